Context: an optimization exercise on an open-source flow, tuned for small area, a short achievable clock period and few clock cycles per item. The choices shown serve that exercise and are no tape-out recipe.
The RTL was checked by simulation tests, not by an equivalence proof against the original design.
Order is by start time. A run may have started before the one above it ended, and the first run may already hold edits.
The series may have gaps, and a smaller design here may also do less where the tests do not look.
Power figures rest on the tool's default switching activity, not on a simulated workload.

===== flow/design.v =====
module gamma_lut (
    input  wire [9:0] v,
    output reg  [9:0] duty
);
    always @(*) begin
        case (v)
            10'd0: duty = 10'd0;
            10'd1: duty = 10'd0;
            10'd2: duty = 10'd0;
            10'd3: duty = 10'd0;
            10'd4: duty = 10'd0;
            10'd5: duty = 10'd0;
            10'd6: duty = 10'd0;
            10'd7: duty = 10'd0;
            10'd8: duty = 10'd0;
            10'd9: duty = 10'd0;
            10'd10: duty = 10'd0;
            10'd11: duty = 10'd0;
            10'd12: duty = 10'd0;
            10'd13: duty = 10'd0;
            10'd14: duty = 10'd0;
            10'd15: duty = 10'd0;
            10'd16: duty = 10'd0;
            10'd17: duty = 10'd0;
            10'd18: duty = 10'd0;
            10'd19: duty = 10'd0;
            10'd20: duty = 10'd0;
            10'd21: duty = 10'd0;
            10'd22: duty = 10'd0;
            10'd23: duty = 10'd0;
            10'd24: duty = 10'd0;
            10'd25: duty = 10'd0;
            10'd26: duty = 10'd0;
            10'd27: duty = 10'd0;
            10'd28: duty = 10'd0;
            10'd29: duty = 10'd0;
            10'd30: duty = 10'd0;
            10'd31: duty = 10'd0;
            10'd32: duty = 10'd1;
            10'd33: duty = 10'd1;
            10'd34: duty = 10'd1;
            10'd35: duty = 10'd1;
            10'd36: duty = 10'd1;
            10'd37: duty = 10'd1;
            10'd38: duty = 10'd1;
            10'd39: duty = 10'd1;
            10'd40: duty = 10'd1;
            10'd41: duty = 10'd1;
            10'd42: duty = 10'd1;
            10'd43: duty = 10'd1;
            10'd44: duty = 10'd1;
            10'd45: duty = 10'd1;
            10'd46: duty = 10'd1;
            10'd47: duty = 10'd1;
            10'd48: duty = 10'd1;
            10'd49: duty = 10'd1;
            10'd50: duty = 10'd1;
            10'd51: duty = 10'd1;
            10'd52: duty = 10'd1;
            10'd53: duty = 10'd2;
            10'd54: duty = 10'd2;
            10'd55: duty = 10'd2;
            10'd56: duty = 10'd2;
            10'd57: duty = 10'd2;
            10'd58: duty = 10'd2;
            10'd59: duty = 10'd2;
            10'd60: duty = 10'd2;
            10'd61: duty = 10'd2;
            10'd62: duty = 10'd2;
            10'd63: duty = 10'd2;
            10'd64: duty = 10'd2;
            10'd65: duty = 10'd2;
            10'd66: duty = 10'd2;
            10'd67: duty = 10'd3;
            10'd68: duty = 10'd3;
            10'd69: duty = 10'd3;
            10'd70: duty = 10'd3;
            10'd71: duty = 10'd3;
            10'd72: duty = 10'd3;
            10'd73: duty = 10'd3;
            10'd74: duty = 10'd3;
            10'd75: duty = 10'd3;
            10'd76: duty = 10'd3;
            10'd77: duty = 10'd3;
            10'd78: duty = 10'd4;
            10'd79: duty = 10'd4;
            10'd80: duty = 10'd4;
            10'd81: duty = 10'd4;
            10'd82: duty = 10'd4;
            10'd83: duty = 10'd4;
            10'd84: duty = 10'd4;
            10'd85: duty = 10'd4;
            10'd86: duty = 10'd4;
            10'd87: duty = 10'd5;
            10'd88: duty = 10'd5;
            10'd89: duty = 10'd5;
            10'd90: duty = 10'd5;
            10'd91: duty = 10'd5;
            10'd92: duty = 10'd5;
            10'd93: duty = 10'd5;
            10'd94: duty = 10'd5;
            10'd95: duty = 10'd5;
            10'd96: duty = 10'd6;
            10'd97: duty = 10'd6;
            10'd98: duty = 10'd6;
            10'd99: duty = 10'd6;
            10'd100: duty = 10'd6;
            10'd101: duty = 10'd6;
            10'd102: duty = 10'd6;
            10'd103: duty = 10'd7;
            10'd104: duty = 10'd7;
            10'd105: duty = 10'd7;
            10'd106: duty = 10'd7;
            10'd107: duty = 10'd7;
            10'd108: duty = 10'd7;
            10'd109: duty = 10'd7;
            10'd110: duty = 10'd8;
            10'd111: duty = 10'd8;
            10'd112: duty = 10'd8;
            10'd113: duty = 10'd8;
            10'd114: duty = 10'd8;
            10'd115: duty = 10'd8;
            10'd116: duty = 10'd9;
            10'd117: duty = 10'd9;
            10'd118: duty = 10'd9;
            10'd119: duty = 10'd9;
            10'd120: duty = 10'd9;
            10'd121: duty = 10'd9;
            10'd122: duty = 10'd10;
            10'd123: duty = 10'd10;
            10'd124: duty = 10'd10;
            10'd125: duty = 10'd10;
            10'd126: duty = 10'd10;
            10'd127: duty = 10'd10;
            10'd128: duty = 10'd11;
            10'd129: duty = 10'd11;
            10'd130: duty = 10'd11;
            10'd131: duty = 10'd11;
            10'd132: duty = 10'd11;
            10'd133: duty = 10'd11;
            10'd134: duty = 10'd12;
            10'd135: duty = 10'd12;
            10'd136: duty = 10'd12;
            10'd137: duty = 10'd12;
            10'd138: duty = 10'd12;
            10'd139: duty = 10'd13;
            10'd140: duty = 10'd13;
            10'd141: duty = 10'd13;
            10'd142: duty = 10'd13;
            10'd143: duty = 10'd13;
            10'd144: duty = 10'd14;
            10'd145: duty = 10'd14;
            10'd146: duty = 10'd14;
            10'd147: duty = 10'd14;
            10'd148: duty = 10'd15;
            10'd149: duty = 10'd15;
            10'd150: duty = 10'd15;
            10'd151: duty = 10'd15;
            10'd152: duty = 10'd15;
            10'd153: duty = 10'd16;
            10'd154: duty = 10'd16;
            10'd155: duty = 10'd16;
            10'd156: duty = 10'd16;
            10'd157: duty = 10'd17;
            10'd158: duty = 10'd17;
            10'd159: duty = 10'd17;
            10'd160: duty = 10'd17;
            10'd161: duty = 10'd18;
            10'd162: duty = 10'd18;
            10'd163: duty = 10'd18;
            10'd164: duty = 10'd18;
            10'd165: duty = 10'd18;
            10'd166: duty = 10'd19;
            10'd167: duty = 10'd19;
            10'd168: duty = 10'd19;
            10'd169: duty = 10'd19;
            10'd170: duty = 10'd20;
            10'd171: duty = 10'd20;
            10'd172: duty = 10'd20;
            10'd173: duty = 10'd21;
            10'd174: duty = 10'd21;
            10'd175: duty = 10'd21;
            10'd176: duty = 10'd21;
            10'd177: duty = 10'd22;
            10'd178: duty = 10'd22;
            10'd179: duty = 10'd22;
            10'd180: duty = 10'd22;
            10'd181: duty = 10'd23;
            10'd182: duty = 10'd23;
            10'd183: duty = 10'd23;
            10'd184: duty = 10'd23;
            10'd185: duty = 10'd24;
            10'd186: duty = 10'd24;
            10'd187: duty = 10'd24;
            10'd188: duty = 10'd25;
            10'd189: duty = 10'd25;
            10'd190: duty = 10'd25;
            10'd191: duty = 10'd25;
            10'd192: duty = 10'd26;
            10'd193: duty = 10'd26;
            10'd194: duty = 10'd26;
            10'd195: duty = 10'd27;
            10'd196: duty = 10'd27;
            10'd197: duty = 10'd27;
            10'd198: duty = 10'd28;
            10'd199: duty = 10'd28;
            10'd200: duty = 10'd28;
            10'd201: duty = 10'd29;
            10'd202: duty = 10'd29;
            10'd203: duty = 10'd29;
            10'd204: duty = 10'd29;
            10'd205: duty = 10'd30;
            10'd206: duty = 10'd30;
            10'd207: duty = 10'd30;
            10'd208: duty = 10'd31;
            10'd209: duty = 10'd31;
            10'd210: duty = 10'd31;
            10'd211: duty = 10'd32;
            10'd212: duty = 10'd32;
            10'd213: duty = 10'd32;
            10'd214: duty = 10'd33;
            10'd215: duty = 10'd33;
            10'd216: duty = 10'd33;
            10'd217: duty = 10'd34;
            10'd218: duty = 10'd34;
            10'd219: duty = 10'd34;
            10'd220: duty = 10'd35;
            10'd221: duty = 10'd35;
            10'd222: duty = 10'd35;
            10'd223: duty = 10'd36;
            10'd224: duty = 10'd36;
            10'd225: duty = 10'd37;
            10'd226: duty = 10'd37;
            10'd227: duty = 10'd37;
            10'd228: duty = 10'd38;
            10'd229: duty = 10'd38;
            10'd230: duty = 10'd38;
            10'd231: duty = 10'd39;
            10'd232: duty = 10'd39;
            10'd233: duty = 10'd39;
            10'd234: duty = 10'd40;
            10'd235: duty = 10'd40;
            10'd236: duty = 10'd41;
            10'd237: duty = 10'd41;
            10'd238: duty = 10'd41;
            10'd239: duty = 10'd42;
            10'd240: duty = 10'd42;
            10'd241: duty = 10'd43;
            10'd242: duty = 10'd43;
            10'd243: duty = 10'd43;
            10'd244: duty = 10'd44;
            10'd245: duty = 10'd44;
            10'd246: duty = 10'd44;
            10'd247: duty = 10'd45;
            10'd248: duty = 10'd45;
            10'd249: duty = 10'd46;
            10'd250: duty = 10'd46;
            10'd251: duty = 10'd46;
            10'd252: duty = 10'd47;
            10'd253: duty = 10'd47;
            10'd254: duty = 10'd48;
            10'd255: duty = 10'd48;
            10'd256: duty = 10'd49;
            10'd257: duty = 10'd49;
            10'd258: duty = 10'd49;
            10'd259: duty = 10'd50;
            10'd260: duty = 10'd50;
            10'd261: duty = 10'd51;
            10'd262: duty = 10'd51;
            10'd263: duty = 10'd52;
            10'd264: duty = 10'd52;
            10'd265: duty = 10'd52;
            10'd266: duty = 10'd53;
            10'd267: duty = 10'd53;
            10'd268: duty = 10'd54;
            10'd269: duty = 10'd54;
            10'd270: duty = 10'd55;
            10'd271: duty = 10'd55;
            10'd272: duty = 10'd55;
            10'd273: duty = 10'd56;
            10'd274: duty = 10'd56;
            10'd275: duty = 10'd57;
            10'd276: duty = 10'd57;
            10'd277: duty = 10'd58;
            10'd278: duty = 10'd58;
            10'd279: duty = 10'd59;
            10'd280: duty = 10'd59;
            10'd281: duty = 10'd60;
            10'd282: duty = 10'd60;
            10'd283: duty = 10'd61;
            10'd284: duty = 10'd61;
            10'd285: duty = 10'd61;
            10'd286: duty = 10'd62;
            10'd287: duty = 10'd62;
            10'd288: duty = 10'd63;
            10'd289: duty = 10'd63;
            10'd290: duty = 10'd64;
            10'd291: duty = 10'd64;
            10'd292: duty = 10'd65;
            10'd293: duty = 10'd65;
            10'd294: duty = 10'd66;
            10'd295: duty = 10'd66;
            10'd296: duty = 10'd67;
            10'd297: duty = 10'd67;
            10'd298: duty = 10'd68;
            10'd299: duty = 10'd68;
            10'd300: duty = 10'd69;
            10'd301: duty = 10'd69;
            10'd302: duty = 10'd70;
            10'd303: duty = 10'd70;
            10'd304: duty = 10'd71;
            10'd305: duty = 10'd71;
            10'd306: duty = 10'd72;
            10'd307: duty = 10'd72;
            10'd308: duty = 10'd73;
            10'd309: duty = 10'd73;
            10'd310: duty = 10'd74;
            10'd311: duty = 10'd75;
            10'd312: duty = 10'd75;
            10'd313: duty = 10'd76;
            10'd314: duty = 10'd76;
            10'd315: duty = 10'd77;
            10'd316: duty = 10'd77;
            10'd317: duty = 10'd78;
            10'd318: duty = 10'd78;
            10'd319: duty = 10'd79;
            10'd320: duty = 10'd79;
            10'd321: duty = 10'd80;
            10'd322: duty = 10'd80;
            10'd323: duty = 10'd81;
            10'd324: duty = 10'd82;
            10'd325: duty = 10'd82;
            10'd326: duty = 10'd83;
            10'd327: duty = 10'd83;
            10'd328: duty = 10'd84;
            10'd329: duty = 10'd84;
            10'd330: duty = 10'd85;
            10'd331: duty = 10'd85;
            10'd332: duty = 10'd86;
            10'd333: duty = 10'd87;
            10'd334: duty = 10'd87;
            10'd335: duty = 10'd88;
            10'd336: duty = 10'd88;
            10'd337: duty = 10'd89;
            10'd338: duty = 10'd89;
            10'd339: duty = 10'd90;
            10'd340: duty = 10'd91;
            10'd341: duty = 10'd91;
            10'd342: duty = 10'd92;
            10'd343: duty = 10'd92;
            10'd344: duty = 10'd93;
            10'd345: duty = 10'd94;
            10'd346: duty = 10'd94;
            10'd347: duty = 10'd95;
            10'd348: duty = 10'd95;
            10'd349: duty = 10'd96;
            10'd350: duty = 10'd97;
            10'd351: duty = 10'd97;
            10'd352: duty = 10'd98;
            10'd353: duty = 10'd98;
            10'd354: duty = 10'd99;
            10'd355: duty = 10'd100;
            10'd356: duty = 10'd100;
            10'd357: duty = 10'd101;
            10'd358: duty = 10'd102;
            10'd359: duty = 10'd102;
            10'd360: duty = 10'd103;
            10'd361: duty = 10'd103;
            10'd362: duty = 10'd104;
            10'd363: duty = 10'd105;
            10'd364: duty = 10'd105;
            10'd365: duty = 10'd106;
            10'd366: duty = 10'd107;
            10'd367: duty = 10'd107;
            10'd368: duty = 10'd108;
            10'd369: duty = 10'd109;
            10'd370: duty = 10'd109;
            10'd371: duty = 10'd110;
            10'd372: duty = 10'd110;
            10'd373: duty = 10'd111;
            10'd374: duty = 10'd112;
            10'd375: duty = 10'd112;
            10'd376: duty = 10'd113;
            10'd377: duty = 10'd114;
            10'd378: duty = 10'd114;
            10'd379: duty = 10'd115;
            10'd380: duty = 10'd116;
            10'd381: duty = 10'd116;
            10'd382: duty = 10'd117;
            10'd383: duty = 10'd118;
            10'd384: duty = 10'd118;
            10'd385: duty = 10'd119;
            10'd386: duty = 10'd120;
            10'd387: duty = 10'd121;
            10'd388: duty = 10'd121;
            10'd389: duty = 10'd122;
            10'd390: duty = 10'd123;
            10'd391: duty = 10'd123;
            10'd392: duty = 10'd124;
            10'd393: duty = 10'd125;
            10'd394: duty = 10'd125;
            10'd395: duty = 10'd126;
            10'd396: duty = 10'd127;
            10'd397: duty = 10'd127;
            10'd398: duty = 10'd128;
            10'd399: duty = 10'd129;
            10'd400: duty = 10'd130;
            10'd401: duty = 10'd130;
            10'd402: duty = 10'd131;
            10'd403: duty = 10'd132;
            10'd404: duty = 10'd132;
            10'd405: duty = 10'd133;
            10'd406: duty = 10'd134;
            10'd407: duty = 10'd135;
            10'd408: duty = 10'd135;
            10'd409: duty = 10'd136;
            10'd410: duty = 10'd137;
            10'd411: duty = 10'd138;
            10'd412: duty = 10'd138;
            10'd413: duty = 10'd139;
            10'd414: duty = 10'd140;
            10'd415: duty = 10'd141;
            10'd416: duty = 10'd141;
            10'd417: duty = 10'd142;
            10'd418: duty = 10'd143;
            10'd419: duty = 10'd144;
            10'd420: duty = 10'd144;
            10'd421: duty = 10'd145;
            10'd422: duty = 10'd146;
            10'd423: duty = 10'd147;
            10'd424: duty = 10'd147;
            10'd425: duty = 10'd148;
            10'd426: duty = 10'd149;
            10'd427: duty = 10'd150;
            10'd428: duty = 10'd150;
            10'd429: duty = 10'd151;
            10'd430: duty = 10'd152;
            10'd431: duty = 10'd153;
            10'd432: duty = 10'd154;
            10'd433: duty = 10'd154;
            10'd434: duty = 10'd155;
            10'd435: duty = 10'd156;
            10'd436: duty = 10'd157;
            10'd437: duty = 10'd157;
            10'd438: duty = 10'd158;
            10'd439: duty = 10'd159;
            10'd440: duty = 10'd160;
            10'd441: duty = 10'd161;
            10'd442: duty = 10'd161;
            10'd443: duty = 10'd162;
            10'd444: duty = 10'd163;
            10'd445: duty = 10'd164;
            10'd446: duty = 10'd165;
            10'd447: duty = 10'd166;
            10'd448: duty = 10'd166;
            10'd449: duty = 10'd167;
            10'd450: duty = 10'd168;
            10'd451: duty = 10'd169;
            10'd452: duty = 10'd170;
            10'd453: duty = 10'd170;
            10'd454: duty = 10'd171;
            10'd455: duty = 10'd172;
            10'd456: duty = 10'd173;
            10'd457: duty = 10'd174;
            10'd458: duty = 10'd175;
            10'd459: duty = 10'd175;
            10'd460: duty = 10'd176;
            10'd461: duty = 10'd177;
            10'd462: duty = 10'd178;
            10'd463: duty = 10'd179;
            10'd464: duty = 10'd180;
            10'd465: duty = 10'd181;
            10'd466: duty = 10'd181;
            10'd467: duty = 10'd182;
            10'd468: duty = 10'd183;
            10'd469: duty = 10'd184;
            10'd470: duty = 10'd185;
            10'd471: duty = 10'd186;
            10'd472: duty = 10'd187;
            10'd473: duty = 10'd187;
            10'd474: duty = 10'd188;
            10'd475: duty = 10'd189;
            10'd476: duty = 10'd190;
            10'd477: duty = 10'd191;
            10'd478: duty = 10'd192;
            10'd479: duty = 10'd193;
            10'd480: duty = 10'd194;
            10'd481: duty = 10'd194;
            10'd482: duty = 10'd195;
            10'd483: duty = 10'd196;
            10'd484: duty = 10'd197;
            10'd485: duty = 10'd198;
            10'd486: duty = 10'd199;
            10'd487: duty = 10'd200;
            10'd488: duty = 10'd201;
            10'd489: duty = 10'd202;
            10'd490: duty = 10'd203;
            10'd491: duty = 10'd203;
            10'd492: duty = 10'd204;
            10'd493: duty = 10'd205;
            10'd494: duty = 10'd206;
            10'd495: duty = 10'd207;
            10'd496: duty = 10'd208;
            10'd497: duty = 10'd209;
            10'd498: duty = 10'd210;
            10'd499: duty = 10'd211;
            10'd500: duty = 10'd212;
            10'd501: duty = 10'd213;
            10'd502: duty = 10'd214;
            10'd503: duty = 10'd215;
            10'd504: duty = 10'd216;
            10'd505: duty = 10'd216;
            10'd506: duty = 10'd217;
            10'd507: duty = 10'd218;
            10'd508: duty = 10'd219;
            10'd509: duty = 10'd220;
            10'd510: duty = 10'd221;
            10'd511: duty = 10'd222;
            10'd512: duty = 10'd223;
            10'd513: duty = 10'd224;
            10'd514: duty = 10'd225;
            10'd515: duty = 10'd226;
            10'd516: duty = 10'd227;
            10'd517: duty = 10'd228;
            10'd518: duty = 10'd229;
            10'd519: duty = 10'd230;
            10'd520: duty = 10'd231;
            10'd521: duty = 10'd232;
            10'd522: duty = 10'd233;
            10'd523: duty = 10'd234;
            10'd524: duty = 10'd235;
            10'd525: duty = 10'd236;
            10'd526: duty = 10'd237;
            10'd527: duty = 10'd238;
            10'd528: duty = 10'd239;
            10'd529: duty = 10'd240;
            10'd530: duty = 10'd241;
            10'd531: duty = 10'd242;
            10'd532: duty = 10'd243;
            10'd533: duty = 10'd244;
            10'd534: duty = 10'd245;
            10'd535: duty = 10'd246;
            10'd536: duty = 10'd247;
            10'd537: duty = 10'd248;
            10'd538: duty = 10'd249;
            10'd539: duty = 10'd250;
            10'd540: duty = 10'd251;
            10'd541: duty = 10'd252;
            10'd542: duty = 10'd253;
            10'd543: duty = 10'd254;
            10'd544: duty = 10'd255;
            10'd545: duty = 10'd256;
            10'd546: duty = 10'd257;
            10'd547: duty = 10'd258;
            10'd548: duty = 10'd259;
            10'd549: duty = 10'd260;
            10'd550: duty = 10'd261;
            10'd551: duty = 10'd262;
            10'd552: duty = 10'd263;
            10'd553: duty = 10'd264;
            10'd554: duty = 10'd265;
            10'd555: duty = 10'd266;
            10'd556: duty = 10'd267;
            10'd557: duty = 10'd269;
            10'd558: duty = 10'd270;
            10'd559: duty = 10'd271;
            10'd560: duty = 10'd272;
            10'd561: duty = 10'd273;
            10'd562: duty = 10'd274;
            10'd563: duty = 10'd275;
            10'd564: duty = 10'd276;
            10'd565: duty = 10'd277;
            10'd566: duty = 10'd278;
            10'd567: duty = 10'd279;
            10'd568: duty = 10'd280;
            10'd569: duty = 10'd281;
            10'd570: duty = 10'd283;
            10'd571: duty = 10'd284;
            10'd572: duty = 10'd285;
            10'd573: duty = 10'd286;
            10'd574: duty = 10'd287;
            10'd575: duty = 10'd288;
            10'd576: duty = 10'd289;
            10'd577: duty = 10'd290;
            10'd578: duty = 10'd291;
            10'd579: duty = 10'd292;
            10'd580: duty = 10'd294;
            10'd581: duty = 10'd295;
            10'd582: duty = 10'd296;
            10'd583: duty = 10'd297;
            10'd584: duty = 10'd298;
            10'd585: duty = 10'd299;
            10'd586: duty = 10'd300;
            10'd587: duty = 10'd301;
            10'd588: duty = 10'd303;
            10'd589: duty = 10'd304;
            10'd590: duty = 10'd305;
            10'd591: duty = 10'd306;
            10'd592: duty = 10'd307;
            10'd593: duty = 10'd308;
            10'd594: duty = 10'd309;
            10'd595: duty = 10'd311;
            10'd596: duty = 10'd312;
            10'd597: duty = 10'd313;
            10'd598: duty = 10'd314;
            10'd599: duty = 10'd315;
            10'd600: duty = 10'd316;
            10'd601: duty = 10'd317;
            10'd602: duty = 10'd319;
            10'd603: duty = 10'd320;
            10'd604: duty = 10'd321;
            10'd605: duty = 10'd322;
            10'd606: duty = 10'd323;
            10'd607: duty = 10'd324;
            10'd608: duty = 10'd326;
            10'd609: duty = 10'd327;
            10'd610: duty = 10'd328;
            10'd611: duty = 10'd329;
            10'd612: duty = 10'd330;
            10'd613: duty = 10'd332;
            10'd614: duty = 10'd333;
            10'd615: duty = 10'd334;
            10'd616: duty = 10'd335;
            10'd617: duty = 10'd336;
            10'd618: duty = 10'd338;
            10'd619: duty = 10'd339;
            10'd620: duty = 10'd340;
            10'd621: duty = 10'd341;
            10'd622: duty = 10'd342;
            10'd623: duty = 10'd344;
            10'd624: duty = 10'd345;
            10'd625: duty = 10'd346;
            10'd626: duty = 10'd347;
            10'd627: duty = 10'd348;
            10'd628: duty = 10'd350;
            10'd629: duty = 10'd351;
            10'd630: duty = 10'd352;
            10'd631: duty = 10'd353;
            10'd632: duty = 10'd355;
            10'd633: duty = 10'd356;
            10'd634: duty = 10'd357;
            10'd635: duty = 10'd358;
            10'd636: duty = 10'd360;
            10'd637: duty = 10'd361;
            10'd638: duty = 10'd362;
            10'd639: duty = 10'd363;
            10'd640: duty = 10'd365;
            10'd641: duty = 10'd366;
            10'd642: duty = 10'd367;
            10'd643: duty = 10'd368;
            10'd644: duty = 10'd370;
            10'd645: duty = 10'd371;
            10'd646: duty = 10'd372;
            10'd647: duty = 10'd373;
            10'd648: duty = 10'd375;
            10'd649: duty = 10'd376;
            10'd650: duty = 10'd377;
            10'd651: duty = 10'd378;
            10'd652: duty = 10'd380;
            10'd653: duty = 10'd381;
            10'd654: duty = 10'd382;
            10'd655: duty = 10'd384;
            10'd656: duty = 10'd385;
            10'd657: duty = 10'd386;
            10'd658: duty = 10'd387;
            10'd659: duty = 10'd389;
            10'd660: duty = 10'd390;
            10'd661: duty = 10'd391;
            10'd662: duty = 10'd393;
            10'd663: duty = 10'd394;
            10'd664: duty = 10'd395;
            10'd665: duty = 10'd397;
            10'd666: duty = 10'd398;
            10'd667: duty = 10'd399;
            10'd668: duty = 10'd401;
            10'd669: duty = 10'd402;
            10'd670: duty = 10'd403;
            10'd671: duty = 10'd405;
            10'd672: duty = 10'd406;
            10'd673: duty = 10'd407;
            10'd674: duty = 10'd409;
            10'd675: duty = 10'd410;
            10'd676: duty = 10'd411;
            10'd677: duty = 10'd413;
            10'd678: duty = 10'd414;
            10'd679: duty = 10'd415;
            10'd680: duty = 10'd417;
            10'd681: duty = 10'd418;
            10'd682: duty = 10'd419;
            10'd683: duty = 10'd421;
            10'd684: duty = 10'd422;
            10'd685: duty = 10'd423;
            10'd686: duty = 10'd425;
            10'd687: duty = 10'd426;
            10'd688: duty = 10'd427;
            10'd689: duty = 10'd429;
            10'd690: duty = 10'd430;
            10'd691: duty = 10'd432;
            10'd692: duty = 10'd433;
            10'd693: duty = 10'd434;
            10'd694: duty = 10'd436;
            10'd695: duty = 10'd437;
            10'd696: duty = 10'd438;
            10'd697: duty = 10'd440;
            10'd698: duty = 10'd441;
            10'd699: duty = 10'd443;
            10'd700: duty = 10'd444;
            10'd701: duty = 10'd445;
            10'd702: duty = 10'd447;
            10'd703: duty = 10'd448;
            10'd704: duty = 10'd450;
            10'd705: duty = 10'd451;
            10'd706: duty = 10'd452;
            10'd707: duty = 10'd454;
            10'd708: duty = 10'd455;
            10'd709: duty = 10'd457;
            10'd710: duty = 10'd458;
            10'd711: duty = 10'd459;
            10'd712: duty = 10'd461;
            10'd713: duty = 10'd462;
            10'd714: duty = 10'd464;
            10'd715: duty = 10'd465;
            10'd716: duty = 10'd467;
            10'd717: duty = 10'd468;
            10'd718: duty = 10'd469;
            10'd719: duty = 10'd471;
            10'd720: duty = 10'd472;
            10'd721: duty = 10'd474;
            10'd722: duty = 10'd475;
            10'd723: duty = 10'd477;
            10'd724: duty = 10'd478;
            10'd725: duty = 10'd480;
            10'd726: duty = 10'd481;
            10'd727: duty = 10'd483;
            10'd728: duty = 10'd484;
            10'd729: duty = 10'd485;
            10'd730: duty = 10'd487;
            10'd731: duty = 10'd488;
            10'd732: duty = 10'd490;
            10'd733: duty = 10'd491;
            10'd734: duty = 10'd493;
            10'd735: duty = 10'd494;
            10'd736: duty = 10'd496;
            10'd737: duty = 10'd497;
            10'd738: duty = 10'd499;
            10'd739: duty = 10'd500;
            10'd740: duty = 10'd502;
            10'd741: duty = 10'd503;
            10'd742: duty = 10'd505;
            10'd743: duty = 10'd506;
            10'd744: duty = 10'd508;
            10'd745: duty = 10'd509;
            10'd746: duty = 10'd511;
            10'd747: duty = 10'd512;
            10'd748: duty = 10'd514;
            10'd749: duty = 10'd515;
            10'd750: duty = 10'd517;
            10'd751: duty = 10'd518;
            10'd752: duty = 10'd520;
            10'd753: duty = 10'd521;
            10'd754: duty = 10'd523;
            10'd755: duty = 10'd524;
            10'd756: duty = 10'd526;
            10'd757: duty = 10'd527;
            10'd758: duty = 10'd529;
            10'd759: duty = 10'd530;
            10'd760: duty = 10'd532;
            10'd761: duty = 10'd534;
            10'd762: duty = 10'd535;
            10'd763: duty = 10'd537;
            10'd764: duty = 10'd538;
            10'd765: duty = 10'd540;
            10'd766: duty = 10'd541;
            10'd767: duty = 10'd543;
            10'd768: duty = 10'd544;
            10'd769: duty = 10'd546;
            10'd770: duty = 10'd548;
            10'd771: duty = 10'd549;
            10'd772: duty = 10'd551;
            10'd773: duty = 10'd552;
            10'd774: duty = 10'd554;
            10'd775: duty = 10'd555;
            10'd776: duty = 10'd557;
            10'd777: duty = 10'd559;
            10'd778: duty = 10'd560;
            10'd779: duty = 10'd562;
            10'd780: duty = 10'd563;
            10'd781: duty = 10'd565;
            10'd782: duty = 10'd567;
            10'd783: duty = 10'd568;
            10'd784: duty = 10'd570;
            10'd785: duty = 10'd571;
            10'd786: duty = 10'd573;
            10'd787: duty = 10'd575;
            10'd788: duty = 10'd576;
            10'd789: duty = 10'd578;
            10'd790: duty = 10'd579;
            10'd791: duty = 10'd581;
            10'd792: duty = 10'd583;
            10'd793: duty = 10'd584;
            10'd794: duty = 10'd586;
            10'd795: duty = 10'd587;
            10'd796: duty = 10'd589;
            10'd797: duty = 10'd591;
            10'd798: duty = 10'd592;
            10'd799: duty = 10'd594;
            10'd800: duty = 10'd596;
            10'd801: duty = 10'd597;
            10'd802: duty = 10'd599;
            10'd803: duty = 10'd601;
            10'd804: duty = 10'd602;
            10'd805: duty = 10'd604;
            10'd806: duty = 10'd605;
            10'd807: duty = 10'd607;
            10'd808: duty = 10'd609;
            10'd809: duty = 10'd610;
            10'd810: duty = 10'd612;
            10'd811: duty = 10'd614;
            10'd812: duty = 10'd615;
            10'd813: duty = 10'd617;
            10'd814: duty = 10'd619;
            10'd815: duty = 10'd620;
            10'd816: duty = 10'd622;
            10'd817: duty = 10'd624;
            10'd818: duty = 10'd625;
            10'd819: duty = 10'd627;
            10'd820: duty = 10'd629;
            10'd821: duty = 10'd631;
            10'd822: duty = 10'd632;
            10'd823: duty = 10'd634;
            10'd824: duty = 10'd636;
            10'd825: duty = 10'd637;
            10'd826: duty = 10'd639;
            10'd827: duty = 10'd641;
            10'd828: duty = 10'd642;
            10'd829: duty = 10'd644;
            10'd830: duty = 10'd646;
            10'd831: duty = 10'd648;
            10'd832: duty = 10'd649;
            10'd833: duty = 10'd651;
            10'd834: duty = 10'd653;
            10'd835: duty = 10'd654;
            10'd836: duty = 10'd656;
            10'd837: duty = 10'd658;
            10'd838: duty = 10'd660;
            10'd839: duty = 10'd661;
            10'd840: duty = 10'd663;
            10'd841: duty = 10'd665;
            10'd842: duty = 10'd667;
            10'd843: duty = 10'd668;
            10'd844: duty = 10'd670;
            10'd845: duty = 10'd672;
            10'd846: duty = 10'd674;
            10'd847: duty = 10'd675;
            10'd848: duty = 10'd677;
            10'd849: duty = 10'd679;
            10'd850: duty = 10'd681;
            10'd851: duty = 10'd682;
            10'd852: duty = 10'd684;
            10'd853: duty = 10'd686;
            10'd854: duty = 10'd688;
            10'd855: duty = 10'd689;
            10'd856: duty = 10'd691;
            10'd857: duty = 10'd693;
            10'd858: duty = 10'd695;
            10'd859: duty = 10'd697;
            10'd860: duty = 10'd698;
            10'd861: duty = 10'd700;
            10'd862: duty = 10'd702;
            10'd863: duty = 10'd704;
            10'd864: duty = 10'd705;
            10'd865: duty = 10'd707;
            10'd866: duty = 10'd709;
            10'd867: duty = 10'd711;
            10'd868: duty = 10'd713;
            10'd869: duty = 10'd714;
            10'd870: duty = 10'd716;
            10'd871: duty = 10'd718;
            10'd872: duty = 10'd720;
            10'd873: duty = 10'd722;
            10'd874: duty = 10'd724;
            10'd875: duty = 10'd725;
            10'd876: duty = 10'd727;
            10'd877: duty = 10'd729;
            10'd878: duty = 10'd731;
            10'd879: duty = 10'd733;
            10'd880: duty = 10'd735;
            10'd881: duty = 10'd736;
            10'd882: duty = 10'd738;
            10'd883: duty = 10'd740;
            10'd884: duty = 10'd742;
            10'd885: duty = 10'd744;
            10'd886: duty = 10'd746;
            10'd887: duty = 10'd747;
            10'd888: duty = 10'd749;
            10'd889: duty = 10'd751;
            10'd890: duty = 10'd753;
            10'd891: duty = 10'd755;
            10'd892: duty = 10'd757;
            10'd893: duty = 10'd759;
            10'd894: duty = 10'd760;
            10'd895: duty = 10'd762;
            10'd896: duty = 10'd764;
            10'd897: duty = 10'd766;
            10'd898: duty = 10'd768;
            10'd899: duty = 10'd770;
            10'd900: duty = 10'd772;
            10'd901: duty = 10'd774;
            10'd902: duty = 10'd776;
            10'd903: duty = 10'd777;
            10'd904: duty = 10'd779;
            10'd905: duty = 10'd781;
            10'd906: duty = 10'd783;
            10'd907: duty = 10'd785;
            10'd908: duty = 10'd787;
            10'd909: duty = 10'd789;
            10'd910: duty = 10'd791;
            10'd911: duty = 10'd793;
            10'd912: duty = 10'd795;
            10'd913: duty = 10'd796;
            10'd914: duty = 10'd798;
            10'd915: duty = 10'd800;
            10'd916: duty = 10'd802;
            10'd917: duty = 10'd804;
            10'd918: duty = 10'd806;
            10'd919: duty = 10'd808;
            10'd920: duty = 10'd810;
            10'd921: duty = 10'd812;
            10'd922: duty = 10'd814;
            10'd923: duty = 10'd816;
            10'd924: duty = 10'd818;
            10'd925: duty = 10'd820;
            10'd926: duty = 10'd822;
            10'd927: duty = 10'd824;
            10'd928: duty = 10'd826;
            10'd929: duty = 10'd828;
            10'd930: duty = 10'd829;
            10'd931: duty = 10'd831;
            10'd932: duty = 10'd833;
            10'd933: duty = 10'd835;
            10'd934: duty = 10'd837;
            10'd935: duty = 10'd839;
            10'd936: duty = 10'd841;
            10'd937: duty = 10'd843;
            10'd938: duty = 10'd845;
            10'd939: duty = 10'd847;
            10'd940: duty = 10'd849;
            10'd941: duty = 10'd851;
            10'd942: duty = 10'd853;
            10'd943: duty = 10'd855;
            10'd944: duty = 10'd857;
            10'd945: duty = 10'd859;
            10'd946: duty = 10'd861;
            10'd947: duty = 10'd863;
            10'd948: duty = 10'd865;
            10'd949: duty = 10'd867;
            10'd950: duty = 10'd869;
            10'd951: duty = 10'd871;
            10'd952: duty = 10'd873;
            10'd953: duty = 10'd875;
            10'd954: duty = 10'd877;
            10'd955: duty = 10'd879;
            10'd956: duty = 10'd881;
            10'd957: duty = 10'd883;
            10'd958: duty = 10'd885;
            10'd959: duty = 10'd887;
            10'd960: duty = 10'd889;
            10'd961: duty = 10'd892;
            10'd962: duty = 10'd894;
            10'd963: duty = 10'd896;
            10'd964: duty = 10'd898;
            10'd965: duty = 10'd900;
            10'd966: duty = 10'd902;
            10'd967: duty = 10'd904;
            10'd968: duty = 10'd906;
            10'd969: duty = 10'd908;
            10'd970: duty = 10'd910;
            10'd971: duty = 10'd912;
            10'd972: duty = 10'd914;
            10'd973: duty = 10'd916;
            10'd974: duty = 10'd918;
            10'd975: duty = 10'd920;
            10'd976: duty = 10'd922;
            10'd977: duty = 10'd925;
            10'd978: duty = 10'd927;
            10'd979: duty = 10'd929;
            10'd980: duty = 10'd931;
            10'd981: duty = 10'd933;
            10'd982: duty = 10'd935;
            10'd983: duty = 10'd937;
            10'd984: duty = 10'd939;
            10'd985: duty = 10'd941;
            10'd986: duty = 10'd943;
            10'd987: duty = 10'd945;
            10'd988: duty = 10'd948;
            10'd989: duty = 10'd950;
            10'd990: duty = 10'd952;
            10'd991: duty = 10'd954;
            10'd992: duty = 10'd956;
            10'd993: duty = 10'd958;
            10'd994: duty = 10'd960;
            10'd995: duty = 10'd962;
            10'd996: duty = 10'd965;
            10'd997: duty = 10'd967;
            10'd998: duty = 10'd969;
            10'd999: duty = 10'd971;
            10'd1000: duty = 10'd973;
            10'd1001: duty = 10'd975;
            10'd1002: duty = 10'd977;
            10'd1003: duty = 10'd980;
            10'd1004: duty = 10'd982;
            10'd1005: duty = 10'd984;
            10'd1006: duty = 10'd986;
            10'd1007: duty = 10'd988;
            10'd1008: duty = 10'd990;
            10'd1009: duty = 10'd992;
            10'd1010: duty = 10'd995;
            10'd1011: duty = 10'd997;
            10'd1012: duty = 10'd999;
            10'd1013: duty = 10'd1001;
            10'd1014: duty = 10'd1003;
            10'd1015: duty = 10'd1005;
            10'd1016: duty = 10'd1008;
            10'd1017: duty = 10'd1010;
            10'd1018: duty = 10'd1012;
            10'd1019: duty = 10'd1014;
            10'd1020: duty = 10'd1016;
            10'd1021: duty = 10'd1019;
            10'd1022: duty = 10'd1021;
            10'd1023: duty = 10'd1023;
            default: duty = 10'd0;
        endcase
    end
endmodule
module ir_decoder (
    input  wire        clk,
    input  wire        rst,
    input  wire        do_edge,      
    input  wire        edge_pol,     
    input  wire        do_tick,      
    input  wire [15:0] ts,           
    input  wire        do_deframe,   
    output reg         frame_ready,
    output reg         out_valid,    
    output reg         out_repeat,   
    output wire [15:0] out_addr,
    output wire [7:0]  out_cmd
);
    localparam [17:0] T_UNIT_X2 = 18'd1125;
    localparam [15:0] ACCEPTED_ADDRESS = 16'hEF00;
    localparam [2:0]  REPEAT_CAP = 3'd4;
    localparam [17:0] START_LO  = 16 * T_UNIT_X2;
    localparam [17:0] START_HI  = 3 * 16 * T_UNIT_X2;
    localparam [17:0] LEAD_LO   = 4 * T_UNIT_X2;
    localparam [17:0] LEAD_HI   = 3 * 8 * T_UNIT_X2;
    localparam [17:0] LEAD_MID  = (4 + 8) * T_UNIT_X2;
    localparam [17:0] BITP_LO   = 1 * T_UNIT_X2;
    localparam [17:0] BITP_HI   = 3 * 1 * T_UNIT_X2;
    localparam [17:0] PAUSE_LO  = 1 * T_UNIT_X2;
    localparam [17:0] PAUSE_HI  = 3 * 3 * T_UNIT_X2;
    localparam [17:0] PAUSE_MID = (1 + 3) * T_UNIT_X2;
    reg  [6:0]  pos;
    reg  [15:0] baseline;
    reg  [7:0]  cmd_sr;       
    reg         addr_ok;      
    reg         chk_ok;       
    reg  [2:0]  repeat_cnt;
    reg         last_ok;      
    reg  [7:0]  last_cmd;
    assign out_addr = ACCEPTED_ADDRESS;
    assign out_cmd  = last_cmd;
    wire [15:0] d  = ts - baseline;
    wire [17:0] d4 = {d, 2'b00};
    wire        pulse = edge_pol;
    wire start_ok  = pulse  && d4 >= START_LO && d4 <= START_HI;
    wire lead_ok   = !pulse && d4 >= LEAD_LO  && d4 <= LEAD_HI;
    wire lead_rep  = d4 < LEAD_MID;
    wire bitp_ok   = pulse  && d4 >= BITP_LO  && d4 <= BITP_HI;
    wire pause_ok  = !pulse && d4 >= PAUSE_LO && d4 <= PAUSE_HI;
    wire pause_bit = !(d4 < PAUSE_MID);
    wire [6:0]  pm3   = pos - 7'd3;
    wire [4:0]  bit_k = pm3[5:1];
    always @(posedge clk) begin
        if (rst) begin
            pos         <= 7'd0;
            frame_ready <= 1'b0;
            baseline    <= 16'd0;
            cmd_sr      <= 8'd0;
            addr_ok     <= 1'b0;
            chk_ok      <= 1'b0;
            repeat_cnt  <= REPEAT_CAP;
            last_ok     <= 1'b0;
            last_cmd    <= 8'd0;
            out_valid   <= 1'b0;
            out_repeat  <= 1'b0;
        end else begin
            out_valid <= 1'b0;
            if (do_edge) begin
                baseline <= ts;
                if (!frame_ready) begin
                    if (pos == 7'd0) begin
                        if (start_ok)
                            pos <= 7'd1;
                    end else if (pos == 7'd1) begin
                        if (lead_ok) begin
                            if (lead_rep) begin
                                pos <= 7'd0;
                                if (repeat_cnt < REPEAT_CAP) begin
                                    repeat_cnt <= 3'd0;
                                    if (last_ok) begin
                                        out_valid  <= 1'b1;
                                        out_repeat <= 1'b1;
                                    end
                                end
                            end else begin
                                pos <= 7'd2;
                            end
                        end else begin
                            pos <= 7'd0;
                        end
                    end else if (!pos[0]) begin
                        if (bitp_ok)
                            pos <= pos + 7'd1;
                        else
                            pos <= 7'd0;
                    end else begin
                        if (pause_ok) begin
                            if (!bit_k[4]) begin
                                addr_ok <= (addr_ok || bit_k == 5'd0) &&
                                           (pause_bit == ACCEPTED_ADDRESS[bit_k[3:0]]);
                            end else if (!bit_k[3]) begin
                                cmd_sr <= {pause_bit, cmd_sr[7:1]};
                            end else begin
                                chk_ok <= (chk_ok || bit_k == 5'd24) &&
                                          (pause_bit != cmd_sr[0]);
                                cmd_sr <= {cmd_sr[0], cmd_sr[7:1]};
                            end
                            pos <= pos + 7'd1;
                            if (pos == 7'd65)
                                frame_ready <= 1'b1;
                        end else begin
                            pos <= 7'd0;
                        end
                    end
                end
            end
            if (do_tick) begin
                if (repeat_cnt < REPEAT_CAP)
                    repeat_cnt <= repeat_cnt + 3'd1;
                pos      <= 7'd0;
                baseline <= ts;
            end
            if (do_deframe && frame_ready) begin
                if (chk_ok) begin
                    last_cmd   <= cmd_sr;
                    last_ok    <= addr_ok;
                    repeat_cnt <= 3'd0;
                    if (addr_ok) begin
                        out_valid  <= 1'b1;
                        out_repeat <= 1'b0;
                    end
                end
                frame_ready <= 1'b0;
                pos         <= 7'd0;
            end
        end
    end
endmodule
module cmd_queue (
    input  wire       clk,
    input  wire       rst,
    input  wire       do_enq,
    input  wire [7:0] enq_byte,
    input  wire       do_deq,
    output wire [7:0] head
);
    reg [7:0] slot [0:14];
    reg [3:0] wr;
    reg [3:0] rd;
    reg       full;
    wire       empty = (wr == rd) && !full;
    wire [3:0] wr_n  = (wr == 4'd14) ? 4'd0 : wr + 4'd1;
    wire [3:0] rd_n  = (rd == 4'd14) ? 4'd0 : rd + 4'd1;
    assign head = empty ? 8'h00 : slot[rd];
    always @(posedge clk) begin
        if (do_enq && !full)
            slot[wr] <= enq_byte;
    end
    always @(posedge clk) begin
        if (rst) begin
            wr   <= 4'd0;
            rd   <= 4'd0;
            full <= 1'b0;
        end else begin
            if (do_enq && !full) begin
                wr <= wr_n;
                if (wr_n == rd)
                    full <= 1'b1;
            end
            if (do_deq && !empty) begin
                rd   <= rd_n;
                full <= 1'b0;
            end
        end
    end
endmodule
module out_stage (
    input  wire        clk,
    input  wire        rst,
    input  wire        do_write,      
    input  wire [9:0]  v_r,
    input  wire [9:0]  v_g,
    input  wire [9:0]  v_b,
    input  wire        do_rollover,   
    input  wire        do_drain,      
    input  wire        do_pwr_off,    
    input  wire        do_pwr_on,     
    output reg  [9:0]  comm_r,
    output reg  [9:0]  comm_g,
    output reg  [9:0]  comm_b,
    output reg  [2:0]  ch_en,
    output reg         gen_run,
    output reg  [7:0]  ticks,
    output reg         busy           
);
    localparam [7:0] TICK_SAT_MAX = 8'd255;
    reg  [9:0] pend_r, pend_g, pend_b;
    reg  [2:0] raw;                   
    wire sel_r = raw[0];
    wire sel_g = !raw[0] && raw[1];
    wire sel_b = !raw[0] && !raw[1] && raw[2];
    wire [9:0] lut_in = raw[0] ? pend_r : raw[1] ? pend_g : pend_b;
    wire [9:0] lut_out;
    gamma_lut u_lut (.v(lut_in), .duty(lut_out));
    wire [9:0] next_r = sel_r ? lut_out : pend_r;
    wire [9:0] next_g = sel_g ? lut_out : pend_g;
    wire [9:0] next_b = sel_b ? lut_out : pend_b;
    wire conv_done = !(raw[1] && raw[0]) && !(raw[2] && (raw[0] || raw[1]));
    wire roll_req = (do_rollover && gen_run) || busy;
    wire commit   = roll_req && conv_done;
    always @(posedge clk) begin
        if (rst) begin
            pend_r  <= 10'd0;
            pend_g  <= 10'd0;
            pend_b  <= 10'd0;
            raw     <= 3'b000;
            comm_r  <= 10'd0;
            comm_g  <= 10'd0;
            comm_b  <= 10'd0;
            ch_en   <= 3'b000;
            gen_run <= 1'b1;
            ticks   <= 8'd0;
            busy    <= 1'b0;
        end else begin
            if (do_write) begin
                pend_r <= v_r;
                pend_g <= v_g;
                pend_b <= v_b;
                raw    <= 3'b111;
            end else begin
                pend_r <= next_r;
                pend_g <= next_g;
                pend_b <= next_b;
                raw    <= {raw[2] && !sel_b, raw[1] && !sel_g, 1'b0};
            end
            busy <= roll_req && !conv_done;
            if (commit) begin
                comm_r   <= next_r;
                comm_g   <= next_g;
                comm_b   <= next_b;
                ch_en[0] <= (next_r[9:1] != 9'd0);
                ch_en[1] <= (next_g[9:1] != 9'd0);
                ch_en[2] <= (next_b[9:1] != 9'd0);
                if (ticks != TICK_SAT_MAX)
                    ticks <= ticks + 8'd1;
            end
            if (do_drain)
                ticks <= 8'd0;
            if (do_pwr_off) begin
                gen_run <= 1'b0;
                ch_en   <= 3'b000;
            end
            if (do_pwr_on)
                gen_run <= 1'b1;
        end
    end
endmodule
module rgb_ir_block (
    input  wire        clk,
    input  wire        rst,           
    input  wire        op_valid,
    output wire        op_ready,
    input  wire [31:0] op_word,
    output reg         res_valid,     
    output reg  [7:0]  res_data,
    output wire        ir_valid,      
    output wire        ir_repeat,
    output wire [15:0] ir_addr,
    output wire [7:0]  ir_cmd,
    output wire [9:0]  duty_r,        
    output wire [9:0]  duty_g,
    output wire [9:0]  duty_b,
    output wire [2:0]  ch_en,
    output wire        gen_run,
    output wire        frame_ready,
    output reg         refused
);
    wire [3:0] op = op_word[31:28];
    wire is_out_write = (op_word[31:30] == 2'b11);
    wire is_edge      = (op == 4'h1) && (op_word[27:17] == 11'd0);
    wire is_tick      = (op == 4'h2) && (op_word[27:16] == 12'd0);
    wire is_deframe   = (op_word == 32'h3000_0000);
    wire is_enq       = (op_word[31:8] == 24'h40_0000);
    wire is_deq       = (op_word == 32'h5000_0000);
    wire is_rollover  = (op_word == 32'h6000_0000);
    wire is_drain     = (op_word == 32'h7000_0000);
    wire is_pwr_off   = (op_word == 32'h8000_0000);
    wire is_pwr_on    = (op_word == 32'h9000_0000);
    wire is_legal = is_out_write | is_edge | is_tick | is_deframe | is_enq |
                    is_deq | is_rollover | is_drain | is_pwr_off | is_pwr_on;
    wire busy;
    assign op_ready = !busy;
    wire go = op_valid && op_ready && !refused;
    always @(posedge clk) begin
        if (rst)
            refused <= 1'b0;
        else if (go && !is_legal)
            refused <= 1'b1;
    end
    wire [7:0] head;
    wire [7:0] ticks;
    ir_decoder u_ir (
        .clk         (clk),
        .rst         (rst),
        .do_edge     (go && is_edge),
        .edge_pol    (op_word[16]),
        .do_tick     (go && is_tick),
        .ts          (op_word[15:0]),
        .do_deframe  (go && is_deframe),
        .frame_ready (frame_ready),
        .out_valid   (ir_valid),
        .out_repeat  (ir_repeat),
        .out_addr    (ir_addr),
        .out_cmd     (ir_cmd)
    );
    cmd_queue u_queue (
        .clk       (clk),
        .rst       (rst),
        .do_enq    (go && is_enq),
        .enq_byte  (op_word[7:0]),
        .do_deq    (go && is_deq),
        .head      (head)
    );
    out_stage u_out (
        .clk         (clk),
        .rst         (rst),
        .do_write    (go && is_out_write),
        .v_r         (op_word[29:20]),
        .v_g         (op_word[19:10]),
        .v_b         (op_word[9:0]),
        .do_rollover (go && is_rollover),
        .do_drain    (go && is_drain),
        .do_pwr_off  (go && is_pwr_off),
        .do_pwr_on   (go && is_pwr_on),
        .comm_r      (duty_r),
        .comm_g      (duty_g),
        .comm_b      (duty_b),
        .ch_en       (ch_en),
        .gen_run     (gen_run),
        .ticks       (ticks),
        .busy        (busy)
    );
    always @(posedge clk) begin
        if (rst) begin
            res_valid <= 1'b0;
            res_data  <= 8'd0;
        end else begin
            res_valid <= go && (is_deq || is_drain);
            if (go && is_deq)
                res_data <= head;
            else if (go && is_drain)
                res_data <= ticks;
        end
    end
endmodule

===== flow/run.sh =====
#!/bin/bash
# synth_recipe.tcl (not shown) runs the flow's synth.tcl, then flattens the netlist and writes it again
# the make line also repeats each setting of config.mk as NAME=value (left out here)
make -C /OpenROAD-flow-scripts/flow DESIGN_CONFIG=/design/flow/config.mk WORK_HOME=/design/flow/orfs CLKGATE_MAP_FILE= SYNTH_SCRIPT=/design/flow/synth_recipe.tcl finish

===== flow/config.mk =====
export PLATFORM = sky130hd
export DESIGN_NAME = rgb_ir_block
export DESIGN_NICKNAME = rgb_ir_block
export VERILOG_FILES = /design/flow/design.v
export SDC_FILE = /design/flow/constraint.sdc
export NUM_CORES = 4
export LEC_CHECK = 0
export CAP_MARGIN = 20
export CORE_MARGIN = 2
export CORE_UTILIZATION = 40
export SLEW_MARGIN = 20
export SYNTH_MEMORY_MAX_BITS = 65536

===== flow/constraint.sdc =====
create_clock -name core_clock -period 6.5 [get_ports {clk}]
set_input_delay 1.3000 -clock core_clock [delete_from_list [all_inputs] [get_ports {clk}]]
set_output_delay 1.3000 -clock core_clock [all_outputs]
set_load 0.01 [all_outputs]

==> flow_summary.ini, run 1 <==
[drt]
wire_per_inst_um = 26.9
routed_via_density = 6.64
drtPass1Iterations = 19
routed_wl_um = 77700
dr_total_vias = 19200
drtIter0Drc = 2843
ant_nets = 0
drc = 0

[yosys]
synth-edff-count = 120
synthArstFlopShare_pct = 0
synth_area_sq_mm = 0.0190
seq_area_frac_synth_pct = 34.5
ys_seq_elements = 267
yosysWarnings = 5
synth-simple-area-share_pct = 19.6
synthCells = 2255
synthAdderAreaFrac_pct = 2.85
synth-compound-area-share_pct = 27.8
synth_xor_area_share_pct = 1.51
synth-main-ff-cell = dfxtp_1
synth.avg_cell_area_sq_um = 8.41
synth_cell_types = 106
synth_comb_area_leader = compound AO/OA/AOI/OAI gates
synth_mux_area_share_pct = 7.31

[power_and_ir_drop]
pwr_density_cell_mw_per_mm2 = 199
p_leak_uw = 0.00682
ir_drop_mv = 0.168

[layout]
design_area_sq_mm = 0.0212
fill_cells = 4643
area_growth_pct = 11.8
drive_gt1_share_pct = 9.91
final_cell_mix = 281 x nand2_1, 211 x a21oi_1, 195 x nor2_1, 145 x dfxtp_1, 126 x o21ai_0
layout.cells.non_filler = 2889
layout.nets = 2338
layout_commonest_cell = nand2_1

[run_status]
status = no timing/DRC/antenna violations

[timing]
finalSetupTns_ps = 0
fmax_mhz = 174
fin_crit_ps = 5760
setup_viol = 0
hold_viol_final = 0
slew_violations = 0
period_share_pct = 88.6
rsz0062_at_grt = no
slew_headroom_pct = 19.5
tightest_slew_ps = 1210
fin_skew_ps = 20.8

[placed_design]
dp.cells = 2841
dp_hpwl_um = 54100
dpl_cell_area_sq_mm = 0.0203
portBuffers = 90
gp_congestion = 1.02

[clocking]
cts.clk_slew.worst_paths_ps = 60
cts_tree = done
cts_setup_buffers = 0
cts-root-buf = clkbuf_16
cts_hold_buf = 0
clk_latency_ps = 540
cts_buffers = 25
cts-resized-gates = 0
clock_sinks = 267
clock_path_buffers = 3
htreeDepth = 1

[flow_run]
maxCapViolCount = 0

[worst_setup_path]
cp.required_ps = 6910
crit_family = compound AO/OA/AOI/OAI gates
crit_path_top_delay_cell = a21oi_1
slowest_delay_ps = 980
worst_ep_arrival_time_ps = 6170
crit_chain = inv_1 > mux2i_4 > buf_4 > inv_1 > ha_1 > nor2_1 > a21oi_1 > nand2_1 > a21oi_1 > o31ai_1 > or4b_2 > o211ai_1 > o21ai_1 > a2111oi_2 > a21oi_1
critPathCaptureType = register
crit_buf_inv = 3
crit_top_cell = a21oi_1
path_class = register to register
worst_setup_path_start_kind = register
critPathMaxFanout = 16

[grt]
grt_overflow_total = 0
grt_pass1_vias = 18100
grt_pass1_wl_um = 117000
grt_usage_pct = 30.6
grt_max_degree = 119
antenna_found_initial = 1

[floorplan]
die_w_um = 222
dieArea_sq_mm = 0.0492
start_util_pct = 40.7
die_y_um = 222
rows = 79
num_io_pins = 107
core_area_sq_mm = 0.0467

[min_path]
hold_class = register to register
## worst reg2reg max path, stage by stage (launching register included)
cell,delay (ps)
dfxtp_2,620
inv_1,180
mux2i_4,220
buf_4,220
inv_1,380
ha_1,480
nor2_1,130
a21oi_1,980
nand2_1,350
a21oi_1,250
o31ai_1,80
or4b_2,680
o211ai_1,290
o21ai_1,290
a2111oi_2,360
a21oi_1,110
## path summary, 6_finish.rpt
kind / from / to / slack, ps / depth (start not counted)
max: u_out.raw[0] / u_out.ch_en[0] / 740 / 15
max reg2reg: u_out.raw[0] / u_out.ch_en[0] / 740 / 15
min: u_out.comm_g[1] / u_out.comm_g[1] / 450 / 2
min reg2reg: u_out.comm_g[1] / u_out.comm_g[1] / 450 / 2
## area by class of cell
| cell class | count | area, sq um | share of cell area (%) |
|---|---|---|---|
| Antenna cell | 1 | 2.50 | 0.0118 |
| Sequential cell | 267 | 6550 | 30.9 |
| Clock buffer | 37 | 712 | 3.36 |
| Inverter | 41 | 154 | 0.726 |
| Multi-Input combinational cell | 1750 | 11300 | 53.3 |
| Timing Repair Buffer | 177 | 1600 | 7.53 |
| Clock inverter | 9 | 125 | 0.590 |
| Tap cell | 607 | 759 | 3.58 |
## metrics by stage
step / total power, uW / utilization (%) / setup WS, ps / hold slack, ps
final: 4210 / 45.4 / 740 / 453
after global routing: 4340 / 45.4 / 591 / 462
after CTS: 4190 / 45.4 / 1060 / 452
after detailed placement: 2680 / 43.6 / 938 / 443
after global placement: 2690 / 43.6 / 979 / 440
after floorplan: 2370 / - / 2100 / 427
## cells in the mapped netlist (26+ instances only)
| cell type | n | area share, % |
|---|---|---|
| mux4_2 | 28 | 3.3 |
| dfxtp_1 | 147 | 16 |
| mux2i_1 | 55 | 2.9 |
| edfxtp_1 | 120 | 19 |
| nand2b_1 | 29 | 0.96 |
| o21ai_0 | 126 | 3.3 |
| inv_1 | 38 | 0.75 |
| a31oi_1 | 52 | 1.7 |
| buf_2 | 62 | 1.6 |
| nor2_1 | 197 | 3.9 |
| nor3_1 | 64 | 1.7 |
| a211oi_1 | 65 | 2.6 |
| buf_4 | 26 | 1.0 |
| ha_1 | 40 | 2.6 |
| nand3_1 | 40 | 1.1 |
| a21oi_1 | 211 | 5.6 |
| clkbuf_1 | 98 | 1.9 |
| nand2_1 | 281 | 5.6 |
| o211ai_1 | 48 | 1.9 |
## logic make-up (layout without fill, tap and decap cells)
logic type      Yosys count  in the layout
simple gates            784            784
compound gates          777            777
flops                   267            267
buf+inv                 252            264
mux                      99             99
fa+ha+maj                43             43
xor+xnor                 31             31
other cells               2             17
## power by group
group	total (uW)	leakage, uW	internal (uW)	switching [uW]
logic	917	0.00415	278	639
registers	1770	0.00227	1760	12.0
clock network	1520	0.000406	880	641
## layer usage
metal	routed length (um)	vias to the layer above	global-route usage, %
met5	0	-	0
met4	4760	0	16.4
met3	6370	300	4.59
met2	34800	1065	48.4
met1	31700	9301	40.3
li1	-	8510	-
## registers in the layout (all words and copies together), names as in the netlist, 10 cells and up, named ones only
name	flops
u_out.pend_g	10
u_ir.baseline	16
u_out.pend_b	10
u_out.comm_g	10
u_out.comm_r	10
u_out.pend_r	10
u_queue.slot	120
u_out.comm_b	10
Testbench counts, summed over its fixed seeds: cycles 165,875, ops 160,000.
==> run 2, diff against run 1 <==
--- a/flow/design.v
+++ b/flow/design.v
@@ -1046,19 +1046,22 @@
     output wire [15:0] out_addr,
-    output wire [7:0]  out_cmd
+    output wire [7:0]  out_cmd,
+    output reg         stall         
 );
-    localparam [17:0] T_UNIT_X2 = 18'd1125;
     localparam [15:0] ACCEPTED_ADDRESS = 16'hEF00;
     localparam [2:0]  REPEAT_CAP = 3'd4;
-    localparam [17:0] START_LO  = 16 * T_UNIT_X2;
-    localparam [17:0] START_HI  = 3 * 16 * T_UNIT_X2;
-    localparam [17:0] LEAD_LO   = 4 * T_UNIT_X2;
-    localparam [17:0] LEAD_HI   = 3 * 8 * T_UNIT_X2;
-    localparam [17:0] LEAD_MID  = (4 + 8) * T_UNIT_X2;
-    localparam [17:0] BITP_LO   = 1 * T_UNIT_X2;
-    localparam [17:0] BITP_HI   = 3 * 1 * T_UNIT_X2;
-    localparam [17:0] PAUSE_LO  = 1 * T_UNIT_X2;
-    localparam [17:0] PAUSE_HI  = 3 * 3 * T_UNIT_X2;
-    localparam [17:0] PAUSE_MID = (1 + 3) * T_UNIT_X2;
-    reg  [6:0]  pos;
+    localparam [15:0] START_LO  = 16'd4500;
+    localparam [15:0] START_HI  = 16'd13500;
+    localparam [15:0] LEAD_LO   = 16'd1125;
+    localparam [15:0] LEAD_HI   = 16'd6750;
+    localparam [15:0] LEAD_MID  = 16'd3375;
+    localparam [15:0] BITP_LO   = 16'd282;
+    localparam [15:0] BITP_HI   = 16'd843;
+    localparam [15:0] PAUSE_LO  = 16'd282;
+    localparam [15:0] PAUSE_HI  = 16'd2531;
+    localparam [15:0] PAUSE_MID = 16'd1125;
     reg  [15:0] baseline;
+    reg         e_valid;      
+    reg         e_pol;
+    reg  [15:0] e_d;          
+    reg  [6:0]  pos;
     reg  [7:0]  cmd_sr;       
@@ -1071,18 +1074,37 @@
     assign out_cmd  = last_cmd;
-    wire [15:0] d  = ts - baseline;
-    wire [17:0] d4 = {d, 2'b00};
-    wire        pulse = edge_pol;
-    wire start_ok  = pulse  && d4 >= START_LO && d4 <= START_HI;
-    wire lead_ok   = !pulse && d4 >= LEAD_LO  && d4 <= LEAD_HI;
-    wire lead_rep  = d4 < LEAD_MID;
-    wire bitp_ok   = pulse  && d4 >= BITP_LO  && d4 <= BITP_HI;
-    wire pause_ok  = !pulse && d4 >= PAUSE_LO && d4 <= PAUSE_HI;
-    wire pause_bit = !(d4 < PAUSE_MID);
+    wire [15:0] d     = e_d;
+    wire        pulse = e_pol;
+    wire start_ok  = pulse  && d >= START_LO && d <= START_HI;
+    wire lead_ok   = !pulse && d >= LEAD_LO  && d <= LEAD_HI;
+    wire lead_rep  = d < LEAD_MID;
+    wire bitp_ok   = pulse  && d >= BITP_LO  && d <= BITP_HI;
+    wire pause_ok  = !pulse && d >= PAUSE_LO && d <= PAUSE_HI;
+    wire pause_bit = !(d < PAUSE_MID);
     wire [6:0]  pm3   = pos - 7'd3;
     wire [4:0]  bit_k = pm3[5:1];
+    reg  [6:0] pos_e;
+    always @(*) begin
+        if (pos == 7'd0)
+            pos_e = start_ok ? 7'd1 : 7'd0;
+        else if (pos == 7'd1)
+            pos_e = (lead_ok && !lead_rep) ? 7'd2 : 7'd0;
+        else if (!pos[0])
+            pos_e = bitp_ok ? pos + 7'd1 : 7'd0;
+        else
+            pos_e = pause_ok ? pos + 7'd1 : 7'd0;
+    end
+    wire e_act = e_valid && !frame_ready;
+    wire [6:0] pos_after = e_act ? pos_e : pos;
+    wire       rep_hit   = e_act && pos == 7'd1 && lead_ok && lead_rep &&
+                           repeat_cnt < REPEAT_CAP;
+    wire [2:0] rcnt_after = rep_hit ? 3'd0 : repeat_cnt;
     always @(posedge clk) begin
         if (rst) begin
+            baseline    <= 16'd0;
+            e_valid     <= 1'b0;
+            e_pol       <= 1'b0;
+            e_d         <= 16'd0;
+            stall       <= 1'b0;
             pos         <= 7'd0;
             frame_ready <= 1'b0;
-            baseline    <= 16'd0;
             cmd_sr      <= 8'd0;
@@ -1097,49 +1119,32 @@
             out_valid <= 1'b0;
-            if (do_edge) begin
+            e_valid <= do_edge;
+            e_pol   <= edge_pol;
+            e_d     <= ts - baseline;
+            if (do_edge || do_tick)
                 baseline <= ts;
-                if (!frame_ready) begin
-                    if (pos == 7'd0) begin
-                        if (start_ok)
-                            pos <= 7'd1;
-                    end else if (pos == 7'd1) begin
-                        if (lead_ok) begin
-                            if (lead_rep) begin
-                                pos <= 7'd0;
-                                if (repeat_cnt < REPEAT_CAP) begin
-                                    repeat_cnt <= 3'd0;
-                                    if (last_ok) begin
-                                        out_valid  <= 1'b1;
-                                        out_repeat <= 1'b1;
-                                    end
-                                end
-                            end else begin
-                                pos <= 7'd2;
-                            end
-                        end else begin
-                            pos <= 7'd0;
-                        end
-                    end else if (!pos[0]) begin
-                        if (bitp_ok)
-                            pos <= pos + 7'd1;
-                        else
-                            pos <= 7'd0;
+            stall <= do_edge && !frame_ready &&
+                     ((pos_after == 7'd1 && last_ok && repeat_cnt < REPEAT_CAP) ||
+                      pos_after == 7'd65);
+            if (e_act) begin
+                pos <= pos_e;
+                if (rep_hit) begin
+                    repeat_cnt <= 3'd0;
+                    if (last_ok) begin
+                        out_valid  <= 1'b1;
+                        out_repeat <= 1'b1;
+                    end
+                end
+                if (pos != 7'd1 && pos[0] && pause_ok) begin
+                    if (!bit_k[4]) begin
+                        addr_ok <= (addr_ok || bit_k == 5'd0) &&
+                                   (pause_bit == ACCEPTED_ADDRESS[bit_k[3:0]]);
+                    end else if (!bit_k[3]) begin
+                        cmd_sr <= {pause_bit, cmd_sr[7:1]};
                     end else begin
-                        if (pause_ok) begin
-                            if (!bit_k[4]) begin
-                                addr_ok <= (addr_ok || bit_k == 5'd0) &&
-                                           (pause_bit == ACCEPTED_ADDRESS[bit_k[3:0]]);
-                            end else if (!bit_k[3]) begin
-                                cmd_sr <= {pause_bit, cmd_sr[7:1]};
-                            end else begin
-                                chk_ok <= (chk_ok || bit_k == 5'd24) &&
-                                          (pause_bit != cmd_sr[0]);
-                                cmd_sr <= {cmd_sr[0], cmd_sr[7:1]};
-                            end
-                            pos <= pos + 7'd1;
-                            if (pos == 7'd65)
-                                frame_ready <= 1'b1;
-                        end else begin
-                            pos <= 7'd0;
-                        end
+                        chk_ok <= (chk_ok || bit_k == 5'd24) &&
+                                  (pause_bit != cmd_sr[0]);
+                        cmd_sr <= {cmd_sr[0], cmd_sr[7:1]};
                     end
+                    if (pos == 7'd65)
+                        frame_ready <= 1'b1;
                 end
@@ -1147,6 +1152,5 @@
             if (do_tick) begin
-                if (repeat_cnt < REPEAT_CAP)
-                    repeat_cnt <= repeat_cnt + 3'd1;
-                pos      <= 7'd0;
-                baseline <= ts;
+                if (rcnt_after < REPEAT_CAP)
+                    repeat_cnt <= rcnt_after + 3'd1;
+                pos <= 7'd0;
             end
@@ -1226,22 +1230,16 @@
     localparam [7:0] TICK_SAT_MAX = 8'd255;
-    reg  [9:0] pend_r, pend_g, pend_b;
-    reg  [2:0] raw;                   
-    wire sel_r = raw[0];
-    wire sel_g = !raw[0] && raw[1];
-    wire sel_b = !raw[0] && !raw[1] && raw[2];
-    wire [9:0] lut_in = raw[0] ? pend_r : raw[1] ? pend_g : pend_b;
+    localparam [9:0] GE2_V = 10'd53;   
+    reg  [9:0] p0, p1, p2;             
+    reg  [1:0] left;                   
+    wire turn = (left != 2'd0);
     wire [9:0] lut_out;
-    gamma_lut u_lut (.v(lut_in), .duty(lut_out));
-    wire [9:0] next_r = sel_r ? lut_out : pend_r;
-    wire [9:0] next_g = sel_g ? lut_out : pend_g;
-    wire [9:0] next_b = sel_b ? lut_out : pend_b;
-    wire conv_done = !(raw[1] && raw[0]) && !(raw[2] && (raw[0] || raw[1]));
+    gamma_lut u_lut (.v(p0 & {10{turn}}), .duty(lut_out));
     wire roll_req = (do_rollover && gen_run) || busy;
-    wire commit   = roll_req && conv_done;
+    wire commit   = roll_req && !left[1];
     always @(posedge clk) begin
         if (rst) begin
-            pend_r  <= 10'd0;
-            pend_g  <= 10'd0;
-            pend_b  <= 10'd0;
-            raw     <= 3'b000;
+            p0      <= 10'd0;
+            p1      <= 10'd0;
+            p2      <= 10'd0;
+            left    <= 2'd0;
             comm_r  <= 10'd0;
@@ -1255,20 +1253,29 @@
             if (do_write) begin
-                pend_r <= v_r;
-                pend_g <= v_g;
-                pend_b <= v_b;
-                raw    <= 3'b111;
-            end else begin
-                pend_r <= next_r;
-                pend_g <= next_g;
-                pend_b <= next_b;
-                raw    <= {raw[2] && !sel_b, raw[1] && !sel_g, 1'b0};
+                p0   <= v_r;
+                p1   <= v_g;
+                p2   <= v_b;
+                left <= 2'd3;
+            end else if (turn) begin
+                p0   <= p1;
+                p1   <= p2;
+                p2   <= lut_out;
+                left <= left - 2'd1;
             end
-            busy <= roll_req && !conv_done;
+            busy <= roll_req && left[1];
             if (commit) begin
-                comm_r   <= next_r;
-                comm_g   <= next_g;
-                comm_b   <= next_b;
-                ch_en[0] <= (next_r[9:1] != 9'd0);
-                ch_en[1] <= (next_g[9:1] != 9'd0);
-                ch_en[2] <= (next_b[9:1] != 9'd0);
+                if (left[0]) begin
+                    comm_r   <= p1;
+                    comm_g   <= p2;
+                    comm_b   <= lut_out;
+                    ch_en[0] <= (p1[9:1] != 9'd0);
+                    ch_en[1] <= (p2[9:1] != 9'd0);
+                    ch_en[2] <= (p0 >= GE2_V);
+                end else begin
+                    comm_r   <= p0;
+                    comm_g   <= p1;
+                    comm_b   <= p2;
+                    ch_en[0] <= (p0[9:1] != 9'd0);
+                    ch_en[1] <= (p1[9:1] != 9'd0);
+                    ch_en[2] <= (p2[9:1] != 9'd0);
+                end
                 if (ticks != TICK_SAT_MAX)
@@ -1320,4 +1327,5 @@
                     is_deq | is_rollover | is_drain | is_pwr_off | is_pwr_on;
-    wire busy;
-    assign op_ready = !busy;
+    wire busy;       
+    wire ir_stall;   
+    assign op_ready = !busy && !ir_stall;
     wire go = op_valid && op_ready && !refused;
@@ -1343,3 +1351,4 @@
         .out_addr    (ir_addr),
-        .out_cmd     (ir_cmd)
+        .out_cmd     (ir_cmd),
+        .stall       (ir_stall)
     );
--- a/flow/config.mk
+++ b/flow/config.mk
@@ -7,2 +7,3 @@
 export LEC_CHECK = 0
+export ABC_AREA = 1
 export CAP_MARGIN = 20
@@ -10,2 +11,3 @@
 export CORE_UTILIZATION = 40
+export SETUP_SLACK_MARGIN = 3.5
 export SLEW_MARGIN = 20
==> run 2 against run 1 <==
Net effect: largest cell class unchanged; worst setup slack better by 2800 ps; sequential cell count up 18; highest routed layer unchanged; critical endpoint is now u_out.p2[5]; hold slack better by 9.4 ps; global-route usage down 0.066 points; sequential power up about 10%; synthesized cell count up 14%; critical path depth down 1; die area down 6.2%; core utilization up 5.2 points; non-clock buffer count up 66; combinational power up about 50%.
==> flow_summary.ini, run 2 <==
[layout]
antennaDiodeCount = 0
final_cell_mix = 615 x nand2_1, 221 x nor2_1, 212 x a21oi_1, 209 x o21ai_0, 197 x nand3_1
drive_gt1_share_pct = 15.1
layout_commonest_cell = nand2_1
reg_top3 = u_queue.slot x120, u_ir.baseline x16, u_ir.e_d x16
layout.nets = 2807
largest-register = u_queue.slot
largest_reg_flops = 120
area_growth_pct = 25.6

[timing]
hold_viol_final = 0
fin_crit_ps = 3000
fin_ws_ps = 3500
fin_skew_ps = 29.1
tightest_slew_ps = 954
worst_hold_slack_ps = 462
fmax_mhz = 333
setup_viol = 0
slew_headroom_pct = 36.2
finalSetupTns_ps = 0
period_share_pct = 46.2
slew_violations = 0
rsz0062_at_grt = yes

[placed_design]
portBuffers = 90
dp_hpwl_um = 48200
dpl_worst_slack_ps = 1920
gp_congestion = 1.04

[yosys]
synth_top_area_share_pct = 20.3
synthArstFlopShare_pct = 0
ys_seq_elements = 285
synth_area_sq_mm = 0.0178
synth_cell_types = 53
synth-edff-count = 120
yosysWarnings = 5
synth_top_area_cell = edfxtp_1
synthCells = 2575
synth-main-ff-cell = dfxtp_1
seq_area_frac_synth_pct = 38.9
synth.avg_cell_area_sq_um = 6.90
synth_area_leaders = edfxtp_1 20%, dfxtp_1 19%, nand2_1 14%
synth_commonest_cells = 654 x nand2_1, 257 x nor2_1, 223 x inv_1
yosysMostFrequentCell = nand2_1

[drt]
drtPass1Iterations = 7
drc = 0
drtIter0Drc = 2808
ant_nets = 0
dr_total_vias = 19900
wire_per_inst_um = 22.3
routed_wl_um = 74500
routed_via_density = 5.97

[floorplan]
die_w_um = 215
rows = 77
num_io_pins = 107
start_util_pct = 40.4
die_y_um = 215
dieArea_sq_mm = 0.0461
core_area_sq_mm = 0.0440

[worst_setup_path]
cp-endpoint = u_out.p2[5]
reg2regPathDepth = 14
crit_top_cell = nand3_1
cp-startpoint = u_out.p0[2]
critPathCaptureType = register
path_class = register to register
worst_setup_path_start_kind = register
slowest_delay_ps = 600
ff2ff_setup_slack_ps = 3500
rr_endpoint = u_out.p2[5]
crit_buf_inv = 3
cp.required_ps = 6900
crit_family = simple AND/OR/NAND/NOR gates
critPathMaxFanout = 8
crit_chain = inv_2 > nor2_4 > buf_4 > nand2_1 > nor2_2 > inv_1 > nand3_1 > nand3_1 > a21oi_1 > o21ai_1 > nand2_1 > nand3_1 > nand3_1 > a21oi_1
worst_ep_arrival_time_ps = 3410
crit_cells = 14
crit_path_top_delay_cell = dfxtp_2
rr_startpoint = u_out.p0[2]

[grt]
grt_max_degree = 60
grt_overflow_total = 0
antenna_found_initial = 1
grt_pass1_wl_um = 110000
grt_pass1_vias = 18700
grt_usage_pct = 30.5

[clocking]
htreeDepth = 2
cts.clk_slew.worst_paths_ps = 60
cts_hold_buf = 0
clock_path_buffers = 3
clk_latency_ps = 540
clock_sinks = 285
cts_buffers = 34
cts_tree = done
cts-root-buf = clkbuf_16

[min_path]
hold_class = register to register

[power_and_ir_drop]
ir_drop_mv = 0.208
p_leak_uw = 0.00890
pwr_density_cell_mw_per_mm2 = 231

[flow_run]
maxCapViolCount = 0

[run_status]
status = no timing/DRC/antenna violations
-- run 2: stage by stage --
step	cells	utilization (%)	area (sq um)	total power [uW]
after floorplan	2589	-	18000	2650
after global placement	3162	43.7	19200	2980
after detailed placement	3162	43.7	19200	2980
after CTS	3281	48.3	21300	4910
after global routing	3344	50.7	22300	5340
final	3344	50.7	22300	5150
-- run 2: worst min-delay path, delay by kind of cell (launching register included) --
| kind | cells | cell delay [ps] |
|---|---|---|
| buffers and inverters | 1 | 50 |
| DFF | 1 | 310 |
| AOI/OAI and AO/OA | 1 | 50 |
-- run 2: layer usage --
layer	share of wire, %	track usage (%)	up-vias
met3	11	5.93	294
met2	43	46.4	1252
met1	41	41.5	9359
met4	5.4	14.9	0
li1	-	-	9044
met5	0	0	-
-- run 2: cell type report --
| cell class | instances | area [sq um] |
|---|---|---|
| Clock buffer | 44 | 908 |
| Timing Repair Buffer | 243 | 2410 |
| Multi-Input combinational cell | 1924 | 10200 |
| Clock inverter | 12 | 130 |
| Tap cell | 592 | 741 |
| Timing Repair inverter | 6 | 43.8 |
| Inverter | 238 | 995 |
| Sequential cell | 285 | 6920 |
| Fill cell | 4381 | 21700 |
-- run 2: how the worst min path moves through the flow --
| stage | from | to | slack, ps | cells after the start |
|---|---|---|---|---|
| final | u_ir.out_repeat | u_ir.out_repeat | 460 | 2 |
| after global routing | u_ir.out_repeat | u_ir.out_repeat | 480 | 2 |
| after CTS | u_ir.out_repeat | u_ir.out_repeat | 460 | 2 |
| after detailed placement | u_ir.out_repeat | u_ir.out_repeat | 450 | 2 |
| after global placement | u_ir.out_repeat | u_ir.out_repeat | 450 | 2 |
| after floorplan | u_ir.chk_ok | u_ir.chk_ok | 420 | 2 |
-- run 2: kinds of logic after synthesis --
logic type	synth area share, %
simple gates	28.9
flops	38.9
other cells	0.0423
compound gates	19.6
fa+ha+maj	2.86
xor+xnor	0.641
buf+inv	9.06
-- run 2: power breakdown --
part           internal, uW  switching [uW]  total, uW
combinational           461             921       1380
clock                  1070             748       1810
sequential             1890            56.7       1950
-- run 2: repair_timing --
action | CTS | global route
pin swaps | 25 | 38
setup buffers | 57 | 52
gates cloned | 6 | 11
endpoints found under the setup margin | 260 | 249
gates resized for setup | 157 | 145
Testbench counts for the RTL of run 2, summed over its fixed seeds: cycles 167,566, ops 160,000.
==> run 3, diff against run 2 <==
==> flow/design.v (replaced) <==
module gamma_lut(v, duty);
  input [9:0] v;
  wire [9:0] v;
  output [9:0] duty;
  wire [9:0] duty;
  wire _0000_;
  wire _0001_;
  wire _0002_;
  wire _0003_;
  wire _0004_;
  wire _0005_;
  wire _0006_;
  wire _0007_;
  wire _0008_;
  wire _0009_;
  wire _0010_;
  wire _0011_;
  wire _0012_;
  wire _0013_;
  wire _0014_;
  wire _0015_;
  wire _0016_;
  wire _0017_;
  wire _0018_;
  wire _0019_;
  wire _0020_;
  wire _0021_;
  wire _0022_;
  wire _0023_;
  wire _0024_;
  wire _0025_;
  wire _0026_;
  wire _0027_;
  wire _0028_;
  wire _0029_;
  wire _0030_;
  wire _0031_;
  wire _0032_;
  wire _0033_;
  wire _0034_;
  wire _0035_;
  wire _0036_;
  wire _0037_;
  wire _0038_;
  wire _0039_;
  wire _0040_;
  wire _0041_;
  wire _0042_;
  wire _0043_;
  wire _0044_;
  wire _0045_;
  wire _0046_;
  wire _0047_;
  wire _0048_;
  wire _0049_;
  wire _0050_;
  wire _0051_;
  wire _0052_;
  wire _0053_;
  wire _0054_;
  wire _0055_;
  wire _0056_;
  wire _0057_;
  wire _0058_;
  wire _0059_;
  wire _0060_;
  wire _0061_;
  wire _0062_;
  wire _0063_;
  wire _0064_;
  wire _0065_;
  wire _0066_;
  wire _0067_;
  wire _0068_;
  wire _0069_;
  wire _0070_;
  wire _0071_;
  wire _0072_;
  wire _0073_;
  wire _0074_;
  wire _0075_;
  wire _0076_;
  wire _0077_;
  wire _0078_;
  wire _0079_;
  wire _0080_;
  wire _0081_;
  wire _0082_;
  wire _0083_;
  wire _0084_;
  wire _0085_;
  wire _0086_;
  wire _0087_;
  wire _0088_;
  wire _0089_;
  wire _0090_;
  wire _0091_;
  wire _0092_;
  wire _0093_;
  wire _0094_;
  wire _0095_;
  wire _0096_;
  wire _0097_;
  wire _0098_;
  wire _0099_;
  wire _0100_;
  wire _0101_;
  wire _0102_;
  wire _0103_;
  wire _0104_;
  wire _0105_;
  wire _0106_;
  wire _0107_;
  wire _0108_;
  wire _0109_;
  wire _0110_;
  wire _0111_;
  wire _0112_;
  wire _0113_;
  wire _0114_;
  wire _0115_;
  wire _0116_;
  wire _0117_;
  wire _0118_;
  wire _0119_;
  wire _0120_;
  wire _0121_;
  wire _0122_;
  wire _0123_;
  wire _0124_;
  wire _0125_;
  wire _0126_;
  wire _0127_;
  wire _0128_;
  wire _0129_;
  wire _0130_;
  wire _0131_;
  wire _0132_;
  wire _0133_;
  wire _0134_;
  wire _0135_;
  wire _0136_;
  wire _0137_;
  wire _0138_;
  wire _0139_;
  wire _0140_;
  wire _0141_;
  wire _0142_;
  wire _0143_;
  wire _0144_;
  wire _0145_;
  wire _0146_;
  wire _0147_;
  wire _0148_;
  wire _0149_;
  wire _0150_;
  wire _0151_;
  wire _0152_;
  wire _0153_;
  wire _0154_;
  wire _0155_;
  wire _0156_;
  wire _0157_;
  wire _0158_;
  wire _0159_;
  wire _0160_;
  wire _0161_;
  wire _0162_;
  wire _0163_;
  wire _0164_;
  wire _0165_;
  wire _0166_;
  wire _0167_;
  wire _0168_;
  wire _0169_;
  wire _0170_;
  wire _0171_;
  wire _0172_;
  wire _0173_;
  wire _0174_;
  wire _0175_;
  wire _0176_;
  wire _0177_;
  wire _0178_;
  wire _0179_;
  wire _0180_;
  wire _0181_;
  wire _0182_;
  wire _0183_;
  wire _0184_;
  wire _0185_;
  wire _0186_;
  wire _0187_;
  wire _0188_;
  wire _0189_;
  wire _0190_;
  wire _0191_;
  wire _0192_;
  wire _0193_;
  wire _0194_;
  wire _0195_;
  wire _0196_;
  wire _0197_;
  wire _0198_;
  wire _0199_;
  wire _0200_;
  wire _0201_;
  wire _0202_;
  wire _0203_;
  wire _0204_;
  wire _0205_;
  wire _0206_;
  wire _0207_;
  wire _0208_;
  wire _0209_;
  wire _0210_;
  wire _0211_;
  wire _0212_;
  wire _0213_;
  wire _0214_;
  wire _0215_;
  wire _0216_;
  wire _0217_;
  wire _0218_;
  wire _0219_;
  wire _0220_;
  wire _0221_;
  wire _0222_;
  wire _0223_;
  wire _0224_;
  wire _0225_;
  wire _0226_;
  wire _0227_;
  wire _0228_;
  wire _0229_;
  wire _0230_;
  wire _0231_;
  wire _0232_;
  wire _0233_;
  wire _0234_;
  wire _0235_;
  wire _0236_;
  wire _0237_;
  wire _0238_;
  wire _0239_;
  wire _0240_;
  wire _0241_;
  wire _0242_;
  wire _0243_;
  wire _0244_;
  wire _0245_;
  wire _0246_;
  wire _0247_;
  wire _0248_;
  wire _0249_;
  wire _0250_;
  wire _0251_;
  wire _0252_;
  wire _0253_;
  wire _0254_;
  wire _0255_;
  wire _0256_;
  wire _0257_;
  wire _0258_;
  wire _0259_;
  wire _0260_;
  wire _0261_;
  wire _0262_;
  wire _0263_;
  wire _0264_;
  wire _0265_;
  wire _0266_;
  wire _0267_;
  wire _0268_;
  wire _0269_;
  wire _0270_;
  wire _0271_;
  wire _0272_;
  wire _0273_;
  wire _0274_;
  wire _0275_;
  wire _0276_;
  wire _0277_;
  wire _0278_;
  wire _0279_;
  wire _0280_;
  wire _0281_;
  wire _0282_;
  wire _0283_;
  wire _0284_;
  wire _0285_;
  wire _0286_;
  wire _0287_;
  wire _0288_;
  wire _0289_;
  wire _0290_;
  wire _0291_;
  wire _0292_;
  wire _0293_;
  wire _0294_;
  wire _0295_;
  wire _0296_;
  wire _0297_;
  wire _0298_;
  wire _0299_;
  wire _0300_;
  wire _0301_;
  wire _0302_;
  wire _0303_;
  wire _0304_;
  wire _0305_;
  wire _0306_;
  wire _0307_;
  wire _0308_;
  wire _0309_;
  wire _0310_;
  wire _0311_;
  wire _0312_;
  wire _0313_;
  wire _0314_;
  wire _0315_;
  wire _0316_;
  wire _0317_;
  wire _0318_;
  wire _0319_;
  wire _0320_;
  wire _0321_;
  wire _0322_;
  wire _0323_;
  wire _0324_;
  wire _0325_;
  wire _0326_;
  wire _0327_;
  wire _0328_;
  wire _0329_;
  wire _0330_;
  wire _0331_;
  wire _0332_;
  wire _0333_;
  wire _0334_;
  wire _0335_;
  wire _0336_;
  wire _0337_;
  wire _0338_;
  wire _0339_;
  wire _0340_;
  wire _0341_;
  wire _0342_;
  wire _0343_;
  wire _0344_;
  wire _0345_;
  wire _0346_;
  wire _0347_;
  wire _0348_;
  wire _0349_;
  wire _0350_;
  wire _0351_;
  wire _0352_;
  wire _0353_;
  wire _0354_;
  wire _0355_;
  wire _0356_;
  wire _0357_;
  wire _0358_;
  wire _0359_;
  wire _0360_;
  wire _0361_;
  wire _0362_;
  wire _0363_;
  wire _0364_;
  wire _0365_;
  wire _0366_;
  wire _0367_;
  wire _0368_;
  wire _0369_;
  wire _0370_;
  wire _0371_;
  wire _0372_;
  wire _0373_;
  wire _0374_;
  wire _0375_;
  wire _0376_;
  wire _0377_;
  wire _0378_;
  wire _0379_;
  wire _0380_;
  wire _0381_;
  wire _0382_;
  wire _0383_;
  wire _0384_;
  wire _0385_;
  wire _0386_;
  wire _0387_;
  wire _0388_;
  wire _0389_;
  wire _0390_;
  wire _0391_;
  wire _0392_;
  wire _0393_;
  wire _0394_;
  wire _0395_;
  wire _0396_;
  wire _0397_;
  wire _0398_;
  wire _0399_;
  wire _0400_;
  wire _0401_;
  wire _0402_;
  wire _0403_;
  wire _0404_;
  wire _0405_;
  wire _0406_;
  wire _0407_;
  wire _0408_;
  wire _0409_;
  wire _0410_;
  wire _0411_;
  wire _0412_;
  wire _0413_;
  wire _0414_;
  wire _0415_;
  wire _0416_;
  wire _0417_;
  wire _0418_;
  wire _0419_;
  wire _0420_;
  wire _0421_;
  wire _0422_;
  wire _0423_;
  wire _0424_;
  wire _0425_;
  wire _0426_;
  wire _0427_;
  wire _0428_;
  wire _0429_;
  wire _0430_;
  wire _0431_;
  wire _0432_;
  wire _0433_;
  wire _0434_;
  wire _0435_;
  wire _0436_;
  wire _0437_;
  wire _0438_;
  wire _0439_;
  wire _0440_;
  wire _0441_;
  wire _0442_;
  wire _0443_;
  wire _0444_;
  wire _0445_;
  wire _0446_;
  wire _0447_;
  wire _0448_;
  wire _0449_;
  wire _0450_;
  wire _0451_;
  wire _0452_;
  wire _0453_;
  wire _0454_;
  wire _0455_;
  wire _0456_;
  wire _0457_;
  wire _0458_;
  wire _0459_;
  wire _0460_;
  wire _0461_;
  wire _0462_;
  wire _0463_;
  wire _0464_;
  wire _0465_;
  wire _0466_;
  wire _0467_;
  wire _0468_;
  wire _0469_;
  wire _0470_;
  wire _0471_;
  wire _0472_;
  wire _0473_;
  wire _0474_;
  wire _0475_;
  wire _0476_;
  wire _0477_;
  wire _0478_;
  wire _0479_;
  wire _0480_;
  wire _0481_;
  wire _0482_;
  wire _0483_;
  wire _0484_;
  wire _0485_;
  wire _0486_;
  wire _0487_;
  wire _0488_;
  wire _0489_;
  wire _0490_;
  wire _0491_;
  wire _0492_;
  wire _0493_;
  wire _0494_;
  wire _0495_;
  wire _0496_;
  wire _0497_;
  wire _0498_;
  wire _0499_;
  wire _0500_;
  wire _0501_;
  wire _0502_;
  wire _0503_;
  wire _0504_;
  wire _0505_;
  wire _0506_;
  wire _0507_;
  wire _0508_;
  wire _0509_;
  wire _0510_;
  wire _0511_;
  wire _0512_;
  wire _0513_;
  wire _0514_;
  wire _0515_;
  wire _0516_;
  wire _0517_;
  wire _0518_;
  wire _0519_;
  wire _0520_;
  wire _0521_;
  wire _0522_;
  wire _0523_;
  wire _0524_;
  wire _0525_;
  wire _0526_;
  wire _0527_;
  wire _0528_;
  wire _0529_;
  wire _0530_;
  wire _0531_;
  wire _0532_;
  wire _0533_;
  wire _0534_;
  wire _0535_;
  wire _0536_;
  wire _0537_;
  wire _0538_;
  wire _0539_;
  wire _0540_;
  wire _0541_;
  wire _0542_;
  wire _0543_;
  wire _0544_;
  wire _0545_;
  wire _0546_;
  wire _0547_;
  wire _0548_;
  wire _0549_;
  wire _0550_;
  wire _0551_;
  wire _0552_;
  wire _0553_;
  wire _0554_;
  wire _0555_;
  wire _0556_;
  wire _0557_;
  wire _0558_;
  wire _0559_;
  wire _0560_;
  wire _0561_;
  wire _0562_;
  wire _0563_;
  wire _0564_;
  wire _0565_;
  wire _0566_;
  wire _0567_;
  wire _0568_;
  wire _0569_;
  wire _0570_;
  wire _0571_;
  wire _0572_;
  wire _0573_;
  wire _0574_;
  wire _0575_;
  wire _0576_;
  wire _0577_;
  wire _0578_;
  wire _0579_;
  wire _0580_;
  wire _0581_;
  wire _0582_;
  wire _0583_;
  wire _0584_;
  wire _0585_;
  wire _0586_;
  wire _0587_;
  wire _0588_;
  wire _0589_;
  wire _0590_;
  wire _0591_;
  wire _0592_;
  wire _0593_;
  wire _0594_;
  wire _0595_;
  wire _0596_;
  wire _0597_;
  wire _0598_;
  wire _0599_;
  wire _0600_;
  wire _0601_;
  wire _0602_;
  wire _0603_;
  wire _0604_;
  wire _0605_;
  wire _0606_;
  wire _0607_;
  wire _0608_;
  wire _0609_;
  wire _0610_;
  wire _0611_;
  wire _0612_;
  wire _0613_;
  wire _0614_;
  wire _0615_;
  wire _0616_;
  wire _0617_;
  wire _0618_;
  wire _0619_;
  wire _0620_;
  wire _0621_;
  wire _0622_;
  wire _0623_;
  wire _0624_;
  wire _0625_;
  wire _0626_;
  wire _0627_;
  wire _0628_;
  wire _0629_;
  wire _0630_;
  wire _0631_;
  wire _0632_;
  wire _0633_;
  wire _0634_;
  wire _0635_;
  wire _0636_;
  wire _0637_;
  wire _0638_;
  wire _0639_;
  wire _0640_;
  wire _0641_;
  wire _0642_;
  wire _0643_;
  wire _0644_;
  wire _0645_;
  wire _0646_;
  wire _0647_;
  wire _0648_;
  wire _0649_;
  wire _0650_;
  wire _0651_;
  wire _0652_;
  wire _0653_;
  wire _0654_;
  wire _0655_;
  wire _0656_;
  wire _0657_;
  wire _0658_;
  wire _0659_;
  wire _0660_;
  wire _0661_;
  wire _0662_;
  wire _0663_;
  wire _0664_;
  wire _0665_;
  wire _0666_;
  wire _0667_;
  wire _0668_;
  wire _0669_;
  wire _0670_;
  wire _0671_;
  wire _0672_;
  wire _0673_;
  wire _0674_;
  wire _0675_;
  wire _0676_;
  wire _0677_;
  wire _0678_;
  wire _0679_;
  wire _0680_;
  wire _0681_;
  wire _0682_;
  wire _0683_;
  wire _0684_;
  wire _0685_;
  wire _0686_;
  wire _0687_;
  wire _0688_;
  wire _0689_;
  wire _0690_;
  wire _0691_;
  wire _0692_;
  wire _0693_;
  wire _0694_;
  wire _0695_;
  wire _0696_;
  wire _0697_;
  wire _0698_;
  wire _0699_;
  wire _0700_;
  wire _0701_;
  wire _0702_;
  wire _0703_;
  wire _0704_;
  wire _0705_;
  wire _0706_;
  wire _0707_;
  wire _0708_;
  wire _0709_;
  wire _0710_;
  wire _0711_;
  wire _0712_;
  wire _0713_;
  wire _0714_;
  wire _0715_;
  wire _0716_;
  wire _0717_;
  wire _0718_;
  wire _0719_;
  wire _0720_;
  wire _0721_;
  wire _0722_;
  wire _0723_;
  wire _0724_;
  wire _0725_;
  wire _0726_;
  wire _0727_;
  wire _0728_;
  wire _0729_;
  wire _0730_;
  wire _0731_;
  wire _0732_;
  wire _0733_;
  wire _0734_;
  wire _0735_;
  wire _0736_;
  wire _0737_;
  wire _0738_;
  wire _0739_;
  wire _0740_;
  wire _0741_;
  wire _0742_;
  wire _0743_;
  wire _0744_;
  wire _0745_;
  wire _0746_;
  wire _0747_;
  wire _0748_;
  wire _0749_;
  wire _0750_;
  wire _0751_;
  wire _0752_;
  wire _0753_;
  wire _0754_;
  wire _0755_;
  wire _0756_;
  wire _0757_;
  wire _0758_;
  wire _0759_;
  wire _0760_;
  wire _0761_;
  wire _0762_;
  wire _0763_;
  wire _0764_;
  wire _0765_;
  wire _0766_;
  wire _0767_;
  wire _0768_;
  wire _0769_;
  wire _0770_;
  wire _0771_;
  wire _0772_;
  wire _0773_;
  wire _0774_;
  wire _0775_;
  wire _0776_;
  wire _0777_;
  wire _0778_;
  wire _0779_;
  wire _0780_;
  wire _0781_;
  wire _0782_;
  wire _0783_;
  wire _0784_;
  wire _0785_;
  wire _0786_;
  wire _0787_;
  wire _0788_;
  wire _0789_;
  wire _0790_;
  wire _0791_;
  wire _0792_;
  wire _0793_;
  wire _0794_;
  wire _0795_;
  wire _0796_;
  wire _0797_;
  wire _0798_;
  wire _0799_;
  wire _0800_;
  wire _0801_;
  wire _0802_;
  wire _0803_;
  wire _0804_;
  wire _0805_;
  wire _0806_;
  wire _0807_;
  wire _0808_;
  wire _0809_;
  wire _0810_;
  wire _0811_;
  wire _0812_;
  wire _0813_;
  wire _0814_;
  wire _0815_;
  wire _0816_;
  wire _0817_;
  wire _0818_;
  wire _0819_;
  wire _0820_;
  wire _0821_;
  wire _0822_;
  wire _0823_;
  wire _0824_;
  wire _0825_;
  wire _0826_;
  wire _0827_;
  wire _0828_;
  wire _0829_;
  wire _0830_;
  wire _0831_;
  wire _0832_;
  wire _0833_;
  wire _0834_;
  wire _0835_;
  wire _0836_;
  wire _0837_;
  wire _0838_;
  wire _0839_;
  wire _0840_;
  wire _0841_;
  wire _0842_;
  wire _0843_;
  wire _0844_;
  wire _0845_;
  wire _0846_;
  wire _0847_;
  wire _0848_;
  wire _0849_;
  wire _0850_;
  wire _0851_;
  wire _0852_;
  wire _0853_;
  wire _0854_;
  wire _0855_;
  wire _0856_;
  wire _0857_;
  wire _0858_;
  wire _0859_;
  wire _0860_;
  wire _0861_;
  wire _0862_;
  wire _0863_;
  wire _0864_;
  wire _0865_;
  wire _0866_;
  wire _0867_;
  wire _0868_;
  wire _0869_;
  wire _0870_;
  wire _0871_;
  wire _0872_;
  wire _0873_;
  wire _0874_;
  wire _0875_;
  wire _0876_;
  wire _0877_;
  wire _0878_;
  wire _0879_;
  wire _0880_;
  wire _0881_;
  wire _0882_;
  wire _0883_;
  wire _0884_;
  wire _0885_;
  wire _0886_;
  wire _0887_;
  wire _0888_;
  wire _0889_;
  wire _0890_;
  wire _0891_;
  wire _0892_;
  wire _0893_;
  wire _0894_;
  wire _0895_;
  wire _0896_;
  wire _0897_;
  wire _0898_;
  wire _0899_;
  wire _0900_;
  wire _0901_;
  wire _0902_;
  wire _0903_;
  wire _0904_;
  wire _0905_;
  wire _0906_;
  wire _0907_;
  wire _0908_;
  wire _0909_;
  wire _0910_;
  wire _0911_;
  wire _0912_;
  wire _0913_;
  wire _0914_;
  wire _0915_;
  wire _0916_;
  wire _0917_;
  wire _0918_;
  wire _0919_;
  wire _0920_;
  wire _0921_;
  wire _0922_;
  wire _0923_;
  wire _0924_;
  wire _0925_;
  wire _0926_;
  wire _0927_;
  wire _0928_;
  wire _0929_;
  wire _0930_;
  wire _0931_;
  wire _0932_;
  wire _0933_;
  wire _0934_;
  wire _0935_;
  wire _0936_;
  wire _0937_;
  wire _0938_;
  wire _0939_;
  wire _0940_;
  wire _0941_;
  wire _0942_;
  wire _0943_;
  wire _0944_;
  wire _0945_;
  wire _0946_;
  wire _0947_;
  wire _0948_;
  wire _0949_;
  wire _0950_;
  wire _0951_;
  wire _0952_;
  wire _0953_;
  wire _0954_;
  wire _0955_;
  wire _0956_;
  wire _0957_;
  wire _0958_;
  wire _0959_;
  wire _0960_;
  wire _0961_;
  wire _0962_;
  wire _0963_;
  wire _0964_;
  wire _0965_;
  wire _0966_;
  wire _0967_;
  wire _0968_;
  wire _0969_;
  assign _0108_ = ~v[8];
  assign _0119_ = v[5] | v[6];
  assign _0130_ = ~(v[4] | v[3]);
  assign _0141_ = v[1] | v[2];
  assign _0152_ = _0130_ & ~(_0141_);
  assign _0163_ = _0152_ & ~(_0119_);
  assign _0174_ = v[7] & ~(_0163_);
  assign _0185_ = _0174_ & ~(_0108_);
  assign _0196_ = ~v[2];
  assign _0207_ = v[0] & v[1];
  assign _0217_ = _0196_ & ~(_0207_);
  assign _0228_ = v[3] & ~(_0217_);
  assign _0239_ = v[5] & ~(v[4]);
  assign _0250_ = _0239_ & ~(_0228_);
  assign _0261_ = ~v[7];
  assign _0272_ = v[5] & v[6];
  assign _0283_ = _0272_ & ~(_0261_);
  assign _0294_ = _0283_ & ~(_0250_);
  assign _0305_ = _0108_ & ~(_0294_);
  assign _0316_ = ~(v[7] | v[6]);
  assign _0327_ = ~_0316_;
  assign _0338_ = ~v[5];
  assign _0349_ = ~(v[3] | v[2]);
  assign _0360_ = v[0] | v[1];
  assign _0371_ = _0349_ & ~(_0360_);
  assign _0382_ = _0371_ & ~(v[4]);
  assign _0393_ = _0382_ | _0338_;
  assign _0403_ = _0393_ & ~(_0327_);
  assign _0414_ = _0403_ | ~(_0305_);
  assign _0425_ = _0414_ & ~(_0185_);
  assign duty[8] = v[9] & ~(_0425_);
  assign _0446_ = ~(v[1] & v[2]);
  assign _0457_ = v[3] & ~(_0446_);
  assign _0468_ = ~(v[5] | v[4]);
  assign _0479_ = _0468_ & ~(_0457_);
  assign _0490_ = _0479_ & ~(v[6]);
  assign _0501_ = _0490_ | v[9];
  assign _0512_ = _0185_ & ~(_0501_);
  assign _0523_ = _0294_ | _0261_;
  assign _0534_ = ~_0468_;
  assign _0545_ = ~(v[3] & v[2]);
  assign _0556_ = _0545_ | ~(_0207_);
  assign _0567_ = _0556_ & ~(_0534_);
  assign _0578_ = _0567_ & ~(v[6]);
  assign _0588_ = ~(_0578_ | _0523_);
  assign _0599_ = _0403_ | v[8];
  assign _0610_ = _0599_ | _0588_;
  assign _0621_ = ~v[9];
  assign _0632_ = v[5] & v[4];
  assign _0643_ = ~_0632_;
  assign _0654_ = _0228_ & ~(_0643_);
  assign _0665_ = _0654_ | _0327_;
  assign _0676_ = v[5] | ~(v[6]);
  assign _0687_ = ~(_0217_ & _0130_);
  assign _0698_ = ~(_0687_ | _0676_);
  assign _0709_ = v[6] & ~(_0698_);
  assign _0720_ = _0174_ & ~(_0709_);
  assign _0731_ = _0665_ & ~(_0720_);
  assign _0742_ = v[8] & ~(_0731_);
  assign _0753_ = _0742_ | _0621_;
  assign _0764_ = _0610_ & ~(_0753_);
  assign duty[7] = _0764_ | _0512_;
  assign _0785_ = ~v[6];
  assign _0795_ = v[4] & v[3];
  assign _0806_ = _0795_ & ~(_0446_);
  assign _0817_ = _0338_ & ~(_0806_);
  assign _0828_ = ~_0817_;
  assign _0839_ = _0785_ ? _0479_ : _0828_;
  assign _0850_ = _0839_ | _0261_;
  assign _0861_ = v[5] & ~(_0152_);
  assign _0872_ = _0316_ & ~(_0861_);
  assign _0883_ = v[8] & ~(_0872_);
  assign _0894_ = ~(_0883_ & _0621_);
  assign _0905_ = _0850_ & ~(_0894_);
  assign _0916_ = ~_0861_;
  assign _0927_ = ~(_0916_ & _0709_);
  assign _0938_ = _0349_ & ~(v[4]);
  assign _0949_ = _0938_ | _0338_;
  assign _0960_ = _0479_ | v[6];
  assign _0000_ = ~v[4];
  assign _0001_ = ~v[3];
  assign _0002_ = _0001_ & ~(_0141_);
  assign _0003_ = _0000_ & ~(_0002_);
  assign _0004_ = ~(_0003_ & _0785_);
  assign _0005_ = _0004_ & _0960_;
  assign _0006_ = _0949_ & ~(_0005_);
  assign _0007_ = _0006_ | _0261_;
  assign _0008_ = _0927_ & ~(_0007_);
  assign _0009_ = v[4] & ~(_0349_);
  assign _0010_ = _0338_ & ~(_0009_);
  assign _0011_ = _0316_ & ~(_0010_);
  assign _0012_ = _0011_ & ~(_0654_);
  assign _0013_ = v[6] & ~(v[7]);
  assign _0014_ = ~v[0];
  assign _0015_ = _0446_ | _0014_;
  assign _0016_ = _0795_ & ~(_0015_);
  assign _0017_ = _0338_ & ~(_0016_);
  assign _0018_ = _0013_ & ~(_0017_);
  assign _0019_ = _0018_ | _0108_;
  assign _0020_ = _0019_ | _0012_;
  assign _0021_ = _0020_ | _0008_;
  assign _0022_ = _0785_ & ~(_0567_);
  assign _0023_ = _0806_ & ~(_0338_);
  assign _0024_ = _0023_ & ~(_0014_);
  assign _0025_ = _0022_ & ~(_0024_);
  assign _0026_ = _0025_ | _0523_;
  assign _0027_ = _0795_ & ~(_0217_);
  assign _0028_ = _0338_ & ~(_0027_);
  assign _0029_ = _0013_ & ~(_0028_);
  assign _0030_ = _0029_ | _0599_;
  assign _0031_ = _0026_ & ~(_0030_);
  assign _0032_ = _0031_ | _0621_;
  assign _0033_ = _0021_ & ~(_0032_);
  assign duty[6] = _0033_ | _0905_;
  assign _0034_ = ~_0272_;
  assign _0035_ = _0349_ & ~(_0207_);
  assign _0036_ = v[4] & ~(_0676_);
  assign _0037_ = _0036_ & ~(_0035_);
  assign _0038_ = _0034_ & ~(_0037_);
  assign _0039_ = v[7] & ~(_0038_);
  assign _0040_ = _0039_ | v[8];
  assign _0041_ = v[5] & ~(v[6]);
  assign _0042_ = ~(_0041_ & _0795_);
  assign _0043_ = _0785_ ? _0479_ : _0817_;
  assign _0044_ = _0042_ & ~(_0043_);
  assign _0045_ = _0044_ | _0261_;
  assign _0046_ = ~_0013_;
  assign _0047_ = _0545_ | _0000_;
  assign _0048_ = _0360_ & ~(_0047_);
  assign _0049_ = _0338_ & ~(_0048_);
  assign _0050_ = _0049_ | _0046_;
  assign _0051_ = ~(_0050_ & _0883_);
  assign _0052_ = _0045_ & ~(_0051_);
  assign _0053_ = _0040_ & ~(_0052_);
  assign _0054_ = _0053_ | v[9];
  assign _0055_ = v[5] & ~(_0130_);
  assign _0056_ = _0055_ & ~(_0016_);
  assign _0057_ = _0022_ & ~(_0056_);
  assign _0058_ = v[6] & ~(_0250_);
  assign _0059_ = ~(v[0] | v[1]);
  assign _0060_ = v[2] & ~(_0059_);
  assign _0061_ = _0001_ & ~(_0060_);
  assign _0062_ = v[4] & ~(_0061_);
  assign _0063_ = _0058_ & ~(_0062_);
  assign _0064_ = _0063_ | _0523_;
  assign _0065_ = _0064_ | _0057_;
  assign _0066_ = ~(_0446_ & _0001_);
  assign _0067_ = ~(_0066_ & v[4]);
  assign _0068_ = _0338_ ? _0027_ : _0067_;
  assign _0069_ = _0013_ & ~(_0068_);
  assign _0070_ = _0016_ | _0393_;
  assign _0071_ = _0371_ & ~(_0534_);
  assign _0072_ = _0071_ | _0327_;
  assign _0073_ = _0070_ & ~(_0072_);
  assign _0074_ = _0073_ | _0069_;
  assign _0075_ = _0065_ & ~(_0074_);
  assign _0076_ = _0075_ | v[8];
  assign _0077_ = v[4] & ~(_0371_);
  assign _0078_ = _0152_ | _0785_;
  assign _0079_ = _0078_ | _0077_;
  assign _0080_ = _0009_ | _0938_;
  assign _0081_ = _0785_ & ~(_0080_);
  assign _0082_ = _0081_ | _0338_;
  assign _0083_ = _0079_ & ~(_0082_);
  assign _0084_ = v[4] & ~(v[5]);
  assign _0085_ = _0084_ & ~(_0035_);
  assign _0086_ = ~(_0085_ | _0698_);
  assign _0087_ = ~(_0086_ & _0174_);
  assign _0088_ = _0087_ | _0083_;
  assign _0089_ = _0545_ | _0059_;
  assign _0090_ = _0089_ & ~(v[4]);
  assign _0091_ = _0090_ | ~(_0017_);
  assign _0092_ = _0632_ & ~(_0371_);
  assign _0093_ = _0092_ | _0046_;
  assign _0094_ = _0091_ & ~(_0093_);
  assign _0095_ = _0055_ & ~(_0027_);
  assign _0096_ = _0011_ & ~(_0095_);
  assign _0097_ = _0096_ | _0108_;
  assign _0098_ = _0097_ | _0094_;
  assign _0099_ = _0088_ & ~(_0098_);
  assign _0100_ = _0099_ | _0621_;
  assign _0101_ = _0076_ & ~(_0100_);
  assign duty[5] = _0054_ & ~(_0101_);
  assign _0102_ = _0038_ | _0023_;
  assign _0103_ = _0014_ & ~(_0141_);
  assign _0104_ = _0795_ & ~(_0103_);
  assign _0105_ = ~(_0104_ | _0119_);
  assign _0106_ = _0105_ | _0261_;
  assign _0107_ = _0102_ & ~(_0106_);
  assign _0109_ = _0107_ | v[8];
  assign _0110_ = _0066_ & ~(_0643_);
  assign _0111_ = _0382_ | ~(_0049_);
  assign _0112_ = _0111_ & ~(_0110_);
  assign _0113_ = _0112_ | _0046_;
  assign _0114_ = _0795_ | _0338_;
  assign _0115_ = _0687_ & ~(_0114_);
  assign _0116_ = _0115_ | _0960_;
  assign _0117_ = _0545_ & ~(v[4]);
  assign _0118_ = _0817_ & ~(_0117_);
  assign _0120_ = v[6] & ~(_0632_);
  assign _0121_ = _0120_ & ~(_0118_);
  assign _0122_ = _0121_ | _0261_;
  assign _0123_ = _0122_ | ~(_0116_);
  assign _0124_ = ~(_0123_ & _0883_);
  assign _0125_ = _0113_ & ~(_0124_);
  assign _0126_ = _0109_ & ~(_0125_);
  assign _0127_ = _0126_ | v[9];
  assign _0128_ = ~(_0090_ | _0027_);
  assign _0129_ = _0338_ & ~(_0128_);
  assign _0131_ = v[3] & ~(v[4]);
  assign _0132_ = _0103_ | ~(_0131_);
  assign _0133_ = v[4] & ~(_0066_);
  assign _0134_ = _0133_ | _0338_;
  assign _0135_ = _0132_ & ~(_0134_);
  assign _0136_ = _0135_ | _0785_;
  assign _0137_ = _0136_ | _0129_;
  assign _0138_ = ~(_0077_ | _0382_);
  assign _0139_ = ~(_0138_ & _0643_);
  assign _0140_ = _0024_ | v[6];
  assign _0142_ = _0139_ & ~(_0140_);
  assign _0143_ = _0142_ | v[7];
  assign _0144_ = _0137_ & ~(_0143_);
  assign _0145_ = ~(v[1] | v[2]);
  assign _0146_ = v[3] & ~(_0145_);
  assign _0147_ = _0000_ & ~(_0146_);
  assign _0148_ = _0147_ | v[5];
  assign _0149_ = _0148_ | _0062_;
  assign _0150_ = _0110_ | _0250_;
  assign _0151_ = _0149_ & ~(_0150_);
  assign _0153_ = _0151_ | _0785_;
  assign _0154_ = _0556_ & ~(_0035_);
  assign _0155_ = v[4] & ~(_0154_);
  assign _0156_ = _0041_ & ~(_0131_);
  assign _0157_ = _0156_ & ~(_0155_);
  assign _0158_ = _0154_ | v[4];
  assign _0159_ = _0545_ & ~(_0000_);
  assign _0160_ = _0159_ | _0119_;
  assign _0161_ = _0158_ & ~(_0160_);
  assign _0162_ = _0161_ | _0261_;
  assign _0164_ = _0162_ | _0157_;
  assign _0165_ = _0153_ & ~(_0164_);
  assign _0166_ = _0165_ | v[8];
  assign _0167_ = _0166_ | _0144_;
  assign _0168_ = _0556_ & ~(_0067_);
  assign _0169_ = _0349_ | v[4];
  assign _0170_ = _0089_ & ~(_0169_);
  assign _0171_ = ~(_0170_ | _0168_);
  assign _0172_ = v[5] ? _0130_ : _0171_;
  assign _0173_ = _0146_ | _0338_;
  assign _0175_ = _0077_ & ~(_0173_);
  assign _0176_ = v[6] & ~(_0175_);
  assign _0177_ = _0176_ & ~(_0172_);
  assign _0178_ = _0077_ | _0130_;
  assign _0179_ = ~_0041_;
  assign _0180_ = _0179_ | _0027_;
  assign _0181_ = _0178_ & ~(_0180_);
  assign _0182_ = _0457_ | ~(_0009_);
  assign _0183_ = _0147_ | _0119_;
  assign _0184_ = _0182_ & ~(_0183_);
  assign _0186_ = _0184_ | _0181_;
  assign _0187_ = _0186_ | v[7];
  assign _0188_ = _0187_ | _0177_;
  assign _0189_ = _0228_ | v[5];
  assign _0190_ = ~_0035_;
  assign _0191_ = _0004_ & ~(_0190_);
  assign _0192_ = _0191_ | _0189_;
  assign _0193_ = _0001_ & ~(_0103_);
  assign _0194_ = _0193_ | _0147_;
  assign _0195_ = _0078_ | _0338_;
  assign _0197_ = _0194_ & ~(_0195_);
  assign _0198_ = _0349_ | ~(_0545_);
  assign _0199_ = ~(_0198_ | _0179_);
  assign _0200_ = _0199_ | _0197_;
  assign _0201_ = _0192_ & ~(_0200_);
  assign _0202_ = v[7] & ~(_0201_);
  assign _0203_ = _0202_ | _0108_;
  assign _0204_ = _0188_ & ~(_0203_);
  assign _0205_ = _0204_ | _0621_;
  assign _0206_ = _0167_ & ~(_0205_);
  assign duty[4] = _0127_ & ~(_0206_);
  assign _0208_ = _0062_ & ~(_0457_);
  assign _0209_ = v[5] ? _0795_ : _0208_;
  assign _0210_ = v[0] & ~(_0446_);
  assign _0211_ = _0001_ & ~(_0210_);
  assign _0212_ = _0239_ & ~(_0211_);
  assign _0213_ = ~(_0545_ & _0338_);
  assign _0214_ = _0003_ & ~(_0213_);
  assign _0215_ = ~(v[7] & v[6]);
  assign _0216_ = _0215_ | _0214_;
  assign _0218_ = _0216_ | _0212_;
  assign _0219_ = _0218_ | _0209_;
  assign _0220_ = _0111_ | _0567_;
  assign _0221_ = _0147_ | _0338_;
  assign _0222_ = _0067_ & ~(_0221_);
  assign _0223_ = _0071_ | _0046_;
  assign _0224_ = _0223_ | _0222_;
  assign _0225_ = _0220_ & ~(_0224_);
  assign _0226_ = _0219_ & ~(_0225_);
  assign _0227_ = v[4] ? _0001_ : _0457_;
  assign _0229_ = _0227_ | _0035_;
  assign _0230_ = v[5] & ~(_0229_);
  assign _0231_ = _0338_ & ~(_0104_);
  assign _0232_ = _0000_ & ~(_0457_);
  assign _0233_ = _0232_ & ~(_0002_);
  assign _0234_ = _0231_ & ~(_0233_);
  assign _0235_ = _0234_ | _0261_;
  assign _0236_ = _0235_ | _0230_;
  assign _0237_ = _0002_ & ~(_0000_);
  assign _0238_ = ~(_0237_ | _0003_);
  assign _0240_ = _0238_ | _0179_;
  assign _0241_ = ~_0119_;
  assign _0242_ = _0241_ & ~(_0077_);
  assign _0243_ = v[7] & ~(v[6]);
  assign _0244_ = _0243_ | _0242_;
  assign _0245_ = _0240_ & ~(_0244_);
  assign _0246_ = _0236_ & ~(_0245_);
  assign _0247_ = _0226_ & ~(_0246_);
  assign _0248_ = _0247_ | v[9];
  assign _0249_ = _0210_ | _0001_;
  assign _0251_ = _0141_ & ~(_0249_);
  assign _0252_ = ~(_0251_ | _0169_);
  assign _0253_ = _0252_ & ~(_0061_);
  assign _0254_ = v[2] ? v[1] : _0059_;
  assign _0255_ = _0001_ ? v[2] : _0254_;
  assign _0256_ = _0255_ | _0000_;
  assign _0257_ = _0256_ & ~(_0253_);
  assign _0258_ = _0257_ | v[5];
  assign _0259_ = ~_0077_;
  assign _0260_ = _0228_ & ~(_0210_);
  assign _0262_ = _0066_ & ~(_0260_);
  assign _0263_ = _0262_ | _0259_;
  assign _0264_ = _0001_ & ~(_0145_);
  assign _0265_ = _0360_ & ~(_0207_);
  assign _0266_ = _0265_ | ~(_0264_);
  assign _0267_ = _0266_ & ~(_0060_);
  assign _0268_ = _0267_ & ~(v[4]);
  assign _0269_ = _0268_ | _0338_;
  assign _0270_ = _0263_ & ~(_0269_);
  assign _0271_ = _0270_ | v[6];
  assign _0273_ = _0258_ & ~(_0271_);
  assign _0274_ = v[3] & ~(_0360_);
  assign _0275_ = _0274_ | _0196_;
  assign _0276_ = v[5] & ~(_0275_);
  assign _0277_ = _0120_ & ~(_0276_);
  assign _0278_ = _0145_ | ~(_0446_);
  assign _0279_ = _0001_ ? _0060_ : _0278_;
  assign _0280_ = _0279_ | ~(_0077_);
  assign _0281_ = v[6] & ~(_0280_);
  assign _0282_ = _0281_ | _0277_;
  assign _0284_ = _0237_ | ~(_0067_);
  assign _0285_ = _0260_ | ~(_0284_);
  assign _0286_ = _0103_ & ~(_0001_);
  assign _0287_ = _0275_ & ~(_0286_);
  assign _0288_ = _0000_ & ~(_0287_);
  assign _0289_ = _0288_ | v[5];
  assign _0290_ = _0285_ & ~(_0289_);
  assign _0291_ = _0282_ & ~(_0290_);
  assign _0292_ = _0291_ | v[7];
  assign _0293_ = _0292_ | _0273_;
  assign _0295_ = ~_0795_;
  assign _0296_ = ~(_0210_ | _0217_);
  assign _0297_ = _0296_ & _0295_;
  assign _0298_ = _0297_ | v[5];
  assign _0299_ = ~v[1];
  assign _0300_ = v[2] ? _0299_ : _0207_;
  assign _0301_ = ~_0300_;
  assign _0302_ = _0301_ & ~(_0298_);
  assign _0303_ = v[2] & ~(_0360_);
  assign _0304_ = _0196_ & ~(_0059_);
  assign _0306_ = _0304_ | _0303_;
  assign _0307_ = _0306_ & _0159_;
  assign _0308_ = v[5] & ~(_0307_);
  assign _0309_ = _0286_ | _0000_;
  assign _0310_ = _0308_ & ~(_0309_);
  assign _0311_ = _0089_ & ~(_0278_);
  assign _0312_ = _0239_ & ~(_0311_);
  assign _0313_ = _0312_ | _0785_;
  assign _0314_ = _0313_ | _0310_;
  assign _0315_ = _0314_ | _0302_;
  assign _0317_ = _0296_ | _0130_;
  assign _0318_ = _0278_ & _0130_;
  assign _0319_ = _0318_ | _0119_;
  assign _0320_ = _0317_ & ~(_0319_);
  assign _0321_ = _0041_ & ~(_0196_);
  assign _0322_ = _0321_ | _0261_;
  assign _0323_ = _0322_ | _0320_;
  assign _0324_ = _0315_ & ~(_0323_);
  assign _0325_ = _0324_ | _0621_;
  assign _0326_ = _0293_ & ~(_0325_);
  assign _0328_ = _0326_ | _0108_;
  assign _0329_ = _0248_ & ~(_0328_);
  assign _0330_ = _0066_ & ~(v[4]);
  assign _0331_ = _0228_ ? v[4] : _0330_;
  assign _0332_ = _0331_ | _0134_;
  assign _0333_ = v[3] ? _0217_ : _0060_;
  assign _0334_ = v[4] & ~(_0333_);
  assign _0335_ = _0338_ & ~(_0334_);
  assign _0336_ = _0333_ & _0147_;
  assign _0337_ = _0335_ & ~(_0336_);
  assign _0339_ = _0332_ & ~(_0337_);
  assign _0340_ = _0339_ | _0785_;
  assign _0341_ = _0249_ | _0103_;
  assign _0342_ = _0341_ & ~(_0035_);
  assign _0343_ = _0342_ | v[4];
  assign _0344_ = _0159_ & _0066_;
  assign _0345_ = _0344_ | _0119_;
  assign _0346_ = _0343_ & ~(_0345_);
  assign _0347_ = v[4] & ~(_0342_);
  assign _0348_ = _0446_ & ~(_0264_);
  assign _0350_ = _0000_ & ~(_0348_);
  assign _0351_ = _0041_ & ~(_0350_);
  assign _0352_ = _0351_ & ~(_0347_);
  assign _0353_ = _0352_ | _0261_;
  assign _0354_ = _0353_ | _0346_;
  assign _0355_ = _0340_ & ~(_0354_);
  assign _0356_ = _0001_ ? v[2] : _0217_;
  assign _0357_ = _0356_ | _0000_;
  assign _0358_ = ~_0084_;
  assign _0359_ = ~(_0066_ & _0338_);
  assign _0361_ = _0089_ & ~(_0359_);
  assign _0362_ = _0358_ & ~(_0361_);
  assign _0363_ = _0357_ & ~(_0362_);
  assign _0364_ = _0632_ & ~(_0344_);
  assign _0365_ = _0364_ | _0785_;
  assign _0366_ = ~(_0003_ & v[5]);
  assign _0367_ = _0341_ & ~(_0366_);
  assign _0368_ = _0367_ | _0365_;
  assign _0369_ = _0368_ | _0363_;
  assign _0370_ = _0286_ | _0632_;
  assign _0372_ = _0370_ | _0193_;
  assign _0373_ = _0632_ & ~(_0249_);
  assign _0374_ = _0373_ | v[6];
  assign _0375_ = _0372_ & ~(_0374_);
  assign _0376_ = _0375_ | v[7];
  assign _0377_ = _0369_ & ~(_0376_);
  assign _0378_ = _0377_ | _0621_;
  assign _0379_ = _0378_ | _0355_;
  assign _0380_ = ~(_0221_ | _0806_);
  assign _0381_ = ~(_0380_ | _0038_);
  assign _0383_ = _0785_ & ~(_0104_);
  assign _0384_ = _0383_ | _0241_;
  assign _0385_ = _0384_ & ~(_0231_);
  assign _0386_ = _0385_ | _0261_;
  assign _0387_ = _0386_ | _0381_;
  assign _0388_ = ~(_0446_ & _0000_);
  assign _0389_ = ~(_0388_ & _0055_);
  assign _0390_ = ~(_0389_ | _0046_);
  assign _0391_ = _0390_ | v[9];
  assign _0392_ = _0387_ & ~(_0391_);
  assign _0394_ = _0392_ | v[8];
  assign _0395_ = _0379_ & ~(_0394_);
  assign duty[3] = _0395_ | _0329_;
  assign _0396_ = _0254_ | _0001_;
  assign _0397_ = _0396_ & ~(_0035_);
  assign _0398_ = v[4] & ~(_0397_);
  assign _0399_ = _0338_ & ~(_0350_);
  assign _0400_ = _0399_ & ~(_0398_);
  assign _0401_ = _0239_ & ~(_0397_);
  assign _0402_ = _0632_ & ~(_0267_);
  assign _0404_ = _0402_ | v[6];
  assign _0405_ = _0404_ | _0401_;
  assign _0406_ = _0405_ | _0400_;
  assign _0407_ = _0264_ & ~(_0210_);
  assign _0408_ = _0117_ & ~(_0407_);
  assign _0409_ = _0217_ | v[4];
  assign _0410_ = _0409_ | _0408_;
  assign _0411_ = v[4] & ~(_0275_);
  assign _0412_ = _0411_ | _0034_;
  assign _0413_ = _0410_ & ~(_0412_);
  assign _0415_ = _0279_ | _0000_;
  assign _0416_ = _0408_ | _0676_;
  assign _0417_ = _0415_ & ~(_0416_);
  assign _0418_ = _0417_ | _0261_;
  assign _0419_ = _0418_ | _0413_;
  assign _0420_ = _0406_ & ~(_0419_);
  assign _0421_ = _0254_ & ~(_0138_);
  assign _0422_ = _0249_ & ~(_0421_);
  assign _0423_ = _0049_ & ~(_0422_);
  assign _0424_ = _0147_ & _0115_;
  assign _0426_ = _0424_ | _0365_;
  assign _0427_ = _0426_ | _0423_;
  assign _0428_ = _0795_ & ~(_0014_);
  assign _0429_ = _0173_ | _0428_;
  assign _0430_ = _0429_ | _0002_;
  assign _0431_ = ~_0371_;
  assign _0432_ = v[4] ? _0431_ : _0211_;
  assign _0433_ = _0432_ & _0231_;
  assign _0434_ = _0430_ & ~(_0433_);
  assign _0435_ = _0785_ & ~(_0434_);
  assign _0436_ = _0435_ | v[7];
  assign _0437_ = _0427_ & ~(_0436_);
  assign _0438_ = _0437_ | v[9];
  assign _0439_ = _0438_ | _0420_;
  assign _0440_ = v[1] & ~(v[2]);
  assign _0441_ = _0440_ | v[3];
  assign _0442_ = ~(_0441_ | _0303_);
  assign _0443_ = _0190_ & ~(_0442_);
  assign _0444_ = _0265_ & ~(_0196_);
  assign _0445_ = _0146_ & ~(_0444_);
  assign _0447_ = _0445_ | v[4];
  assign _0448_ = _0443_ & ~(_0447_);
  assign _0449_ = _0146_ & ~(_0265_);
  assign _0450_ = _0349_ & ~(_0059_);
  assign _0451_ = v[1] & ~(v[3]);
  assign _0452_ = _0451_ | _0450_;
  assign _0453_ = ~(_0452_ | _0449_);
  assign _0454_ = v[4] & ~(_0453_);
  assign _0455_ = _0454_ | _0338_;
  assign _0456_ = _0455_ | _0448_;
  assign _0458_ = ~_0442_;
  assign _0459_ = _0458_ & ~(_0445_);
  assign _0460_ = _0459_ | v[4];
  assign _0461_ = v[2] | ~(v[0]);
  assign _0462_ = v[3] & ~(v[1]);
  assign _0463_ = _0462_ & _0461_;
  assign _0464_ = _0440_ | _0207_;
  assign _0465_ = _0464_ & ~(v[3]);
  assign _0466_ = ~(_0465_ | _0463_);
  assign _0467_ = _0466_ & ~(_0000_);
  assign _0469_ = _0467_ | v[5];
  assign _0470_ = _0460_ & ~(_0469_);
  assign _0471_ = _0470_ | v[6];
  assign _0472_ = _0456_ & ~(_0471_);
  assign _0473_ = ~(_0447_ | _0451_);
  assign _0474_ = ~(_0265_ & v[4]);
  assign _0475_ = _0474_ | _0066_;
  assign _0476_ = _0009_ & ~(_0299_);
  assign _0477_ = v[5] & ~(_0476_);
  assign _0478_ = ~(_0477_ & _0475_);
  assign _0480_ = _0478_ | _0473_;
  assign _0481_ = _0001_ ? _0299_ : _0265_;
  assign _0482_ = _0481_ & ~(_0358_);
  assign _0483_ = _0479_ & ~(_0481_);
  assign _0484_ = _0483_ | _0785_;
  assign _0485_ = _0484_ | _0482_;
  assign _0486_ = _0480_ & ~(_0485_);
  assign _0487_ = _0486_ | v[7];
  assign _0488_ = _0487_ | _0472_;
  assign _0489_ = _0001_ ? v[1] : _0265_;
  assign _0491_ = ~(_0489_ & _0141_);
  assign _0492_ = _0491_ | v[4];
  assign _0493_ = v[0] ? v[1] : _0481_;
  assign _0494_ = v[4] & ~(_0493_);
  assign _0495_ = _0494_ | _0338_;
  assign _0496_ = _0492_ & ~(_0495_);
  assign _0497_ = _0047_ & ~(_0265_);
  assign _0498_ = _0817_ & ~(_0497_);
  assign _0499_ = _0498_ | _0785_;
  assign _0500_ = _0499_ | _0496_;
  assign _0502_ = _0481_ & ~(v[4]);
  assign _0503_ = _0474_ & ~(_0119_);
  assign _0504_ = _0503_ & ~(_0502_);
  assign _0505_ = ~(_0152_ & v[0]);
  assign _0506_ = ~(_0041_ & _0299_);
  assign _0507_ = _0505_ & ~(_0506_);
  assign _0508_ = _0507_ | _0261_;
  assign _0509_ = _0508_ | _0504_;
  assign _0510_ = _0500_ & ~(_0509_);
  assign _0511_ = _0510_ | _0621_;
  assign _0513_ = _0488_ & ~(_0511_);
  assign _0514_ = _0439_ & ~(_0513_);
  assign _0515_ = _0300_ & ~(_0001_);
  assign _0516_ = _0443_ & ~(_0515_);
  assign _0517_ = ~(_0066_ | _0217_);
  assign _0518_ = _0517_ | _0048_;
  assign _0519_ = _0518_ | _0516_;
  assign _0520_ = _0519_ & ~(_0034_);
  assign _0521_ = _0300_ | v[3];
  assign _0522_ = _0360_ & ~(_0521_);
  assign _0524_ = _0464_ | _0001_;
  assign _0525_ = _0461_ & ~(_0524_);
  assign _0526_ = _0525_ | _0000_;
  assign _0527_ = _0526_ | _0522_;
  assign _0528_ = _0000_ & ~(_0442_);
  assign _0529_ = _0528_ & ~(_0515_);
  assign _0530_ = _0529_ | _0179_;
  assign _0531_ = _0527_ & ~(_0530_);
  assign _0532_ = _0531_ | _0261_;
  assign _0533_ = _0532_ | _0520_;
  assign _0535_ = _0521_ & ~(_0525_);
  assign _0536_ = _0535_ ^ v[4];
  assign _0537_ = _0241_ & ~(_0536_);
  assign _0538_ = _0311_ | _0001_;
  assign _0539_ = _0460_ | ~(_0538_);
  assign _0540_ = v[4] & ~(_0516_);
  assign _0541_ = _0540_ | _0676_;
  assign _0542_ = _0539_ & ~(_0541_);
  assign _0543_ = _0542_ | _0537_;
  assign _0544_ = _0543_ | _0533_;
  assign _0546_ = _0296_ | _0001_;
  assign _0547_ = _0349_ | ~(_0632_);
  assign _0548_ = _0547_ | ~(_0546_);
  assign _0549_ = _0643_ & ~(_0306_);
  assign _0550_ = _0549_ | _0327_;
  assign _0551_ = _0548_ & ~(_0550_);
  assign _0552_ = _0001_ ? _0300_ : _0311_;
  assign _0553_ = _0000_ & ~(_0552_);
  assign _0554_ = _0450_ | _0000_;
  assign _0555_ = _0546_ & ~(_0554_);
  assign _0557_ = _0555_ | v[5];
  assign _0558_ = _0557_ | _0553_;
  assign _0559_ = _0458_ & ~(_0525_);
  assign _0560_ = _0239_ & ~(_0559_);
  assign _0561_ = _0001_ ? _0300_ : _0304_;
  assign _0562_ = _0561_ & ~(_0643_);
  assign _0563_ = _0562_ | _0046_;
  assign _0564_ = _0563_ | _0560_;
  assign _0565_ = _0558_ & ~(_0564_);
  assign _0566_ = _0565_ | _0551_;
  assign _0568_ = _0544_ & ~(_0566_);
  assign _0569_ = ~(_0359_ & _0147_);
  assign _0570_ = ~(_0569_ & _0383_);
  assign _0571_ = _0330_ | v[5];
  assign _0572_ = _0571_ | _0155_;
  assign _0573_ = _0182_ & ~(_0221_);
  assign _0574_ = _0573_ | _0785_;
  assign _0575_ = _0572_ & ~(_0574_);
  assign _0576_ = _0570_ & ~(_0575_);
  assign _0577_ = v[7] & ~(_0576_);
  assign _0579_ = _0046_ | _0479_;
  assign _0580_ = _0389_ & ~(_0579_);
  assign _0581_ = _0580_ | _0577_;
  assign _0582_ = v[9] ? _0568_ : _0581_;
  assign duty[2] = v[8] ? _0514_ : _0582_;
  assign _0583_ = _0014_ & ~(_0278_);
  assign _0584_ = _0265_ | v[2];
  assign _0585_ = v[1] & ~(v[0]);
  assign _0586_ = _0584_ & ~(_0585_);
  assign _0587_ = v[3] & ~(_0586_);
  assign _0589_ = _0587_ & ~(_0583_);
  assign _0590_ = _0000_ & ~(_0589_);
  assign _0591_ = v[2] ? _0299_ : _0265_;
  assign _0592_ = ~(_0591_ & _0001_);
  assign _0593_ = ~(_0592_ & _0590_);
  assign _0594_ = _0583_ | ~(_0587_);
  assign _0595_ = _0265_ & ~(_0278_);
  assign _0596_ = _0594_ & ~(_0595_);
  assign _0597_ = _0586_ & ~(v[3]);
  assign _0598_ = _0596_ & ~(_0597_);
  assign _0600_ = _0598_ | _0119_;
  assign _0601_ = _0593_ & ~(_0600_);
  assign _0602_ = ~(_0468_ & v[6]);
  assign _0603_ = _0596_ & ~(_0602_);
  assign _0604_ = _0014_ ? _0278_ : _0561_;
  assign _0605_ = _0036_ & ~(_0604_);
  assign _0606_ = _0605_ | _0261_;
  assign _0607_ = ~(v[0] ^ v[2]);
  assign _0608_ = _0607_ | _0059_;
  assign _0609_ = v[4] & ~(_0264_);
  assign _0611_ = _0608_ & ~(_0609_);
  assign _0612_ = ~(_0611_ & _0141_);
  assign _0613_ = _0444_ | _0295_;
  assign _0614_ = _0584_ & ~(_0613_);
  assign _0615_ = _0612_ & ~(_0614_);
  assign _0616_ = _0272_ & ~(_0615_);
  assign _0617_ = _0616_ | _0606_;
  assign _0618_ = _0617_ | _0603_;
  assign _0619_ = _0607_ & ~(_0066_);
  assign _0620_ = _0594_ & ~(_0619_);
  assign _0622_ = _0620_ ? v[4] : _0003_;
  assign _0623_ = _0041_ & ~(_0622_);
  assign _0624_ = _0623_ | _0618_;
  assign _0625_ = _0624_ | _0601_;
  assign _0626_ = v[5] & ~(_0594_);
  assign _0627_ = _0265_ & ~(_0626_);
  assign _0628_ = _0627_ | _0632_;
  assign _0629_ = _0632_ & ~(_0491_);
  assign _0630_ = _0629_ | _0327_;
  assign _0631_ = _0628_ & ~(_0630_);
  assign _0633_ = _0449_ | _0000_;
  assign _0634_ = ~(_0444_ | _0440_);
  assign _0635_ = _0001_ ? _0591_ : _0634_;
  assign _0636_ = _0635_ ? v[4] : _0633_;
  assign _0637_ = _0636_ | v[5];
  assign _0638_ = ~_0634_;
  assign _0639_ = v[3] ? _0586_ : _0638_;
  assign _0640_ = _0239_ & ~(_0639_);
  assign _0641_ = _0591_ ^ v[3];
  assign _0642_ = _0641_ & ~(_0643_);
  assign _0644_ = _0642_ | _0046_;
  assign _0645_ = _0644_ | _0640_;
  assign _0646_ = _0637_ & ~(_0645_);
  assign _0647_ = _0646_ | _0631_;
  assign _0648_ = _0625_ & ~(_0647_);
  assign _0649_ = _0648_ | _0621_;
  assign _0650_ = _0362_ | _0347_;
  assign _0651_ = _0252_ | _0338_;
  assign _0652_ = _0256_ & ~(_0651_);
  assign _0653_ = _0650_ & ~(_0652_);
  assign _0655_ = v[6] & ~(_0653_);
  assign _0656_ = _0231_ & ~(_0330_);
  assign _0657_ = _0431_ & ~(_0429_);
  assign _0658_ = _0657_ | _0656_;
  assign _0659_ = _0785_ & ~(_0658_);
  assign _0660_ = _0659_ | _0261_;
  assign _0661_ = _0660_ | _0655_;
  assign _0662_ = _0145_ | _0001_;
  assign _0663_ = _0632_ & ~(_0662_);
  assign _0664_ = ~(_0663_ | _0232_);
  assign _0666_ = _0013_ & ~(_0664_);
  assign _0667_ = ~(_0041_ & _0261_);
  assign _0668_ = _0062_ & ~(_0667_);
  assign _0669_ = _0668_ | v[9];
  assign _0670_ = _0669_ | _0666_;
  assign _0671_ = _0661_ & ~(_0670_);
  assign _0672_ = _0671_ | v[8];
  assign _0673_ = _0649_ & ~(_0672_);
  assign _0674_ = _0493_ | v[2];
  assign _0675_ = _0014_ ? _0196_ : _0141_;
  assign _0677_ = _0675_ | _0001_;
  assign _0678_ = _0014_ & ~(_0662_);
  assign _0679_ = _0678_ | ~(_0677_);
  assign _0680_ = ~(_0675_ & _0001_);
  assign _0681_ = _0680_ & ~(_0679_);
  assign _0682_ = _0681_ | _0000_;
  assign _0683_ = _0682_ | ~(_0674_);
  assign _0684_ = _0583_ | ~(_0211_);
  assign _0685_ = _0000_ & ~(_0607_);
  assign _0686_ = _0685_ | _0130_;
  assign _0688_ = _0686_ & _0684_;
  assign _0689_ = v[5] & ~(_0688_);
  assign _0690_ = ~(_0689_ & _0683_);
  assign _0691_ = ~_0608_;
  assign _0692_ = v[3] ? _0675_ : _0691_;
  assign _0693_ = _0684_ & ~(_0692_);
  assign _0694_ = _0693_ | _0000_;
  assign _0695_ = _0446_ & ~(_0680_);
  assign _0696_ = _0686_ & ~(_0695_);
  assign _0697_ = _0696_ | v[5];
  assign _0699_ = _0694_ & ~(_0697_);
  assign _0700_ = _0699_ | v[6];
  assign _0701_ = _0690_ & ~(_0700_);
  assign _0702_ = ~(v[0] ^ v[3]);
  assign _0703_ = _0015_ & ~(_0702_);
  assign _0704_ = _0213_ & ~(_0399_);
  assign _0705_ = _0704_ | _0703_;
  assign _0706_ = _0001_ ? _0014_ : _0675_;
  assign _0707_ = _0706_ | v[4];
  assign _0708_ = v[4] & ~(_0703_);
  assign _0710_ = _0708_ | _0338_;
  assign _0711_ = _0707_ & ~(_0710_);
  assign _0712_ = _0711_ | _0785_;
  assign _0713_ = _0705_ & ~(_0712_);
  assign _0714_ = _0713_ | v[7];
  assign _0715_ = _0714_ | _0701_;
  assign _0716_ = _0702_ & ~(_0000_);
  assign _0717_ = _0716_ | _0785_;
  assign _0718_ = _0707_ & ~(_0717_);
  assign _0719_ = _0152_ ^ v[0];
  assign _0721_ = _0785_ & ~(_0719_);
  assign _0722_ = _0721_ | _0338_;
  assign _0723_ = _0722_ | _0718_;
  assign _0724_ = ~(_0676_ | _0152_);
  assign _0725_ = _0047_ ^ _0014_;
  assign _0726_ = _0724_ & ~(_0725_);
  assign _0727_ = _0130_ | v[0];
  assign _0728_ = v[0] & ~(v[3]);
  assign _0729_ = _0728_ & ~(_0388_);
  assign _0730_ = _0727_ & ~(_0729_);
  assign _0732_ = _0241_ & ~(_0730_);
  assign _0733_ = _0732_ | _0261_;
  assign _0734_ = _0733_ | _0726_;
  assign _0735_ = _0723_ & ~(_0734_);
  assign _0736_ = _0715_ & ~(_0735_);
  assign _0737_ = _0736_ | _0621_;
  assign _0738_ = _0521_ & ~(_0000_);
  assign _0739_ = _0463_ | _0515_;
  assign _0740_ = _0738_ & ~(_0739_);
  assign _0741_ = _0529_ | v[5];
  assign _0743_ = _0741_ | _0740_;
  assign _0744_ = _0463_ | v[4];
  assign _0745_ = _0744_ | _0515_;
  assign _0746_ = _0745_ | _0522_;
  assign _0747_ = _0521_ & ~(_0633_);
  assign _0748_ = _0747_ | _0338_;
  assign _0749_ = _0746_ & ~(_0748_);
  assign _0750_ = _0749_ | v[6];
  assign _0751_ = _0743_ & ~(_0750_);
  assign _0752_ = ~_0243_;
  assign _0754_ = _0481_ | _0309_;
  assign _0755_ = _0266_ & ~(_0744_);
  assign _0756_ = _0755_ | _0338_;
  assign _0757_ = _0754_ & ~(_0756_);
  assign _0758_ = _0468_ & ~(_0466_);
  assign _0759_ = _0266_ & ~(_0462_);
  assign _0760_ = ~(_0759_ & _0084_);
  assign _0761_ = _0760_ & ~(_0261_);
  assign _0762_ = _0761_ & ~(_0758_);
  assign _0763_ = _0762_ & ~(_0757_);
  assign _0765_ = _0752_ & ~(_0763_);
  assign _0766_ = _0765_ | _0751_;
  assign _0767_ = _0525_ | ~(_0738_);
  assign _0768_ = _0553_ | ~(_0767_);
  assign _0769_ = _0768_ | _0034_;
  assign _0770_ = _0278_ & ~(_0428_);
  assign _0771_ = _0770_ | _0048_;
  assign _0772_ = _0041_ & ~(_0771_);
  assign _0773_ = _0769_ & ~(_0772_);
  assign _0774_ = _0304_ & ~(_0001_);
  assign _0775_ = _0774_ | _0552_;
  assign _0776_ = ~(_0775_ & v[4]);
  assign _0777_ = _0304_ | v[4];
  assign _0778_ = _0546_ & ~(_0777_);
  assign _0779_ = _0778_ | _0676_;
  assign _0780_ = _0776_ & ~(_0779_);
  assign _0781_ = _0306_ | _0000_;
  assign _0782_ = _0396_ & ~(_0781_);
  assign _0783_ = _0782_ | _0119_;
  assign _0784_ = _0410_ & ~(_0783_);
  assign _0786_ = _0784_ | v[7];
  assign _0787_ = _0786_ | _0780_;
  assign _0788_ = _0773_ & ~(_0787_);
  assign _0789_ = _0788_ | v[9];
  assign _0790_ = _0766_ & ~(_0789_);
  assign _0791_ = _0790_ | _0108_;
  assign _0792_ = _0737_ & ~(_0791_);
  assign duty[1] = _0792_ | _0673_;
  assign _0793_ = _0590_ & ~(_0619_);
  assign _0794_ = _0002_ | _0000_;
  assign _0796_ = _0607_ & ~(_0794_);
  assign _0797_ = _0796_ | v[5];
  assign _0798_ = _0797_ | _0793_;
  assign _0799_ = _0679_ | _0611_;
  assign _0800_ = _0685_ | v[6];
  assign _0801_ = _0799_ & ~(_0800_);
  assign _0802_ = _0119_ & ~(_0801_);
  assign _0803_ = _0798_ & ~(_0802_);
  assign _0804_ = _0000_ & ~(_0692_);
  assign _0805_ = _0804_ | _0676_;
  assign _0807_ = _0683_ & ~(_0805_);
  assign _0808_ = _0728_ | _0000_;
  assign _0809_ = ~(_0808_ | _0678_);
  assign _0810_ = _0809_ | _0195_;
  assign _0811_ = _0707_ & ~(_0810_);
  assign _0812_ = _0811_ | _0261_;
  assign _0813_ = _0812_ | _0807_;
  assign _0814_ = _0813_ | _0803_;
  assign _0815_ = ~(_0641_ | _0633_);
  assign _0816_ = _0635_ & ~(v[4]);
  assign _0818_ = _0816_ | v[5];
  assign _0819_ = _0818_ | _0815_;
  assign _0820_ = _0475_ & ~(_0589_);
  assign _0821_ = v[5] & ~(_0820_);
  assign _0822_ = _0279_ | ~(_0481_);
  assign _0823_ = ~_0239_;
  assign _0824_ = _0001_ & ~(_0591_);
  assign _0825_ = _0824_ | _0823_;
  assign _0826_ = _0822_ & ~(_0825_);
  assign _0827_ = _0826_ | _0046_;
  assign _0829_ = _0827_ | _0821_;
  assign _0830_ = _0819_ & ~(_0829_);
  assign _0831_ = _0494_ | _0795_;
  assign _0832_ = _0831_ & ~(_0739_);
  assign _0833_ = _0000_ & ~(_0759_);
  assign _0834_ = _0833_ | v[5];
  assign _0835_ = _0834_ | _0832_;
  assign _0836_ = _0299_ & ~(_0114_);
  assign _0837_ = ~(_0547_ | _0265_);
  assign _0838_ = _0837_ | _0327_;
  assign _0840_ = _0838_ | _0836_;
  assign _0841_ = _0835_ & ~(_0840_);
  assign _0842_ = _0841_ | v[9];
  assign _0843_ = _0842_ | _0830_;
  assign _0844_ = _0814_ & ~(_0843_);
  assign _0845_ = _0525_ | _0823_;
  assign _0846_ = _0084_ & ~(_0739_);
  assign _0847_ = _0845_ & ~(_0846_);
  assign _0848_ = _0847_ | _0452_;
  assign _0849_ = _0266_ & ~(_0534_);
  assign _0851_ = ~(_0849_ & _0524_);
  assign _0852_ = _0774_ | _0338_;
  assign _0853_ = _0284_ & ~(_0852_);
  assign _0854_ = _0853_ | ~(_0851_);
  assign _0855_ = _0848_ & ~(_0854_);
  assign _0856_ = _0855_ | _0327_;
  assign _0857_ = _0298_ | ~(_0047_);
  assign _0858_ = _0457_ | _0000_;
  assign _0859_ = _0450_ | _0338_;
  assign _0860_ = ~(_0859_ | _0858_);
  assign _0862_ = _0860_ & ~(_0407_);
  assign _0863_ = _0239_ & ~(_0333_);
  assign _0864_ = _0863_ | _0046_;
  assign _0865_ = _0864_ | _0862_;
  assign _0866_ = _0857_ & ~(_0865_);
  assign _0867_ = _0213_ | _0138_;
  assign _0868_ = _0356_ | v[4];
  assign _0869_ = _0609_ & _0089_;
  assign _0870_ = _0869_ | _0338_;
  assign _0871_ = _0868_ & ~(_0870_);
  assign _0873_ = _0871_ | _0215_;
  assign _0874_ = _0867_ & ~(_0873_);
  assign _0875_ = _0752_ | _0861_;
  assign _0876_ = _0432_ & ~(_0875_);
  assign _0877_ = _0876_ | _0621_;
  assign _0878_ = _0877_ | _0874_;
  assign _0879_ = _0878_ | _0866_;
  assign _0880_ = _0856_ & ~(_0879_);
  assign _0881_ = _0880_ | _0844_;
  assign _0882_ = _0000_ & ~(_0598_);
  assign _0884_ = _0634_ ^ _0001_;
  assign _0885_ = v[4] & ~(_0884_);
  assign _0886_ = _0885_ | _0179_;
  assign _0887_ = _0886_ | _0882_;
  assign _0888_ = _0597_ | _0449_;
  assign _0889_ = _0590_ & ~(_0888_);
  assign _0890_ = v[4] & ~(_0489_);
  assign _0891_ = _0890_ | v[5];
  assign _0892_ = _0891_ | _0889_;
  assign _0893_ = _0265_ | _0428_;
  assign _0895_ = _0428_ & ~(v[1]);
  assign _0896_ = _0895_ | _0338_;
  assign _0897_ = _0893_ & ~(_0896_);
  assign _0898_ = _0897_ | _0785_;
  assign _0899_ = _0892_ & ~(_0898_);
  assign _0900_ = _0304_ & ~(_0822_);
  assign _0901_ = ~(_0759_ | _0275_);
  assign _0902_ = _0901_ | _0000_;
  assign _0903_ = _0902_ | _0900_;
  assign _0904_ = ~_0607_;
  assign _0906_ = _0232_ & ~(_0904_);
  assign _0907_ = _0906_ | _0119_;
  assign _0908_ = _0903_ & ~(_0907_);
  assign _0909_ = _0908_ | _0261_;
  assign _0910_ = _0909_ | _0899_;
  assign _0911_ = _0887_ & ~(_0910_);
  assign _0912_ = _0681_ | _0358_;
  assign _0913_ = ~(_0084_ | _0239_);
  assign _0914_ = ~(_0607_ ^ _0131_);
  assign _0915_ = _0913_ & ~(_0914_);
  assign _0917_ = ~(_0232_ & v[5]);
  assign _0918_ = _0917_ | _0678_;
  assign _0919_ = _0692_ & ~(_0918_);
  assign _0920_ = _0919_ | _0915_;
  assign _0921_ = _0912_ & ~(_0920_);
  assign _0922_ = ~(_0921_ | _0046_);
  assign _0923_ = _0706_ | ~(_0632_);
  assign _0924_ = ~(_0239_ & v[3]);
  assign _0925_ = _0608_ & ~(_0924_);
  assign _0926_ = _0055_ & ~(_0663_);
  assign _0928_ = _0014_ & ~(_0926_);
  assign _0929_ = _0928_ | _0925_;
  assign _0930_ = _0923_ & ~(_0929_);
  assign _0931_ = ~(_0930_ | _0327_);
  assign _0932_ = _0931_ | _0621_;
  assign _0933_ = _0932_ | _0922_;
  assign _0934_ = _0933_ | _0911_;
  assign _0935_ = _0917_ | _0211_;
  assign _0936_ = _0009_ & ~(_0173_);
  assign _0937_ = _0935_ & ~(_0936_);
  assign _0939_ = _0937_ | _0785_;
  assign _0940_ = _0062_ | _0179_;
  assign _0941_ = _0728_ & ~(_0446_);
  assign _0942_ = _0229_ & ~(_0941_);
  assign _0943_ = _0942_ | _0676_;
  assign _0944_ = ~(_0943_ & _0940_);
  assign _0945_ = _0939_ & ~(_0944_);
  assign _0946_ = _0945_ | v[7];
  assign _0947_ = _0775_ | _0534_;
  assign _0948_ = _0467_ | _0524_;
  assign _0950_ = _0859_ | _0465_;
  assign _0951_ = _0948_ & ~(_0950_);
  assign _0952_ = _0338_ & ~(_0767_);
  assign _0953_ = _0952_ | _0215_;
  assign _0954_ = _0953_ | _0951_;
  assign _0955_ = _0947_ & ~(_0954_);
  assign _0956_ = _0275_ & ~(_0309_);
  assign _0957_ = _0330_ & ~(_0228_);
  assign _0958_ = _0957_ | v[5];
  assign _0959_ = _0958_ | _0956_;
  assign _0961_ = _0254_ | v[4];
  assign _0962_ = _0538_ & ~(_0961_);
  assign _0963_ = _0308_ & ~(_0962_);
  assign _0964_ = _0959_ & ~(_0963_);
  assign _0965_ = _0243_ & ~(_0964_);
  assign _0966_ = _0965_ | v[9];
  assign _0967_ = _0966_ | _0955_;
  assign _0968_ = _0946_ & ~(_0967_);
  assign _0969_ = _0934_ & ~(_0968_);
  assign duty[0] = v[8] ? _0881_ : _0969_;
  assign duty[9] = v[9] & ~(_0305_);
endmodule
module ir_decoder (
    input  wire        clk,
    input  wire        rst,
    input  wire        do_edge,      
    input  wire        edge_pol,     
    input  wire        do_tick,      
    input  wire [15:0] ts,           
    input  wire        do_deframe,   
    output reg         frame_ready,
    output reg         out_valid,    
    output reg         out_repeat,   
    output wire [15:0] out_addr,
    output wire [7:0]  out_cmd,
    output wire        stall_next    
);
    localparam [15:0] ACCEPTED_ADDRESS = 16'hEF00;
    localparam [2:0]  REPEAT_CAP = 3'd4;
    localparam [15:0] START_LO  = 16'd4500;
    localparam [15:0] START_HI  = 16'd13500;
    localparam [15:0] LEAD_LO   = 16'd1125;
    localparam [15:0] LEAD_HI   = 16'd6750;
    localparam [15:0] LEAD_MID  = 16'd3375;
    localparam [15:0] BITP_LO   = 16'd282;
    localparam [15:0] BITP_HI   = 16'd843;
    localparam [15:0] PAUSE_LO  = 16'd282;
    localparam [15:0] PAUSE_HI  = 16'd2531;
    localparam [15:0] PAUSE_MID = 16'd1125;
    reg  [15:0] baseline;
    reg         e_valid;      
    reg         e_pol;
    reg  [15:0] e_d;          
    reg  [6:0]  pos;
    reg  [7:0]  cmd_sr;       
    reg         addr_ok;      
    reg         chk_ok;       
    reg  [2:0]  repeat_cnt;
    reg         last_ok;      
    reg  [7:0]  last_cmd;
    assign out_addr = ACCEPTED_ADDRESS;
    assign out_cmd  = last_cmd;
    wire [15:0] nb = ~baseline;
    wire [15:0] sg = ts & nb;
    wire [15:0] sp = ts ^ nb;
    wire [16*5-1:0] pg;      
    wire [16*5-1:0] pp;      
    assign pg[15:0] = {sg[15:1], sg[0] | sp[0]};    
    assign pp[15:0] = sp;
    genvar l, i;
    generate
        for (l = 0; l < 4; l = l + 1) begin : g_lvl
            for (i = 0; i < 16; i = i + 1) begin : g_bit
                if (i >= (1 << l)) begin : g_op
                    assign pg[16*(l+1)+i] = pg[16*l+i] |
                                            (pp[16*l+i] & pg[16*l+i-(1<<l)]);
                    assign pp[16*(l+1)+i] = pp[16*l+i] & pp[16*l+i-(1<<l)];
                end else begin : g_pass
                    assign pg[16*(l+1)+i] = pg[16*l+i];
                    assign pp[16*(l+1)+i] = pp[16*l+i];
                end
            end
        end
    endgenerate
    wire [15:0] ts_d = sp ^ {pg[16*4 +: 15], 1'b1};
    wire [15:0] d     = e_d;
    wire        pulse = e_pol;
    wire start_ok  = pulse  && d >= START_LO && d <= START_HI;
    wire lead_ok   = !pulse && d >= LEAD_LO  && d <= LEAD_HI;
    wire lead_rep  = d < LEAD_MID;
    wire bitp_ok   = pulse  && d >= BITP_LO  && d <= BITP_HI;
    wire pause_ok  = !pulse && d >= PAUSE_LO && d <= PAUSE_HI;
    wire pause_bit = !(d < PAUSE_MID);
    wire [6:0]  pm3   = pos - 7'd3;
    wire [4:0]  bit_k = pm3[5:1];
    reg  [6:0] pos_e;
    always @(*) begin
        if (pos == 7'd0)
            pos_e = start_ok ? 7'd1 : 7'd0;
        else if (pos == 7'd1)
            pos_e = (lead_ok && !lead_rep) ? 7'd2 : 7'd0;
        else if (!pos[0])
            pos_e = bitp_ok ? pos + 7'd1 : 7'd0;
        else
            pos_e = pause_ok ? pos + 7'd1 : 7'd0;
    end
    always @(posedge clk) begin
        e_pol <= edge_pol;
        e_d   <= ts_d;
    end
    wire e_act = e_valid && !frame_ready;
    wire [6:0] pos_after = e_act ? pos_e : pos;
    wire       rep_hit   = e_act && pos == 7'd1 && lead_ok && lead_rep &&
                           repeat_cnt < REPEAT_CAP;
    wire [2:0] rcnt_after = rep_hit ? 3'd0 : repeat_cnt;
    assign stall_next = do_edge && !frame_ready &&
                        ((pos_after == 7'd1 && last_ok && repeat_cnt < REPEAT_CAP) ||
                         pos_after == 7'd65);
    always @(posedge clk) begin
        if (rst) begin
            baseline    <= 16'd0;
            e_valid     <= 1'b0;
            pos         <= 7'd0;
            frame_ready <= 1'b0;
            cmd_sr      <= 8'd0;
            addr_ok     <= 1'b0;
            chk_ok      <= 1'b0;
            repeat_cnt  <= REPEAT_CAP;
            last_ok     <= 1'b0;
            last_cmd    <= 8'd0;
            out_valid   <= 1'b0;
            out_repeat  <= 1'b0;
        end else begin
            out_valid <= 1'b0;
            e_valid <= do_edge;
            if (do_edge || do_tick)
                baseline <= ts;
            if (e_act) begin
                pos <= pos_e;
                if (rep_hit) begin
                    repeat_cnt <= 3'd0;
                    if (last_ok) begin
                        out_valid  <= 1'b1;
                        out_repeat <= 1'b1;
                    end
                end
                if (pos != 7'd1 && pos[0] && pause_ok) begin
                    if (!bit_k[4]) begin
                        addr_ok <= (addr_ok || bit_k == 5'd0) &&
                                   (pause_bit == ACCEPTED_ADDRESS[bit_k[3:0]]);
                    end else if (!bit_k[3]) begin
                        cmd_sr <= {pause_bit, cmd_sr[7:1]};
                    end else begin
                        chk_ok <= (chk_ok || bit_k == 5'd24) &&
                                  (pause_bit != cmd_sr[0]);
                        cmd_sr <= {cmd_sr[0], cmd_sr[7:1]};
                    end
                    if (pos == 7'd65)
                        frame_ready <= 1'b1;
                end
            end
            if (do_tick) begin
                if (rcnt_after < REPEAT_CAP)
                    repeat_cnt <= rcnt_after + 3'd1;
                pos <= 7'd0;
            end
            if (do_deframe && frame_ready) begin
                if (chk_ok) begin
                    last_cmd   <= cmd_sr;
                    last_ok    <= addr_ok;
                    repeat_cnt <= 3'd0;
                    if (addr_ok) begin
                        out_valid  <= 1'b1;
                        out_repeat <= 1'b0;
                    end
                end
                frame_ready <= 1'b0;
                pos         <= 7'd0;
            end
        end
    end
endmodule
module cmd_queue (
    input  wire       clk,
    input  wire       rst,
    input  wire       do_enq,
    input  wire [7:0] enq_byte,
    input  wire       do_deq,
    output wire [7:0] head
);
    reg [7:0] slot [0:14];
    reg [3:0] wr;
    reg [3:0] rd;
    reg       full;
    wire       empty = (wr == rd) && !full;
    wire [3:0] wr_n  = (wr == 4'd14) ? 4'd0 : wr + 4'd1;
    wire [3:0] rd_n  = (rd == 4'd14) ? 4'd0 : rd + 4'd1;
    assign head = empty ? 8'h00 : slot[rd];
    always @(posedge clk) begin
        if (do_enq && !full)
            slot[wr] <= enq_byte;
    end
    always @(posedge clk) begin
        if (rst) begin
            wr   <= 4'd0;
            rd   <= 4'd0;
            full <= 1'b0;
        end else begin
            if (do_enq && !full) begin
                wr <= wr_n;
                if (wr_n == rd)
                    full <= 1'b1;
            end
            if (do_deq && !empty) begin
                rd   <= rd_n;
                full <= 1'b0;
            end
        end
    end
endmodule
module out_stage (
    input  wire        clk,
    input  wire        rst,
    input  wire        do_write,      
    input  wire [9:0]  v_r,
    input  wire [9:0]  v_g,
    input  wire [9:0]  v_b,
    input  wire        do_rollover,   
    input  wire        do_drain,      
    input  wire        do_pwr_off,    
    input  wire        do_pwr_on,     
    output reg  [9:0]  comm_r,
    output reg  [9:0]  comm_g,
    output reg  [9:0]  comm_b,
    output reg  [2:0]  ch_en,
    output reg         gen_run,
    output reg  [7:0]  ticks,
    output reg         busy,          
    output wire        busy_next      
);
    localparam [7:0] TICK_SAT_MAX = 8'd255;
    localparam [9:0] GE2_V = 10'd53;   
    reg  [9:0] p0, p1, p2;             
    reg  [1:0] left;                   
    wire turn = (left != 2'd0);
    wire [9:0] lut_out;
    gamma_lut u_lut (.v(p0), .duty(lut_out));
    wire roll_req = (do_rollover && gen_run) || busy;
    wire commit   = roll_req && !left[1];
    assign busy_next = roll_req && left[1];
    always @(posedge clk) begin
        if (rst) begin
            p0      <= 10'd0;
            p1      <= 10'd0;
            p2      <= 10'd0;
            left    <= 2'd0;
            comm_r  <= 10'd0;
            comm_g  <= 10'd0;
            comm_b  <= 10'd0;
            ch_en   <= 3'b000;
            gen_run <= 1'b1;
            ticks   <= 8'd0;
            busy    <= 1'b0;
        end else begin
            if (do_write) begin
                p0   <= v_r;
                p1   <= v_g;
                p2   <= v_b;
                left <= 2'd3;
            end else if (turn) begin
                p0   <= p1;
                p1   <= p2;
                p2   <= lut_out;
                left <= left - 2'd1;
            end
            busy <= busy_next;
            if (commit) begin
                if (left[0]) begin
                    comm_r   <= p1;
                    comm_g   <= p2;
                    comm_b   <= lut_out;
                    ch_en[0] <= (p1[9:1] != 9'd0);
                    ch_en[1] <= (p2[9:1] != 9'd0);
                    ch_en[2] <= (p0 >= GE2_V);
                end else begin
                    comm_r   <= p0;
                    comm_g   <= p1;
                    comm_b   <= p2;
                    ch_en[0] <= (p0[9:1] != 9'd0);
                    ch_en[1] <= (p1[9:1] != 9'd0);
                    ch_en[2] <= (p2[9:1] != 9'd0);
                end
                if (ticks != TICK_SAT_MAX)
                    ticks <= ticks + 8'd1;
            end
            if (do_drain)
                ticks <= 8'd0;
            if (do_pwr_off) begin
                gen_run <= 1'b0;
                ch_en   <= 3'b000;
            end
            if (do_pwr_on)
                gen_run <= 1'b1;
        end
    end
endmodule
module rgb_ir_block (
    input  wire        clk,
    input  wire        rst,           
    input  wire        op_valid,
    output wire        op_ready,
    input  wire [31:0] op_word,
    output reg         res_valid,     
    output reg  [7:0]  res_data,
    output wire        ir_valid,      
    output wire        ir_repeat,
    output wire [15:0] ir_addr,
    output wire [7:0]  ir_cmd,
    output wire [9:0]  duty_r,        
    output wire [9:0]  duty_g,
    output wire [9:0]  duty_b,
    output wire [2:0]  ch_en,
    output wire        gen_run,
    output wire        frame_ready,
    output reg         refused
);
    wire [3:0] op      = op_word[31:28];
    wire       z27_17  = (op_word[27:17] == 11'd0);
    wire       z16     = !op_word[16];
    wire       z15_8   = (op_word[15:8] == 8'd0);
    wire       z7_0    = (op_word[7:0] == 8'd0);
    wire       z27_8   = z27_17 && z16 && z15_8;
    wire       z27_0   = z27_8 && z7_0;
    wire is_out_write = (op_word[31:30] == 2'b11);
    wire is_edge      = (op == 4'h1) && z27_17;
    wire is_tick      = (op == 4'h2) && z27_17 && z16;
    wire is_deframe   = (op == 4'h3) && z27_0;
    wire is_enq       = (op == 4'h4) && z27_8;
    wire is_deq       = (op == 4'h5) && z27_0;
    wire is_rollover  = (op == 4'h6) && z27_0;
    wire is_drain     = (op == 4'h7) && z27_0;
    wire is_pwr_off   = (op == 4'h8) && z27_0;
    wire is_pwr_on    = (op == 4'h9) && z27_0;
    wire is_legal = is_out_write | is_edge | is_tick | is_deframe | is_enq |
                    is_deq | is_rollover | is_drain | is_pwr_off | is_pwr_on;
    wire busy_next;       
    wire ir_stall_next;   
    wire busy;
    reg  ready_r;         
    reg  en_r;            
    assign op_ready = ready_r;
    wire go = op_valid && en_r;
    wire refused_next = refused || (go && !is_legal);
    always @(posedge clk) begin
        if (rst) begin
            refused <= 1'b0;
            ready_r <= 1'b1;
            en_r    <= 1'b1;
        end else begin
            refused <= refused_next;
            ready_r <= !busy_next && !ir_stall_next;
            en_r    <= !busy_next && !ir_stall_next && !refused_next;
        end
    end
    wire [7:0] head;
    wire [7:0] ticks;
    ir_decoder u_ir (
        .clk         (clk),
        .rst         (rst),
        .do_edge     (go && is_edge),
        .edge_pol    (op_word[16]),
        .do_tick     (go && is_tick),
        .ts          (op_word[15:0]),
        .do_deframe  (go && is_deframe),
        .frame_ready (frame_ready),
        .out_valid   (ir_valid),
        .out_repeat  (ir_repeat),
        .out_addr    (ir_addr),
        .out_cmd     (ir_cmd),
        .stall_next  (ir_stall_next)
    );
    cmd_queue u_queue (
        .clk       (clk),
        .rst       (rst),
        .do_enq    (go && is_enq),
        .enq_byte  (op_word[7:0]),
        .do_deq    (go && is_deq),
        .head      (head)
    );
    out_stage u_out (
        .clk         (clk),
        .rst         (rst),
        .do_write    (go && is_out_write),
        .v_r         (op_word[29:20]),
        .v_g         (op_word[19:10]),
        .v_b         (op_word[9:0]),
        .do_rollover (go && is_rollover),
        .do_drain    (go && is_drain),
        .do_pwr_off  (go && is_pwr_off),
        .do_pwr_on   (go && is_pwr_on),
        .comm_r      (duty_r),
        .comm_g      (duty_g),
        .comm_b      (duty_b),
        .ch_en       (ch_en),
        .gen_run     (gen_run),
        .ticks       (ticks),
        .busy        (busy),
        .busy_next   (busy_next)
    );
    always @(posedge clk) begin
        if (rst) begin
            res_valid <= 1'b0;
            res_data  <= 8'd0;
        end else begin
            res_valid <= go && (is_deq || is_drain);
            if (go && is_deq)
                res_data <= head;
            else if (go && is_drain)
                res_data <= ticks;
        end
    end
endmodule
--- a/flow/config.mk
+++ b/flow/config.mk
@@ -11,3 +11,3 @@
 export CORE_UTILIZATION = 40
-export SETUP_SLACK_MARGIN = 3.5
+export SETUP_SLACK_MARGIN = 4.0
 export SLEW_MARGIN = 20
==> run 3 against run 2 <==
Net effect: sequential share of layout area is 0.78 points lower; sequential cell count is 1 higher; via count is 6.7% lower; synthesized area is 3.9% lower; hold slack better by 7.1 ps; count of clock-buffer cells in the layout is 1 lower; cell count is 5.4% lower; wire length is 1.9% lower; first-iteration DRC count is 23% lower; largest cell class unchanged; largest power group unchanged.
==> flow_summary.ini, run 3 <==
[drt]
routed_wl_um = 73100
routed_via_density = 5.88
wire_per_inst_um = 23.1
ant_nets = 0
dr_total_vias = 18600
drtIter0Drc = 2153
drtPass1Iterations = 6
drc = 0

[placed_design]
portBuffers = 90
gp_congestion = 1.01
dp_hpwl_um = 47200
dpl_cell_area_sq_mm = 0.0188

[grt]
antenna_found_initial = 0
grt_pass1_vias = 17400
grt_overflow_total = 0
grt_usage_pct = 31.6
grt_pass1_wl_um = 107000
grt_max_degree = 75

[clocking]
cts-root-buf = clkbuf_16
htreeDepth = 1
cts.clk_slew.worst_paths_ps = 60
clk_latency_ps = 590
clock_sinks = 286
cts_buffers = 31
cts_tree = done
clock_path_buffers = 3

[layout]
largest-register = u_queue.slot
design_area_sq_mm = 0.0232
area_growth_pct = 35.6
layout_commonest_cell = nand2_1
largest_reg_flops = 120
reg_top3 = u_queue.slot x120, u_ir.baseline x16, u_ir.e_d x16
final_cell_mix = 457 x nand2_1, 258 x nor2_1, 177 x inv_1, 168 x o21ai_0, 138 x nand3_1
layout.nets = 2687
fin_util_pct = 55.1
drive_gt1_share_pct = 27.2

[yosys]
seq_area_frac_synth_pct = 40.6
synth_cell_types = 56
yosysWarnings = 4
synthCells = 2391
yosysMostFrequentCell = nand2_1
synth_top_area_share_pct = 21.1
synth.avg_cell_area_sq_um = 7.14
synthArstFlopShare_pct = 0
synth-edff-count = 120
ys_seq_elements = 286
synth_top_area_cell = edfxtp_1
synth_commonest_cells = 512 x nand2_1, 322 x nor2_1, 227 x o21ai_0
synth_area_leaders = edfxtp_1 21%, dfxtp_1 19%, nand2_1 11%
synth-main-ff-cell = dfxtp_1
synth_area_sq_mm = 0.0171

[power_and_ir_drop]
finalPower_uw = 5120
switching_power_uw = 1700
swShare_pct = 33.2
clock_power_share_pct = 36.1
p_leak_uw = 0.00912
p_int_uw = 3420
pwr_density_cell_mw_per_mm2 = 221
sequentialPowerShare_pct = 38.1
ir_drop_mv = 0.219
power_frac_comb_pct = 25.8

[floorplan]
num_io_pins = 107
die_w_um = 211
rows = 75
core_area_sq_mm = 0.0420
start_util_pct = 40.6
die_y_um = 211
dieArea_sq_mm = 0.0444

[min_path]
hold_class = register to register

[run_status]
status = no timing/DRC/antenna violations

[worst_setup_path]
path_class = primary input to register
crit_buf_inv = 2
cp.required_ps = 6770
crit_chain = buf_2 > nor2_2 > nand2_2 > nor3_4 > nand2_2 > nor2_4 > nand4_1 > clkinvlp_4 > nand3_4 > nor2_4
ff2ff_setup_slack_ps = 3940
crit_path_top_delay_cell = nor2_4
critPathMaxFanout = 8
crit_family = simple AND/OR/NAND/NOR gates
worst_ep_arrival_time_ps = 3040
critPathCaptureType = register
slowest_delay_ps = 280
worst_setup_path_start_kind = primary input

[timing]
slew_violations = 0
fmax_mhz = 361
fin_skew_ps = 21.8
rsz0062_at_grt = yes
hold_viol_final = 0
slew_headroom_pct = 37.0
period_share_pct = 42.6
setup_viol = 0
finalSetupTns_ps = 0
tightest_slew_ps = 944
fin_crit_ps = 2770

[flow_run]
maxCapViolCount = 0
==> run 3: cell count changes in the layout (fill, tap and decap cells not counted), sizes merged, moves of 28 or more <==
cell           change
nand2            -145
clkdlybuf4s15     +29
buf               +67
clkdlybuf4s50     -57
nor2              +63
nand3             -28
a21oi             -41
==> run 3: what timing repair did <==
action,CTS,global route
setup buffers,99,43
resized for setup,544,351
hold buffers,0,0
setup endpoints to repair,327,282
pin swaps,67,95
gates cloned,15,5
==> run 3: kinds of logic (layout without fill, tap and decap cells) <==
kind of cell | Yosys count | after routing | synth area share [%]
flops | 286 | 286 | 40.6
simple gates | 1103 | 1107 | 26.9
mux | 5 | 5 | 0.293
fa+ha+maj | 52 | 52 | 3.85
other cells | 2 | 17 | 0.0440
compound gates | 558 | 559 | 18.2
xor+xnor | 33 | 33 | 1.69
buf+inv | 352 | 566 | 8.47
==> run 3: layout make-up <==
class | instances | area [sq um]
Multi-Input combinational cell | 1772 | 10500
Fill cell | 3949 | 18900
Antenna cell | 1 | 2.50
Clock inverter | 14 | 123
Timing Repair inverter | 10 | 154
Sequential cell | 286 | 7000
Tap cell | 539 | 674
Inverter | 229 | 1030
Timing Repair Buffer | 270 | 2670
Clock buffer | 43 | 966
==> run 3: final timing paths <==
| path | start | endpoint | cells after the start |
|---|---|---|---|
| max | op_word[10] | u_queue.slot[0][7] | 10 |
| min | u_ir.chk_ok | u_ir.chk_ok | 2 |
| max reg2reg | u_out.p0[3] | u_out.comm_b[0] | 13 |
| min reg2reg | u_ir.chk_ok | u_ir.chk_ok | 2 |
==> run 3: power groups by stage <==
stage	sequential, uW	combinational (uW)	clock [uW]
floorplan	1960	661	0
global placement	1990	995	0
detailed placement	1990	985	0
CTS	1950	1130	1860
global route	1950	1400	1930
finish	1950	1320	1850
==> run 3: metrics by stage <==
step | setup slack, ps | hold WS [ps] | std cells
global placement | 1980 | 458 | 2944
finish | 3730 | 469 | 3164
CTS | 3710 | 475 | 3115
floorplan | 3460 | 421 | 2405
detailed placement | 1870 | 462 | 2944
global route | 3670 | 500 | 3163
==> run 3: layer usage <==
| layer | track usage, % | wire (um) | share of wire, % |
|---|---|---|---|
| met1 | 42.8 | 29900 | 41 |
| met2 | 49.7 | 32600 | 45 |
| met3 | 4.48 | 6720 | 9.2 |
| met4 | 15.3 | 3920 | 5.4 |
| met5 | 0 | 0 | 0 |
==> run 3: worst reg2reg max path, delay by kind of cell (launching register included) <==
| family | cells | cell delay, ps |
|---|---|---|
| AO/OA/AOI/OAI | 4 | 770 |
| adder cells (fa/ha/maj) | 1 | 230 |
| buffers and inverters | 4 | 640 |
| flip-flops | 1 | 390 |
| AND/OR/NAND/NOR | 4 | 470 |
Testbench counts for the RTL of run 3, summed over its fixed seeds: cycles 167,566, ops 160,000.
==> run 4, diff against run 3 <==
--- a/flow/design.v
+++ b/flow/design.v
@@ -2133,3 +2133,3 @@
     always @(posedge clk) begin
-        if (do_enq && !full)
+        if (!full)
             slot[wr] <= enq_byte;
@@ -2344,12 +2344,7 @@
     always @(posedge clk) begin
-        if (rst) begin
+        if (rst)
             res_valid <= 1'b0;
-            res_data  <= 8'd0;
-        end else begin
+        else
             res_valid <= go && (is_deq || is_drain);
-            if (go && is_deq)
-                res_data <= head;
-            else if (go && is_drain)
-                res_data <= ticks;
-        end
+        res_data <= op_word[29] ? ticks : head;
     end
==> run 4 against run 3 <==
Net effect: still clean on timing, DRC and antenna; worst setup slack better by 170 ps; hold slack worse by 29 ps; cell count down 3.2%; synthesized area fell by 0.92%; first-iteration DRC count is 2.3% lower; cell area is 6.4% lower; core utilization fell by 3.3 points; clock power is 7% lower; sequential share of layout area is 1.9 points higher; sequential power barely moved; combinational power fell by 8%; critical path type unchanged; largest power group unchanged.
==> flow_summary.ini, run 4 <==
[run_status]
status = no timing/DRC/antenna violations

[layout]
drive_gt1_share_pct = 21.1
fin_util_pct = 51.8
layout_commonest_cell = nand2_1
fill_cells = 4039
largest_reg_flops = 120
layout.nets = 2588
largest-register = u_queue.slot
final_cell_mix = 507 x nand2_1, 240 x nor2_1, 165 x inv_1, 159 x o21ai_0, 151 x a21oi_1
antennaDiodeCount = 0
area_growth_pct = 28.1
reg_top3 = u_queue.slot x120, u_ir.baseline x16, u_ir.e_d x16

[yosys]
synth_top_area_cell = edfxtp_1
synth_commonest_cells = 551 x nand2_1, 285 x nor2_1, 193 x inv_1
synth-main-ff-cell = dfxtp_1
synth_area_sq_mm = 0.0169
ys_seq_elements = 286
synth.avg_cell_area_sq_um = 7.24
yosysWarnings = 4
synthCells = 2338
synth-edff-count = 120
yosysMostFrequentCell = nand2_1
synth_top_area_share_pct = 21.3
synth_area_leaders = edfxtp_1 21%, dfxtp_1 20%, nand2_1 12%
synth_cell_types = 57
synthArstFlopShare_pct = 0
seq_area_frac_synth_pct = 40.9

[min_path]
holdPathStages = 2
hold_class = register to register

[power_and_ir_drop]
clock_power_share_pct = 35.2
ir_drop_mv = 0.233
sequentialPowerShare_pct = 40.1
power_frac_comb_pct = 24.7
p_leak_uw = 0.00856
switching_power_uw = 1610
pwr_density_cell_mw_per_mm2 = 226
p_int_uw = 3280
swShare_pct = 33.0

[clocking]
cts_buffers = 30
cts.clk_slew.worst_paths_ps = 60
cts_hold_buf = 0
clock_path_buffers = 3
htreeDepth = 1
clock_sinks = 286
cts_tree = done
clk_latency_ps = 590
cts-root-buf = clkbuf_16

[floorplan]
die_w_um = 210
rows = 75
die_y_um = 210
core_area_sq_mm = 0.0419
start_util_pct = 40.4
dieArea_sq_mm = 0.0440
num_io_pins = 107

[worst_setup_path]
reg2regPathDepth = 14
critPathCaptureType = register
worst_setup_path_start_kind = primary input
crit_chain = buf_2 > buf_12 > inv_4 > nand4_1 > nor2_4 > nand3_4 > nor3b_4 > nand3_4 > nor2_4 > nand2_1 > a21oi_1
slowest_delay_ps = 280
path_class = primary input to register
cp.required_ps = 7000
worst_ep_arrival_time_ps = 3100
crit_path_top_delay_cell = nor3b_4
critPathMaxFanout = 8

[drt]
routed_via_density = 5.88
drtPass1Iterations = 6
top_layer = met4
dr_wl_met2_um = 30300
wl_met3_um = 6420
drtIter0Drc = 2103
wl_met1_um = 28900
dr_total_vias = 18000
drc = 0
wire_per_inst_um = 22.5
routed_wl_um = 68900
ant_nets = 0

[timing]
period_share_pct = 40.0
hold_viol_final = 0
tightest_slew_ps = 1010
slew_headroom_pct = 32.4
rsz0062_at_grt = yes
setup_viol = 0
fin_crit_ps = 2600
finalSetupTns_ps = 0
fmax_mhz = 385
fin_skew_ps = 21.3
slew_violations = 0

[grt]
grt_overflow_total = 0
grt_usage_pct = 29.6
grt_max_degree = 92
grt_pass1_wl_um = 101000
grt_pass1_vias = 16800
antenna_found_initial = 0

[placed_design]
dp_hpwl_um = 44100
portBuffers = 90
gp_congestion = 1.01

[flow_run]
maxCapViolCount = 0
## run 4: power groups by stage
stage	logic (uW)	clock network (uW)	registers [uW]
after floorplan	626	0	1970
after global placement	927	0	1990
after detailed placement	922	0	1990
after CTS	1050	1740	1950
after global routing	1280	1810	1960
final	1210	1720	1960
## run 4: per-layer routing
metal	global-route usage, %	vias to the layer above
met1	40.8	8499
met3	4.71	213
met5	0	-
li1	-	8249
met2	46.1	1055
met4	13.0	0
## run 4: kinds of logic (layout without fill, tap and decap cells)
kind of cell             Yosys count  after routing  share of synthesized area [%]
AND/OR/NAND/NOR                 1084           1091                           26.7
AO/OA/AOI/OAI                    548            548                           18.3
buffers and inverters            333            499                           8.44
flip-flops                       286            286                           40.9
adder cells (fa/ha/maj)           52             52                           3.89
XOR/XNOR                          33             33                           1.71
other                              2             16                         0.0444
## run 4: worst max-delay path: cells and delay by family
kind,cells,cell delay (ps)
buf+inv,3,290
simple gates,7,1350
compound gates,1,140
## run 4: per-stage QoR
stage                     std cells  worst slack (ps)  total power [uW]  instance area (sq um)  hold WS, ps
after floorplan                2352              3670              2600                  17200          442
after CTS                      3005              3950              4750                  20500          446
after detailed placement       2891              2290              2910                  18400          440
after global routing           3064              3840              5050                  21700          465
final                          3064              3900              4890                  21700          441
after global placement         2891              2300              2920                  18400          439
## run 4: area by class of cell
cell class	instances	area [sq um]	area share, %
multi-input cells	1740	9840	45.4
inverters	215	978	4.51
flip-flops and latches	286	6970	32.2
well taps	539	674	3.11
repair inverters	11	120	0.554
repair buffers	217	2100	9.70
clock buffers	44	853	3.94
clock inverters	12	136	0.629
## run 4: worst paths after layout
path / slack, ps / end / from
worst max-delay path: 3900 / u_ir.last_cmd[3] / op_word[7]
worst min register to register: 440 / u_ir.out_repeat / u_ir.out_repeat
worst min-delay path: 440 / u_ir.out_repeat / u_ir.out_repeat
worst max register to register: 4010 / u_out.comm_b[5] / u_out.p0[4]
## run 4: repair_timing
action / CTS / global route
gates resized for setup: 406 / 270
pin swaps: 36 / 93
cloned: 15 / 8
endpoints found under the hold margin: 0 / 0
endpoints found under the setup margin: 215 / 167
setup buffers: 43 / 51
Testbench counts for the RTL of run 4, summed over its fixed seeds: cycles 167,566, ops 160,000.
==> run 5, diff against run 4 <==
--- a/flow/config.mk
+++ b/flow/config.mk
@@ -14 +14,2 @@
 export SYNTH_MEMORY_MAX_BITS = 65536
+export TNS_END_PERCENT = 0
==> run 5 against run 4 <==
Net effect: clock skew down 8.6 ps; global-route usage shrank 0.77 points; total power is 2.7% lower; hold slack improved by 13 ps; synthesized cell count unchanged; worst setup slack got worse by 170 ps; register-to-register slack lost 280 ps; critical endpoint is now u_out.comm_b[5]; highest routed layer unchanged.
==> flow_summary.ini, run 5 <==
[yosys]
yosysWarnings = 4
synthCells = 2338
synth_cell_types = 57
synth-edff-count = 120
seq_area_frac_synth_pct = 40.9
synth_commonest_cells = 551 x nand2_1, 285 x nor2_1, 193 x inv_1
synth_area_leaders = edfxtp_1 21%, dfxtp_1 20%, nand2_1 12%
ys_seq_elements = 286
synth_area_sq_mm = 0.0169
synthArstFlopShare_pct = 0
yosysMostFrequentCell = nand2_1
synth_top_area_share_pct = 21.3
synth_top_area_cell = edfxtp_1
synth-main-ff-cell = dfxtp_1
synth.avg_cell_area_sq_um = 7.24

[min_path]
hold_class = register to register

[grt]
antenna_found_initial = 0
grt_pass1_vias = 16400
grt_usage_pct = 28.9
grt_pass1_wl_um = 98000
grt_overflow_total = 0
grt_max_degree = 89

[flow_run]
maxCapViolCount = 0

[power_and_ir_drop]
ir_drop_mv = 0.180
pwr_density_cell_mw_per_mm2 = 239
power_frac_comb_pct = 21.2
p_leak_uw = 0.00798
clock_power_share_pct = 37.8
p_int_uw = 3240
sequentialPowerShare_pct = 41.1
switching_power_uw = 1510
swShare_pct = 31.8

[floorplan]
die_w_um = 210
dieArea_sq_mm = 0.0440
rows = 75
core_area_sq_mm = 0.0419
start_util_pct = 40.4
die_y_um = 210
num_io_pins = 107

[drt]
drc = 0
routed_wl_um = 65400
wire_per_inst_um = 21.9
routed_via_density = 5.78
ant_nets = 0
drtIter0Drc = 2011
drtPass1Iterations = 6
dr_total_vias = 17200

[worst_setup_path]
worst_setup_path_start_kind = register
critPathMaxFanout = 17
critPathCaptureType = register
worst_ep_arrival_time_ps = 3290
path_class = register to register
cp.required_ps = 7020

[timing]
period_share_pct = 42.7
fin_skew_ps = 12.7
rsz0062_at_grt = yes
tightest_slew_ps = 1100
finalSetupTns_ps = 0
fmax_mhz = 361
slew_violations = 0
setup_viol = 0
worst_hold_slack_ps = 454
fin_crit_ps = 2770
hold_viol_final = 0
slew_headroom_pct = 26.6

[placed_design]
dp_hpwl_um = 44400
gp_congestion = 1.02
dp.cells = 2890
portBuffers = 90
dpl_cell_area_sq_mm = 0.0182

[layout]
layout_commonest_cell = nand2_1
layout.cells.non_filler = 2981
drive_gt1_share_pct = 9.99
final_cell_mix = 543 x nand2_1, 264 x nor2_1, 183 x inv_1, 175 x a21oi_1, 167 x o21ai_0
largest-register = u_queue.slot
largest_reg_flops = 120
antennaDiodeCount = 0
layout.nets = 2505
design_area_sq_mm = 0.0199
area_growth_pct = 17.5
reg_top3 = u_queue.slot x120, u_ir.baseline x16, u_ir.e_d x16

[run_status]
status = no timing/DRC/antenna violations

[clocking]
htreeDepth = 1
cts.clk_slew.worst_paths_ps = 60
cts_hold_buf = 0
clk_latency_ps = 580
clock_path_buffers = 3
cts_buffers = 31
clock_sinks = 286
cts_tree = done
cts-root-buf = clkbuf_16
run 5: what timing repair did:
| item | in CTS | in global routing |
|---|---|---|
| setup endpoints to repair | 209 | 210 |
| resized for setup | 144 | 85 |
| pin swaps | 25 | 31 |
| setup buffers | 18 | 7 |
| gates cloned | 6 | 3 |
run 5: kinds of logic after synthesis:
logic type | share of synthesized area, %
and+or+nand+nor | 26.7
xor gates and xnor gates | 1.71
AOI/OAI and AO/OA | 18.3
DFF | 40.9
buffers and inverters | 8.44
adders and majority gates | 3.89
other | 0.0444
run 5: path summary, 6_finish.rpt:
check	start	to	slack [ps]	cells past startpoint
max	u_out.p0[4]	u_out.comm_b[5]	3730	14
min reg2reg	u_ir.out_repeat	u_ir.out_repeat	450	2
max reg2reg	u_out.p0[4]	u_out.comm_b[5]	3730	14
min	u_ir.out_repeat	u_ir.out_repeat	450	2
run 5: power by group through the flow:
| stage | Clock (uW) | Combinational (uW) | Sequential [uW] |
|---|---|---|---|
| finish | 1800 | 1010 | 1950 |
| global route | 1890 | 1080 | 1960 |
| CTS | 1820 | 942 | 1950 |
| detailed placement | 0 | 904 | 1990 |
| global placement | 0 | 908 | 1990 |
| floorplan | 0 | 615 | 1970 |
run 5: through the flow:
step / util [%] / total power (uW) / setup WS [ps]
3_3_place_gp: 43.5 / 2900 / 2060
3_5_place_dp: 43.5 / 2900 / 2020
5_1_grt: 47.5 / 4930 / 3690
2_1_floorplan: - / 2590 / 3670
6_report: 47.5 / 4760 / 3730
4_1_cts: 46.9 / 4710 / 3730
run 5: critical path, cell delays in order (launching register included):
cell     delay [ps]
dfxtp_4         410
inv_4           250
ha_1            560
inv_1           160
nor2_1          310
inv_1           150
nand2_1          90
a21oi_1          40
o21ai_0         160
o21ai_0          90
nand3_1         140
nand3_1         120
nand3_1         110
nand2_1          60
inv_1            40
run 5: final cells by class:
class,instances,area [sq um]
timing repair buffer,142,1290
clock buffer,49,997
tap,539,674
multi-input combinational,1737,8990
sequential,286,6950
fill,4288,22000
inverter,215,876
timing repair inverter,5,47.5
clock inverter,8,62.6
run 5: metal layers:
layer | part of all wire [%] | GRT usage [%] | up-vias | wire length (um)
met5 | 0 | 0 | - | 0
met4 | 4.7 | 12.8 | 0 | 3090
met1 | 42 | 39.0 | 8077 | 27500
met2 | 45 | 45.6 | 905 | 29100
li1 | - | - | 8057 | -
met3 | 8.7 | 4.65 | 190 | 5690
==> run 6, diff against run 5 <==
--- a/flow/design.v
+++ b/flow/design.v
@@ -2053,2 +2053,19 @@
     always @(posedge clk) begin
+        if (e_act && pos != 7'd1 && pos[0] && pause_ok) begin
+            if (!bit_k[4]) begin
+                addr_ok <= (addr_ok || bit_k == 5'd0) &&
+                           (pause_bit == ACCEPTED_ADDRESS[bit_k[3:0]]);
+            end else if (!bit_k[3]) begin
+                cmd_sr <= {pause_bit, cmd_sr[7:1]};
+            end else begin
+                chk_ok <= (chk_ok || bit_k == 5'd24) &&
+                          (pause_bit != cmd_sr[0]);
+                cmd_sr <= {cmd_sr[0], cmd_sr[7:1]};
+            end
+        end
+        if (frame_ready && chk_ok)
+            last_cmd <= cmd_sr;
+        out_repeat <= rep_hit;
+    end
+    always @(posedge clk) begin
         if (rst) begin
@@ -2058,10 +2075,5 @@
             frame_ready <= 1'b0;
-            cmd_sr      <= 8'd0;
-            addr_ok     <= 1'b0;
-            chk_ok      <= 1'b0;
             repeat_cnt  <= REPEAT_CAP;
             last_ok     <= 1'b0;
-            last_cmd    <= 8'd0;
             out_valid   <= 1'b0;
-            out_repeat  <= 1'b0;
         end else begin
@@ -2075,21 +2087,7 @@
                     repeat_cnt <= 3'd0;
-                    if (last_ok) begin
-                        out_valid  <= 1'b1;
-                        out_repeat <= 1'b1;
-                    end
-                end
-                if (pos != 7'd1 && pos[0] && pause_ok) begin
-                    if (!bit_k[4]) begin
-                        addr_ok <= (addr_ok || bit_k == 5'd0) &&
-                                   (pause_bit == ACCEPTED_ADDRESS[bit_k[3:0]]);
-                    end else if (!bit_k[3]) begin
-                        cmd_sr <= {pause_bit, cmd_sr[7:1]};
-                    end else begin
-                        chk_ok <= (chk_ok || bit_k == 5'd24) &&
-                                  (pause_bit != cmd_sr[0]);
-                        cmd_sr <= {cmd_sr[0], cmd_sr[7:1]};
-                    end
-                    if (pos == 7'd65)
-                        frame_ready <= 1'b1;
+                    if (last_ok)
+                        out_valid <= 1'b1;
                 end
+                if (pos == 7'd65 && pause_ok)
+                    frame_ready <= 1'b1;
             end
@@ -2100,12 +2098,9 @@
             end
+            if (frame_ready && chk_ok) begin
+                last_ok    <= addr_ok;
+                repeat_cnt <= 3'd0;
+            end
             if (do_deframe && frame_ready) begin
-                if (chk_ok) begin
-                    last_cmd   <= cmd_sr;
-                    last_ok    <= addr_ok;
-                    repeat_cnt <= 3'd0;
-                    if (addr_ok) begin
-                        out_valid  <= 1'b1;
-                        out_repeat <= 1'b0;
-                    end
-                end
+                if (chk_ok && addr_ok)
+                    out_valid <= 1'b1;
                 frame_ready <= 1'b0;
--- a/flow/config.mk
+++ b/flow/config.mk
@@ -14,2 +14 @@
 export SYNTH_MEMORY_MAX_BITS = 65536
-export TNS_END_PERCENT = 0
==> run 6 against run 5 <==
Net effect: cell area is 14% higher; largest cell class unchanged; synthesized cell count is 1.9% higher; count of clock-buffer cells in the layout is 3 higher; die area is 0.91% higher; register-to-register slack better by 240 ps; total power is 10% higher; sequential power hardly changed.
==> flow_summary.ini, run 6 <==
[clocking]
clk_latency_ps = 540
cts_tree = done
cts_buffers = 34
htreeDepth = 2
cts-root-buf = clkbuf_16
clock_sinks = 286
cts.clk_slew.worst_paths_ps = 60
clock_path_buffers = 3

[yosys]
synth_area_leaders = edfxtp_1 24%, dfxtp_1 17%, nand2_1 13%
ys_seq_elements = 286
synthCells = 2383
synth_commonest_cells = 587 x nand2_1, 274 x nor2_1, 245 x inv_1
synth_top_area_cell = edfxtp_1
yosysMostFrequentCell = nand2_1
synth_cell_types = 52
synth.avg_cell_area_sq_um = 7.17
synth-main-ff-cell = dfxtp_1
synthArstFlopShare_pct = 0
synth_area_sq_mm = 0.0171
synth_top_area_share_pct = 24.3
synth-edff-count = 138
yosysWarnings = 4
seq_area_frac_synth_pct = 41.6

[timing]
setup_viol = 0
fmax_mhz = 382
slew_violations = 0
finalSetupTns_ps = 0
slew_headroom_pct = 20.6
fin_skew_ps = 19.1
tightest_slew_ps = 1190
hold_viol_final = 0
period_share_pct = 40.2
fin_crit_ps = 2610
rsz0062_at_grt = yes

[layout]
largest-register = u_queue.slot
layout.nets = 2686
final_cell_mix = 526 x nand2_1, 228 x nor2_1, 209 x inv_1, 160 x nand3_1, 152 x o21ai_0
antennaDiodeCount = 0
layout_commonest_cell = nand2_1
fin_util_pct = 54.1
design_area_sq_mm = 0.0227
area_growth_pct = 33.2
largest_reg_flops = 120
drive_gt1_share_pct = 22.3
reg_top3 = u_queue.slot x120, u_ir.baseline x16, u_ir.e_d x16

[power_and_ir_drop]
p_int_uw = 3510
swShare_pct = 33.0
power_frac_comb_pct = 26.1
finalPower_uw = 5240
ir_drop_mv = 0.211
sequentialPowerShare_pct = 37.7
p_leak_uw = 0.00930
pwr_density_cell_mw_per_mm2 = 230
clock_power_share_pct = 36.2
switching_power_uw = 1730

[worst_setup_path]
rr_startpoint = u_out.p0[3]
cp.required_ps = 6930
worst_setup_path_start_kind = primary input
critPathMaxFanout = 5
path_class = primary input to register
worst_ep_arrival_time_ps = 3050
critPathCaptureType = register
cp-startpoint = op_word[9]

[flow_run]
maxCapViolCount = 0

[drt]
routed_wl_um = 72600
ant_nets = 0
wire_per_inst_um = 23.0
dr_total_vias = 18400
drtPass1Iterations = 6
routed_via_density = 5.83
drtIter0Drc = 2017
drc = 0

[grt]
grt_usage_pct = 31.6
grt_pass1_vias = 17500
grt_max_degree = 61
grt_overflow_total = 0
antenna_found_initial = 0
grt_pass1_wl_um = 106000

[floorplan]
rows = 75
die_y_um = 211
core_area_sq_mm = 0.0420
die_w_um = 211
start_util_pct = 40.6
num_io_pins = 107
dieArea_sq_mm = 0.0444

[placed_design]
gp_congestion = 1.03
portBuffers = 90
dpl_cell_area_sq_mm = 0.0186
dp_hpwl_um = 46800

[min_path]
hp-start = u_ir.cmd_sr[1]
hold_class = register to register

[run_status]
status = no timing/DRC/antenna violations
-- run 6: power by group through the flow --
stage	registers [uW]	logic (uW)	clock network, uW
floorplan	1980	657	0
global placement	2010	1000	0
detailed placement	2010	992	0
CTS	1970	1170	1910
global route	1980	1450	1990
finish	1970	1360	1900
-- run 6: cell families after synthesis --
group | count (synthesis) | share of synthesized area [%]
and+or+nand+nor | 1129 | 27.3
AOI/OAI and AO/OA | 506 | 16.5
buffers and inverters | 377 | 9.08
DFF | 286 | 41.6
adders and majority gates | 52 | 3.85
xor gates and xnor gates | 30 | 1.54
other | 2 | 0.0440
muxes | 1 | 0.0586
-- run 6: final timing paths --
check	to	cells past startpoint	slack (ps)
setup / recovery	u_out.comm_b[3]	15	3890
setup reg to reg	u_out.comm_b[6]	15	3970
hold reg to reg	u_ir.last_cmd[1]	0	450
hold / removal	u_ir.last_cmd[1]	0	450
-- run 6: area by class of cell --
cell class	instances	area, sq um
Timing Repair inverter	2	46.3
Sequential cell	286	7140
Timing Repair Buffer	279	2780
Clock buffer	52	1020
Fill cell	3942	19300
Multi-Input combinational cell	1737	9890
Inverter	259	1110
Tap cell	539	674
Clock inverter	9	78.8
-- run 6: worst max-delay path: stages --
cell and delay, ps:
buf_8 110, clkinv_4 40, nand4_1 140, nor3_4 230
nand2_2 100, nor2_4 120, nand2_2 80, nor2_1 90
nand3_1 120, nand2_4 130, nand2_8 100, buf_12 180
buf_4 140, nor2_4 100, a21oi_2 60
-- run 6: timing repair --
action / 4_1_cts / 5_1_grt
cloned: 9 / 5
hold buffers: 0 / 0
setup buffers: 98 / 44
setup endpoints to repair: 207 / 140
resized for setup: 448 / 246
pin swaps: 63 / 81
-- run 6: per-stage QoR --
step / std cells / hold WS [ps] / worst slack (ps)
after floorplan: 2397 / 421 / 3740
after global placement: 2944 / 427 / 2130
after detailed placement: 2944 / 435 / 2060
after CTS: 3112 / 437 / 3880
after global routing: 3163 / 459 / 3770
final: 3163 / 453 / 3890
-- run 6: routing by layer --
layer  vias up  global-route usage [%]  wire (um)
met2      1018                    50.2      32600
met4         0                    16.7       4150
li1       8438                       -          -
met1      8705                    40.7      29000
met5         -                       0          0
met3       264                    6.13       6910
Testbench counts for the RTL of run 6, summed over its fixed seeds: cycles 167,566, ops 160,000.
==> run 7, diff against run 6 <==
--- a/flow/config.mk
+++ b/flow/config.mk
@@ -11,4 +11,5 @@
 export CORE_UTILIZATION = 40
-export SETUP_SLACK_MARGIN = 4.0
+export SETUP_SLACK_MARGIN = 4.3
 export SLEW_MARGIN = 20
 export SYNTH_MEMORY_MAX_BITS = 65536
+export TNS_END_PERCENT = 20
==> run 7 against run 6 <==
Net effect: critical path depth did not move; die area did not move; cell count fell by 1.0%; synthesized cell count did not move; fmax fell by 0.88%; clock power fell by 7%; count of clock-buffer cells in the layout fell by 7; worst setup slack got worse by 23 ps; critical path type is now register to register; highest routed layer unchanged.
==> flow_summary.ini, run 7 <==
[run_status]
status = no timing/DRC/antenna violations

[timing]
rsz0062_at_grt = yes
hold_viol_final = 0
slew_violations = 0
slew_headroom_pct = 24.0
tightest_slew_ps = 1140
period_share_pct = 40.6
fmax_mhz = 379
finalSetupTns_ps = 0
setup_viol = 0
fin_crit_ps = 2640
fin_skew_ps = 16.7

[placed_design]
portBuffers = 90
dp_hpwl_um = 46800
dp.cells = 2940
gp_congestion = 1.06

[yosys]
synth_xor_area_share_pct = 1.54
yosysWarnings = 4
synthAdderAreaFrac_pct = 3.85
synth_top_area_share_pct = 24.3
synth-compound-area-share_pct = 16.5
synth_commonest_cells = 587 x nand2_1, 274 x nor2_1, 245 x inv_1
yosysMostFrequentCell = nand2_1
ys_seq_elements = 286
synth-edff-count = 138
synth.avg_cell_area_sq_um = 7.17
synthArstFlopShare_pct = 0
synth_mux_area_share_pct = 0.0586
synth_comb_area_leader = simple AND/OR/NAND/NOR gates
seq_area_frac_synth_pct = 41.6
synthCells = 2383
synth_top_area_cell = edfxtp_1
synth-simple-area-share_pct = 27.3
synth_area_leaders = edfxtp_1 24%, dfxtp_1 17%, nand2_1 13%
synth_area_sq_mm = 0.0171
synth_cell_types = 52
synth-main-ff-cell = dfxtp_1

[clocking]
cts-root-buf = clkbuf_16
htreeDepth = 1
cts_buffers = 31
cts_tree = done
clock_path_buffers = 3
clock_sinks = 286
clk_latency_ps = 580
cts_hold_buf = 0
cts.clk_slew.worst_paths_ps = 60

[layout]
drive_gt1_share_pct = 20.8
final_cell_mix = 530 x nand2_1, 228 x nor2_1, 203 x inv_1, 160 x nand3_1, 152 x o21ai_0
area_growth_pct = 30.9
multi_input_area_sq_mm = 0.00979
layout.nets = 2653
largest_reg_flops = 120
antennaDiodeCount = 0
largest-register = u_queue.slot
layout.cells.non_filler = 3130
layout_commonest_cell = nand2_1
reg_top3 = u_queue.slot x120, u_ir.baseline x16, u_ir.e_d x16
seqCellArea_sq_mm = 0.00715
fill_cells = 4014

[worst_setup_path]
critPathCaptureType = register
slowest_delay_ps = 390
crit_path_top_delay_cell = dfxtp_4
critPathMaxFanout = 4
worst_setup_path_start_kind = register
crit_buf_inv = 2
cp.required_ps = 7000
path_class = register to register
crit_chain = clkinvlp_4 > ha_4 > clkinvlp_4 > nor2_4 > ha_1 > or2_4 > nand2_1 > nand3_1 > nand2_1 > nand2_1 > nor2_1 > nor2_2 > nor2_2 > nand3_2 > a21oi_1
worst_ep_arrival_time_ps = 3140
crit_family = simple AND/OR/NAND/NOR gates
crit_top_cell = nand2_1

[drt]
drtIter0Drc = 2079
routed_via_density = 5.83
drtPass1Iterations = 7
wire_per_inst_um = 23.0
drc = 0
ant_nets = 0
routed_wl_um = 71900
dr_total_vias = 18300

[floorplan]
rows = 75
num_io_pins = 107
core_area_sq_mm = 0.0420
die_y_um = 211
dieArea_sq_mm = 0.0444
start_util_pct = 40.6
die_w_um = 211

[grt]
grt_overflow_total = 0
antenna_found_initial = 0
grt_pass1_wl_um = 107000
grt_max_degree = 61
grt_pass1_vias = 17600
grt_usage_pct = 31.9

[power_and_ir_drop]
p_leak_uw = 0.00916
pwr_density_cell_mw_per_mm2 = 229
ir_drop_mv = 0.253

[flow_run]
maxCapViolCount = 0

[min_path]
hold_class = register to register
-- run 7: changes by cell type in the layout (fill, tap and decap cells not counted), sizes merged, moves of 4 or more --
cell and delta:
buf -38, dlygate4sd2 +25, clkdlybuf4s15 -16, clkbuf -11, bufbuf +5, clkinv -4
clkinvlp +4, inv +4
-- run 7: layout make-up --
type	instances	area share (%)
tap	539	3.02
clock buffer	45	4.35
multi-input combinational	1736	43.8
timing repair buffer	251	11.6
timing repair inverter	1	0.0336
clock inverter	13	0.369
inverter	259	4.92
sequential	286	32.0
-- run 7: cell families after synthesis --
group / after synthesis
multiplexers: 1
adder cells (fa/ha/maj): 52
flip-flops: 286
XOR/XNOR: 30
AND/OR/NAND/NOR: 1129
other: 2
AO/OA/AOI/OAI: 506
buffers and inverters: 377
-- run 7: worst paths after layout --
check	slack (ps)	endpoint	cells past startpoint	start
worst max register to register	3860	u_out.p2[3]	15	u_out.p0[1]
worst min-delay path	460	u_ir.last_cmd[4]	0	u_ir.cmd_sr[4]
worst max-delay path	3860	u_out.p2[3]	15	u_out.p0[1]
worst min register to register	460	u_ir.last_cmd[4]	0	u_ir.cmd_sr[4]
-- run 7: power breakdown --
group	total [uW]	internal [uW]	switching [uW]
sequential	1970	1920	47.5
clock	1770	1040	730
combinational	1370	467	905
-- run 7: worst reg2reg max path: cells and delay by family (launching register included) --
kind	cells	cell delay, ps
AND/OR/NAND/NOR	10	1200
adder cells (fa/ha/maj)	2	440
flip-flops	1	390
buffers and inverters	2	360
AO/OA/AOI/OAI	1	190
-- run 7: stage by stage --
| step | power [uW] | hold WS (ps) | util (%) | setup WS [ps] | instance area, sq um |
|---|---|---|---|---|---|
| floorplan | 2640 | 421 | - | 3740 | 17300 |
| global placement | 3000 | 428 | 44.1 | 1850 | 18500 |
| detailed placement | 2990 | 442 | 44.1 | 1710 | 18500 |
| CTS | 5040 | 456 | 52.1 | 3900 | 21900 |
| global route | 5300 | 471 | 53.2 | 3780 | 22400 |
| finish | 5110 | 458 | 53.2 | 3860 | 22400 |
-- run 7: per-layer routing --
metal	wire length (um)	global-route usage [%]	share of wire, %
met1	28500	40.6	40
met2	32500	52.0	45
met3	6550	5.68	9.1
met4	4340	16.2	6.0
met5	0	0	0
-- run 7: what timing repair did --
| item | in CTS | in global routing |
|---|---|---|
| setup endpoints to repair | 208 | 205 |
| gates resized for setup | 494 | 121 |
| gates cloned | 13 | 1 |
| pin swaps | 76 | 40 |
| setup buffers | 101 | 16 |
==> run 8, diff against run 7 <==
--- a/flow/config.mk
+++ b/flow/config.mk
@@ -11,5 +11,4 @@
 export CORE_UTILIZATION = 40
-export SETUP_SLACK_MARGIN = 4.3
+export SETUP_SLACK_MARGIN = 3.8
 export SLEW_MARGIN = 20
 export SYNTH_MEMORY_MAX_BITS = 65536
-export TNS_END_PERCENT = 20
==> run 8 against run 7 <==
Net effect: count of clock-buffer cells in the layout rose by 1; clock skew barely moved; first-iteration DRC count fell by 2.0%; clock power rose by 2%; synthesized area did not move; global-route usage fell by 1.5 points; total power fell by 1.2%; highest routed layer unchanged.
==> flow_summary.ini, run 8 <==
[run_status]
status = no timing/DRC/antenna violations

[placed_design]
dp_hpwl_um = 46400
gp_congestion = 1.00
portBuffers = 90
dpl_cell_area_sq_mm = 0.0185

[timing]
tightest_slew_ps = 934
period_share_pct = 41.3
hold_viol_final = 0
fin_skew_ps = 16.5
fin_crit_ps = 2680
fmax_mhz = 373
setup_viol = 0
slew_headroom_pct = 37.6
finalSetupTns_ps = 0
slew_violations = 0
rsz0062_at_grt = yes

[min_path]
hp-start = u_ir.cmd_sr[3]
worstHoldEndpoint = u_ir.cmd_sr[2]
holdPathStages = 0
hold_class = register to register

[worst_setup_path]
crit_top_cell = nor2_4
worst_ep_arrival_time_ps = 3080
rr_startpoint = u_out.p0[4]
crit_buf_inv = 3
slowest_delay_ps = 540
reg2regPathDepth = 13
rr_endpoint = u_out.p2[1]
ff2ff_setup_slack_ps = 3840
crit_chain = clkdlybuf4s50_1 > nand2_1 > nor2_4 > buf_12 > nor2_4 > buf_4 > a22oi_1 > a21oi_1
crit_path_top_delay_cell = clkdlybuf4s50_1
crit_cells = 8
path_class = primary input to register
crit_family = buffers and inverters
worst_setup_path_start_kind = primary input
critPathCaptureType = register
cp.required_ps = 6900
critPathMaxFanout = 28

[yosys]
synthArstFlopShare_pct = 0
synth-main-ff-cell = dfxtp_1
ys_seq_elements = 286
synth_cell_types = 52
synth_top_area_share_pct = 24.3
yosysWarnings = 4
synth_area_leaders = edfxtp_1 24%, dfxtp_1 17%, nand2_1 13%
synth_area_sq_mm = 0.0171
synth-edff-count = 138
synth_commonest_cells = 587 x nand2_1, 274 x nor2_1, 245 x inv_1
synth.avg_cell_area_sq_um = 7.17
synth_top_area_cell = edfxtp_1
yosysMostFrequentCell = nand2_1
seq_area_frac_synth_pct = 41.6
synthCells = 2383

[clocking]
clk_latency_ps = 540
clock_sinks = 286
cts_tree = done
htreeDepth = 2
cts.clk_slew.worst_paths_ps = 60
cts_buffers = 34
cts_hold_buf = 0
clock_path_buffers = 3
cts-root-buf = clkbuf_16

[drt]
dr_total_vias = 17900
routed_via_density = 5.79
ant_nets = 0
drtPass1Iterations = 6
drc = 0
wire_per_inst_um = 22.6
drtIter0Drc = 2038
routed_wl_um = 69900

[layout]
largest-register = u_queue.slot
area_growth_pct = 24.2
drive_gt1_share_pct = 14.2
fill_cells = 4169
antennaDiodeCount = 0
largest_reg_flops = 120
layout_commonest_cell = nand2_1
layout.nets = 2619
final_cell_mix = 555 x nand2_1, 245 x nor2_1, 214 x inv_1, 174 x nand3_1, 167 x o21ai_0
reg_top3 = u_queue.slot x120, u_ir.baseline x16, u_ir.e_d x16
design_area_sq_mm = 0.0212

[grt]
grt_max_degree = 61
grt_overflow_total = 0
antenna_found_initial = 0
grt_usage_pct = 30.4
grt_pass1_vias = 17300
grt_pass1_wl_um = 103000

[floorplan]
start_util_pct = 40.6
dieArea_sq_mm = 0.0444
die_y_um = 211
core_area_sq_mm = 0.0420
die_w_um = 211
num_io_pins = 107
rows = 75

[power_and_ir_drop]
ir_drop_mv = 0.151
pwr_density_cell_mw_per_mm2 = 238
p_leak_uw = 0.00886

[flow_run]
maxCapViolCount = 0
run 8: cell counts after synthesis:
Identical to the previous run, type by type.
run 8: worst max path at each step:
stage,startpoint,to,slack (ps)
after floorplan,op_word[0],u_ir.e_d[12],3740
after CTS,u_out.p0[1],u_out.p2[3],3740
final,op_word[30],u_out.p1[7],3820
after detailed placement,op_word[0],u_out.comm_b[5],1940
after global routing,u_out.p0[0],u_out.p2[3],3760
after global placement,op_word[0],u_out.comm_b[5],1930
run 8: power breakdown:
part	total (uW)	leakage (uW)	internal, uW	switching, uW
Clock	1810	0.000503	1050	754
Combinational	1270	0.00590	392	876
Sequential	1970	0.00246	1920	52.7
run 8: through the flow:
stage	setup slack (ps)	hold WS, ps	utilization [%]	std cells	total power (uW)
finish	3820	443	50.5	3095	5050
floorplan	3740	421	-	2397	2640
global placement	1930	431	44.0	2944	3020
global route	3760	456	50.5	3095	5230
detailed placement	1940	431	44.0	2944	3010
CTS	3740	444	48.4	3052	4920
run 8: metal layers:
metal | part of all wire (%) | vias to the layer above | wire (um) | track usage [%]
li1 | - | 8287 | - | -
met1 | 40 | 8430 | 27700 | 38.8
met2 | 46 | 959 | 32400 | 50.3
met3 | 8.6 | 232 | 6030 | 5.00
met4 | 5.3 | 0 | 3720 | 14.3
met5 | 0 | - | 0 | 0
run 8: layout make-up:
class	count	area (sq um)	area share [%]
clock buffers	46	896	4.22
repair buffers	211	2070	9.74
flip-flops and latches	286	7120	33.6
multi-input cells	1740	9260	43.7
clock inverters	14	139	0.655
inverters	259	1050	4.97
well taps	539	674	3.18
run 8: cells by family (layout without fill, tap and decap cells):
| group | Yosys count | after routing | synth area share, % |
|---|---|---|---|
| XOR/XNOR | 30 | 30 | 1.54 |
| other | 2 | 16 | 0.0440 |
| AND/OR/NAND/NOR | 1129 | 1135 | 27.3 |
| buffers and inverters | 377 | 530 | 9.08 |
| adder cells (fa/ha/maj) | 52 | 52 | 3.85 |
| AO/OA/AOI/OAI | 506 | 506 | 16.5 |
| multiplexers | 1 | 1 | 0.0586 |
| flip-flops | 286 | 286 | 41.6 |
run 8: what timing repair did:
item | in CTS | in global routing
gates cloned | 6 | 7
gates resized for setup | 229 | 179
endpoints found under the setup margin | 179 | 117
setup buffers | 42 | 36
pin swaps | 36 | 37
==> run 9, diff against run 8 <==
--- a/flow/config.mk
+++ b/flow/config.mk
@@ -11,3 +11,3 @@
 export CORE_UTILIZATION = 40
-export SETUP_SLACK_MARGIN = 3.8
+export SETUP_SLACK_MARGIN = 3.6
 export SLEW_MARGIN = 20
==> run 9 against run 8 <==
Net effect: clock power fell by 6%; largest cell class unchanged; core utilization fell by 1.2 points; sequential power about the same.
==> flow_summary.ini, run 9 <==
[run_status]
status = no timing/DRC/antenna violations

[drt]
drc = 0
drtIter0Drc = 1895
wire_per_inst_um = 21.9
routed_via_density = 5.72
ant_nets = 0
routed_wl_um = 67200
drtPass1Iterations = 7
dr_total_vias = 17500

[worst_setup_path]
worst_setup_path_start_kind = register
path_class = register to register
crit_family = simple AND/OR/NAND/NOR gates
crit_buf_inv = 3
reg2regPathDepth = 16
crit_top_cell = nand2_1
crit_chain = buf_4 > inv_8 > ha_4 > clkinvlp_4 > nand2_2 > nor2_1 > o21ai_1 > nand3_1 > nand2_1 > nand2_1 > a21oi_1 > nand2_1 > nand3_1 > nand2_2 > nand2_1 > a21oi_1
rr_startpoint = u_out.p0[2]
slowest_delay_ps = 300
ff2ff_setup_slack_ps = 3540
worst_ep_arrival_time_ps = 3390
rr_endpoint = u_out.p2[0]
crit_path_top_delay_cell = dfxtp_1
cp.required_ps = 6930
critPathCaptureType = register
critPathMaxFanout = 14

[timing]
fin_skew_ps = 28.5
finalSetupTns_ps = 0
tightest_slew_ps = 1100
rsz0062_at_grt = yes
slew_headroom_pct = 26.7
fin_crit_ps = 2960
hold_viol_final = 0
slew_violations = 0
period_share_pct = 45.5
setup_viol = 0
fmax_mhz = 338
fin_ws_ps = 3540

[layout]
area_growth_pct = 21.2
reg_top3 = u_queue.slot x120, u_ir.baseline x16, u_ir.e_d x16
fill_cells = 4181
layout.nets = 2589
largest-register = u_queue.slot
fin_util_pct = 49.2
layout_commonest_cell = nand2_1
antennaDiodeCount = 0
design_area_sq_mm = 0.0207
drive_gt1_share_pct = 11.1
largest_reg_flops = 120
final_cell_mix = 565 x nand2_1, 253 x nor2_1, 231 x inv_1, 175 x nand3_1, 171 x o21ai_0

[yosys]
synth_area_leaders = edfxtp_1 24%, dfxtp_1 17%, nand2_1 13%
synthArstFlopShare_pct = 0
seq_area_frac_synth_pct = 41.6
synthCells = 2383
yosysWarnings = 4
ys_seq_elements = 286
yosysMostFrequentCell = nand2_1
synth-edff-count = 138
synth_area_sq_mm = 0.0171
synth_top_area_share_pct = 24.3
synth.avg_cell_area_sq_um = 7.17
synth_commonest_cells = 587 x nand2_1, 274 x nor2_1, 245 x inv_1
synth_top_area_cell = edfxtp_1
synth_cell_types = 52
synth-main-ff-cell = dfxtp_1

[power_and_ir_drop]
swShare_pct = 32.7
sequentialPowerShare_pct = 40.9
ir_drop_mv = 0.188
finalPower_uw = 4810
power_frac_comb_pct = 23.8
p_int_uw = 3240
p_leak_uw = 0.00850
switching_power_uw = 1570
pwr_density_cell_mw_per_mm2 = 233
clock_power_share_pct = 35.3

[floorplan]
start_util_pct = 40.6
dieArea_sq_mm = 0.0444
die_y_um = 211
rows = 75
die_w_um = 211
core_area_sq_mm = 0.0420
num_io_pins = 107

[grt]
grt_usage_pct = 29.3
antenna_found_initial = 0
grt_max_degree = 61
grt_overflow_total = 0
grt_pass1_vias = 16600
grt_pass1_wl_um = 99500

[clocking]
cts_buffers = 30
clock_path_buffers = 3
htreeDepth = 1
clk_latency_ps = 570
cts_tree = done
clock_sinks = 286
cts-root-buf = clkbuf_16
cts_hold_buf = 0
cts.clk_slew.worst_paths_ps = 70

[placed_design]
portBuffers = 90
dpl_cell_area_sq_mm = 0.0184
dpl_worst_slack_ps = 1750
dp_hpwl_um = 46600
gp_congestion = 1.02

[min_path]
worstHoldEndpoint = u_ir.cmd_sr[4]
hp-start = u_ir.cmd_sr[5]
holdPathStages = 0
hold_class = register to register

[flow_run]
maxCapViolCount = 0
-- run 9: cell counts after synthesis --
No cell type changed its count.
-- run 9: repair_timing --
| action | CTS | global route |
|---|---|---|
| setup endpoints to repair | 124 | 95 |
| cloned | 4 | 5 |
| gates resized for setup | 98 | 120 |
| pin swaps | 7 | 28 |
| setup buffers | 21 | 35 |
-- run 9: worst max path at each step --
stage | startpoint | end | slack (ps) | depth (start not counted)
after CTS | u_out.p0[0] | u_out.comm_b[2] | 3530 | 19
after floorplan | op_word[0] | u_ir.e_d[12] | 3600 | 13
final | u_out.p0[2] | u_out.p2[0] | 3540 | 16
after global routing | u_out.p0[2] | u_out.comm_b[6] | 3530 | 16
after global placement | op_word[0] | u_out.comm_b[5] | 1740 | 14
after detailed placement | op_word[0] | u_out.comm_b[5] | 1750 | 14
-- run 9: metal layers --
layer	GRT usage (%)	up-vias	wire length (um)
met1	37.9	8198	27300
met2	48.2	867	31200
li1	-	8222	-
met3	4.04	237	5070
met4	14.3	0	3650
met5	0	-	0
-- run 9: power groups by stage --
stage / combinational (uW) / sequential [uW] / clock [uW]
after CTS: 1040 / 1960 / 1720
after detailed placement: 984 / 2000 / 0
final: 1140 / 1970 / 1700
after global placement: 995 / 2000 / 0
after global routing: 1230 / 1970 / 1800
after floorplan: 649 / 1980 / 0
-- run 9: area by class of cell --
type / count / area, sq um / area share (%)
multi-input cells: 1736 / 8970 / 43.3
flip-flops and latches: 286 / 7110 / 34.3
repair buffers: 188 / 1920 / 9.29
inverters: 259 / 1030 / 4.96
clock buffers: 45 / 922 / 4.46
well taps: 539 / 674 / 3.26
clock inverters: 11 / 66.3 / 0.320
repair inverters: 1 / 7.51 / 0.0363
-- run 9: stage by stage --
| step | instances | hold slack, ps |
|---|---|---|
| after global routing | 3065 | 463 |
| after CTS | 3025 | 456 |
| after detailed placement | 2944 | 441 |
| final | 3065 | 450 |
| after floorplan | 2397 | 421 |
| after global placement | 2944 | 425 |
-- run 9: kinds of logic (layout without fill, tap and decap cells) --
family / count (synthesis) / after routing / share of synthesized area, %
xor+xnor: 30 / 30 / 1.54
other cells: 2 / 16 / 0.0440
compound gates: 506 / 506 / 16.5
buf+inv: 377 / 504 / 9.08
simple gates: 1129 / 1131 / 27.3
mux: 1 / 1 / 0.0586
fa+ha+maj: 52 / 52 / 3.85
flops: 286 / 286 / 41.6
==> run 10, diff against run 9 <==
--- a/flow/config.mk
+++ b/flow/config.mk
@@ -10,5 +10,6 @@
 export CORE_MARGIN = 2
-export CORE_UTILIZATION = 40
-export SETUP_SLACK_MARGIN = 3.6
+export CORE_UTILIZATION = 60
+export SETUP_SLACK_MARGIN = 4.0
 export SLEW_MARGIN = 20
 export SYNTH_MEMORY_MAX_BITS = 65536
+export TNS_END_PERCENT = 100
==> run 10 against run 9 <==
Net effect: still clean on timing, DRC and antenna; count of clock-buffer cells in the layout is 10 lower; sequential share of layout area is 2.1 points lower; global-route usage is 14 points higher; cell area is 6.8% higher; register-to-register slack better by 400 ps; critical path type is now primary input to register; critical endpoint is now u_ir.out_valid; highest routed layer is now met5.
==> flow_summary.ini, run 10 <==
[run_status]
status = no timing/DRC/antenna violations

[floorplan]
dieArea_sq_mm = 0.0298
die_y_um = 173
core_area_sq_mm = 0.0279
num_io_pins = 107
die_w_um = 173
rows = 61
start_util_pct = 61.1

[layout]
fill_cells = 1781
largest-register = u_queue.slot
drive_gt1_share_pct = 21.3
layout_commonest_cell = nand2_1
layout.nets = 2666
reg_top3 = u_queue.slot x120, u_ir.baseline x16, u_ir.e_d x16
fin_util_pct = 79.1
largest_reg_flops = 120
final_cell_mix = 508 x nand2_1, 233 x nor2_1, 208 x inv_1, 165 x nand3_1, 154 x o21ai_0
area_growth_pct = 29.4

[power_and_ir_drop]
sequentialPowerShare_pct = 38.9
pwr_density_cell_mw_per_mm2 = 229
switching_power_uw = 1700
power_frac_comb_pct = 26.6
swShare_pct = 33.6
ir_drop_mv = 0.200
p_leak_uw = 0.00903
clock_power_share_pct = 34.5
p_int_uw = 3360

[flow_run]
maxCapViolCount = 0

[yosys]
synth_top_area_share_pct = 24.3
ys_seq_elements = 286
synth-main-ff-cell = dfxtp_1
synth_top_area_cell = edfxtp_1
seq_area_frac_synth_pct = 41.6
yosysMostFrequentCell = nand2_1
synthArstFlopShare_pct = 0
synth_cell_types = 52
synth_area_leaders = edfxtp_1 24%, dfxtp_1 17%, nand2_1 13%
synth_commonest_cells = 587 x nand2_1, 274 x nor2_1, 245 x inv_1
synthCells = 2383
synth.avg_cell_area_sq_um = 7.17
yosysWarnings = 4
synth_area_sq_mm = 0.0171
synth-edff-count = 138

[worst_setup_path]
crit_top_cell = nand4_1
crit_family = simple AND/OR/NAND/NOR gates
rr_startpoint = u_out.p0[1]
cp-startpoint = op_word[7]
worst_setup_path_start_kind = primary input
crit_chain = buf_4 > inv_1 > nand4_1 > nor3_4 > nand2_4 > nor2_4 > nand4_1 > nand3b_1 > a21oi_2
cp.required_ps = 6980
critPathMaxFanout = 18
crit_buf_inv = 2
crit_cells = 9
cp-endpoint = u_ir.out_valid
rr_endpoint = u_out.comm_b[2]
crit_path_top_delay_cell = nor3_4
slowest_delay_ps = 520
path_class = primary input to register
ff2ff_setup_slack_ps = 3940
reg2regPathDepth = 15
worst_ep_arrival_time_ps = 3510
critPathCaptureType = register

[timing]
hold_viol_final = 0
finalSetupTns_ps = 0
fmax_mhz = 329
slew_headroom_pct = 39.4
setup_viol = 0
period_share_pct = 46.7
slew_violations = 0
rsz0062_at_grt = yes
worst_hold_slack_ps = 452
fin_crit_ps = 3040
tightest_slew_ps = 906
fin_skew_ps = 47.4

[grt]
grt_overflow_total = 0
grt_pass1_vias = 18200
grt_max_degree = 61
grt_pass1_wl_um = 101000
antenna_found_initial = 2
grt_usage_pct = 42.8

[drt]
routed_wl_um = 73200
ant_nets = 0
wire_per_inst_um = 24.6
drc = 0
drtPass1Iterations = 14
routed_via_density = 6.71
dr_total_vias = 20000
drtIter0Drc = 3647

[clocking]
cts-root-buf = clkbuf_16
clk_latency_ps = 570
clock_sinks = 286
htreeDepth = 1
cts_hold_buf = 0
cts.clk_slew.worst_paths_ps = 70
clock_path_buffers = 3
cts_buffers = 29
cts_tree = done

[placed_design]
dp_hpwl_um = 41700
portBuffers = 90
gp_congestion = 1.06

[min_path]
hp-start = u_ir.cmd_sr[4]
hold_class = register to register
[run 10: cell count changes in the layout (fill, tap and decap cells not counted), sizes merged, moves of 5 or more]
| cell | delta |
|---|---|
| nand2 | +6 |
| clkdlybuf4s50 | -65 |
| clkdlybuf4s15 | +27 |
| dlygate4sd2 | +27 |
| inv | +5 |
| dlymetal6s2s | -16 |
| buf | +83 |
[run 10: power groups by stage]
stage / sequential [uW] / combinational [uW] / clock [uW]
final: 1970 / 1350 / 1740
after floorplan: 1980 / 657 / 0
after detailed placement: 2000 / 961 / 0
after global routing: 1970 / 1410 / 1810
after CTS: 1960 / 1110 / 1710
after global placement: 2000 / 958 / 0
[run 10: cell families (layout without fill, tap and decap cells)]
family                     after synthesis  after routing  synth area share (%)
and+or+nand+nor                       1129           1137                  27.3
AOI/OAI and AO/OA                      506            506                  16.5
buffers and inverters                  377            573                  9.08
DFF                                    286            286                  41.6
adders and majority gates               52             52                  3.85
xor gates and xnor gates                30             30                  1.54
other                                    2             17                0.0440
muxes                                    1              1                0.0586
[run 10: per-layer routing]
layer  GRT usage, %  vias to the layer above  part of all wire [%]
li1               -                     8396                     -
met1           52.0                     8984                    33
met2           68.4                     1975                    43
met3           9.63                      648                    14
met4           28.7                        2                   9.6
met5              0                        -                 0.025
[run 10: final cells by class]
cell class                      instances  area, sq um  area share, %
Timing Repair inverter                  5         57.6          0.260
Inverter                              259         1120           5.05
Multi-Input combinational cell       1742         9830           44.5
Clock buffer                           35          778           3.52
Antenna cell                            1         2.50         0.0113
Clock inverter                         18          206          0.934
Tap cell                              378          473           2.14
Timing Repair Buffer                  256         2510           11.4
Sequential cell                       286         7130           32.3
[run 10: worst min path at each step]
stage	to	slack [ps]	cells past startpoint
CTS	u_ir.last_cmd[4]	450	0
global placement	u_ir.last_cmd[4]	420	0
detailed placement	u_ir.last_cmd[4]	440	0
floorplan	u_ir.cmd_sr[0]	420	0
global route	u_ir.last_cmd[4]	460	0
finish	u_ir.last_cmd[4]	450	0
[run 10: repair_timing]
action,CTS,global route
pin swaps,56,84
cloned,14,7
endpoints found under the hold margin,0,0
resized for setup,404,257
setup buffers,84,46
setup endpoints to repair,198,159
[run 10: metrics by stage]
| step | setup WS (ps) | power, uW | instance area, sq um | instances |
|---|---|---|---|---|
| 2_1_floorplan | 3740 | 2640 | 17300 | 2397 |
| 3_3_place_gp | 1900 | 2960 | 18300 | 2775 |
| 3_5_place_dp | 1830 | 2960 | 18300 | 2775 |
| 4_1_cts | 3900 | 4790 | 20800 | 2926 |
| 5_1_grt | 3460 | 5190 | 22100 | 2979 |
| 6_report | 3460 | 5060 | 22100 | 2980 |
[run 10: worst reg2reg max path: stages (launching register included)]
cell and delay [ps]:
dfxtp_4 390, clkinvlp_4 180, buf_6 170, ha_4 190, buf_4 160, nand2_4 90
inv_1 100, ha_1 220, o31ai_2 230, nor2_1 70, a21oi_1 130, nand2_1 110
nand2_2 120, nand2_1 90, nand3_1 140, a21oi_2 70
==> run 11, diff against run 10 <==
--- a/flow/config.mk
+++ b/flow/config.mk
@@ -14,2 +14,2 @@
 export SYNTH_MEMORY_MAX_BITS = 65536
-export TNS_END_PERCENT = 100
+export TNS_END_PERCENT = 0
==> run 11 against run 10 <==
Net effect: clock skew is 4.8 ps lower; cell count is 3.4% lower; total power shrank 5.2%; critical path type is now register to output pin; die area is the same; fmax up 7.5%.
==> flow_summary.ini, run 11 <==
[floorplan]
start_util_pct = 61.1
num_io_pins = 107
die_w_um = 173
dieArea_sq_mm = 0.0298
die_y_um = 173
core_area_sq_mm = 0.0279
rows = 61

[yosys]
ys_seq_elements = 286
synth_cell_types = 52
synth_area_leaders = edfxtp_1 24%, dfxtp_1 17%, nand2_1 13%
seq_area_frac_synth_pct = 41.6
synth-main-ff-cell = dfxtp_1
synth_area_sq_mm = 0.0171
synth_commonest_cells = 587 x nand2_1, 274 x nor2_1, 245 x inv_1
synth_top_area_share_pct = 24.3
yosysWarnings = 4
synth.avg_cell_area_sq_um = 7.17
yosysMostFrequentCell = nand2_1
synthCells = 2383
synth-edff-count = 138
synthArstFlopShare_pct = 0
synth_top_area_cell = edfxtp_1

[timing]
rsz0062_at_grt = yes
hold_viol_final = 0
finalSetupTns_ps = 0
fin_skew_ps = 42.6
fin_crit_ps = 2830
fmax_mhz = 354
period_share_pct = 43.5
slew_headroom_pct = 33.8
slew_violations = 0
setup_viol = 0
tightest_slew_ps = 989

[layout]
drive_gt1_share_pct = 9.76
multi_input_area_sq_mm = 0.00888
fill_cells = 2252
design_area_sq_mm = 0.0201
largest-register = u_queue.slot
layout.nets = 2568
antennaDiodeCount = 0
layout_commonest_cell = nand2_1
area_growth_pct = 18.0
final_cell_mix = 573 x nand2_1, 259 x nor2_1, 225 x inv_1, 180 x nand3_1
reg_top3 = u_queue.slot x120, u_ir.baseline x16, u_ir.e_d x16
largest_reg_flops = 120
seqCellArea_sq_mm = 0.00712

[power_and_ir_drop]
ir_drop_mv = 0.187
p_leak_uw = 0.00835
pwr_density_cell_mw_per_mm2 = 238

[grt]
grt_pass1_vias = 17100
grt_overflow_total = 0
grt_pass1_wl_um = 93500
grt_usage_pct = 39.3
grt_max_degree = 61
antenna_found_initial = 0

[worst_setup_path]
rr_endpoint = u_out.comm_b[2]
worst_ep_arrival_time_ps = 1530
crit_cells = 1
reg2regPathDepth = 14
path_class = register to output pin
crit_chain = clkdlybuf4s50_1
cp.required_ps = 5200
critPathMaxFanout = 2
crit_path_top_delay_cell = clkdlybuf4s50_1
worst_setup_path_start_kind = register
ff2ff_setup_slack_ps = 3720
critPathCaptureType = output pin
crit_family = buffers and inverters
rr_startpoint = u_out.p0[3]
crit_buf_inv = 1
slowest_delay_ps = 590

[clocking]
htreeDepth = 1
clock_sinks = 286
cts.clk_slew.worst_paths_ps = 60
cts-root-buf = clkbuf_16
clock_path_buffers = 3
cts_buffers = 29
clk_latency_ps = 570
cts_tree = done

[placed_design]
gp_congestion = 1.06
dp_hpwl_um = 40100
dpl_cell_area_sq_mm = 0.0182
portBuffers = 90

[drt]
wire_per_inst_um = 21.3
drtPass1Iterations = 8
dr_total_vias = 18200
drtIter0Drc = 2727
routed_via_density = 6.34
ant_nets = 0
drc = 0
routed_wl_um = 61400

[min_path]
hold_class = register to register
holdPathStages = 0
worstHoldEndpoint = u_ir.last_cmd[2]
hp-start = u_ir.cmd_sr[2]

[flow_run]
maxCapViolCount = 0

[run_status]
status = no timing/DRC/antenna violations
==> run 11: cell counts after synthesis <==
Identical to the previous run, type by type.
==> run 11: worst max path at each step <==
| stage | slack [ps] | endpoint | start |
|---|---|---|---|
| finish | 3670 | duty_g[8] | u_out.comm_g[8] |
| CTS | 3730 | ch_en[1] | u_out.ch_en[1] |
| floorplan | 3730 | u_out.comm_b[8] | op_word[12] |
| detailed placement | 1750 | u_out.comm_b[5] | op_word[1] |
| global placement | 1800 | u_out.comm_b[5] | op_word[1] |
| global route | 3640 | u_out.comm_b[2] | u_out.p0[1] |
==> run 11: stage by stage <==
step	cells	utilization [%]	hold slack, ps	power (uW)	worst slack [ps]
3_5_place_dp	2777	65.2	438	2950	1750
5_1_grt	2878	72.1	477	4940	3640
4_1_cts	2860	70.7	460	4690	3730
3_3_place_gp	2777	65.2	428	2950	1800
6_report	2878	72.1	460	4800	3670
2_1_floorplan	2397	-	421	2640	3730
==> run 11: layout make-up <==
cell class | count | area share, %
well taps | 378 | 2.35
repair buffers | 169 | 8.05
repair inverters | 2 | 0.0745
inverters | 259 | 5.21
clock inverters | 11 | 0.770
multi-input cells | 1734 | 44.1
flip-flops and latches | 286 | 35.3
clock buffers | 39 | 4.14
==> run 11: logic make-up (layout without fill, tap and decap cells) <==
logic type	count (synthesis)	count (layout)	synth area share (%)
buffers and inverters	377	480	9.08
and+or+nand+nor	1129	1129	27.3
xor gates and xnor gates	30	30	1.54
muxes	1	1	0.0586
AOI/OAI and AO/OA	506	506	16.5
adders and majority gates	52	52	3.85
other	2	16	0.0440
DFF	286	286	41.6
==> run 11: power by group <==
part           internal (uW)  total [uW]  leakage (uW)  switching, uW
sequential              1920        1970       0.00246           47.2
clock                   1020        1730      0.000487            714
combinational            323        1090       0.00541            772
==> run 11: routing by layer <==
metal | vias to the layer above | GRT usage [%] | wire length [um]
li1 | 8164 | - | -
met1 | 8332 | 51.9 | 22800
met2 | 1432 | 62.2 | 27600
met3 | 305 | 6.42 | 7480
met4 | 0 | 21.2 | 3530
met5 | - | 0 | 0
==> run 11: what timing repair did <==
item,in CTS,in global routing
endpoints found under the setup margin,181,196
pin swaps,18,25
hold buffers,0,0
resized for setup,129,103
gates cloned,4,1
setup buffers,29,17
==> run 12, diff against run 11 <==
==> flow/flow/run.sh (new file) <==
#!/bin/bash
# The standard layout, except that the port buffers that buffer_ports
# inserts are plain buf_2 cells rather than the delay cells it picks by
# default. make's full output goes to standard.log; ORFS keeps each tool's
# log under orfs/logs/.
set -euo pipefail
export BUFFER_PORTS_ARGS="-buffer_cell sky130_fd_sc_hd__buf_2"
bash standard.sh > standard.log 2>&1
==> flow/standard.sh (new file) <==
#!/bin/bash
# synth_recipe.tcl (not shown) runs the flow's synth.tcl, then flattens the netlist and writes it again
# the make line also repeats each setting of config.mk as NAME=value (left out here)
make -C /OpenROAD-flow-scripts/flow DESIGN_CONFIG=/design/flow/config.mk WORK_HOME=/design/flow/orfs CLKGATE_MAP_FILE= SYNTH_SCRIPT=/design/flow/synth_recipe.tcl "${@:-finish}"
--- a/flow/config.mk
+++ b/flow/config.mk
@@ -10,3 +10,3 @@
 export CORE_MARGIN = 2
-export CORE_UTILIZATION = 60
+export CORE_UTILIZATION = 40
 export SETUP_SLACK_MARGIN = 4.0
removed: flow/run.sh
==> run 12 against run 11 <==
Net effect: still clean; wire length grew 12%; fmax up 3.1%; total power up 3.0%; die area increased by 49%; critical path type is now register to register.
==> flow_summary.ini, run 12 <==
[layout]
layout_commonest_cell = nand2_1
fill_cells = 4220
largest_reg_flops = 120
layout.nets = 2572
drive_gt1_share_pct = 13.4
reg_top3 = u_queue.slot x120, u_ir.baseline x16, u_ir.e_d x16
layout.cells.non_filler = 3050
fin_util_pct = 47.9
largest-register = u_queue.slot
final_cell_mix = 567 x nand2_1, 252 x nor2_1, 230 x inv_1, 177 x nand3_1, 172 x a21oi_1
antennaDiodeCount = 0
area_growth_pct = 18.0

[timing]
rsz0062_at_grt = yes
tightest_slew_ps = 1040
slew_headroom_pct = 30.6
finalSetupTns_ps = 0
setup_viol = 0
worst_hold_slack_ps = 447
fmax_mhz = 365
fin_crit_ps = 2740
hold_viol_final = 0
slew_violations = 0
fin_skew_ps = 22.5
period_share_pct = 42.2

[flow_run]
maxCapViolCount = 0

[worst_setup_path]
rr_endpoint = u_out.p2[0]
crit_family = simple AND/OR/NAND/NOR gates
cp-startpoint = u_out.p0[4]
crit_chain = clkinv_1 > buf_6 > nand2_2 > nand2_1 > o21ai_2 > nand3_1 > nand2_1 > nand2_1 > a21oi_1 > nand2_1 > nand3_1 > nand2_1 > nand2_1 > a21oi_1
rr_startpoint = u_out.p0[4]
path_class = register to register
slowest_delay_ps = 520
worst_setup_path_start_kind = register
ff2ff_setup_slack_ps = 3760
crit_top_cell = nand2_1
cp-endpoint = u_out.p2[0]
critPathMaxFanout = 41
reg2regPathDepth = 14
crit_cells = 14
cp.required_ps = 6890
crit_path_top_delay_cell = dfxtp_4
critPathCaptureType = register
worst_ep_arrival_time_ps = 3130
crit_buf_inv = 2

[placed_design]
dp_hpwl_um = 48100
portBuffers = 90
dp.cells = 2937
gp_congestion = 1.04

[grt]
grt_usage_pct = 30.6
grt_pass1_vias = 16800
antenna_found_initial = 0
grt_overflow_total = 0
grt_pass1_wl_um = 103000
grt_max_degree = 60

[yosys]
synth_top_area_share_pct = 24.3
synth_area_leaders = edfxtp_1 24%, dfxtp_1 17%, nand2_1 13%
yosysWarnings = 4
yosysMostFrequentCell = nand2_1
synthCells = 2383
ys_seq_elements = 286
synth_area_sq_mm = 0.0171
synthArstFlopShare_pct = 0
synth-edff-count = 138
synth_top_area_cell = edfxtp_1
seq_area_frac_synth_pct = 41.6
synth_cell_types = 52
synth_commonest_cells = 587 x nand2_1, 274 x nor2_1, 245 x inv_1
synth.avg_cell_area_sq_um = 7.17
synth-main-ff-cell = dfxtp_1

[run_status]
status = no timing/DRC/antenna violations

[clocking]
clk_latency_ps = 550
clock_sinks = 286
cts-root-buf = clkbuf_16
cts_buffers = 34
cts_tree = done
clock_path_buffers = 3
cts.clk_slew.worst_paths_ps = 60
htreeDepth = 2

[drt]
drtPass1Iterations = 6
drc = 0
routed_via_density = 5.80
wire_per_inst_um = 22.5
dr_total_vias = 17700
ant_nets = 0
routed_wl_um = 68600
drtIter0Drc = 1944

[power_and_ir_drop]
clock_power_share_pct = 37.0
sequentialPowerShare_pct = 39.9
swShare_pct = 32.9
p_int_uw = 3310
finalPower_uw = 4940
power_frac_comb_pct = 23.1
p_leak_uw = 0.00841
ir_drop_mv = 0.201
pwr_density_cell_mw_per_mm2 = 245
switching_power_uw = 1630

[floorplan]
num_io_pins = 107
core_area_sq_mm = 0.0420
die_y_um = 211
start_util_pct = 40.6
rows = 75
die_w_um = 211
dieArea_sq_mm = 0.0444

[min_path]
hold_class = register to register
## run 12: cells by family after synthesis
logic type | share of synthesized area, %
other | 0.0440
adder cells (fa/ha/maj) | 3.85
flip-flops | 41.6
buffers and inverters | 9.08
AO/OA/AOI/OAI | 16.5
multiplexers | 0.0586
AND/OR/NAND/NOR | 27.3
XOR/XNOR | 1.54
## run 12: how the worst min path moves through the flow
stage                   start                to  slack [ps]  cells after the start
6_report       u_ir.cmd_sr[6]    u_ir.cmd_sr[5]         450                      0
5_1_grt        u_ir.cmd_sr[3]  u_ir.last_cmd[3]         470                      0
4_1_cts        u_ir.cmd_sr[6]    u_ir.cmd_sr[5]         450                      0
3_5_place_dp   u_ir.cmd_sr[7]  u_ir.last_cmd[7]         440                      0
3_3_place_gp   u_ir.cmd_sr[5]  u_ir.last_cmd[5]         430                      0
2_1_floorplan  u_ir.cmd_sr[1]    u_ir.cmd_sr[0]         420                      0
## run 12: final cells by class
| class | count | area (sq um) | share of cell area (%) |
|---|---|---|---|
| timing repair inverter | 2 | 12.5 | 0.0621 |
| multi-input combinational | 1734 | 8940 | 44.4 |
| clock buffer | 48 | 987 | 4.90 |
| timing repair buffer | 168 | 1310 | 6.50 |
| sequential | 286 | 7120 | 35.3 |
| clock inverter | 14 | 78.8 | 0.391 |
| tap | 539 | 674 | 3.35 |
| inverter | 259 | 1020 | 5.08 |
## run 12: what timing repair did
item                       in CTS  in global routing
pin swaps                      12                 13
hold buffers                    0                  0
gates cloned                    5                  0
setup buffers                  34                 12
resized for setup             116                 68
setup endpoints to repair     109                134
## run 12: worst reg2reg max path, delay by kind of cell, from the launching register on
| kind | cells | cell delay, ps |
|---|---|---|
| compound gates | 3 | 600 |
| buf+inv | 2 | 390 |
| flops | 1 | 520 |
| simple gates | 9 | 1100 |
## run 12: layer usage
layer | vias to the layer above | GRT usage [%] | wire (um)
met4 | 0 | 16.9 | 4320
met5 | - | 0 | 0
met3 | 276 | 4.91 | 5400
met1 | 8314 | 39.1 | 27700
li1 | 8188 | - | -
met2 | 920 | 49.4 | 31300
## run 12: power groups by stage
stage               Combinational [uW]  Sequential (uW)  Clock [uW]
finish                            1140             1970        1830
global route                      1230             1970        1910
floorplan                          651             1980           0
detailed placement                1010             2000           0
CTS                               1070             1970        1850
global placement                  1020             2010           0
## run 12: metrics by stage
step	area (sq um)	setup WS (ps)
4_1_cts	19800	3840
3_3_place_gp	18000	2320
3_5_place_dp	18000	2330
2_1_floorplan	17200	3730
6_report	20100	3760
5_1_grt	20100	3690
==> run 13, diff against run 12 <==
--- a/flow/config.mk
+++ b/flow/config.mk
@@ -14,2 +14,2 @@
 export SYNTH_MEMORY_MAX_BITS = 65536
-export TNS_END_PERCENT = 0
+export TNS_END_PERCENT = 100
==> run 13 against run 12 <==
Net effect: clock skew rose by 3.3 ps; wire length up 1.1%; first-iteration DRC count is 11% higher; die area unchanged; total power down 0.33%; combinational power is 9.6% higher; sequential power about the same; fmax increased by 6.6%; worst setup slack better by 170 ps; core utilization increased by 2.1 points.
==> flow_summary.ini, run 13 <==
[yosys]
synth-main-ff-cell = dfxtp_1
synth_xor_area_share_pct = 1.54
ys_seq_elements = 286
synth_top_area_cell = edfxtp_1
synth_area_leaders = edfxtp_1 24%, dfxtp_1 17%, nand2_1 13%
synth-edff-count = 138
yosysMostFrequentCell = nand2_1
synth_area_sq_mm = 0.0171
synth_cell_types = 52
synth.avg_cell_area_sq_um = 7.17
synthArstFlopShare_pct = 0
synthCells = 2383
yosysWarnings = 4
seq_area_frac_synth_pct = 41.6
synth_comb_area_leader = simple AND/OR/NAND/NOR gates
synth-compound-area-share_pct = 16.5
synth_commonest_cells = 587 x nand2_1, 274 x nor2_1, 245 x inv_1
synthAdderAreaFrac_pct = 3.85
synth_top_area_share_pct = 24.3
synth-simple-area-share_pct = 27.3
synth_mux_area_share_pct = 0.0586

[drt]
routed_wl_um = 69400
wire_per_inst_um = 22.6
ant_nets = 0
drtPass1Iterations = 8
dr_total_vias = 17900
routed_via_density = 5.81
drc = 0
drtIter0Drc = 2157

[grt]
grt_pass1_vias = 17000
grt_pass1_wl_um = 103000
grt_max_degree = 61
antenna_found_initial = 3
grt_overflow_total = 0
grt_usage_pct = 30.4

[worst_setup_path]
crit_buf_inv = 3
crit_path_top_delay_cell = dfxtp_2
critPathCaptureType = register
crit_chain = buf_12 > ha_1 > buf_4 > clkinv_4 > nor2_1 > o21ai_0 > nand3_1 > a21oi_1 > a21oi_1 > nand2_1 > nand2_2 > nand2_1 > a21oi_2
critPathMaxFanout = 54
cp.required_ps = 7010
crit_family = buffers and inverters
slowest_delay_ps = 400
path_class = register to register
worst_setup_path_start_kind = register
worst_ep_arrival_time_ps = 3080

[clocking]
cts-root-buf = clkbuf_16
htreeDepth = 1
cts.clk_slew.worst_paths_ps = 60
cts_tree = done
cts_buffers = 31
clock_sinks = 286
clock_path_buffers = 3
clk_latency_ps = 580

[timing]
slew_violations = 0
hold_viol_final = 0
rsz0062_at_grt = yes
period_share_pct = 39.6
tightest_slew_ps = 1100
worst_hold_slack_ps = 448
finalSetupTns_ps = 0
fin_crit_ps = 2570
fin_skew_ps = 25.8
fin_ws_ps = 3930
fmax_mhz = 389
slew_headroom_pct = 26.1
setup_viol = 0

[layout]
design_area_sq_mm = 0.0210
final_cell_mix = 542 x nand2_1, 232 x nor2_1, 215 x inv_1, 167 x nand3_1, 160 x a21oi_1
area_growth_pct = 23.1
reg_top3 = u_queue.slot x120, u_ir.baseline x16, u_ir.e_d x16
layout.nets = 2597
drive_gt1_share_pct = 18.8
layout.cells.non_filler = 3074
layout_commonest_cell = nand2_1
largest-register = u_queue.slot
antennaDiodeCount = 0
largest_reg_flops = 120

[power_and_ir_drop]
p_leak_uw = 0.00867
ir_drop_mv = 0.210
pwr_density_cell_mw_per_mm2 = 234

[placed_design]
dpl_worst_slack_ps = 2600
dp.cells = 2937
gp_congestion = 0.999
dp_hpwl_um = 47000
dpl_cell_area_sq_mm = 0.0181
portBuffers = 90

[min_path]
hold_class = register to register

[floorplan]
die_y_um = 211
num_io_pins = 107
rows = 75
core_area_sq_mm = 0.0420
dieArea_sq_mm = 0.0444
die_w_um = 211
start_util_pct = 40.6

[flow_run]
maxCapViolCount = 0

[run_status]
status = no timing/DRC/antenna violations
## run 13: cell counts after synthesis
Identical to the previous run, type by type.
## run 13: final timing paths
check                  from               end  slack (ps)  depth (start not counted)
max             u_out.p0[4]   u_out.comm_b[1]        3930                         13
min          u_ir.cmd_sr[2]  u_ir.last_cmd[2]         450                          0
max reg2reg     u_out.p0[4]   u_out.comm_b[1]        3930                         13
min reg2reg  u_ir.cmd_sr[2]  u_ir.last_cmd[2]         450                          0
## run 13: cell type report
cell class | instances | area, sq um
clock buffers | 35 | 791
repair inverters | 2 | 25.0
fillers | 4164 | 21000
repair buffers | 193 | 1690
well taps | 539 | 674
flip-flops and latches | 286 | 7130
clock inverters | 23 | 173
inverters | 259 | 1120
multi-input cells | 1737 | 9440
## run 13: through the flow
step,utilization [%],total power (uW)
2_1_floorplan,-,2640
3_3_place_gp,43.0,3000
3_5_place_dp,43.0,2990
4_1_cts,47.7,4790
5_1_grt,50.0,5100
6_report,50.0,4920
## run 13: worst reg2reg max path, delay by kind of cell, from the launching register on
family                   cells  cell delay [ps]
AND/OR/NAND/NOR              5              550
adder cells (fa/ha/maj)      1              230
buffers and inverters        3              760
AO/OA/AOI/OAI                4              560
flip-flops                   1              400
## run 13: kinds of logic after synthesis
kind of cell    after synthesis
compound gates              506
xor+xnor                     30
fa+ha+maj                    52
buf+inv                     377
flops                       286
mux                           1
other cells                   2
simple gates               1129
## run 13: timing repair
| action | 4_1_cts | 5_1_grt |
|---|---|---|
| pin swaps | 19 | 57 |
| endpoints found under the setup margin | 132 | 110 |
| setup buffers | 24 | 44 |
| gates cloned | 8 | 3 |
| gates resized for setup | 203 | 172 |
| hold buffers | 0 | 0 |
## run 13: where the power goes
group	internal, uW	total, uW	switching (uW)
sequential	1920	1970	51.3
combinational	395	1250	856
clock	953	1700	745
## run 13: per-layer routing
layer / global-route usage, % / share of wire [%] / vias to the layer above
met3: 4.68 / 9.0 / 252
met4: 15.9 / 5.3 / 2
met1: 40.6 / 41 / 8391
li1: - / - / 8256
met2: 47.6 / 45 / 968
met5: 0 / 0.078 / -
==> run 14, diff against run 13 <==
--- a/flow/config.mk
+++ b/flow/config.mk
@@ -11,3 +11,3 @@
 export CORE_UTILIZATION = 40
-export SETUP_SLACK_MARGIN = 4.0
+export SETUP_SLACK_MARGIN = 4.2
 export SLEW_MARGIN = 20
==> run 14 against run 13 <==
Net effect: synthesized area stayed put; wire length is 7.0% higher; largest power group unchanged; critical endpoint is now u_out.comm_g[3]; via count is 3.9% higher.
==> flow_summary.ini, run 14 <==
[grt]
antenna_found_initial = 1
grt_max_degree = 61
grt_usage_pct = 32.0
grt_overflow_total = 0
grt_pass1_wl_um = 108000
grt_pass1_vias = 17600

[flow_run]
maxCapViolCount = 0

[clocking]
clock_sinks = 286
cts_buffers = 30
cts.clk_slew.worst_paths_ps = 60
htreeDepth = 1
clock_path_buffers = 3
clk_latency_ps = 570
cts_tree = done
cts_hold_buf = 0
cts-root-buf = clkbuf_16

[floorplan]
rows = 75
die_y_um = 211
start_util_pct = 40.6
num_io_pins = 107
dieArea_sq_mm = 0.0444
die_w_um = 211
core_area_sq_mm = 0.0420

[worst_setup_path]
path_class = primary input to register
cp.required_ps = 6990
critPathMaxFanout = 5
crit_path_top_delay_cell = nor2_4
worst_ep_arrival_time_ps = 3170
ff2ff_setup_slack_ps = 4040
slowest_delay_ps = 190
worst_setup_path_start_kind = primary input
critPathCaptureType = register
crit_chain = buf_8 > nor2_4 > nand2_2 > nor2_4 > nand3_4 > nor2_4 > nand2_2 > nor2_2 > nand3_2 > nand2_8 > buf_12 > nand2_8 > nand2_2 > nand2_1 > a21oi_1

[yosys]
yosysMostFrequentCell = nand2_1
synth_area_leaders = edfxtp_1 24%, dfxtp_1 17%, nand2_1 13%
seq_area_frac_synth_pct = 41.6
synthCells = 2383
ys_seq_elements = 286
synth_top_area_cell = edfxtp_1
synth.avg_cell_area_sq_um = 7.17
synth_area_sq_mm = 0.0171
synth_top_area_share_pct = 24.3
synth_commonest_cells = 587 x nand2_1, 274 x nor2_1, 245 x inv_1
synth-main-ff-cell = dfxtp_1
synth_cell_types = 52
yosysWarnings = 4
synth-edff-count = 138
synthArstFlopShare_pct = 0

[timing]
fmax_mhz = 372
fin_skew_ps = 14.3
period_share_pct = 41.3
setup_viol = 0
rsz0062_at_grt = yes
hold_viol_final = 0
slew_violations = 0
tightest_slew_ps = 1110
finalSetupTns_ps = 0
slew_headroom_pct = 26.0
fin_crit_ps = 2690

[run_status]
status = no timing/DRC/antenna violations

[layout]
reg_top3 = u_queue.slot x120, u_ir.baseline x16, u_ir.e_d x16
layout_commonest_cell = nand2_1
largest_reg_flops = 120
area_growth_pct = 33.5
largest-register = u_queue.slot
antennaDiodeCount = 0
final_cell_mix = 493 x nand2_1, 210 x nor2_1, 203 x inv_1, 157 x nand3_1, 142 x o21ai_0
fin_util_pct = 54.2
layout.nets = 2661
drive_gt1_share_pct = 26.9

[drt]
drtPass1Iterations = 6
wire_per_inst_um = 23.7
routed_wl_um = 74200
drc = 0
ant_nets = 0
routed_via_density = 5.92
drtIter0Drc = 2050
dr_total_vias = 18600

[power_and_ir_drop]
p_int_uw = 3300
clock_power_share_pct = 32.2
swShare_pct = 34.4
ir_drop_mv = 0.204
pwr_density_cell_mw_per_mm2 = 220
sequentialPowerShare_pct = 39.4
power_frac_comb_pct = 28.4
p_leak_uw = 0.00913
switching_power_uw = 1730

[placed_design]
portBuffers = 90
dp_hpwl_um = 47100
gp_congestion = 1.02

[min_path]
hold_class = register to register
==> run 14: changes by cell type in the layout (fill, tap and decap cells not counted), sizes merged, moves of 2 or more <==
cell	previous run	this run
clkinv	29	15
bufbuf	2	4
clkbuf	36	54
buf	190	238
nand2	590	598
inv	246	243
clkinvlp	7	10
==> run 14: layout make-up <==
| class | instances | area (sq um) |
|---|---|---|
| clock inverter | 8 | 78.8 |
| timing repair inverter | 2 | 32.5 |
| timing repair buffer | 248 | 2510 |
| sequential | 286 | 7200 |
| multi-input combinational | 1747 | 10300 |
| inverter | 259 | 1140 |
| tap | 539 | 674 |
| fill | 3959 | 19200 |
| clock buffer | 48 | 831 |
==> run 14: stage by stage <==
step	area [sq um]	power, uW	instances	setup WS (ps)	hold WS, ps
after global placement	18100	3000	2934	2090	428
final	22800	5020	3137	3810	447
after detailed placement	18100	2990	2934	2070	435
after global routing	22800	5190	3137	3770	457
after CTS	21500	4850	3093	3960	448
after floorplan	17400	2650	2397	3740	421
==> run 14: worst paths after layout <==
kind	to	from	depth (start not counted)
max	u_out.comm_g[3]	op_word[18]	15
max reg2reg	u_out.comm_b[0]	u_out.p0[2]	17
min reg2reg	u_ir.last_cmd[5]	u_ir.cmd_sr[5]	0
min	u_ir.last_cmd[5]	u_ir.cmd_sr[5]	0
==> run 14: timing repair <==
item / 4_1_cts / 5_1_grt
setup buffers: 84 / 40
resized for setup: 431 / 219
gates cloned: 19 / 4
setup endpoints to repair: 201 / 190
hold endpoints to repair: 0 / 0
pin swaps: 74 / 96
==> run 14: cell families (layout without fill, tap and decap cells) <==
group,after synthesis,in the layout,share of synthesized area [%]
simple gates,1129,1142,27.3
mux,1,1,0.0586
buf+inv,377,565,9.08
compound gates,506,506,16.5
xor+xnor,30,30,1.54
other cells,2,16,0.0440
flops,286,286,41.6
fa+ha+maj,52,52,3.85
==> run 14: power by group through the flow <==
stage	clock network, uW	registers [uW]	logic (uW)
2_1_floorplan	0	1990	663
3_3_place_gp	0	2010	986
3_5_place_dp	0	2010	979
4_1_cts	1640	1970	1240
5_1_grt	1710	1980	1500
6_report	1620	1980	1430
==> run 14: worst max-delay path: cells and delay by family <==
| kind | cells | cell delay, ps |
|---|---|---|
| AOI/OAI and AO/OA | 1 | 140 |
| buffers and inverters | 2 | 270 |
| and+or+nand+nor | 12 | 1440 |
==> run 14: layer usage <==
| layer | vias to the layer above | part of all wire [%] | track usage [%] |
|---|---|---|---|
| met4 | 2 | 6.3 | 16.4 |
| li1 | 8402 | - | - |
| met3 | 326 | 10 | 6.88 |
| met2 | 1086 | 44 | 51.2 |
| met5 | - | 0.022 | 0 |
| met1 | 8749 | 39 | 40.9 |
==> run 15, diff against run 14 <==
--- a/flow/config.mk
+++ b/flow/config.mk
@@ -11,3 +11,4 @@
 export CORE_UTILIZATION = 40
-export SETUP_SLACK_MARGIN = 4.2
+export PLACE_DENSITY = 0.75
+export SETUP_SLACK_MARGIN = 4.0
 export SLEW_MARGIN = 20
==> run 15 against run 14 <==
Net effect: cell area is 8.2% lower; count of clock-buffer cells in the layout is 20 lower; sequential share of layout area is 2.5 points higher; still clean on timing, DRC and antenna; sequential power hardly changed; combinational power is 14% lower; sequential cell count stayed put; cell count is 2.7% lower; non-clock buffer count is 79 lower; largest power group unchanged; global-route usage is 1.6 points lower; worst setup slack better by 49 ps.
==> flow_summary.ini, run 15 <==
[run_status]
status = no timing/DRC/antenna violations

[flow_run]
maxCapViolCount = 0

[timing]
hold_viol_final = 0
setup_viol = 0
rsz0062_at_grt = yes
slew_violations = 0
fin_skew_ps = 22.8
fin_crit_ps = 2640
period_share_pct = 40.6
fmax_mhz = 379
slew_headroom_pct = 21.4
tightest_slew_ps = 1170
finalSetupTns_ps = 0

[power_and_ir_drop]
ir_drop_mv = 0.189
p_leak_uw = 0.00844
pwr_density_cell_mw_per_mm2 = 226

[drt]
routed_wl_um = 70400
ant_nets = 0
dr_total_vias = 18100
drc = 0
routed_via_density = 5.95
wire_per_inst_um = 23.1
drtPass1Iterations = 6
wl_met3_um = 6610
drtIter0Drc = 2100
wl_met1_um = 26400
top_layer = met4
dr_wl_met2_um = 32200

[layout]
largest_reg_flops = 120
fill_cells = 4024
fin_util_pct = 49.8
final_cell_mix = 501 x nand2_1, 239 x nor2_1, 213 x inv_1, 173 x nand3_1, 158 x o21ai_0
largest-register = u_queue.slot
multi_input_area_sq_mm = 0.00972
drive_gt1_share_pct = 19.8
reg_top3 = u_queue.slot x120, u_ir.baseline x16, u_ir.e_d x16
layout_commonest_cell = nand2_1
layout.nets = 2576
area_growth_pct = 22.5
seqCellArea_sq_mm = 0.00714

[worst_setup_path]
crit_family = simple AND/OR/NAND/NOR gates
critPathCaptureType = register
slowest_delay_ps = 300
worst_ep_arrival_time_ps = 3140
crit_chain = buf_2 > nor2_1 > nand3_2 > nor2_4 > nand2_2 > nor2_1 > nand3_1 > nand2_4 > buf_12 > nand2_8 > a21oi_4 > nand2_1 > inv_1
crit_cells = 13
crit_buf_inv = 3
crit_top_cell = nor2_1
crit_path_top_delay_cell = nor2_1
worst_setup_path_start_kind = primary input
cp.required_ps = 7000
reg2regPathDepth = 17
critPathMaxFanout = 5
path_class = primary input to register

[yosys]
synthCells = 2383
synth_top_area_share_pct = 24.3
seq_area_frac_synth_pct = 41.6
synth_area_leaders = edfxtp_1 24%, dfxtp_1 17%, nand2_1 13%
synthArstFlopShare_pct = 0
ys_seq_elements = 286
synth_area_sq_mm = 0.0171
synth.avg_cell_area_sq_um = 7.17
synth-main-ff-cell = dfxtp_1
synth_cell_types = 52
synth-edff-count = 138
yosysMostFrequentCell = nand2_1
synth_commonest_cells = 587 x nand2_1, 274 x nor2_1, 245 x inv_1
yosysWarnings = 4
synth_top_area_cell = edfxtp_1

[floorplan]
num_io_pins = 107
start_util_pct = 40.6
rows = 75
core_area_sq_mm = 0.0420
die_w_um = 211
dieArea_sq_mm = 0.0444
die_y_um = 211

[clocking]
clock_sinks = 286
cts_buffers = 26
cts_tree = done
cts_hold_buf = 0
cts-root-buf = clkbuf_16
clk_latency_ps = 560
cts.clk_slew.worst_paths_ps = 70
clock_path_buffers = 3
htreeDepth = 1

[grt]
antenna_found_initial = 2
grt_usage_pct = 30.4
grt_max_degree = 61
grt_pass1_vias = 17000
grt_overflow_total = 0
grt_pass1_wl_um = 103000

[placed_design]
gp_congestion = 1.04
portBuffers = 90
dp_hpwl_um = 47200

[min_path]
hold_class = register to register
holdPathStages = 0
-- run 15: layout make-up --
type                       instances  area share [%]
antenna                            3          0.0359
clock buffer                      28            3.15
clock inverter                    20           0.861
inverter                         259            5.41
multi-input combinational       1744            46.5
sequential                       286            34.1
tap                              539            3.22
timing repair buffer             169            6.58
timing repair inverter             3           0.173
-- run 15: final timing paths --
check / start / to / slack (ps)
max: op_word[21] / u_out.comm_b[5] / 3860
min: u_ir.cmd_sr[3] / u_ir.cmd_sr[2] / 450
max reg2reg: u_out.p0[1] / u_out.p2[0] / 4000
min reg2reg: u_ir.cmd_sr[3] / u_ir.cmd_sr[2] / 450
-- run 15: power by group --
group | switching, uW | total (uW) | internal (uW) | leakage [uW]
Clock | 701 | 1520 | 823 | 0.000406
Sequential | 59.7 | 1980 | 1920 | 0.00246
Combinational | 863 | 1230 | 368 | 0.00557
-- run 15: per-stage QoR --
step                setup WS (ps)  instances  cell area (sq um)  power, uW  hold WS (ps)
global placement             2480       2931              18100       2990           425
global route                 3810       3049              20900       4890           460
CTS                          3920       3023              20000       4610           454
finish                       3860       3051              20900       4740           455
floorplan                    3740       2397              17300       2640           421
detailed placement           2440       2931              18100       2990           438
-- run 15: logic make-up after synthesis --
kind of cell	share of synthesized area (%)
multiplexers	0.0586
other	0.0440
XOR/XNOR	1.54
AND/OR/NAND/NOR	27.3
buffers and inverters	9.08
flip-flops	41.6
AO/OA/AOI/OAI	16.5
adder cells (fa/ha/maj)	3.85
-- run 15: timing repair --
item | 4_1_cts | 5_1_grt
pin swaps | 32 | 66
setup buffers | 30 | 23
cloned | 14 | 2
gates resized for setup | 199 | 201
endpoints found under the setup margin | 105 | 110
-- run 15: layer usage --
layer,up-vias,track usage [%]
met4,0,19.2
met2,1191,49.5
met3,310,5.03
met5,-,0
met1,8436,37.7
li1,8206,-
==> run 16, diff against run 15 <==
--- a/flow/config.mk
+++ b/flow/config.mk
@@ -11,4 +11,3 @@
 export CORE_UTILIZATION = 40
-export PLACE_DENSITY = 0.75
-export SETUP_SLACK_MARGIN = 4.0
+export SETUP_SLACK_MARGIN = 3.9
 export SLEW_MARGIN = 20
==> run 16 against run 15 <==
Net effect: still clean; via count decreased by 1.2%; fmax increased by 1.4%; total power increased by 5.3%; clock skew increased by 12 ps; sequential cell count unchanged; die area unchanged; critical path depth unchanged; sequential share of layout area decreased by 0.14 points; worst setup slack improved by 36 ps; count of clock-buffer cells in the layout increased by 16; synthesized area unchanged; wire length decreased by 0.11%; largest power group unchanged.
==> flow_summary.ini, run 16 <==
[worst_setup_path]
worst_ep_arrival_time_ps = 3030
cp.required_ps = 6930
critPathMaxFanout = 13
crit_buf_inv = 2
rr_endpoint = u_out.p2[1]
reg2regPathDepth = 13
slowest_delay_ps = 370
path_class = register to register
crit_chain = buf_6 > ha_4 > nand2_1 > nand2_4 > inv_1 > o21ai_0 > nand3_1 > a21oi_1 > a21oi_1 > nand2_1 > nand2_2 > nand2_1 > a21oi_1
worst_setup_path_start_kind = register
crit_family = simple AND/OR/NAND/NOR gates
crit_path_top_delay_cell = dfxtp_2
rr_startpoint = u_out.p0[2]
ff2ff_setup_slack_ps = 3900
critPathCaptureType = register

[timing]
fin_crit_ps = 2600
hold_viol_final = 0
setup_viol = 0
tightest_slew_ps = 1190
rsz0062_at_grt = yes
fin_skew_ps = 35.3
fin_ws_ps = 3900
slew_violations = 0
slew_headroom_pct = 20.1
period_share_pct = 40.0
fmax_mhz = 385
worst_hold_slack_ps = 446
finalSetupTns_ps = 0

[power_and_ir_drop]
p_leak_uw = 0.00860
ir_drop_mv = 0.161
pwr_density_cell_mw_per_mm2 = 238
finalPower_uw = 4990

[yosys]
synth-compound-area-share_pct = 16.5
synth_top_area_cell = edfxtp_1
seq_area_frac_synth_pct = 41.6
synthArstFlopShare_pct = 0
synth_cell_types = 52
synth-simple-area-share_pct = 27.3
synth_xor_area_share_pct = 1.54
synth_top_area_share_pct = 24.3
synth-main-ff-cell = dfxtp_1
synth_mux_area_share_pct = 0.0586
ys_seq_elements = 286
synthAdderAreaFrac_pct = 3.85
synthCells = 2383
synth-edff-count = 138
synth_commonest_cells = 587 x nand2_1, 274 x nor2_1, 245 x inv_1
synth_area_leaders = edfxtp_1 24%, dfxtp_1 17%, nand2_1 13%
yosysMostFrequentCell = nand2_1
yosysWarnings = 4
synth.avg_cell_area_sq_um = 7.17
synth_comb_area_leader = simple AND/OR/NAND/NOR gates
synth_area_sq_mm = 0.0171

[clocking]
cts.clk_slew.worst_paths_ps = 60
clock_path_buffers = 3
cts_hold_buf = 0
clock_sinks = 286
cts_buffers = 34
cts-root-buf = clkbuf_16
cts_tree = done
clk_latency_ps = 560
htreeDepth = 2

[layout]
reg_top3 = u_queue.slot x120, u_ir.baseline x16, u_ir.e_d x16
drive_gt1_share_pct = 17.7
layout_commonest_cell = nand2_1
largest_reg_flops = 120
fill_cells = 4181
largest-register = u_queue.slot
multi_input_area_sq_mm = 0.00935
antennaDiodeCount = 0
area_growth_pct = 22.6
final_cell_mix = 534 x nand2_1, 243 x nor2_1, 219 x inv_1, 173 x nand3_1
layout.nets = 2601
seqCellArea_sq_mm = 0.00712

[drt]
routed_wl_um = 70300
drtIter0Drc = 2163
wire_per_inst_um = 22.9
dr_total_vias = 17900
ant_nets = 0
drtPass1Iterations = 6
routed_via_density = 5.82
drc = 0

[grt]
grt_usage_pct = 30.4
grt_pass1_wl_um = 102000
grt_overflow_total = 0
antenna_found_initial = 1
grt_pass1_vias = 16700
grt_max_degree = 61

[min_path]
worstHoldEndpoint = u_ir.cmd_sr[5]
hold_class = register to register
holdPathStages = 0
hp-start = u_ir.cmd_sr[6]

[flow_run]
maxCapViolCount = 0

[placed_design]
portBuffers = 90
dpl_worst_slack_ps = 2630
dp_hpwl_um = 47700
gp_congestion = 1.02

[floorplan]
core_area_sq_mm = 0.0420
start_util_pct = 40.6
num_io_pins = 107
die_w_um = 211
rows = 75
die_y_um = 211
dieArea_sq_mm = 0.0444

[run_status]
status = no timing/DRC/antenna violations
==> run 16: cell counts after synthesis <==
No cell type changed its count.
==> run 16: worst max-delay path by stage <==
stage	startpoint	to	slack, ps	cells past startpoint
2_1_floorplan	op_word[3]	u_ir.e_d[12]	3740	12
5_1_grt	u_out.p0[0]	u_out.comm_b[1]	3820	20
3_3_place_gp	op_word[27]	u_out.comm_b[5]	2590	16
4_1_cts	u_out.p0[0]	u_out.comm_b[2]	3860	15
6_report	u_out.p0[2]	u_out.p2[1]	3900	13
3_5_place_dp	op_word[4]	u_out.comm_b[5]	2630	14
==> run 16: timing repair <==
item,CTS,global route
cloned,1,7
endpoints found under the setup margin,102,105
gates resized for setup,127,198
setup buffers,19,49
pin swaps,9,46
==> run 16: per-layer routing <==
layer / GRT usage (%) / wire length (um) / vias to the layer above / share of wire (%)
li1: - / - / 8233 / -
met1: 39.6 / 28700 / 8418 / 41
met2: 48.9 / 31700 / 1007 / 45
met3: 5.55 / 6240 / 259 / 8.9
met4: 14.4 / 3750 / 2 / 5.3
met5: 0 / 13 / - / 0.018
==> run 16: metrics by stage <==
| stage | cell area, sq um | cells | util [%] |
|---|---|---|---|
| floorplan | 17300 | 2397 | - |
| global placement | 18100 | 2940 | 43.0 |
| detailed placement | 18100 | 2940 | 43.0 |
| CTS | 19700 | 3021 | 46.9 |
| global route | 20900 | 3078 | 49.8 |
| finish | 20900 | 3078 | 49.8 |
==> run 16: logic make-up (layout without fill, tap and decap cells) <==
kind of cell    after synthesis  count (layout)
simple gates               1129            1130
compound gates              506             506
buf+inv                     377             518
flops                       286             286
fa+ha+maj                    52              52
xor+xnor                     30              30
other cells                   2              16
mux                           1               1
==> run 16: worst reg2reg max path: cells and delay by family, from the launching register on <==
family,cells,cell delay (ps)
compound gates,4,560
fa+ha+maj,1,310
flops,1,370
simple gates,6,930
buf+inv,2,310
==> run 16: area by class of cell <==
cell class,count,area share [%]
clock buffer,44,4.55
clock inverter,17,0.424
inverter,259,5.32
multi-input combinational,1735,44.6
sequential,286,34.0
tap,539,3.22
timing repair buffer,197,7.85
timing repair inverter,1,0.0418
==> run 16: report_power, final <==
group,switching [uW],internal (uW),leakage (uW)
registers,51.3,1920,0.00246
clock network,766,1040,0.000513
logic,842,370,0.00563
==> run 17, diff against run 16 <==
--- a/flow/config.mk
+++ b/flow/config.mk
@@ -11,5 +11,5 @@
 export CORE_UTILIZATION = 40
-export SETUP_SLACK_MARGIN = 3.9
+export SETUP_SLACK_MARGIN = 4.0
 export SLEW_MARGIN = 20
 export SYNTH_MEMORY_MAX_BITS = 65536
-export TNS_END_PERCENT = 100
+export TNS_END_PERCENT = 30
==> run 17 against run 16 <==
Net effect: sequential share of layout area decreased by 0.69 points; fmax decreased by 3.3%; synthesized area unchanged; sequential power about the same; largest cell class unchanged.
==> flow_summary.ini, run 17 <==
[grt]
grt_overflow_total = 0
use_met2_pct = 50.3
grt_usage_pct = 31.0
top_usage_layer = met2
antenna_found_initial = 1
grt_max_degree = 61
grt_pass1_wl_um = 105000
grt_pass1_vias = 17000
use_met3_pct = 4.21
met1_usage_pct = 41.3

[min_path]
hp-start = u_ir.cmd_sr[6]
hold_class = register to register

[layout]
drive_gt1_share_pct = 20.7
multi_input_area_sq_mm = 0.00954
fin_util_pct = 51.0
final_cell_mix = 523 x nand2_1, 234 x nor2_1, 218 x inv_1, 169 x nand3_1, 160 x o21ai_0
seqCellArea_sq_mm = 0.00714
layout_commonest_cell = nand2_1
reg_top3 = u_queue.slot x120, u_ir.baseline x16, u_ir.e_d x16
largest-register = u_queue.slot
layout.nets = 2627
antennaDiodeCount = 0
largest_reg_flops = 120
area_growth_pct = 25.5
fill_cells = 4173

[power_and_ir_drop]
clock_power_share_pct = 36.0
power_frac_comb_pct = 25.1
p_leak_uw = 0.00877
ir_drop_mv = 0.196
switching_power_uw = 1680
pwr_density_cell_mw_per_mm2 = 236
swShare_pct = 33.2
p_int_uw = 3380
sequentialPowerShare_pct = 39.0
finalPower_uw = 5070

[yosys]
synth.avg_cell_area_sq_um = 7.17
synth_area_leaders = edfxtp_1 24%, dfxtp_1 17%, nand2_1 13%
synthCells = 2383
synthArstFlopShare_pct = 0
synth_top_area_share_pct = 24.3
synth_comb_area_leader = simple AND/OR/NAND/NOR gates
synth_xor_area_share_pct = 1.54
synthAdderAreaFrac_pct = 3.85
ys_seq_elements = 286
yosysWarnings = 4
synth-edff-count = 138
seq_area_frac_synth_pct = 41.6
synth_commonest_cells = 587 x nand2_1, 274 x nor2_1, 245 x inv_1
yosysMostFrequentCell = nand2_1
synth-simple-area-share_pct = 27.3
synth-main-ff-cell = dfxtp_1
synth_area_sq_mm = 0.0171
synth_mux_area_share_pct = 0.0586
synth_cell_types = 52
synth_top_area_cell = edfxtp_1
synth-compound-area-share_pct = 16.5

[timing]
finalSetupTns_ps = 0
setup_viol = 0
period_share_pct = 41.4
fin_skew_ps = 13.3
rsz0062_at_grt = yes
tightest_slew_ps = 1010
hold_viol_final = 0
fmax_mhz = 372
fin_crit_ps = 2690
worst_hold_slack_ps = 450
slew_violations = 0
slew_headroom_pct = 32.3

[worst_setup_path]
critPathMaxFanout = 7
worst_setup_path_start_kind = primary input
cp-startpoint = op_word[24]
rr_startpoint = u_out.p0[4]
critPathCaptureType = register
path_class = primary input to register
cp.required_ps = 7020
worst_ep_arrival_time_ps = 3210

[floorplan]
dieArea_sq_mm = 0.0444
rows = 75
die_y_um = 211
start_util_pct = 40.6
core_area_sq_mm = 0.0420
die_w_um = 211
num_io_pins = 107

[drt]
wire_per_inst_um = 22.9
drc = 0
routed_via_density = 5.79
drtIter0Drc = 2013
dr_total_vias = 18000
ant_nets = 0
drtPass1Iterations = 5
routed_wl_um = 71200

[clocking]
clock_path_buffers = 3
cts_hold_buf = 0
cts-root-buf = clkbuf_16
cts.clk_slew.worst_paths_ps = 60
cts_tree = done
clock_sinks = 286
clk_latency_ps = 590
htreeDepth = 1
cts_buffers = 31

[run_status]
status = no timing/DRC/antenna violations

[placed_design]
portBuffers = 90
dp_hpwl_um = 47900
gp_congestion = 0.995

[flow_run]
maxCapViolCount = 0
## run 17: layout make-up
type | instances | area share (%)
Multi-Input combinational cell | 1735 | 44.5
Tap cell | 539 | 3.14
Timing Repair Buffer | 226 | 9.15
Clock buffer | 37 | 3.87
Sequential cell | 286 | 33.3
Timing Repair inverter | 1 | 0.0350
Clock inverter | 21 | 1.04
Inverter | 259 | 4.98
## run 17: critical path, stage by stage
cell and delay [ps]:
buf_6 100, nor2_4 110, nand2_4 80, nor2_4 140, nand3_4 100, buf_6 140, nor2_4 100, nand2_2 80
nor2_4 90, nand3_2 80, nand2_4 120, nand2_8 70, buf_12 150, clkinvlp_4 160, buf_8 170, nand2_4 50
a21oi_2 130
## run 17: power groups by stage
stage,logic (uW),registers [uW],clock network [uW]
floorplan,655,1980,0
global placement,1000,2010,0
detailed placement,991,2010,0
CTS,1100,1970,1840
global route,1350,1980,1910
finish,1270,1970,1820
## run 17: per-stage QoR
step	std cells	area, sq um	setup WS [ps]
6_report	3104	21400	3810
4_1_cts	3045	20300	3710
3_5_place_dp	2942	18100	2260
3_3_place_gp	2940	18100	2270
5_1_grt	3104	21400	3720
2_1_floorplan	2397	17300	3740
## run 17: metal layers
layer  share of wire, %  wire length (um)  vias to the layer above
li1                   -                 -                     8295
met1                 41             29200                     8500
met2                 45             32300                      895
met3                7.9              5630                      267
met4                5.7              4030                        2
met5              0.018                13                        -
## run 17: worst paths after layout
check / depth (start not counted) / to / slack, ps
worst max register to register: 14 / u_out.p2[0] / 3880
worst max-delay path: 17 / u_out.ticks[6] / 3810
worst min register to register: 0 / u_ir.last_cmd[6] / 450
worst min-delay path: 0 / u_ir.last_cmd[6] / 450
## run 17: cell families (layout without fill, tap and decap cells)
family,count (synthesis),count (layout)
flip-flops,286,286
adder cells (fa/ha/maj),52,52
other,2,16
buffers and inverters,377,544
AO/OA/AOI/OAI,506,506
multiplexers,1,1
AND/OR/NAND/NOR,1129,1130
XOR/XNOR,30,30
## run 17: timing repair
action / in CTS / in global routing
setup buffers: 37 / 57
gates resized for setup: 184 / 203
endpoints found under the setup margin: 117 / 129
gates cloned: 8 / 2
pin swaps: 23 / 56
==> run 18, diff against run 17 <==
--- a/flow/config.mk
+++ b/flow/config.mk
@@ -11,2 +11,4 @@
 export CORE_UTILIZATION = 40
+export CTS_CLUSTER_DIAMETER = 80
+export CTS_CLUSTER_SIZE = 40
 export SETUP_SLACK_MARGIN = 4.0
@@ -14,2 +16,2 @@
 export SYNTH_MEMORY_MAX_BITS = 65536
-export TNS_END_PERCENT = 30
+export TNS_END_PERCENT = 100
==> run 18 against run 17 <==
Net effect: wire length fell by 0.55%; non-clock buffer count fell by 16; critical path type unchanged; die area did not move; first-iteration DRC count rose by 6.7%; core utilization fell by 0.77 points; largest cell class unchanged; sequential power barely moved; via count rose by 0.81%; sequential cell count did not move; synthesized cell count did not move; largest power group unchanged.
==> flow_summary.ini, run 18 <==
[timing]
fin_skew_ps = 16.3
rsz0062_at_grt = yes
slew_violations = 0
slew_headroom_pct = 24.1
fmax_mhz = 380
finalSetupTns_ps = 0
fin_crit_ps = 2630
tightest_slew_ps = 1130
period_share_pct = 40.5
setup_viol = 0
hold_viol_final = 0

[clocking]
cts.clk_slew.worst_paths_ps = 90
cts_tree = done
htreeDepth = 1
clk_latency_ps = 530
clock_path_buffers = 3
cts-root-buf = clkbuf_16
cts_buffers = 19
clock_sinks = 286

[worst_setup_path]
crit_family = simple AND/OR/NAND/NOR gates
slowest_delay_ps = 230
crit_top_cell = nor2_4
critPathCaptureType = register
critPathMaxFanout = 9
worst_ep_arrival_time_ps = 3090
crit_path_top_delay_cell = buf_16
crit_buf_inv = 3
path_class = primary input to register
crit_chain = buf_2 > nor2_4 > nand2_2 > nor2_4 > nand3_4 > nor2_4 > nand2_2 > nor2_1 > nand3_1 > nand2_4 > nand2_8 > buf_16 > clkinv_16 > nand2_1 > a21oi_1
cp.required_ps = 6960
worst_setup_path_start_kind = primary input

[power_and_ir_drop]
swShare_pct = 36.4
power_frac_comb_pct = 28.3
sequentialPowerShare_pct = 43.2
p_leak_uw = 0.00861
switching_power_uw = 1660
p_int_uw = 2910
ir_drop_mv = 0.166
pwr_density_cell_mw_per_mm2 = 216
clock_power_share_pct = 28.4

[grt]
grt_usage_pct = 30.5
grt_pass1_wl_um = 103000
grt_max_degree = 61
antenna_found_initial = 3
grt_pass1_vias = 16900
grt_overflow_total = 0

[floorplan]
rows = 75
start_util_pct = 40.6
die_y_um = 211
die_w_um = 211
dieArea_sq_mm = 0.0444
core_area_sq_mm = 0.0420
num_io_pins = 107

[layout]
largest-register = u_queue.slot
design_area_sq_mm = 0.0211
layout.nets = 2603
layout_commonest_cell = nand2_1
area_growth_pct = 23.7
final_cell_mix = 516 x nand2_1, 233 x nor2_1, 214 x inv_1, 165 x nand3_1, 153 x o21ai_0
drive_gt1_share_pct = 20.9
reg_top3 = u_queue.slot x120, u_ir.baseline x16, u_ir.e_d x16
largest_reg_flops = 120

[yosys]
synthArstFlopShare_pct = 0
synth-main-ff-cell = dfxtp_1
yosysWarnings = 4
synth_mux_area_share_pct = 0.0586
synthCells = 2383
synth-simple-area-share_pct = 27.3
synth_top_area_share_pct = 24.3
synth_xor_area_share_pct = 1.54
synth_area_sq_mm = 0.0171
synthAdderAreaFrac_pct = 3.85
ys_seq_elements = 286
synth_cell_types = 52
synth.avg_cell_area_sq_um = 7.17
yosysMostFrequentCell = nand2_1
synth_area_leaders = edfxtp_1 24%, dfxtp_1 17%, nand2_1 13%
synth-edff-count = 138
synth_comb_area_leader = simple AND/OR/NAND/NOR gates
synth_top_area_cell = edfxtp_1
synth_commonest_cells = 587 x nand2_1, 274 x nor2_1, 245 x inv_1
synth-compound-area-share_pct = 16.5
seq_area_frac_synth_pct = 41.6

[placed_design]
gp_congestion = 0.999
portBuffers = 90
dpl_cell_area_sq_mm = 0.0181
dp_hpwl_um = 47000

[drt]
dr_total_vias = 18100
drc = 0
wire_per_inst_um = 23.1
ant_nets = 0
drtIter0Drc = 2147
routed_via_density = 5.90
drtPass1Iterations = 8
routed_wl_um = 70800

[flow_run]
maxCapViolCount = 0

[run_status]
status = no timing/DRC/antenna violations

[min_path]
hold_class = register to register
==> run 18: area by class of cell <==
class | instances | area, sq um
fill | 4134 | 20900
multi-input combinational | 1737 | 9620
sequential | 286 | 7140
timing repair buffer | 210 | 1910
inverter | 259 | 1110
tap | 539 | 674
clock buffer | 20 | 479
clock inverter | 13 | 138
timing repair inverter | 3 | 52.6
antenna | 1 | 2.50
==> run 18: logic make-up after synthesis <==
logic type               Yosys count
AND/OR/NAND/NOR                 1129
XOR/XNOR                          30
AO/OA/AOI/OAI                    506
buffers and inverters            377
multiplexers                       1
flip-flops                       286
other                              2
adder cells (fa/ha/maj)           52
==> run 18: path summary, 6_finish.rpt <==
path | slack (ps) | start | depth (start not counted) | end
worst max register to register | 3970 | u_out.p0[2] | 16 | u_out.comm_b[3]
worst max-delay path | 3870 | op_word[27] | 15 | u_out.ticks[6]
worst min-delay path | 460 | u_ir.cmd_sr[2] | 0 | u_ir.last_cmd[2]
worst min register to register | 460 | u_ir.cmd_sr[2] | 0 | u_ir.last_cmd[2]
==> run 18: power groups by stage <==
stage / registers (uW) / clock network, uW / logic (uW)
global route: 1980 / 1370 / 1370
CTS: 1970 / 1310 / 1120
global placement: 2010 / 0 / 1000
floorplan: 1980 / 0 / 657
finish: 1970 / 1300 / 1290
detailed placement: 2000 / 0 / 990
==> run 18: repair_timing <==
action,in CTS,in global routing
resized for setup,257,174
setup buffers,36,42
hold buffers,0,0
endpoints found under the setup margin,130,129
gates cloned,13,6
pin swaps,33,54
==> run 18: routing by layer <==
metal | up-vias | GRT usage, % | wire, um
li1 | 8249 | - | -
met1 | 8549 | 40.9 | 29000
met2 | 1009 | 48.1 | 30800
met3 | 298 | 4.85 | 6740
met4 | 0 | 14.6 | 4240
met5 | - | 0 | 0
==> run 18: per-stage QoR <==
step	power, uW	hold slack [ps]	std cells	worst slack [ps]	util [%]
6_report	4570	457	3068	3870	50.2
5_1_grt	4710	469	3068	3800	50.2
4_1_cts	4400	457	3019	3830	47.8
3_5_place_dp	2990	434	2937	2600	43.0
3_3_place_gp	3000	428	2936	2610	43.0
2_1_floorplan	2640	421	2397	3740	-
==> run 19, diff against run 18 <==
==> flow/flow/run.sh (replaced) <==
#!/bin/bash
# The standard layout, except that the port buffers that buffer_ports
# inserts are plain buf_1 cells rather than the delay cells it picks by
# default. make's full output goes to standard.log; ORFS keeps each tool's
# log under orfs/logs/.
set -euo pipefail
export BUFFER_PORTS_ARGS="-buffer_cell sky130_fd_sc_hd__buf_1"
bash standard.sh > standard.log 2>&1
--- a/flow/config.mk
+++ b/flow/config.mk
@@ -11,4 +11,2 @@
 export CORE_UTILIZATION = 40
-export CTS_CLUSTER_DIAMETER = 80
-export CTS_CLUSTER_SIZE = 40
 export SETUP_SLACK_MARGIN = 4.0
==> run 19 against run 18 <==
Net effect: sequential power about the same; clock power up 43%; via count increased by 0.57%; largest cell class unchanged; hold slack got worse by 4.4 ps; sequential cell count unchanged; clock skew grew 3.9 ps; wire length up 0.67%; cell count rose by 2.0%.
==> flow_summary.ini, run 19 <==
[run_status]
status = no timing/DRC/antenna violations

[worst_setup_path]
path_class = primary input to register
worst_ep_arrival_time_ps = 3190
slowest_delay_ps = 210
cp-endpoint = u_out.comm_g[4]
reg2regPathDepth = 11
rr_endpoint = u_out.p2[1]
rr_startpoint = u_out.p0[6]
crit_path_top_delay_cell = nand2_4
crit_cells = 15
ff2ff_setup_slack_ps = 3790
crit_buf_inv = 2
cp-startpoint = op_word[18]
crit_chain = buf_8 > nor2_4 > nand2_1 > nor2_2 > nand3_4 > nor2_4 > nand2_2 > nor2_1 > nand3_1 > nand2_4 > buf_12 > nand2_8 > nand2_4 > nand2_2 > a21oi_2
crit_family = simple AND/OR/NAND/NOR gates
critPathCaptureType = register
worst_setup_path_start_kind = primary input
cp.required_ps = 6980
critPathMaxFanout = 6

[yosys]
synthCells = 2383
synth_area_leaders = edfxtp_1 24%, dfxtp_1 17%, nand2_1 13%
synth_commonest_cells = 587 x nand2_1, 274 x nor2_1, 245 x inv_1
synth_top_area_share_pct = 24.3
yosysWarnings = 4
seq_area_frac_synth_pct = 41.6
synth-edff-count = 138
synth.avg_cell_area_sq_um = 7.17
synth-main-ff-cell = dfxtp_1
synth_cell_types = 52
synthArstFlopShare_pct = 0
synth_top_area_cell = edfxtp_1
ys_seq_elements = 286
yosysMostFrequentCell = nand2_1
synth_area_sq_mm = 0.0171

[min_path]
hold_class = register to register

[clocking]
cts_buffers = 34
clk_latency_ps = 540
clock_sinks = 286
clock_path_buffers = 3
cts.clk_slew.worst_paths_ps = 60
cts_tree = done
cts_hold_buf = 0
htreeDepth = 2
cts-root-buf = clkbuf_16

[layout]
area_growth_pct = 26.4
layout.nets = 2651
fill_cells = 4028
final_cell_mix = 517 x nand2_1, 228 x nor2_1, 215 x inv_1, 168 x nand3_1, 154 x o21ai_0
layout_commonest_cell = nand2_1
reg_top3 = u_queue.slot x120, u_ir.baseline x16, u_ir.e_d x16
multi_input_area_sq_mm = 0.00975
layout.cells.non_filler = 3129
drive_gt1_share_pct = 19.0
largest_reg_flops = 120
largest-register = u_queue.slot
seqCellArea_sq_mm = 0.00713
antennaDiodeCount = 0

[grt]
grt_max_degree = 61
antenna_found_initial = 0
grt_overflow_total = 0
grt_pass1_wl_um = 104000
grt_pass1_vias = 17200
grt_usage_pct = 31.2

[timing]
slew_headroom_pct = 25.5
fmax_mhz = 368
slew_violations = 0
rsz0062_at_grt = yes
hold_viol_final = 0
fin_crit_ps = 2710
fin_skew_ps = 20.2
period_share_pct = 41.8
finalSetupTns_ps = 0
worst_hold_slack_ps = 452
setup_viol = 0
tightest_slew_ps = 1110

[drt]
drtPass1Iterations = 6
routed_wl_um = 71300
routed_via_density = 5.82
wire_per_inst_um = 22.8
drc = 0
drtIter0Drc = 1984
ant_nets = 0
dr_total_vias = 18200

[placed_design]
portBuffers = 90
gp_congestion = 1.08
dp_hpwl_um = 46500
dp.cells = 2943

[floorplan]
die_w_um = 211
die_y_um = 211
core_area_sq_mm = 0.0420
start_util_pct = 40.6
rows = 75
dieArea_sq_mm = 0.0444
num_io_pins = 107

[power_and_ir_drop]
ir_drop_mv = 0.202
pwr_density_cell_mw_per_mm2 = 237
p_leak_uw = 0.00859

[flow_run]
maxCapViolCount = 0
==> run 19: cell types whose count changed in the layout (fill, tap and decap cells not counted), moves of 9 or more <==
cell       before  now
buf_4          82  113
buf_1           0   74
buf_2          78    5
clkbuf_16      24   37
nand2_8         2   11
==> run 19: power breakdown <==
part	switching [uW]	total, uW	leakage (uW)	internal, uW
registers	56.1	1980	0.00246	1920
logic	886	1280	0.00559	398
clock network	757	1860	0.000544	1100
total	1700	5120	0.00859	3420
==> run 19: area by class of cell <==
| class | instances | area share [%] |
|---|---|---|
| Multi-Input combinational cell | 1745 | 45.1 |
| Sequential cell | 286 | 33.0 |
| Timing Repair Buffer | 236 | 8.40 |
| Inverter | 259 | 5.11 |
| Clock buffer | 46 | 4.54 |
| Tap cell | 539 | 3.12 |
| Clock inverter | 16 | 0.551 |
| Timing Repair inverter | 2 | 0.127 |
==> run 19: what timing repair did <==
item	4_1_cts	5_1_grt
gates resized for setup	244	170
setup buffers	60	44
pin swaps	39	65
cloned	15	4
endpoints found under the setup margin	115	105
==> run 19: how the worst min path moves through the flow <==
stage | from | endpoint | depth (start not counted)
after detailed placement | u_ir.cmd_sr[3] | u_ir.cmd_sr[2] | 0
final | u_ir.cmd_sr[1] | u_ir.cmd_sr[0] | 0
after CTS | u_ir.cmd_sr[3] | u_ir.last_cmd[3] | 0
after global routing | u_ir.cmd_sr[1] | u_ir.last_cmd[1] | 0
after floorplan | u_ir.cmd_sr[1] | u_ir.cmd_sr[0] | 0
after global placement | u_ir.cmd_sr[5] | u_ir.cmd_sr[4] | 0
==> run 19: kinds of logic after synthesis <==
kind of cell               Yosys count  synth area share [%]
muxes                                1                0.0586
AOI/OAI and AO/OA                  506                  16.5
buffers and inverters              377                  9.08
adders and majority gates           52                  3.85
and+or+nand+nor                   1129                  27.3
DFF                                286                  41.6
xor gates and xnor gates            30                  1.54
other                                2                0.0440
==> run 19: layer usage <==
layer,routed length [um],GRT usage [%]
met5,0,0
met4,4090,15.3
met3,6980,7.20
met2,31800,49.5
met1,28400,40.0
==> run 19: per-stage QoR <==
step	utilization [%]	cell area (sq um)	total power [uW]	setup slack, ps
6_report	51.4	21600	5120	3790
5_1_grt	51.4	21600	5300	3770
3_5_place_dp	42.9	18000	2980	2220
3_3_place_gp	42.9	18000	2990	2250
2_1_floorplan	-	17300	2640	3740
4_1_cts	49.3	20700	5010	3910

[port drivers added, routing unchanged]
How much do the figures lean on ideal ports? The routed layouts below were timed once more, with nothing changed but the port constraints.
Step 1 (the two cells are an assumption about what drives the block):
set clk [get_ports {clk}]
set_driving_cell -lib_cell sky130_fd_sc_hd__clkbuf_16 $clk
set_driving_cell -lib_cell sky130_fd_sc_hd__buf_2 [delete_from_list [all_inputs] $clk]
Step 2 also shifts input and output timing later by t, the mid clock arrival at the registers, as if the neighbouring blocks saw the same clock.
Slacks: ideal ports / drivers / drivers and shift; pairs: ideal ports / drivers.
| run | t (ns) | setup slack, ns | worst hold slack (ns) | slew at the worst register clock pin (ns) |
|---|---|---|---|---|
| run 1 | 0.579 | 0.740 / 0.740 / 0.740 | 0.453 / 0.453 / 0.453 | 0.07 / 0.07 |
| run 2 | 0.587 | 3.495 / 3.495 / 3.004 | 0.462 / 0.462 / 0.462 | 0.06 / 0.06 |
| run 3 | 0.639 | 3.729 / 3.747 / 3.108 | 0.469 / 0.469 / 0.469 | 0.06 / 0.06 |
| run 4 | 0.631 | 3.900 / 3.917 / 3.302 | 0.441 / 0.441 / 0.441 | 0.06 / 0.06 |
| run 5 | 0.625 | 3.728 / 3.698 / 3.188 | 0.454 / 0.454 / 0.454 | 0.07 / 0.07 |
| run 6 | 0.583 | 3.885 / 3.890 / 3.308 | 0.453 / 0.453 / 0.453 | 0.06 / 0.06 |
| run 7 | 0.613 | 3.862 / 3.862 / 3.304 | 0.458 / 0.458 / 0.458 | 0.06 / 0.06 |
| run 8 | 0.578 | 3.818 / 3.803 / 3.262 | 0.443 / 0.443 / 0.443 | 0.06 / 0.06 |
| run 9 | 0.602 | 3.542 / 3.542 / 3.058 | 0.450 / 0.450 / 0.450 | 0.07 / 0.07 |
| run 10 | 0.611 | 3.463 / 3.487 / 2.876 | 0.452 / 0.452 / 0.452 | 0.07 / 0.07 |
| run 11 | 0.605 | 3.673 / 3.620 / 3.123 | 0.460 / 0.460 / 0.460 | 0.07 / 0.07 |
| run 12 | 0.585 | 3.759 / 3.759 / 3.260 | 0.447 / 0.447 / 0.447 | 0.06 / 0.06 |
| run 13 | 0.621 | 3.928 / 3.928 / 3.341 | 0.448 / 0.448 / 0.448 | 0.07 / 0.07 |
| run 14 | 0.609 | 3.814 / 3.819 / 3.210 | 0.447 / 0.447 / 0.447 | 0.06 / 0.06 |
| run 15 | 0.599 | 3.863 / 3.892 / 3.293 | 0.455 / 0.455 / 0.455 | 0.07 / 0.07 |
| run 16 | 0.585 | 3.899 / 3.857 / 3.272 | 0.446 / 0.446 / 0.446 | 0.06 / 0.06 |
| run 17 | 0.631 | 3.811 / 3.824 / 3.193 | 0.450 / 0.450 / 0.450 | 0.06 / 0.06 |
| run 18 | 0.575 | 3.868 / 3.880 / 3.305 | 0.457 / 0.457 / 0.457 | 0.11 / 0.11 |
| run 19 | 0.578 | 3.786 / 3.789 / 3.215 | 0.452 / 0.452 / 0.452 | 0.06 / 0.06 |
After both steps setup and hold are still met in every run listed. The setup slack of run 16, which loses most, moves by -0.042 ns with the drivers and by -0.627 ns with both steps.
